Source: an optimization exercise on an open RTL-to-GDS flow (aim: small area, a short achievable clock period and few clock cycles). Production flows keep margins and buffers that such runs may drop. At most, simulation tests tie the RTL to the original design; equivalence was not proved. Order is by start time. A run may have started before the one above it ended, and the first run may already hold edits. Some runs may be left out. An edit can pass the tests and still lose a function that they never use. Function not checked in runs 2 to 6: the RTL went through the layout flow alone. Power figures rest on the tool's default switching activity, not on a simulated workload.

==> design/flow/run.sh <==
#!/bin/bash
# synth_recipe.tcl (not shown) runs the flow's synth.tcl, then flattens the netlist and writes it again
# the make line also repeats each setting of config.mk as NAME=value (left out here)
make -C /OpenROAD-flow-scripts/flow DESIGN_CONFIG=/design/flow/config.mk WORK_HOME=/design/flow/orfs CLKGATE_MAP_FILE= SYNTH_SCRIPT=/design/flow/synth_recipe.tcl finish
==> design/flow/config.mk <==
export PLATFORM = sky130hd
export DESIGN_NAME = acc_core
export DESIGN_NICKNAME = acc_core
export VERILOG_FILES = /design/flow/design.v
export SDC_FILE = /design/flow/constraint.sdc
export NUM_CORES = 4
export LEC_CHECK = 0
export CAP_MARGIN = 20
export CORE_MARGIN = 2
export CORE_UTILIZATION = 40
export PLACE_DENSITY = 0.6
export SLEW_MARGIN = 20
==> design/flow/constraint.sdc <==
create_clock -name core_clock -period 8.0 [get_ports {clk}]
set_input_delay 1.6000 -clock core_clock [delete_from_list [all_inputs] [get_ports {clk}]]
set_output_delay 1.6000 -clock core_clock [all_outputs]
set_load 0.01 [all_outputs]
==> design/flow/design.v <==
module acc_core (
    input  wire        clk,
    input  wire        rst,           
    input  wire [31:0] max_steps,     
    output reg         mem_req,
    output reg         mem_we,
    output reg  [11:0] mem_addr,
    output reg  [15:0] mem_wdata,
    input  wire        mem_ready,
    input  wire [15:0] mem_rdata,
    output wire        done,
    output reg         halted,
    output reg  [2:0]  fault_kind,
    output reg  [15:0] fault_ea,
    output reg  [15:0] pc,
    output reg  [15:0] acc,
    output reg  [15:0] ir,
    output wire [3:0]  flags,         
    output reg  [31:0] step_count,
    input  wire [3:0]  dbg_sel,
    output wire [15:0] dbg_reg
);
    localparam OP_HALT  = 4'd0;
    localparam OP_LOAD  = 4'd1;
    localparam OP_STORE = 4'd2;
    localparam OP_ADD   = 4'd3;
    localparam OP_SUB   = 4'd4;
    localparam OP_CMP   = 4'd5;
    localparam OP_JMP   = 4'd6;
    localparam OP_JZ    = 4'd7;
    localparam OP_JNZ   = 4'd8;
    localparam F_NONE     = 3'd0;
    localparam F_PC_OOB   = 3'd1;
    localparam F_ILL_OP   = 3'd2;
    localparam F_RESV     = 3'd3;
    localparam F_ILL_MODE = 3'd4;
    localparam F_MEM_OOB  = 3'd5;
    localparam S_FETCH  = 3'd0;
    localparam S_DECODE = 3'd1;
    localparam S_PTR    = 3'd2;
    localparam S_MEM    = 3'd3;
    localparam S_EXEC   = 3'd4;
    reg [2:0]  state;
    reg [15:0] regs [0:15];
    reg        zf, sf, cf, of;
    reg [15:0] ea;      
    reg [15:0] mdr;     
    assign flags   = {zf, sf, cf, of};
    assign dbg_reg = regs[dbg_sel];
    assign done    = halted || (step_count == max_steps);
    wire [3:0]  opcode  = ir[15:12];
    wire [11:0] operand = ir[11:0];
    wire m_direct   = (operand < 12'd256);
    wire m_indirect = (operand >= 12'd256)  && (operand < 12'd512);
    wire m_imm      = (operand >= 12'd512)  && (operand < 12'd1024);
    wire m_reg      = (operand >= 12'd1024) && (operand < 12'd1040);
    wire m_regind   = (operand >= 12'd1040) && (operand < 12'd1056);
    wire m_resv     = (operand >= 12'd1056);
    wire [15:0] value_addr = {8'd0, operand[7:0]};         
    wire [15:0] value_imm  = {6'd0, operand - 12'd512};     
    wire [3:0]  value_reg  = operand[3:0];                  
    wire is_jump = (opcode == OP_JMP) || (opcode == OP_JZ) || (opcode == OP_JNZ);
    wire [16:0] sum  = {1'b0, acc} + {1'b0, mdr};
    wire [16:0] diff = {1'b0, acc} - {1'b0, mdr};
    integer i;
    always @(posedge clk) begin
        if (rst) begin
            state      <= S_FETCH;
            pc         <= 16'd0;
            acc        <= 16'd0;
            ir         <= 16'd0;
            zf         <= 1'b0;
            sf         <= 1'b0;
            cf         <= 1'b0;
            of         <= 1'b0;
            halted     <= 1'b0;
            fault_kind <= F_NONE;
            fault_ea   <= 16'd0;
            step_count <= 32'd0;
            ea         <= 16'd0;
            mdr        <= 16'd0;
            mem_req    <= 1'b0;
            mem_we     <= 1'b0;
            mem_addr   <= 12'd0;
            mem_wdata  <= 16'd0;
            for (i = 0; i < 16; i = i + 1)
                regs[i] <= 16'd0;
        end else begin
            case (state)
            S_FETCH: begin
                if (!done) begin
                    if (pc > 16'd4095) begin
                        halted     <= 1'b1;
                        fault_kind <= F_PC_OOB;
                    end else if (!mem_req) begin
                        mem_req  <= 1'b1;
                        mem_we   <= 1'b0;
                        mem_addr <= pc[11:0];
                    end else if (mem_ready) begin
                        mem_req <= 1'b0;
                        ir      <= mem_rdata;
                        state   <= S_DECODE;
                    end
                end
            end
            S_DECODE: begin
                if (opcode > OP_JNZ) begin
                    halted     <= 1'b1;
                    fault_kind <= F_ILL_OP;
                    state      <= S_FETCH;
                end else if (m_resv) begin
                    halted     <= 1'b1;
                    fault_kind <= F_RESV;
                    state      <= S_FETCH;
                end else if ((opcode == OP_STORE && m_imm) || (is_jump && !m_direct)) begin
                    halted     <= 1'b1;
                    fault_kind <= F_ILL_MODE;
                    state      <= S_FETCH;
                end else if (opcode == OP_HALT) begin
                    halted     <= 1'b1;
                    step_count <= step_count + 32'd1;
                    state      <= S_FETCH;
                end else if (is_jump) begin
                    if (opcode == OP_JMP || (opcode == OP_JZ && zf) || (opcode == OP_JNZ && !zf))
                        pc <= value_addr;
                    else
                        pc <= pc + 16'd1;
                    step_count <= step_count + 32'd1;
                    state      <= S_FETCH;
                end else if (m_direct) begin
                    ea    <= value_addr;
                    state <= S_MEM;
                end else if (m_indirect) begin
                    state <= S_PTR;
                end else if (m_imm) begin
                    mdr   <= value_imm;
                    state <= S_EXEC;
                end else if (m_reg) begin
                    mdr   <= regs[value_reg];
                    state <= S_EXEC;
                end else begin
                    if (regs[value_reg] > 16'd4095) begin
                        halted     <= 1'b1;
                        fault_kind <= F_MEM_OOB;
                        fault_ea   <= regs[value_reg];
                        state      <= S_FETCH;
                    end else begin
                        ea    <= regs[value_reg];
                        state <= S_MEM;
                    end
                end
            end
            S_PTR: begin
                if (!mem_req) begin
                    mem_req  <= 1'b1;
                    mem_we   <= 1'b0;
                    mem_addr <= value_addr[11:0];
                end else if (mem_ready) begin
                    mem_req <= 1'b0;
                    if (mem_rdata > 16'd4095) begin
                        halted     <= 1'b1;
                        fault_kind <= F_MEM_OOB;
                        fault_ea   <= mem_rdata;
                        state      <= S_FETCH;
                    end else begin
                        ea    <= mem_rdata;
                        state <= S_MEM;
                    end
                end
            end
            S_MEM: begin
                if (!mem_req) begin
                    mem_req   <= 1'b1;
                    mem_we    <= (opcode == OP_STORE);
                    mem_addr  <= ea[11:0];
                    mem_wdata <= acc;
                end else if (mem_ready) begin
                    mem_req <= 1'b0;
                    mem_we  <= 1'b0;
                    mdr     <= mem_rdata;
                    state   <= S_EXEC;
                end
            end
            S_EXEC: begin
                case (opcode)
                OP_LOAD: begin
                    acc <= mdr;
                    zf  <= (mdr == 16'd0);
                    sf  <= mdr[15];
                    cf  <= 1'b0;
                    of  <= mdr[15];
                end
                OP_STORE: begin
                    if (m_reg)
                        regs[value_reg] <= acc;
                end
                OP_ADD: begin
                    acc <= sum[15:0];
                    zf  <= (sum[15:0] == 16'd0);
                    sf  <= sum[15];
                    cf  <= sum[16];
                    of  <= sum[16] | sum[15];
                end
                OP_SUB, OP_CMP: begin
                    if (opcode == OP_SUB)
                        acc <= diff[15:0];
                    zf <= (diff[15:0] == 16'd0);
                    sf <= diff[15];
                    cf <= diff[16];
                    of <= diff[16] ^ diff[15];
                end
                default: ;
                endcase
                pc         <= pc + 16'd1;
                step_count <= step_count + 32'd1;
                state      <= S_FETCH;
            end
            default: state <= S_FETCH;
            endcase
        end
    end
endmodule
==> qor.yml, run 1 <==
worst_hold_path:
  hold_path_class: "reg -> reg"
clock_network:
  cts_hold_buf: 0
  cts_tree: "built"
  clkSinkCount: 425
  cts_setup_buffers: 0
  htree_num_levels: 2
  clkSlewWorstSetupHoldPaths_ns: 0.06
  clk_latency_ns: 0.62
  post_cts_resize_count: 0
  root_buffer: "clkbuf_16"
  clockBufferDepth: 3
  cts-buffers-inserted: 49
setup_path:
  worst_ep_required_time_ns: 6.40
  slowest_stage: "buf_2"
  crit_top_cell: "mux4_2"
  cp-start-kind: "input pin"
  reg2reg_to: "ea[10]"
  crit_start: "dbg_sel[1]"
  r2r_cells: 9
  arrival_ns: 4.33
  end_kind: "output port"
  cp_slowest_stage_delay_ns: 0.73
  crit_path_max_fanout: 34
  path_class: "in -> out"
  ff2ff_setup_slack_ns: 3.40
  path_cells: "buf_2, buf_4, mux4_2, mux4_2, clkdlybuf4s50_1"
  critPathCapture: "dbg_reg[10]"
floorplan:
  initial_core_util_pct: 40.4
  die_area_um2: 61300
  ioPinCount: 206
  core-area_um2: 58800
  fp-row-count: 89
  die_x_um: 248
  fp.dieH_um: 248
routing:
  post_drt_wl_per_cell_um: 25.1
  drt_iter0_markers: 1678
  ant_nets: 0
  firstDrtPassIters: 8
  vias_per_cell: 5.91
  route.detailed.drc: 0
  via_count: 18000
  wl_um: 76300
logic_synthesis:
  muxShareOfSynthArea_pct: 17.8
  synth_flop_cell: "edfxtp_1"
  synth-xor-area-share_pct: 3.03
  yosys.area_share.adder_pct: 2.12
  synth_edf_count: 256
  synth-compound-area-share_pct: 9.01
  yosys_warnings: 1
  syn_inst: 2098
  synth_cell_types: 89
  synth-seq-area-share_pct: 46.7
  synth_seq_cells: 425
  yosys.area_share.simple_pct: 17.9
  syn-cell-area_um2: 23700
  postSynthAreaPerCell_um2: 11.3
  synthArstFlopShare_pct: 0
  synth_comb_area_leader: "simple AND/OR/NAND/NOR gates"
layout:
  fin_area_um2: 28000
  diodes: 0
  drive_gt1_share_pct: 15.0
  nets: 2321
  final_cell_mix: "edfxtp_1 (256), and2_1 (244), clkdlybuf4s50_1 (202)"
  area_growth_pct: 17.9
  final_common_cell: "edfxtp_1"
timing:
  setup_ws_ns: 2.07
  min_period_over_period_pct: 74.1
  relSlewSlack_pct: 25.4
  fin_crit_ns: 5.93
  setup_tns_ns: 0
  finClkSkew_ns: 0.0364
  max_freq_mhz: 169
  drv_slew: 0
  rsz0062_at_grt: "no"
  setup_violations: 0
  tightestPinTransition_ns: 1.12
  hold_viol: 0
grt:
  grt_usage_pct: 24.7
  grt_antenna_before_repair: 0
  overflow: 0
  grt_max_degree: 69
  grt_first_pass_wirelength_um: 113000
  grt_pass1_vias: 17600
placement:
  place_congestion: 0.871
  post_dp_cell_area_um2: 26400
  numPortBuffers: 205
  dp_slack_ns: 2.12
  dp_hpwl_um: 50500
outcome:
  status: "finished clean"
power_and_ir_drop:
  ir_drop_mv: 0.182
  p_per_area_nw_per_um2: 191
  leakage_nw: 9.80
  finalPower_mw: 5.35
flow_run:
  cap_violations: 0
==> worst max-delay path, delay by kind of cell <==
kind,cells,cell delay (ns)
buf+inv,3,1.79
mux,2,0.90
==> layout make-up <==
type	instances	area (um2)
Clock inverter	26	254
Sequential cell	425	11100
Inverter	42	158
Fill cell	5330	30800
Clock buffer	64	1320
Tap cell	773	967
Multi-Input combinational cell	1467	11900
Timing Repair Buffer	242	2320
==> routing by layer <==
| layer | vias to the layer above | GRT usage [%] | wire, um |
|---|---|---|---|
| li1 | 8028 | - | - |
| met1 | 9049 | 34.1 | 32900 |
| met2 | 742 | 40.2 | 36300 |
| met3 | 147 | 3.91 | 5010 |
| met4 | 0 | 7.10 | 2110 |
| met5 | - | 0 | 0 |
==> Yosys cell counts (22+ instances only) <==
master,n,area [um2]
a21oi_1,98,490
mux4_2,160,3600
clkbuf_1,127,477
nor3_1,50,250
or2_2,23,144
dfxtp_1,169,3380
nor2_1,183,687
xnor2_1,65,569
nand3_1,35,175
mux2i_1,60,601
a211oi_1,22,165
and2_1,244,1530
inv_1,41,154
ha_1,37,463
nand2_1,144,541
o21ai_0,51,255
edfxtp_1,256,7690
==> logic make-up after synthesis <==
kind of cell               Yosys count
and+or+nand+nor                    811
DFF                                425
AOI/OAI and AO/OA                  313
muxes                              222
buffers and inverters              206
xor gates and xnor gates            82
adders and majority gates           39
==> report_power, final <==
part           internal, mW  leakage (nW)  switching, mW
Combinational         0.303          5.02          0.353
Sequential             2.39          4.01         0.0737
Clock                  1.27         0.767          0.966
==> sequential cells by signal (all words and copies together) (netlist names), named ones only <==
name and count:
acc 16, ea 12, sf 1, cf 1, of 1, mdr 16
halted 1, ir 16, mem_addr 12, step_count 32, zf 1, pc 16
regs 256, state 3, mem_we 1, mem_wdata 16, mem_req 1, fault_ea 16
fault_kind 3
==> metrics by stage <==
step	hold WS (ns)	utilization, %	instances
3_5_place_dp	0.446	44.9	2949
5_1_grt	0.471	47.6	3039
3_3_place_gp	0.446	44.9	2949
4_1_cts	0.455	47.6	3039
2_1_floorplan	0.463	-	2098
6_report	0.454	47.6	3039
==> how the worst min path moves through the flow <==
stage | to | startpoint | cells after the start
floorplan | ea[0] | ea[0] | 2
global placement | mem_wdata[0] | mem_wdata[0] | 2
detailed placement | mem_wdata[3] | mem_wdata[3] | 2
CTS | mem_wdata[3] | mem_wdata[3] | 2
global route | mem_wdata[3] | mem_wdata[3] | 2
finish | mem_wdata[3] | mem_wdata[3] | 2
Testbench counts, summed over its fixed seeds: cycles 252,045.
==> inputs of run 2 (changes only) <==
==> design/flow/design.v (replaced) <==
module acc_core (
    input  wire        clk,
    input  wire        rst,           
    input  wire [31:0] max_steps,     
    output wire        mem_req,
    output wire        mem_we,
    output wire [11:0] mem_addr,
    output wire [15:0] mem_wdata,
    input  wire        mem_ready,
    input  wire [15:0] mem_rdata,
    output wire        done,
    output wire        halted,
    output wire [2:0]  fault_kind,
    output wire [15:0] fault_ea,
    output wire [15:0] pc,
    output wire [15:0] acc,
    output wire [15:0] ir,
    output wire [3:0]  flags,         
    output wire [31:0] step_count,
    input  wire [3:0]  dbg_sel,
    output wire [15:0] dbg_reg
);
    localparam OP_HALT  = 4'd0;
    localparam OP_LOAD  = 4'd1;
    localparam OP_STORE = 4'd2;
    localparam OP_ADD   = 4'd3;
    localparam OP_SUB   = 4'd4;
    localparam OP_CMP   = 4'd5;
    localparam OP_JMP   = 4'd6;
    localparam OP_JZ    = 4'd7;
    localparam OP_JNZ   = 4'd8;
    localparam S_FETCH = 2'd0;
    localparam S_PTR   = 2'd1;
    localparam S_MEM   = 2'd2;
    reg [1:0]  state;
    reg [12:0] pc_r;        
    reg [15:0] acc_r;
    reg [15:0] ir_r;
    reg [15:0] ea;          
    reg        zf, sf, cf, of;
    reg        halted_r;
    reg [2:0]  fk;
    reg [31:0] sc;
    reg        done_r;
    reg        stop_r;      
    reg        first;       
    reg [15:0] regs [0:15];
    reg        pend;
    reg        p_load, p_sub, p_wr;
    reg [15:0] mdr;
    assign done       = done_r;
    assign halted     = halted_r;
    assign fault_kind = fk;
    assign fault_ea   = (fk == 3'd5) ? ea : 16'd0;
    assign pc         = {3'd0, pc_r};
    assign acc        = acc_r;
    assign ir         = ir_r;
    assign flags      = {zf, sf, cf, of};
    assign step_count = sc;
    wire [3:0]  rsel = done_r ? dbg_sel : mem_rdata[3:0];
    wire [15:0] rval = regs[rsel];
    assign dbg_reg = rval;
    wire [15:0] a_in = p_load ? 16'd0 : acc_r;
    wire [15:0] b_in = p_sub ? ~mdr : mdr;
    wire [16:0] r    = {1'b0, a_in} + {1'b0, b_in} + {16'd0, p_sub};
    wire [15:0] zt   = (a_in ^ b_in) ^ {(a_in[14:0] | b_in[14:0]), p_sub};
    wire r_zero = (zt == 16'd0);
    wire r_cf   = p_sub ? !r[16] : r[16];
    wire r_of   = p_sub ? (!r[16] ^ r[15]) : (r[16] | r[15]);
    wire        zf_now  = pend ? r_zero : zf;
    wire [15:0] acc_now = (pend && p_wr) ? r[15:0] : acc_r;
    wire [31:0] sc_inc = sc + 32'd1;
    wire eq1 = (sc_inc == max_steps);
    wire mz  = (max_steps == 32'd0);           
    wire hold = done_r || stop_r || (first && mz);
    wire run  = !hold;
    wire pc_oob = pc_r[12];
    wire [3:0] ir_op = ir_r[15:12];
    assign mem_req   = !hold && (state != S_FETCH || !pc_oob);
    assign mem_we    = !done_r && !stop_r && (state == S_MEM) && (ir_op == OP_STORE);
    assign mem_addr  = (state == S_FETCH) ? pc_r[11:0] : ea[11:0];
    assign mem_wdata = acc_r;
    wire [3:0]  f_op = mem_rdata[15:12];
    wire [11:0] f_o  = mem_rdata[11:0];
    wire f_direct   = (f_o[11:8] == 4'd0);
    wire f_indirect = (f_o[11:8] == 4'd1);
    wire f_imm      = (f_o[11:9] == 3'd1);
    wire f_reg      = (f_o[11:4] == 8'h40);
    wire f_regind   = (f_o[11:4] == 8'h41);
    wire f_resv     = !(f_direct || f_indirect || f_imm || f_reg || f_regind);
    wire f_jump     = (f_op == OP_JMP) || (f_op == OP_JZ) || (f_op == OP_JNZ);
    wire f_illop    = (f_op > OP_JNZ);
    wire f_badmode  = ((f_op == OP_STORE) && f_imm) || (f_jump && !f_direct);
    wire f_taken    = (f_op == OP_JMP) || ((f_op == OP_JZ) && zf_now) || ((f_op == OP_JNZ) && !zf_now);
    wire f_rval_oob = (rval[15:12] != 4'd0);
    wire in_fetch = (state == S_FETCH);
    wire [3:0] x_op = in_fetch ? f_op : ir_op;
    wire x_alu = (x_op == OP_LOAD) || (x_op == OP_ADD) || (x_op == OP_SUB) || (x_op == OP_CMP);
    integer i;
    always @(posedge clk) begin
        if (rst) begin
            state    <= S_FETCH;
            pc_r     <= 13'd0;
            acc_r    <= 16'd0;
            ir_r     <= 16'd0;
            ea       <= 16'd0;
            zf       <= 1'b0;
            sf       <= 1'b0;
            cf       <= 1'b0;
            of       <= 1'b0;
            halted_r <= 1'b0;
            fk       <= 3'd0;
            sc       <= 32'd0;
            done_r   <= 1'b0;
            stop_r   <= 1'b0;
            first    <= 1'b1;
            pend     <= 1'b0;
            p_load   <= 1'b0;
            p_sub    <= 1'b0;
            p_wr     <= 1'b0;
            mdr      <= 16'd0;
        end else begin
            first <= 1'b0;
            if (pend) begin
                if (p_wr)
                    acc_r <= r[15:0];
                zf <= r_zero;
                sf <= r[15];
                cf <= r_cf;
                of <= r_of;
            end
            pend <= 1'b0;
            if ((first && mz) || stop_r)
                done_r <= 1'b1;
            if (run) begin
                case (state)
                S_FETCH: begin
                    if (pc_oob) begin
                        halted_r <= 1'b1;
                        fk       <= 3'd1;
                        done_r   <= 1'b1;
                    end else if (mem_ready) begin
                        ir_r <= mem_rdata;
                        if (f_illop) begin
                            halted_r <= 1'b1;
                            fk       <= 3'd2;
                            done_r   <= 1'b1;
                        end else if (f_resv) begin
                            halted_r <= 1'b1;
                            fk       <= 3'd3;
                            done_r   <= 1'b1;
                        end else if (f_badmode) begin
                            halted_r <= 1'b1;
                            fk       <= 3'd4;
                            done_r   <= 1'b1;
                        end else if (f_op == OP_HALT) begin
                            halted_r <= 1'b1;
                            sc       <= sc_inc;
                            done_r   <= 1'b1;
                        end else if (f_jump) begin
                            pc_r   <= f_taken ? {5'd0, f_o[7:0]} : pc_r + 13'd1;
                            sc     <= sc_inc;
                            done_r <= eq1;
                        end else if (f_direct || f_indirect) begin
                            ea    <= {8'd0, f_o[7:0]};
                            state <= f_direct ? S_MEM : S_PTR;
                        end else if (f_regind) begin
                            ea <= rval;
                            if (f_rval_oob) begin
                                halted_r <= 1'b1;
                                fk       <= 3'd5;
                                done_r   <= 1'b1;
                            end else begin
                                state <= S_MEM;
                            end
                        end else begin
                            if (x_alu) begin
                                mdr    <= f_reg ? rval : {7'd0, f_o[8:0]};
                                pend   <= 1'b1;
                                p_load <= (x_op == OP_LOAD);
                                p_sub  <= (x_op == OP_SUB) || (x_op == OP_CMP);
                                p_wr   <= (x_op != OP_CMP);
                                stop_r <= eq1;
                            end else begin
                                done_r <= eq1;
                            end
                            pc_r <= pc_r + 13'd1;
                            sc   <= sc_inc;
                        end
                    end
                end
                S_PTR: begin
                    if (mem_ready) begin
                        ea <= mem_rdata;
                        if (mem_rdata[15:12] != 4'd0) begin
                            halted_r <= 1'b1;
                            fk       <= 3'd5;
                            done_r   <= 1'b1;
                            state    <= S_FETCH;
                        end else begin
                            state <= S_MEM;
                        end
                    end
                end
                default: begin  
                    if (mem_ready) begin
                        if (x_alu) begin
                            mdr    <= mem_rdata;
                            pend   <= 1'b1;
                            p_load <= (x_op == OP_LOAD);
                            p_sub  <= (x_op == OP_SUB) || (x_op == OP_CMP);
                            p_wr   <= (x_op != OP_CMP);
                            stop_r <= eq1;
                        end else begin
                            done_r <= eq1;
                        end
                        pc_r  <= pc_r + 13'd1;
                        sc    <= sc_inc;
                        state <= S_FETCH;
                    end
                end
                endcase
            end
        end
    end
    wire        rf_we   = run && in_fetch && !pc_oob && mem_ready &&
                          (mem_rdata[15:4] == {OP_STORE, 8'h40});
    wire [15:0] rf_data = rst ? 16'd0 : acc_now;
    always @(posedge clk) begin
        for (i = 0; i < 16; i = i + 1)
            if (rst || (rf_we && mem_rdata[3:0] == i))
                regs[i] <= rf_data;
    end
endmodule
--- a/design/flow/config.mk
+++ b/design/flow/config.mk
@@ -6,7 +6,9 @@
 export NUM_CORES = 4
 export LEC_CHECK = 0
+export ABC_CLOCK_PERIOD_IN_PS = 4000
 export CAP_MARGIN = 20
 export CORE_MARGIN = 2
 export CORE_UTILIZATION = 40
 export PLACE_DENSITY = 0.6
+export SETUP_SLACK_MARGIN = 4.0
 export SLEW_MARGIN = 20
==> run 2 against run 1 <==
Design area down 8.3%. Largest cell class is now flip-flops and latches. Critical path depth rose by 5. Clock power fell by 7%. Sequential cell count decreased by 43. Count of clock-buffer cells in the layout fell by 5. Non-clock buffer count grew 155. Die area down 20%. Worst setup slack gained 0.70 ns. Synthesized cell count fell by 16%. Still clean. Register-to-register slack gained 0.79 ns. Critical path type unchanged. Via count fell by 10%. Highest routed layer unchanged. First-iteration DRC count up 9.0%.
==> qor.yml, run 2 <==
layout:
  fin_util_pct: 55.0  # +7.4 points
  area_growth_pct: 35.3
  final_cells: 2709  # -11%
  fillers: 3964  # -26%
  nets: 2159  # -7.0%
  top_register: "regs"
  drive_gt1_share_pct: 22.4  # +7.4 points
  largest_register_ffs: 256  # unchanged
  final_common_cell: "edfxtp_1"
  final_cell_mix: "edfxtp_1 (256), nor2_1 (145), nand2_1 (142)"
  diodes: 0  # unchanged
  top_regs: "regs: 256 flops, sc: 32 flops"
timing:
  setup_violations: 0  # unchanged
  fin_crit_ns: 5.23  # -0.695 ns
  relSlewSlack_pct: 27.1  # +1.7 points
  hold_viol: 0  # unchanged
  finClkSkew_ns: 0.0408  # +0.00435 ns
  min_period_over_period_pct: 65.4  # -8.7 points
  tightestPinTransition_ns: 1.09  # -0.0252 ns
  setup_tns_ns: 0  # unchanged
  max_freq_mhz: 191  # +13%
  drv_slew: 0  # unchanged
  rsz0062_at_grt: "yes"
grt:
  grt_max_degree: 62  # -10%
  overflow: 0  # unchanged
  grt_first_pass_wirelength_um: 100000  # -11%
  grt_antenna_before_repair: 0  # unchanged
  grt_pass1_vias: 15600  # -11%
  grt_usage_pct: 26.9  # +2.2 points
logic_synthesis:
  synth_comb_area_leader: "simple AND/OR/NAND/NOR gates"
  syn-cell-area_um2: 18900  # -20%
  synth_area_leaders: "edfxtp_1 (41%), dfxtp_1 (13%), xnor2_1 (3.2%), a22oi_1 (3.0%), nor2_1 (3.0%)"
  synth_seq_cells: 382  # -10%
  synth_cell_types: 93  # +4.5%
  syn_inst: 1757  # -16%
  synth_flop_cell: "edfxtp_1"
  synth-compound-area-share_pct: 15.3  # +6.3 points
  yosys.area_share.adder_pct: 2.28  # +0.17 points
  yosysMostFrequentCell: "edfxtp_1"
  synthTopCellsByCount: "edfxtp_1 (256), nor2_1 (151), nand2_1 (147), dfxtp_1 (126), a22oi_1 (76)"
  yosys_warnings: 2  # +1
  postSynthAreaPerCell_um2: 10.8  # -4.7%
  muxShareOfSynthArea_pct: 2.40  # -15 points
  synth_edf_count: 256  # unchanged
  synth_largest_area_cell: "edfxtp_1"
  synthArstFlopShare_pct: 0  # unchanged
  synth-seq-area-share_pct: 53.9  # +7.2 points
  synth-xor-area-share_pct: 5.82  # +2.8 points
  yosysTopAreaCellShare_pct: 40.6  # +8.2 points
  yosys.area_share.simple_pct: 15.7  # -2.2 points
worst_hold_path:
  hold_path_class: "reg -> reg"
setup_path:
  crit_top_cell: "buf_6"
  path_cells: "buf_12, nand3b_1, buf_4, o32ai_4, buf_6, a222oi_1, o221ai_1, o32a_1, buf_6, buf_6"
  path_class: "in -> out"
  slowest_stage: "a222oi_1"
  cp_slowest_stage_delay_ns: 0.45  # -0.28 ns
  crit_path_max_fanout: 5  # -85%
  arrival_ns: 3.63  # -0.70 ns
  path_delay_family: "compound AO/OA/AOI/OAI gates"
  worst-path-buf-inv: 5  # +2
  worst_ep_required_time_ns: 6.40  # about the same
  cp-start-kind: "input pin"
  end_kind: "output port"
floorplan:
  fp.dieH_um: 222  # -10%
  core-area_um2: 46700  # -21%
  initial_core_util_pct: 40.6  # +0.26 points
  fp-row-count: 79  # -11%
  die_area_um2: 49100  # -20%
  ioPinCount: 206  # unchanged
  die_x_um: 222  # -10%
clock_network:
  clkSinkCount: 382  # -10%
  root_buffer: "clkbuf_16"
  cts_tree: "built"
  clkSlewWorstSetupHoldPaths_ns: 0.06  # about the same
  clockBufferDepth: 3  # unchanged
  cts-buffers-inserted: 44  # -10%
  clk_latency_ns: 0.60  # -0.02 ns
  htree_num_levels: 2  # unchanged
routing:
  wl_um: 68300  # -11%
  ant_nets: 0  # unchanged
  via_count: 16100  # -10%
  route.detailed.drc: 0  # unchanged
  drt_iter0_markers: 1829  # +9.0%
  post_drt_wl_per_cell_um: 25.2  # +0.40%
  vias_per_cell: 5.95  # +0.71%
  firstDrtPassIters: 24  # +16
power_and_ir_drop:
  leakage_nw: 9.50  # -3.1%
  ir_drop_mv: 0.167  # -8.2%
  finalPower_mw: 4.93  # -7.9%
  p_per_area_nw_per_um2: 192  # +0.53%
placement:
  dp_hpwl_um: 43100  # -15%
  dp_cells: 2468  # -16%
  place_congestion: 0.927  # +6.5%
  numPortBuffers: 202  # -1.5%
outcome:
  status: "finished clean"
flow_run:
  cap_violations: 0  # unchanged
-- run 2: changes by cell type in the layout (fill, tap and decap cells not counted), sizes merged, moves of 40 or more --
cell | previous run | this run
xor2 | 17 | 57
a22oi | 2 | 76
and2 | 244 | 29
dfxtp | 169 | 126
clkdlybuf4s50 | 202 | 132
mux4 | 160 | 0
buf | 40 | 223
-- run 2: worst reg2reg max path, stage by stage (launching register included) --
cell and delay (ns):
dfxtp_4 0.57, xor2_1 0.36, ha_1 0.36, xor2_1 0.27, nand4_1 0.19, nor4_4 0.43, mux2i_1 0.21, a32oi_1 0.40
nand3_1 0.34, nand2_4 0.27, a221oi_1 0.12, a211oi_1 0.22
-- run 2: final cells by class --
class	count	area [um2]	area share, %
clock buffer	59	1240	4.84
clock inverter	19	256	1.00
inverter	55	206	0.805
multi-input combinational	1190	8870	34.6
sequential	382	10200	39.9
tap	607	759	2.96
timing repair buffer	397	4100	16.0
-- run 2: report_power, final --
part	internal [mW]	leakage, nW	switching, mW
Sequential	2.15	3.66	0.0268
Clock	1.25	0.727	0.834
Combinational	0.294	5.11	0.371
Total	3.70	9.50	1.23
-- run 2: stage by stage --
stage          instance area [um2]  setup slack [ns]  hold WS, ns
6_report                     25600              2.77        0.486
5_1_grt                      25600              2.73        0.499
3_5_place_dp                 21600              1.23        0.464
3_3_place_gp                 21600              1.27        0.459
2_1_floorplan                19400              3.36        0.438
4_1_cts                      25300              2.95        0.479
-- run 2: routing by layer --
layer | global-route usage (%) | wire length [um] | vias up
li1 | - | - | 7181
met3 | 4.00 | 5700 | 201
met1 | 35.4 | 27300 | 7865
met2 | 43.5 | 31900 | 882
met5 | 0 | 0 | -
met4 | 13.2 | 3400 | 0
-- run 2: cells by family after synthesis --
group           count (synthesis)
xor+xnor                      126
flops                         382
other cells                     1
fa+ha+maj                      34
mux                            44
buf+inv                       188
compound gates                395
simple gates                  587
-- run 2: worst paths after layout --
kind,end,from,cells after the start,slack [ns]
setup reg to reg,pc_r[0],p_sub,11,4.19
hold / removal,stop_r,stop_r,2,0.49
hold reg to reg,stop_r,stop_r,2,0.49
setup / recovery,dbg_reg[14],dbg_sel[2],10,2.77
-- run 2: repair_timing --
action	4_1_cts	5_1_grt
setup endpoints to repair	509	230
pin swaps	76	40
setup buffers	132	24
gates cloned	7	0
gates resized for setup	376	67
hold buffers	0	0
==> inputs of run 3 (changes only) <==
--- a/design/flow/design.v
+++ b/design/flow/design.v
@@ -37,5 +37,5 @@
     reg [15:0] acc_r;
     reg [15:0] ir_r;
-    reg [15:0] ea;          
+    reg [15:0] md;
     reg        zf, sf, cf, of;
     reg        halted_r;
@@ -47,10 +47,8 @@
     reg [15:0] regs [0:15];
     reg        pend;
-    reg        p_load, p_sub, p_wr;
-    reg [15:0] mdr;
     assign done       = done_r;
     assign halted     = halted_r;
     assign fault_kind = fk;
-    assign fault_ea   = (fk == 3'd5) ? ea : 16'd0;
+    assign fault_ea   = (fk == 3'd5) ? md : 16'd0;
     assign pc         = {3'd0, pc_r};
     assign acc        = acc_r;
@@ -61,6 +59,10 @@
     wire [15:0] rval = regs[rsel];
     assign dbg_reg = rval;
+    wire [3:0] ir_op = ir_r[15:12];
+    wire p_load = (ir_op == OP_LOAD);
+    wire p_sub  = (ir_op == OP_SUB) || (ir_op == OP_CMP);
+    wire p_wr   = (ir_op != OP_CMP);
     wire [15:0] a_in = p_load ? 16'd0 : acc_r;
-    wire [15:0] b_in = p_sub ? ~mdr : mdr;
+    wire [15:0] b_in = p_sub ? ~md : md;
     wire [16:0] r    = {1'b0, a_in} + {1'b0, b_in} + {16'd0, p_sub};
     wire [15:0] zt   = (a_in ^ b_in) ^ {(a_in[14:0] | b_in[14:0]), p_sub};
@@ -76,8 +78,7 @@
     wire run  = !hold;
     wire pc_oob = pc_r[12];
-    wire [3:0] ir_op = ir_r[15:12];
     assign mem_req   = !hold && (state != S_FETCH || !pc_oob);
     assign mem_we    = !done_r && !stop_r && (state == S_MEM) && (ir_op == OP_STORE);
-    assign mem_addr  = (state == S_FETCH) ? pc_r[11:0] : ea[11:0];
+    assign mem_addr  = (state == S_FETCH) ? pc_r[11:0] : md[11:0];
     assign mem_wdata = acc_r;
     wire [3:0]  f_op = mem_rdata[15:12];
@@ -104,5 +105,5 @@
             acc_r    <= 16'd0;
             ir_r     <= 16'd0;
-            ea       <= 16'd0;
+            md       <= 16'd0;
             zf       <= 1'b0;
             sf       <= 1'b0;
@@ -116,8 +117,4 @@
             first    <= 1'b1;
             pend     <= 1'b0;
-            p_load   <= 1'b0;
-            p_sub    <= 1'b0;
-            p_wr     <= 1'b0;
-            mdr      <= 16'd0;
         end else begin
             first <= 1'b0;
@@ -163,8 +160,8 @@
                             done_r <= eq1;
                         end else if (f_direct || f_indirect) begin
-                            ea    <= {8'd0, f_o[7:0]};
+                            md    <= {8'd0, f_o[7:0]};
                             state <= f_direct ? S_MEM : S_PTR;
                         end else if (f_regind) begin
-                            ea <= rval;
+                            md <= rval;
                             if (f_rval_oob) begin
                                 halted_r <= 1'b1;
@@ -176,9 +173,6 @@
                         end else begin
                             if (x_alu) begin
-                                mdr    <= f_reg ? rval : {7'd0, f_o[8:0]};
+                                md     <= f_reg ? rval : {7'd0, f_o[8:0]};
                                 pend   <= 1'b1;
-                                p_load <= (x_op == OP_LOAD);
-                                p_sub  <= (x_op == OP_SUB) || (x_op == OP_CMP);
-                                p_wr   <= (x_op != OP_CMP);
                                 stop_r <= eq1;
                             end else begin
@@ -192,5 +186,5 @@
                 S_PTR: begin
                     if (mem_ready) begin
-                        ea <= mem_rdata;
+                        md <= mem_rdata;
                         if (mem_rdata[15:12] != 4'd0) begin
                             halted_r <= 1'b1;
@@ -206,9 +200,6 @@
                     if (mem_ready) begin
                         if (x_alu) begin
-                            mdr    <= mem_rdata;
+                            md     <= mem_rdata;
                             pend   <= 1'b1;
-                            p_load <= (x_op == OP_LOAD);
-                            p_sub  <= (x_op == OP_SUB) || (x_op == OP_CMP);
-                            p_wr   <= (x_op != OP_CMP);
                             stop_r <= eq1;
                         end else begin
--- a/design/flow/config.mk
+++ b/design/flow/config.mk
@@ -6,9 +6,7 @@
 export NUM_CORES = 4
 export LEC_CHECK = 0
-export ABC_CLOCK_PERIOD_IN_PS = 4000
 export CAP_MARGIN = 20
 export CORE_MARGIN = 2
 export CORE_UTILIZATION = 40
 export PLACE_DENSITY = 0.6
-export SETUP_SLACK_MARGIN = 4.0
 export SLEW_MARGIN = 20
==> run 3 against run 2 <==
Worst setup slack worse by 1.7 ns. Wire length is 11% lower. Non-clock buffer count is 133 lower. Synthesized cell count is 4.4% lower. Via count is 8.5% lower. Area after synthesis is 4.2% lower.
==> qor.yml, run 3 <==
outcome:
  status: "finished clean"
layout:
  fin_area_um2: 22200  # -14%
  regArea_um2: 9830  # -3.8%
  multi_input_area_um2: 7590  # -14%
  final_common_cell: "edfxtp_1"
  top_regs: "regs: 256 flops, sc: 32 flops"
  nets: 1955  # -9.4%
  drive_gt1_share_pct: 9.07  # -13 points
  largest_register_ffs: 256  # unchanged
  top_register: "regs"
  fillers: 4135  # +4.3%
  area_growth_pct: 22.0
  final_cell_mix: "edfxtp_1 (256), clkdlybuf4s50_1 (201), nor2_1 (138)"
routing:
  post_drt_wl_per_cell_um: 24.5  # -3.0%
  firstDrtPassIters: 6  # -75%
  route.detailed.drc: 0  # unchanged
  via_count: 14800  # -8.5%
  drt_iter0_markers: 1598  # -13%
  wl_um: 61100  # -11%
  vias_per_cell: 5.91  # -0.68%
  ant_nets: 0  # unchanged
grt:
  grt_pass1_vias: 13900  # -11%
  grt_max_degree: 80  # +29%
  grt_usage_pct: 25.4  # -1.5 points
  grt_first_pass_wirelength_um: 89200  # -11%
  grt_antenna_before_repair: 1  # +1
  overflow: 0  # unchanged
timing:
  tightestPinTransition_ns: 0.994  # -0.0992 ns
  min_period_over_period_pct: 87.1  # +22 points
  rsz0062_at_grt: "no"
  timing.hold.ws_ns: 0.477  # -0.00859 ns
  hold_viol: 0  # unchanged
  relSlewSlack_pct: 33.7  # +6.5 points
  setup_violations: 0  # unchanged
  drv_slew: 0  # unchanged
  finClkSkew_ns: 0.0189  # -0.0219 ns
  setup_tns_ns: 0  # unchanged
  max_freq_mhz: 143  # -25%
  setup_ws_ns: 1.03  # -1.74 ns
  fin_crit_ns: 6.97  # +1.74 ns
setup_path:
  slowest_stage: "clkdlybuf4s50_1"
  crit_start: "mem_rdata[0]"
  path_delay_family: "buffers and inverters"
  cp-start-kind: "input pin"
  ff2ff_setup_slack_ns: 3.13  # -1.06 ns
  reg2reg_to: "regs[13][14]"
  path_class: "in -> out"
  worst-path-buf-inv: 2  # -3
  arrival_ns: 5.37  # +1.74 ns
  r2r_cells: 13  # +2
  crit_top_cell: "clkdlybuf4s50_1"
  crit_path_max_fanout: 11  # +6
  cp_slowest_stage_delay_ns: 0.92  # +0.47 ns
  worst_ep_required_time_ns: 6.40  # about the same
  end_kind: "output port"
  path_cells: "clkdlybuf4s50_1, nand2b_1, o22ai_2, and2_1, a22oi_1, and3_1, a41oi_1, clkdlybuf4s50_1"
  reg2reg_from: "ir_r[15]"
logic_synthesis:
  synthTopCellsByCount: "edfxtp_1 (256), nor2_1 (138), nand2_1 (133), dfxtp_1 (107), a21oi_1 (95)"
  synth_largest_area_cell: "edfxtp_1"
  synth-compound-area-share_pct: 15.0  # -0.26 points
  yosysTopAreaCellShare_pct: 42.3  # +1.8 points
  synth_flop_cell: "edfxtp_1"
  synthArstFlopShare_pct: 0  # unchanged
  yosys.area_share.adder_pct: 2.38  # +0.099 points
  yosys.area_share.simple_pct: 15.2  # -0.49 points
  synth_cell_types: 93  # unchanged
  synth_seq_cells: 363  # -5.0%
  synth-xor-area-share_pct: 5.88  # +0.060 points
  yosys_warnings: 2  # unchanged
  postSynthAreaPerCell_um2: 10.8  # +0.24%
  synth_edf_count: 256  # unchanged
  synth_area_leaders: "edfxtp_1 (42%), dfxtp_1 (12%), xnor2_1 (4.1%), a22oi_1 (3.0%), nor2_1 (2.9%)"
  synth_comb_area_leader: "simple AND/OR/NAND/NOR gates"
  muxShareOfSynthArea_pct: 2.89  # +0.48 points
  syn_inst: 1680  # -4.4%
  synth-seq-area-share_pct: 54.1  # +0.24 points
  yosysMostFrequentCell: "edfxtp_1"
  syn-cell-area_um2: 18200  # -4.2%
flow_run:
  cap_violations: 0  # unchanged
power_and_ir_drop:
  netSwitchingFraction_pct: 25.2  # +0.20 points
  internal_power_mw: 3.29  # -11%
  clkPwrFrac_pct: 41.3  # -1.0 points
  p_per_area_nw_per_um2: 199  # +3.3%
  ir_drop_mv: 0.172  # +2.8%
  seqPwrFrac_pct: 47.5  # +3.3 points
  leakage_nw: 7.82  # -18%
  p_comb_share_pct: 11.2  # -2.3 points
  finalPower_mw: 4.40  # -11%
  netSwitchingPower_mw: 1.11  # -10%
worst_hold_path:
  hold_depth: 1  # -1
  min_to: "stop_r"
  hold_path_class: "reg -> reg"
  worst_hold_startpoint: "stop_r"
clock_network:
  cts_tree: "built"
  clkSinkCount: 363  # -5.0%
  root_buffer: "clkbuf_16"
  cts_setup_buffers: 0  # -100%
  clkSlewWorstSetupHoldPaths_ns: 0.05  # about the same
  cts_hold_buf: 0  # unchanged
  clk_latency_ns: 0.57  # -0.03 ns
  cts-buffers-inserted: 41  # -6.8%
  htree_num_levels: 2  # unchanged
  clockBufferDepth: 3  # unchanged
  post_cts_resize_count: 0  # -100%
placement:
  place_congestion: 0.933  # +0.68%
  dp_slack_ns: 1.15  # -0.0815 ns
  dp_hpwl_um: 42300  # -2.0%
  post_dp_cell_area_um2: 20900  # -3.6%
  numPortBuffers: 202  # unchanged
floorplan:
  ioPinCount: 206  # unchanged
  fp-row-count: 78  # -1.3%
  initial_core_util_pct: 40.3  # -0.33 points
  core-area_um2: 45100  # -3.4%
  die_area_um2: 47100  # -4.1%
  fp.dieH_um: 217  # -2.1%
  die_x_um: 217  # -2.1%
run 3: cell types whose count changed in the layout (fill, tap and decap cells not counted), sizes merged, moves of 14 or more:
cell / change
clkbuf: -14
o21ai: +14
and2: +15
clkdlybuf4s50: +69
dfxtp: -19
dlygate4sd2: -14
buf: -160
a21oi: +23
nand2b: -15
xnor2: +15
xor2: -19
run 3: cell families after synthesis:
group | Yosys count
compound gates | 388
flops | 363
buf+inv | 180
fa+ha+maj | 34
mux | 49
other cells | 1
xor+xnor | 122
simple gates | 543
run 3: worst max path at each step:
| stage | endpoint | slack [ns] | depth (start not counted) |
|---|---|---|---|
| 2_1_floorplan | dbg_reg[9] | 2.90 | 9 |
| 5_1_grt | dbg_reg[9] | 0.94 | 8 |
| 6_report | dbg_reg[9] | 1.03 | 8 |
| 4_1_cts | dbg_reg[9] | 1.13 | 7 |
| 3_3_place_gp | dbg_reg[9] | 1.17 | 8 |
| 3_5_place_dp | dbg_reg[9] | 1.15 | 7 |
run 3: area by class of cell:
cell class	instances	area share, %
flip-flops and latches	363	44.4
multi-input cells	1139	34.3
repair buffers	264	11.2
clock buffers	58	5.21
well taps	600	3.39
inverters	57	0.966
clock inverters	15	0.576
diodes	1	0.0113
run 3: power groups by stage:
| stage | sequential (mW) | clock (mW) | combinational (mW) |
|---|---|---|---|
| 4_1_cts | 2.09 | 1.85 | 0.487 |
| 5_1_grt | 2.09 | 1.93 | 0.522 |
| 3_3_place_gp | 2.13 | 0 | 0.482 |
| 2_1_floorplan | 2.12 | 0 | 0.259 |
| 6_report | 2.09 | 1.82 | 0.494 |
| 3_5_place_dp | 2.13 | 0 | 0.484 |
run 3: worst reg2reg max path, cell delays in order, from the launching register on:
cell and delay, ns:
dfxtp_1 0.37, or4b_2 0.94, and2_1 0.32, fa_1 0.47, a21o_1 0.20, a21o_1 0.20
a2111oi_0 0.60, o31ai_1 0.23, a21oi_1 0.28, o21bai_1 0.14, o31ai_1 0.26, xor2_1 0.21
a21oi_1 0.13, buf_4 0.26
run 3: stage by stage:
| stage | std cells | utilization (%) |
|---|---|---|
| CTS | 2495 | 49.1 |
| detailed placement | 2422 | 46.3 |
| global placement | 2422 | 46.3 |
| floorplan | 1682 | - |
| finish | 2497 | 49.1 |
| global route | 2497 | 49.1 |
run 3: per-layer routing:
metal  GRT usage (%)  routed length, um
met3            4.19               5330
met1            34.1              24900
met5               0                  0
met4            10.6               2340
met2            40.7              28500
==> inputs of run 4 (changes only) <==
--- a/design/flow/design.v
+++ b/design/flow/design.v
@@ -56,7 +56,6 @@
     assign flags      = {zf, sf, cf, of};
     assign step_count = sc;
-    wire [3:0]  rsel = done_r ? dbg_sel : mem_rdata[3:0];
-    wire [15:0] rval = regs[rsel];
-    assign dbg_reg = rval;
+    wire [15:0] rval = regs[mem_rdata[3:0]];
+    assign dbg_reg = regs[dbg_sel];
     wire [3:0] ir_op = ir_r[15:12];
     wire p_load = (ir_op == OP_LOAD);
--- a/design/flow/config.mk
+++ b/design/flow/config.mk
@@ -6,7 +6,9 @@
 export NUM_CORES = 4
 export LEC_CHECK = 0
+export ABC_CLOCK_PERIOD_IN_PS = 4000
 export CAP_MARGIN = 20
 export CORE_MARGIN = 2
 export CORE_UTILIZATION = 40
 export PLACE_DENSITY = 0.6
+export SETUP_SLACK_MARGIN = 4.0
 export SLEW_MARGIN = 20
==> run 4 against run 3 <==
Worst setup slack better by 2.3 ns. Critical path type unchanged. Count of clock-buffer cells in the layout down 1. Design area up 14%. Register-to-register slack better by 0.98 ns. Maximum frequency up 48%.
==> qor.yml, run 4 <==
setup_path:
  worst_ep_required_time_ns: 6.40  # about the same
  crit_start: "dbg_sel[2]"
  cp-start-kind: "input pin"
  reg2reg_from: "ir_r[15]"
  worst-path-buf-inv: 5  # +3
  slowest_stage: "nor3_4"
  path_delay_family: "buffers and inverters"
  crit_path_max_fanout: 6  # -5
  crit_top_cell: "buf_6"
  path_class: "in -> out"
  ff2ff_setup_slack_ns: 4.11  # +0.98 ns
  arrival_ns: 3.11  # -2.26 ns
  critPathCapture: "dbg_reg[10]"
  reg2reg_to: "regs[8][13]"
  end_kind: "output port"
  cp_slowest_stage_delay_ns: 0.24  # -0.68 ns
  path_cells: "buf_16, nand2b_4, buf_6, nor3_4, buf_6, buf_6, a22oi_2, nand4_1, o22a_2, buf_6"
  r2r_cells: 12  # -1
  crit_cells: 10  # +2
grt:
  grt_usage_pct: 29.1  # +3.7 points
  overflow: 0  # unchanged
  grt_first_pass_wirelength_um: 109000  # +22%
  grt_antenna_before_repair: 2  # +1
  grt_pass1_vias: 16600  # +19%
  grt_max_degree: 59  # -26%
logic_synthesis:
  synth-seq-area-share_pct: 50.8  # -3.4 points
  synthArstFlopShare_pct: 0  # unchanged
  synth_seq_cells: 363  # unchanged
  yosysMostFrequentCell: "edfxtp_1"
  synth_cell_types: 85  # -8.6%
  synth_flop_cell: "edfxtp_1"
  synth_area_leaders: "edfxtp_1 (40%), dfxtp_1 (11%), a22oi_1 (6.0%), xnor2_1 (4.5%), nor2_1 (3.4%)"
  synthTopCellsByCount: "edfxtp_1 (256), nor2_1 (177), a22oi_1 (156), nand2_1 (119), dfxtp_1 (107)"
  yosysTopAreaCellShare_pct: 39.7  # -2.6 points
  synth_largest_area_cell: "edfxtp_1"
  synth_edf_count: 256  # unchanged
  syn_inst: 1855  # +10%
  postSynthAreaPerCell_um2: 10.4  # -3.4%
  yosys_warnings: 2  # unchanged
  syn-cell-area_um2: 19400  # +6.6%
outcome:
  status: "finished clean"
power_and_ir_drop:
  p_per_area_nw_per_um2: 179  # -10%
  netSwitchingFraction_pct: 26.3  # +1.1 points
  internal_power_mw: 3.33  # +1.2%
  seqPwrFrac_pct: 46.8  # -0.7 points
  p_comb_share_pct: 12.1  # +0.9 points
  clkPwrFrac_pct: 41.1  # -0.2 points
  leakage_nw: 8.86  # +13%
  ir_drop_mv: 0.185  # +7.2%
  netSwitchingPower_mw: 1.19  # +7.2%
layout:
  drive_gt1_share_pct: 20.0  # +11 points
  nets: 2191  # +12%
  final_cell_mix: "edfxtp_1 (256), nor2_1 (163), a22oi_1 (140)"
  final_cells: 2751  # +10%
  fin_util_pct: 52.9  # +3.8 points
  largest_register_ffs: 256  # unchanged
  area_growth_pct: 30.6
  fillers: 4115  # -0.48%
  top_register: "regs"
  final_common_cell: "edfxtp_1"
  top_regs: "regs: 256 flops, sc: 32 flops"
floorplan:
  die_x_um: 224  # +3.2%
  core-area_um2: 47700  # +5.9%
  fp-row-count: 80  # +2.6%
  die_area_um2: 50200  # +6.5%
  initial_core_util_pct: 40.6  # +0.27 points
  fp.dieH_um: 224  # +3.2%
  ioPinCount: 206  # unchanged
timing:
  finClkSkew_ns: 0.0396  # +0.0208 ns
  setup_violations: 0  # unchanged
  relSlewSlack_pct: 33.6  # -0.063 points
  drv_slew: 0  # unchanged
  setup_tns_ns: 0  # unchanged
  tightestPinTransition_ns: 0.996  # +0.00204 ns
  rsz0062_at_grt: "yes"
  max_freq_mhz: 212  # +48%
  hold_viol: 0  # unchanged
  timing.hold.ws_ns: 0.481  # +0.00412 ns
  setup_ws_ns: 3.29  # +2.26 ns
  fin_crit_ns: 4.71  # -2.26 ns
  min_period_over_period_pct: 58.9  # -28 points
routing:
  route.detailed.drc: 0  # unchanged
  vias_per_cell: 6.47  # +9.5%
  firstDrtPassIters: 7  # +1
  wl_um: 76300  # +25%
  drt_iter0_markers: 2852  # +78%
  via_count: 17800  # +21%
  post_drt_wl_per_cell_um: 27.7  # +13%
  ant_nets: 0  # unchanged
placement:
  place_congestion: 0.930  # -0.36%
  numPortBuffers: 202  # unchanged
  dp_cells: 2569  # +6.1%
  dp_hpwl_um: 46900  # +11%
  dp_slack_ns: 1.64  # +0.488 ns
clock_network:
  cts-buffers-inserted: 41  # unchanged
  cts_tree: "built"
  clkSinkCount: 363  # unchanged
  htree_num_levels: 2  # unchanged
  clockBufferDepth: 3  # unchanged
  root_buffer: "clkbuf_16"
  clk_latency_ns: 0.60  # +0.03 ns
  clkSlewWorstSetupHoldPaths_ns: 0.06  # about the same
  cts_hold_buf: 0  # unchanged
worst_hold_path:
  hold_path_class: "reg -> reg"
flow_run:
  cap_violations: 0  # unchanged
## run 4: changes by cell type in the layout (fill, tap and decap cells not counted), moves of 29 or more
cell             delta
a22oi_1            +68
buf_12             +31
buf_2              +29
clkdlybuf4s50_1    -67
nand4_1            +30
## run 4: cells by family (layout without fill, tap and decap cells)
logic type               Yosys count  after routing  share of synthesized area, %
AO/OA/AOI/OAI                    492            492                          18.5
XOR/XNOR                         125            125                          5.65
adder cells (fa/ha/maj)           34             34                          2.24
buffers and inverters            186            460                          4.27
flip-flops                       363            363                          50.8
multiplexers                      28             28                          1.56
other                              1              5                        0.0194
AND/OR/NAND/NOR                  626            629                          17.0
## run 4: how the worst min path moves through the flow
| stage | from | depth (start not counted) | to |
|---|---|---|---|
| 2_1_floorplan | stop_r | 2 | stop_r |
| 3_3_place_gp | stop_r | 2 | stop_r |
| 3_5_place_dp | stop_r | 2 | stop_r |
| 4_1_cts | sf | 2 | sf |
| 5_1_grt | ir_r[1] | 2 | ir_r[1] |
| 6_report | sf | 2 | sf |
## run 4: what timing repair did
item / 4_1_cts / 5_1_grt
endpoints found under the setup margin: 514 / 336
cloned: 1 / 6
pin swaps: 64 / 49
hold endpoints to repair: 0 / 0
setup buffers: 75 / 23
gates resized for setup: 302 / 81
## run 4: tightest hold or removal path, stage by stage (launching register included)
cell      delay (ns)
dfxtp_1         0.31
nand2b_1        0.06
o22ai_1         0.07
## run 4: through the flow
stage	power [mW]	instance area, um2
3_5_place_dp	2.62	22100
6_report	4.52	25300
2_1_floorplan	2.39	19700
5_1_grt	4.64	25300
3_3_place_gp	2.61	22100
4_1_cts	4.48	24600
## run 4: area by class of cell
cell class	count	area [um2]	share of cell area [%]
inverters	43	165	0.653
clock buffers	57	1120	4.42
clock inverters	18	193	0.762
multi-input cells	1311	9700	38.4
well taps	615	769	3.04
repair buffers	342	3480	13.8
flip-flops and latches	363	9840	38.9
diodes	2	5.00	0.0198
## run 4: per-layer routing
metal / track usage (%) / part of all wire, % / vias up
li1: - / - / 7566
met1: 38.9 / 39 / 8595
met2: 45.3 / 44 / 1311
met3: 6.85 / 12 / 337
met4: 12.3 / 5.3 / 0
met5: 0 / 0 / -
## run 4: power groups by stage
stage,Clock [mW],Combinational [mW],Sequential [mW]
after floorplan,0,0.260,2.13
after global placement,0,0.466,2.15
after detailed placement,0,0.468,2.15
after CTS,1.87,0.501,2.11
after global routing,1.95,0.570,2.12
final,1.86,0.545,2.12
==> inputs of run 5 (changes only) <==
--- a/design/flow/config.mk
+++ b/design/flow/config.mk
@@ -6,9 +6,9 @@
 export NUM_CORES = 4
 export LEC_CHECK = 0
-export ABC_CLOCK_PERIOD_IN_PS = 4000
 export CAP_MARGIN = 20
 export CORE_MARGIN = 2
 export CORE_UTILIZATION = 40
 export PLACE_DENSITY = 0.6
-export SETUP_SLACK_MARGIN = 4.0
+export SETUP_SLACK_MARGIN = 3.5
 export SLEW_MARGIN = 20
+export TNS_END_PERCENT = 10
==> run 5 against run 4 <==
Still clean on timing, DRC and antenna. Sequential cell count stayed put. Design area is 3.3% lower. Register-to-register slack worse by 0.39 ns. Combinational power is 6.1% lower. Non-clock buffer count is 13 lower. Cell count is 0.58% lower. Wire length hardly changed. Largest power group unchanged.
==> qor.yml, run 5 <==
grt:
  grt_usage_pct: 29.7  # +0.59 points
  grt_pass1_vias: 16800  # +1.2%
  grt_max_degree: 72  # +22%
  grt_first_pass_wirelength_um: 111000  # +1.6%
  grt_antenna_before_repair: 3  # +1
  overflow: 0  # unchanged
layout:
  top_regs: "regs: 256 flops, sc: 32 flops"
  top_register: "regs"
  drive_gt1_share_pct: 15.4  # -4.5 points
  area_growth_pct: 26.3
  largest_register_ffs: 256  # unchanged
  final_cell_mix: "edfxtp_1 (256), nor2_1 (167), clkdlybuf4s50_1 (157)"
  fin_area_um2: 24500  # -3.3%
  final_cells: 2735  # -0.58%
  final_common_cell: "edfxtp_1"
  fin_util_pct: 51.2  # -1.7 points
  nets: 2175  # -0.73%
  regArea_um2: 9830  # -0.15%
  fillers: 4239  # +3.0%
  multi_input_area_um2: 9190  # -5.2%
placement:
  place_congestion: 0.978  # +5.2%
  dp_slack_ns: 1.47  # -0.168 ns
  dp_cells: 2585  # +0.62%
  numPortBuffers: 202  # unchanged
  dp_hpwl_um: 48100  # +2.4%
  post_dp_cell_area_um2: 22100  # -0.22%
setup_path:
  path_cells: "buf_12, nand2b_4, nor2_2, buf_6, buf_4, a22oi_1, nand4_1, o22a_1, dlygate4sd2_1"
  arrival_ns: 3.16  # +0.05 ns
  r2r_cells: 11  # -1
  ff2ff_setup_slack_ns: 3.72  # -0.39 ns
  cp-start-kind: "input pin"
  slowest_stage: "dlygate4sd2_1"
  cp_slowest_stage_delay_ns: 0.29  # +0.05 ns
  reg2reg_to: "regs[1][11]"
  worst_ep_required_time_ns: 6.40  # about the same
  reg2reg_from: "ir_r[12]"
  path_class: "in -> out"
  path_delay_family: "buffers and inverters"
  crit_path_max_fanout: 8  # +2
  worst-path-buf-inv: 4  # -1
  end_kind: "output port"
clock_network:
  root_buffer: "clkbuf_16"
  htree_num_levels: 2  # unchanged
  cts_tree: "built"
  clockBufferDepth: 3  # unchanged
  clk_latency_ns: 0.59  # about the same
  cts_hold_buf: 0  # unchanged
  cts-buffers-inserted: 41  # unchanged
  clkSinkCount: 363  # unchanged
  clkSlewWorstSetupHoldPaths_ns: 0.05  # about the same
worst_hold_path:
  min_to: "ir_r[1]"
  hold_depth: 2  # unchanged
  worst_hold_startpoint: "ir_r[1]"
  hold_path_class: "reg -> reg"
floorplan:
  die_x_um: 224  # unchanged
  die_area_um2: 50200  # unchanged
  fp-row-count: 80  # unchanged
  ioPinCount: 206  # unchanged
  core-area_um2: 47700  # unchanged
  initial_core_util_pct: 40.6  # unchanged
  fp.dieH_um: 224  # unchanged
routing:
  post_drt_wl_per_cell_um: 27.9  # +0.63%
  vias_per_cell: 6.44  # -0.45%
  ant_nets: 0  # unchanged
  firstDrtPassIters: 7  # unchanged
  route.detailed.drc: 0  # unchanged
  wl_um: 76300  # about the same
  drt_iter0_markers: 2706  # -5.1%
  via_count: 17600  # -1.0%
logic_synthesis:
  synth_area_leaders: "edfxtp_1 (40%), dfxtp_1 (11%), a22oi_1 (6.0%), xnor2_1 (4.5%), nor2_1 (3.4%)"
  yosysTopAreaCellShare_pct: 39.7  # unchanged
  synth-xor-area-share_pct: 5.65  # unchanged
  yosysMostFrequentCell: "edfxtp_1"
  synthArstFlopShare_pct: 0  # unchanged
  synth_seq_cells: 363  # unchanged
  synth_flop_cell: "edfxtp_1"
  synth-seq-area-share_pct: 50.8  # unchanged
  muxShareOfSynthArea_pct: 1.56  # unchanged
  synth_comb_area_leader: "compound AO/OA/AOI/OAI gates"
  synth_edf_count: 256  # unchanged
  postSynthAreaPerCell_um2: 10.4  # unchanged
  synth_largest_area_cell: "edfxtp_1"
  synth-compound-area-share_pct: 18.5  # unchanged
  yosys_warnings: 2  # unchanged
  syn-cell-area_um2: 19400  # unchanged
  yosys.area_share.simple_pct: 17.0  # unchanged
  synthTopCellsByCount: "edfxtp_1 (256), nor2_1 (177), a22oi_1 (156), nand2_1 (119), dfxtp_1 (107)"
  yosys.area_share.adder_pct: 2.24  # unchanged
  syn_inst: 1855  # unchanged
  synth_cell_types: 85  # unchanged
timing:
  drv_slew: 0  # unchanged
  max_freq_mhz: 210  # -1.1%
  rsz0062_at_grt: "yes"
  relSlewSlack_pct: 23.4  # -10 points
  timing.hold.ws_ns: 0.487  # +0.00576 ns
  setup_tns_ns: 0  # unchanged
  finClkSkew_ns: 0.0326  # -0.00701 ns
  setup_ws_ns: 3.24  # -0.0541 ns
  min_period_over_period_pct: 59.6  # +0.68 points
  tightestPinTransition_ns: 1.15  # +0.153 ns
  hold_viol: 0  # unchanged
  fin_crit_ns: 4.76  # +0.0541 ns
  setup_violations: 0  # unchanged
power_and_ir_drop:
  finalPower_mw: 4.47  # -1.0%
  leakage_nw: 8.61  # -2.8%
  p_per_area_nw_per_um2: 183  # +2.3%
  ir_drop_mv: 0.208  # +12%
flow_run:
  cap_violations: 0  # unchanged
outcome:
  status: "finished clean"
-- run 5: cell counts after synthesis --
No cell type changed its count.
-- run 5: tightest hold or removal path, stage by stage (launching register included) --
cell and delay [ns]:
dfxtp_1 0.32, a21oi_1 0.06, nor2_1 0.07
-- run 5: layer usage --
layer | up-vias | part of all wire [%] | track usage [%]
met2 | 1329 | 44 | 45.4
met4 | 0 | 5.1 | 13.6
li1 | 7544 | - | -
met3 | 301 | 12 | 7.41
met5 | - | 0 | 0
met1 | 8452 | 39 | 39.7
-- run 5: worst max path at each step --
stage | start | slack (ns) | cells after the start | endpoint
floorplan | ir_r[14] | 3.37 | 14 | regs[0][11]
global placement | dbg_sel[2] | 1.64 | 8 | dbg_reg[6]
global route | max_steps[27] | 3.19 | 7 | mem_req
CTS | max_steps[29] | 3.29 | 7 | mem_req
detailed placement | dbg_sel[2] | 1.47 | 8 | dbg_reg[6]
finish | dbg_sel[3] | 3.24 | 9 | dbg_reg[14]
-- run 5: layout make-up --
type	count	share of cell area, %
clock buffer	50	4.54
clock inverter	25	0.834
timing repair buffer	329	13.0
antenna	2	0.0205
multi-input combinational	1308	37.6
sequential	363	40.2
tap	615	3.15
inverter	43	0.660
-- run 5: logic make-up (layout without fill, tap and decap cells) --
family                     Yosys count  count (layout)
muxes                               28              28
adders and majority gates           34              34
DFF                                363             363
AOI/OAI and AO/OA                  492             492
other                                1               5
buffers and inverters              186             447
and+or+nand+nor                    626             626
xor gates and xnor gates           125             125
-- run 5: power by group --
part	switching (mW)	internal [mW]
Combinational	0.319	0.193
Sequential	0.0484	2.07
Clock	0.813	1.03
Total	1.18	3.29
-- run 5: timing repair --
action | 4_1_cts | 5_1_grt
pin swaps | 49 | 1
setup buffers | 71 | 2
resized for setup | 193 | 8
endpoints found under the hold margin | 0 | 0
endpoints found under the setup margin | 116 | 169
==> inputs of run 6 (changes only) <==
--- a/design/flow/config.mk
+++ b/design/flow/config.mk
@@ -9,4 +9,5 @@
 export CORE_MARGIN = 2
 export CORE_UTILIZATION = 40
+export CTS_BUF_LIST = sky130_fd_sc_hd__clkbuf_4 sky130_fd_sc_hd__clkbuf_8
 export PLACE_DENSITY = 0.6
 export SETUP_SLACK_MARGIN = 3.5
==> run 6 against run 5 <==
Maximum frequency shrank 1.2%. Worst setup slack lost 0.059 ns. Clock skew grew 0.025 ns. Cell count grew 1.6%. Critical path depth is the same. Count of clock-buffer cells in the layout grew 32. Via count grew 0.82%. Register-to-register slack lost 0.03 ns. Design area grew 0.88%. Critical path type unchanged.
==> qor.yml, run 6 <==
clock_network:
  cts-buffers-inserted: 61  # +49%
  clk_latency_ns: 0.70  # +0.11 ns
  clkSlewWorstSetupHoldPaths_ns: 0.06  # about the same
  cts_tree: "built"
  clkSinkCount: 363  # unchanged
  htree_num_levels: 2  # unchanged
  clockBufferDepth: 3  # unchanged
  cts_hold_buf: 0  # unchanged
  root_buffer: "clkbuf_8"
timing:
  finClkSkew_ns: 0.0574  # +0.0248 ns
  hold_viol: 0  # unchanged
  tightestPinTransition_ns: 1.17  # +0.0163 ns
  timing.hold.ws_ns: 0.488  # +0.00116 ns
  drv_slew: 0  # unchanged
  relSlewSlack_pct: 22.3  # -1.1 points
  setup_tns_ns: 0  # unchanged
  fin_crit_ns: 4.82  # +0.0590 ns
  max_freq_mhz: 207  # -1.2%
  min_period_over_period_pct: 60.3  # +0.74 points
  setup_violations: 0  # unchanged
  rsz0062_at_grt: "yes"
setup_path:
  arrival_ns: 3.22  # +0.06 ns
  crit_cells: 9  # unchanged
  cp-start-kind: "input pin"
  crit_start: "dbg_sel[2]"
  worst-path-buf-inv: 3  # -1
  ff2ff_setup_slack_ns: 3.69  # -0.03 ns
  crit_path_max_fanout: 7  # -1
  cp_slowest_stage_delay_ns: 0.25  # -0.04 ns
  slowest_stage: "a221oi_1"
  path_delay_family: "compound AO/OA/AOI/OAI gates"
  end_kind: "output port"
  reg2reg_from: "ir_r[14]"
  reg2reg_to: "regs[2][11]"
  r2r_cells: 13  # +2
  path_class: "in -> out"
  worst_ep_required_time_ns: 6.40  # about the same
  critPathCapture: "dbg_reg[6]"
  path_cells: "buf_12, nand2b_4, nor2_1, buf_6, a22o_1, a221oi_1, nand3_1, o22a_1, clkdlybuf4s15_2"
routing:
  route.detailed.drc: 0  # unchanged
  vias_per_cell: 6.39  # -0.81%
  firstDrtPassIters: 8  # +1
  via_count: 17800  # +0.82%
  post_drt_wl_per_cell_um: 27.6  # -1.1%
  wl_um: 76700  # +0.58%
  ant_nets: 0  # unchanged
  drt_iter0_markers: 2746  # +1.5%
floorplan:
  fp.dieH_um: 224  # unchanged
  ioPinCount: 206  # unchanged
  initial_core_util_pct: 40.6  # unchanged
  die_x_um: 224  # unchanged
  fp-row-count: 80  # unchanged
  core-area_um2: 47700  # unchanged
  die_area_um2: 50200  # unchanged
grt:
  grt_first_pass_wirelength_um: 111000  # +0.57%
  overflow: 0  # unchanged
  grt_antenna_before_repair: 6  # +3
  grt_pass1_vias: 17100  # +1.8%
  grt_usage_pct: 29.8  # +0.10 points
  grt_max_degree: 72  # unchanged
logic_synthesis:
  synthTopCellsByCount: "edfxtp_1 (256), nor2_1 (177), a22oi_1 (156), nand2_1 (119), dfxtp_1 (107)"
  syn_inst: 1855  # unchanged
  synth_seq_cells: 363  # unchanged
  synth_flop_cell: "edfxtp_1"
  postSynthAreaPerCell_um2: 10.4  # unchanged
  synth_largest_area_cell: "edfxtp_1"
  syn-cell-area_um2: 19400  # unchanged
  synth_area_leaders: "edfxtp_1 (40%), dfxtp_1 (11%), a22oi_1 (6.0%), xnor2_1 (4.5%), nor2_1 (3.4%)"
  synth_cell_types: 85  # unchanged
  yosysTopAreaCellShare_pct: 39.7  # unchanged
  yosys_warnings: 2  # unchanged
  yosysMostFrequentCell: "edfxtp_1"
  synth-seq-area-share_pct: 50.8  # unchanged
  synth_edf_count: 256  # unchanged
  synthArstFlopShare_pct: 0  # unchanged
worst_hold_path:
  hold_path_class: "reg -> reg"
power_and_ir_drop:
  ir_drop_mv: 0.164  # -21%
  leakage_nw: 8.95  # +3.9%
  p_per_area_nw_per_um2: 189  # +3.1%
layout:
  nets: 2200  # +1.1%
  top_regs: "regs: 256 flops, sc: 32 flops"
  drive_gt1_share_pct: 17.3  # +1.9 points
  largest_register_ffs: 256  # unchanged
  fillers: 4224  # -0.35%
  final_cell_mix: "edfxtp_1 (256), nor2_1 (168), a22oi_1 (153)"
  final_common_cell: "edfxtp_1"
  top_register: "regs"
  area_growth_pct: 27.4
placement:
  numPortBuffers: 202  # unchanged
  place_congestion: 0.978  # unchanged
  dp_hpwl_um: 48100  # unchanged
flow_run:
  cap_violations: 0  # unchanged
outcome:
  status: "finished clean"
## run 6: worst reg2reg max path, delay by kind of cell, from the launching register on
family / cells / cell delay (ns)
adders and majority gates: 1 / 0.26
AOI/OAI and AO/OA: 4 / 1.36
buffers and inverters: 2 / 0.45
and+or+nand+nor: 4 / 1.02
DFF: 1 / 0.43
xor gates and xnor gates: 2 / 0.47
## run 6: what timing repair did
item / CTS / global route
pin swaps: 31 / 12
gates cloned: 0 / 0
setup buffers: 76 / 2
endpoints found under the setup margin: 87 / 180
gates resized for setup: 146 / 56
## run 6: layout make-up
cell class / count / area, um2 / share of cell area, %
diodes: 3 / 7.51 / 0.0304
well taps: 615 / 769 / 3.12
multi-input cells: 1308 / 9170 / 37.2
clock buffers: 82 / 1020 / 4.14
clock inverters: 32 / 460 / 1.87
inverters: 43 / 161 / 0.654
repair buffers: 334 / 3250 / 13.2
flip-flops and latches: 363 / 9830 / 39.8
## run 6: power breakdown
part           internal [mW]  switching [mW]
clock network           1.20           0.830
registers               2.07          0.0485
logic                  0.193           0.319
## run 6: worst min-delay path by stage
stage / from / end / slack (ns) / cells past startpoint
floorplan: stop_r / stop_r / 0.44 / 2
global placement: stop_r / stop_r / 0.46 / 2
detailed placement: stop_r / stop_r / 0.48 / 2
CTS: fk[1] / fk[1] / 0.49 / 2
global route: fk[1] / fk[1] / 0.52 / 2
finish: sf / sf / 0.49 / 2
## run 6: routing by layer
metal / wire [um] / global-route usage (%)
met5: 23 / 0
met4: 3990 / 14.1
met3: 9470 / 7.95
met2: 33600 / 45.6
met1: 29600 / 39.2
## run 6: cell families after synthesis
family | after synthesis | share of synthesized area (%)
AOI/OAI and AO/OA | 492 | 18.5
xor gates and xnor gates | 125 | 5.65
adders and majority gates | 34 | 2.24
buffers and inverters | 186 | 4.27
DFF | 363 | 50.8
muxes | 28 | 1.56
other | 1 | 0.0194
and+or+nand+nor | 626 | 17.0
## run 6: through the flow
stage | instance area (um2) | setup slack [ns] | util, % | power [mW] | instances
2_1_floorplan | 19400 | 3.37 | - | 2.38 | 1857
3_3_place_gp | 22100 | 1.64 | 46.2 | 2.61 | 2584
3_5_place_dp | 22100 | 1.47 | 46.3 | 2.62 | 2585
4_1_cts | 24500 | 3.18 | 51.4 | 4.65 | 2775
5_1_grt | 24700 | 3.17 | 51.7 | 4.77 | 2780
6_report | 24700 | 3.18 | 51.7 | 4.65 | 2780
==> inputs of run 7 (changes only) <==
--- a/design/flow/design.v
+++ b/design/flow/design.v
@@ -65,6 +65,5 @@
     wire [15:0] b_in = p_sub ? ~md : md;
     wire [16:0] r    = {1'b0, a_in} + {1'b0, b_in} + {16'd0, p_sub};
-    wire [15:0] zt   = (a_in ^ b_in) ^ {(a_in[14:0] | b_in[14:0]), p_sub};
-    wire r_zero = (zt == 16'd0);
+    wire r_zero = (r[15:0] == 16'd0);
     wire r_cf   = p_sub ? !r[16] : r[16];
     wire r_of   = p_sub ? (!r[16] ^ r[15]) : (r[16] | r[15]);
@@ -74,8 +73,7 @@
     wire eq1 = (sc_inc == max_steps);
     wire mz  = (max_steps == 32'd0);           
-    wire hold = done_r || stop_r || (first && mz);
-    wire run  = !hold;
+    wire run = !done_r && !stop_r && !(first && mz);
     wire pc_oob = pc_r[12];
-    assign mem_req   = !hold && (state != S_FETCH || !pc_oob);
+    assign mem_req   = !done_r && !stop_r && (state != S_FETCH || !pc_oob);
     assign mem_we    = !done_r && !stop_r && (state == S_MEM) && (ir_op == OP_STORE);
     assign mem_addr  = (state == S_FETCH) ? pc_r[11:0] : md[11:0];
@@ -104,9 +102,9 @@
             acc_r    <= 16'd0;
             ir_r     <= 16'd0;
-            md       <= 16'd0;
             zf       <= 1'b0;
             sf       <= 1'b0;
             cf       <= 1'b0;
             of       <= 1'b0;
+            md       <= 16'd0;
             halted_r <= 1'b0;
             fk       <= 3'd0;
@@ -117,5 +115,6 @@
             pend     <= 1'b0;
         end else begin
-            first <= 1'b0;
+            if (!(first && mz && !mem_ready))
+                first <= 1'b0;
             if (pend) begin
                 if (p_wr)
@@ -127,5 +126,5 @@
             end
             pend <= 1'b0;
-            if ((first && mz) || stop_r)
+            if ((first && mz && mem_ready) || stop_r)
                 done_r <= 1'b1;
             if (run) begin
--- a/design/flow/config.mk
+++ b/design/flow/config.mk
@@ -6,8 +6,8 @@
 export NUM_CORES = 4
 export LEC_CHECK = 0
+export ABC_AREA = 1
 export CAP_MARGIN = 20
 export CORE_MARGIN = 2
 export CORE_UTILIZATION = 40
-export CTS_BUF_LIST = sky130_fd_sc_hd__clkbuf_4 sky130_fd_sc_hd__clkbuf_8
 export PLACE_DENSITY = 0.6
 export SETUP_SLACK_MARGIN = 3.5
==> run 7 against run 6 <==
Sequential share of layout area fell by 0.87 points. Critical path type unchanged. Worst hold slack worse by 0.018 ns. Total power increased by 5.8%. Sequential power is essentially flat. Synthesized cell count grew 29%. Core utilization decreased by 0.15 points. Die area is 2.6% higher. Clock skew shrank 0.031 ns. Wire length increased by 12%. Register-to-register slack improved by 0.31 ns. Critical path depth grew 3. Area after synthesis grew 2.6%.
==> qor.yml, run 7 <==
floorplan:
  fp.dieH_um: 227  # +1.3%
  fp-row-count: 81  # +1.3%
  initial_core_util_pct: 40.6  # +0.047 points
  die_x_um: 227  # +1.3%
  core-area_um2: 49000  # +2.5%
  die_area_um2: 51500  # +2.6%
  ioPinCount: 206  # unchanged
routing:
  via_count: 19500  # +9.7%
  post_drt_wl_per_cell_um: 25.6  # -7.4%
  drt_iter0_markers: 2543  # -7.4%
  ant_nets: 0  # unchanged
  firstDrtPassIters: 6  # -2
  wl_um: 85800  # +12%
  vias_per_cell: 5.81  # -9.1%
  route.detailed.drc: 0  # unchanged
logic_synthesis:
  yosysMostFrequentCell: "nand2_1"
  synth_cell_types: 63  # -26%
  synth_largest_area_cell: "edfxtp_1"
  synth_edf_count: 256  # unchanged
  syn-cell-area_um2: 19900  # +2.6%
  yosys_warnings: 2  # unchanged
  syn_inst: 2402  # +29%
  synth_area_leaders: "edfxtp_1 (39%), nand2_1 (11%), dfxtp_1 (11%), inv_1 (5.9%), nor2_1 (4.2%)"
  yosysTopAreaCellShare_pct: 38.7  # -1.0 points
  synth_seq_cells: 363  # unchanged
  synth_flop_cell: "edfxtp_1"
  postSynthAreaPerCell_um2: 8.27  # -21%
  synth-seq-area-share_pct: 49.5  # -1.3 points
  synthTopCellsByCount: "nand2_1 (576), inv_1 (311), edfxtp_1 (256), nor2_1 (223), o21ai_0 (136)"
  synthArstFlopShare_pct: 0  # unchanged
power_and_ir_drop:
  seqPwrFrac_pct: 43.6  # -1.8 points
  netSwitchingFraction_pct: 26.5  # +0.75 points
  leakage_nw: 10.0  # +12%
  p_per_area_nw_per_um2: 195  # +3.5%
  p_comb_share_pct: 12.4  # +1.4 points
  clkPwrFrac_pct: 44.0  # +0.4 points
  internal_power_mw: 3.62  # +4.7%
  ir_drop_mv: 0.189  # +16%
  netSwitchingPower_mw: 1.30  # +8.9%
placement:
  dp_slack_ns: 1.57  # +0.101 ns
  dp_hpwl_um: 60100  # +25%
  numPortBuffers: 202  # unchanged
  dp_cells: 3219  # +25%
  place_congestion: 0.981  # +0.33%
  post_dp_cell_area_um2: 22700  # +2.9%
timing:
  rsz0062_at_grt: "yes"
  tightestPinTransition_ns: 1.09  # -0.0742 ns
  finClkSkew_ns: 0.0268  # -0.0306 ns
  drv_slew: 0  # unchanged
  fin_crit_ns: 4.82  # -0.00590 ns
  max_freq_mhz: 208  # +0.12%
  relSlewSlack_pct: 26.9  # +4.7 points
  setup_ws_ns: 3.18  # +0.00590 ns
  setup_tns_ns: 0  # unchanged
  hold_viol: 0  # unchanged
  min_period_over_period_pct: 60.2  # -0.074 points
  setup_violations: 0  # unchanged
grt:
  grt_pass1_vias: 18800  # +9.9%
  grt_max_degree: 52  # -28%
  grt_first_pass_wirelength_um: 124000  # +11%
  grt_usage_pct: 33.1  # +3.3 points
  grt_antenna_before_repair: 4  # -2
  overflow: 0  # unchanged
worst_hold_path:
  worst_hold_startpoint: "halted_r"
  hold_path_class: "reg -> reg"
layout:
  final_cells: 3356  # +21%
  top_register: "regs"
  fillers: 4660  # +10%
  area_growth_pct: 26.9
  top_regs: "regs: 256 flops, sc: 32 flops"
  largest_register_ffs: 256  # unchanged
  final_common_cell: "nand2_1"
  nets: 2730  # +24%
  fin_area_um2: 25200  # +2.2%
  final_cell_mix: "nand2_1 (563), inv_1 (293), edfxtp_1 (256)"
  drive_gt1_share_pct: 13.8  # -3.5 points
setup_path:
  cp-start-kind: "input pin"
  crit_start: "dbg_sel[1]"
  path_class: "in -> out"
  arrival_ns: 3.22  # about the same
  worst_ep_required_time_ns: 6.40  # about the same
  end_kind: "output port"
  crit_path_max_fanout: 4  # -3
  reg2reg_from: "ir_r[13]"
clock_network:
  root_buffer: "clkbuf_16"
  clkSinkCount: 363  # unchanged
  cts-buffers-inserted: 43  # -30%
  clk_latency_ns: 0.60  # -0.10 ns
  clkSlewWorstSetupHoldPaths_ns: 0.05  # about the same
  cts_tree: "built"
  clockBufferDepth: 3  # unchanged
  htree_num_levels: 2  # unchanged
  cts_hold_buf: 0  # unchanged
outcome:
  status: "finished clean"
flow_run:
  cap_violations: 0  # unchanged
[run 7: cell count changes in the layout (fill, tap and decap cells not counted), moves of 27 or more]
| cell | previous run | this run |
|---|---|---|
| clkbuf_8 | 65 | 3 |
| xnor2_1 | 99 | 3 |
| buf_4 | 100 | 73 |
| nand2_1 | 116 | 563 |
| a22oi_1 | 153 | 2 |
| nor2_1 | 168 | 200 |
| inv_1 | 43 | 293 |
| nand3_1 | 50 | 116 |
| o21ai_0 | 22 | 118 |
| clkbuf_16 | 0 | 43 |
| and2_1 | 37 | 1 |
| clkdlybuf4s50_1 | 144 | 182 |
[run 7: repair_timing]
item                                    4_1_cts  5_1_grt
setup buffers                                46       10
pin swaps                                    33       18
endpoints found under the setup margin       77      290
gates resized for setup                     185       46
[run 7: stage by stage]
step                      power, mW  util [%]  hold WS, ns
after detailed placement       2.75      46.4        0.467
final                          4.92      51.5        0.470
after floorplan                2.46         -        0.441
after global routing           5.06      51.5        0.485
after CTS                      4.92      51.1        0.475
after global placement         2.75      46.4        0.441
[run 7: cell families after synthesis]
family	Yosys count	share of synthesized area (%)
and+or+nand+nor	1069	23.5
AOI/OAI and AO/OA	479	15.1
buffers and inverters	430	8.76
DFF	363	49.5
xor gates and xnor gates	41	1.91
adders and majority gates	19	1.23
other	1	0.0189
[run 7: cell type report]
cell class              count  area [um2]  area share, %
diodes                      2        5.00         0.0198
flip-flops and latches    363        9830           39.0
repair buffers            301        2920           11.6
inverters                 336        1320           5.23
clock inverters            27         400           1.59
clock buffers              52        1140           4.53
well taps                 664         831           3.29
multi-input cells        1611        8770           34.8
[run 7: final timing paths]
kind                end  slack (ns)  depth (start not counted)
max reg2reg     pc_r[6]        4.00                         26
min reg2reg    halted_r        0.47                          2
min            halted_r        0.47                          2
max          dbg_reg[9]        3.18                         12
[run 7: worst max-delay path, stage by stage]
cell and delay (ns):
buf_12 0.10, nor2_4 0.04, buf_6 0.11, clkinvlp_4 0.14
nor2_4 0.06, buf_8 0.14, buf_4 0.13, buf_6 0.12
a22o_1 0.22, a211oi_2 0.21, o2111ai_2 0.16, buf_2 0.17
[run 7: power groups by stage]
| stage | Combinational, mW | Sequential, mW | Clock, mW |
|---|---|---|---|
| global route | 0.653 | 2.15 | 2.26 |
| finish | 0.612 | 2.14 | 2.16 |
| floorplan | 0.291 | 2.17 | 0 |
| CTS | 0.592 | 2.14 | 2.19 |
| detailed placement | 0.566 | 2.18 | 0 |
| global placement | 0.565 | 2.18 | 0 |
[run 7: layer usage]
metal | routed length [um] | track usage [%]
met4 | 4760 | 16.6
met5 | 21 | 0
met2 | 38200 | 52.1
met3 | 8300 | 5.97
met1 | 34500 | 43.6
Testbench counts for the RTL of run 7, summed over its fixed seeds: cycles 80,223.
==> inputs of run 8 (changes only) <==
==> design/flow/flow/run.sh (new file) <==
#!/bin/bash
# The standard layout (standard.sh), with the port buffers made of the
# smallest plain buffer instead of the delay buffer buffer_ports picks on
# its own; timing repair still resizes them where a path needs it.
set -o pipefail
export BUFFER_PORTS_ARGS="-buffer_cell sky130_fd_sc_hd__buf_1"
bash standard.sh > standard.log 2>&1
==> design/flow/standard.sh (new file) <==
#!/bin/bash
# synth_recipe.tcl (not shown) runs the flow's synth.tcl, then flattens the netlist and writes it again
# the make line also repeats each setting of config.mk as NAME=value (left out here)
make -C /OpenROAD-flow-scripts/flow DESIGN_CONFIG=/design/flow/config.mk WORK_HOME=/design/flow/orfs CLKGATE_MAP_FILE= SYNTH_SCRIPT=/design/flow/synth_recipe.tcl "${@:-finish}"
--- a/design/flow/config.mk
+++ b/design/flow/config.mk
@@ -6,5 +6,4 @@
 export NUM_CORES = 4
 export LEC_CHECK = 0
-export ABC_AREA = 1
 export CAP_MARGIN = 20
 export CORE_MARGIN = 2
removed: design/flow/run.sh
==> run 8 against run 7 <==
Global-route usage shrank 3.3 points. Area after synthesis shrank 4.6%. Largest cell class unchanged. Cell count decreased by 20%. Non-clock buffer count is 6 higher.
==> qor.yml, run 8 <==
outcome:
  status: "finished clean"
clock_network:
  clkSlewWorstSetupHoldPaths_ns: 0.06  # about the same
  htree_num_levels: 2  # unchanged
  root_buffer: "clkbuf_16"
  clkSinkCount: 363  # unchanged
  clk_latency_ns: 0.59  # about the same
  clockBufferDepth: 3  # unchanged
  cts_tree: "built"
  cts_hold_buf: 0  # unchanged
  cts-buffers-inserted: 41  # -4.7%
timing:
  rsz0062_at_grt: "yes"
  max_freq_mhz: 216  # +3.9%
  setup_ws_ns: 3.36  # +0.179 ns
  finClkSkew_ns: 0.0357  # +0.00893 ns
  hold_viol: 0  # unchanged
  timing.hold.ws_ns: 0.460  # -0.0104 ns
  setup_violations: 0  # unchanged
  fin_crit_ns: 4.64  # -0.179 ns
  min_period_over_period_pct: 58.0  # -2.2 points
  relSlewSlack_pct: 19.6  # -7.3 points
  setup_tns_ns: 0  # unchanged
  drv_slew: 0  # unchanged
  tightestPinTransition_ns: 1.20  # +0.113 ns
worst_hold_path:
  hold_depth: 2  # unchanged
  worst_hold_startpoint: "ir_r[3]"
  hold_path_class: "reg -> reg"
  min_to: "ir_r[3]"
floorplan:
  fp.dieH_um: 222  # -2.3%
  initial_core_util_pct: 40.7  # +0.056 points
  fp-row-count: 79  # -2.5%
  core-area_um2: 46700  # -4.7%
  ioPinCount: 206  # unchanged
  die_area_um2: 49200  # -4.5%
  die_x_um: 222  # -2.3%
layout:
  drive_gt1_share_pct: 14.7  # +0.95 points
  final_cells: 2696  # -20%
  final_common_cell: "edfxtp_1"
  area_growth_pct: 20.7
  largest_register_ffs: 256  # unchanged
  top_register: "regs"
  nets: 2134  # -22%
  final_cell_mix: "edfxtp_1 (256), nand2_1 (190), buf_1 (179)"
  top_regs: "regs: 256 flops, sc: 32 flops"
  fin_util_pct: 49.1  # -2.4 points
  fillers: 4269  # -8.4%
routing:
  post_drt_wl_per_cell_um: 27.9  # +9.3%
  ant_nets: 0  # unchanged
  via_count: 17600  # -9.6%
  vias_per_cell: 6.53  # +12%
  route.detailed.drc: 0  # unchanged
  wl_um: 75300  # -12%
  firstDrtPassIters: 22  # +16
  drt_iter0_markers: 3094  # +22%
setup_path:
  cp_slowest_stage_delay_ns: 0.21  # about the same
  slowest_stage: "o22a_1"
  path_delay_family: "buffers and inverters"
  end_kind: "output port"
  ff2ff_setup_slack_ns: 3.46  # -0.54 ns
  crit_top_cell: "buf_12"
  worst_ep_required_time_ns: 6.40  # about the same
  worst-path-buf-inv: 4  # -3
  cp-start-kind: "input pin"
  reg2reg_to: "pc_r[9]"
  r2r_cells: 14  # -46%
  reg2reg_from: "ir_r[14]"
  arrival_ns: 3.04  # -0.18 ns
  path_cells: "buf_12, nand2b_4, buf_4, nor2_4, buf_12, a22oi_1, nand4_1, o22a_1, buf_2"
  crit_path_max_fanout: 8  # +4
  path_class: "in -> out"
logic_synthesis:
  synthTopCellsByCount: "edfxtp_1 (256), nand2_1 (200), a22oi_1 (151), nor2_1 (144), a21oi_1 (128)"
  postSynthAreaPerCell_um2: 10.2  # +24%
  yosys_warnings: 2  # unchanged
  muxShareOfSynthArea_pct: 1.48  # +1.5 points
  syn_inst: 1852  # -23%
  synth-compound-area-share_pct: 18.4  # +3.3 points
  synth-seq-area-share_pct: 51.8  # +2.4 points
  synthArstFlopShare_pct: 0  # unchanged
  synth_edf_count: 256  # unchanged
  synth_flop_cell: "edfxtp_1"
  synth_cell_types: 85  # +35%
  synth_area_leaders: "edfxtp_1 (41%), dfxtp_1 (11%), a22oi_1 (6.0%), nand2_1 (4.0%), a21oi_1 (3.4%)"
  synth_comb_area_leader: "compound AO/OA/AOI/OAI gates"
  yosysTopAreaCellShare_pct: 40.5  # +1.8 points
  yosysMostFrequentCell: "edfxtp_1"
  yosys.area_share.adder_pct: 1.29  # +0.059 points
  synth_largest_area_cell: "edfxtp_1"
  synth-xor-area-share_pct: 5.36  # +3.4 points
  yosys.area_share.simple_pct: 17.9  # -5.7 points
  synth_seq_cells: 363  # unchanged
  syn-cell-area_um2: 19000  # -4.6%
grt:
  grt_antenna_before_repair: 3  # -1
  grt_usage_pct: 29.8  # -3.3 points
  grt_max_degree: 48  # -7.7%
  overflow: 0  # unchanged
  grt_pass1_vias: 16800  # -11%
  grt_first_pass_wirelength_um: 110000  # -11%
power_and_ir_drop:
  ir_drop_mv: 0.194  # +2.5%
  p_per_area_nw_per_um2: 194  # -0.53%
  leakage_nw: 8.04  # -20%
flow_run:
  cap_violations: 0  # unchanged
placement:
  place_congestion: 0.939  # -4.3%
  dp_hpwl_um: 47300  # -21%
  dp_cells: 2563  # -20%
  dp_slack_ns: 2.24  # +0.670 ns
  numPortBuffers: 202  # unchanged
run 8: logic make-up after synthesis:
logic type      Yosys count
compound gates          492
xor+xnor                116
fa+ha+maj                19
buf+inv                 159
flops                   363
mux                      25
other cells               1
simple gates            677
run 8: worst max path at each step:
stage            startpoint          end  slack (ns)  cells after the start
6_report         dbg_sel[1]   dbg_reg[1]        3.36                      9
5_1_grt          dbg_sel[1]  dbg_reg[11]        3.26                      9
3_3_place_gp   mem_rdata[1]       done_r        2.36                     10
4_1_cts        max_steps[2]   regs[5][0]        3.31                      9
2_1_floorplan    dbg_sel[0]   dbg_reg[5]        3.52                      5
3_5_place_dp   mem_rdata[1]       done_r        2.24                     10
run 8: cell type report:
cell class / instances / area [um2] / share of cell area [%]
Antenna cell: 1 / 2.50 / 0.0109
Inverter: 15 / 58.8 / 0.257
Clock inverter: 21 / 255 / 1.11
Multi-Input combinational cell: 1332 / 8960 / 39.1
Tap cell: 607 / 759 / 3.32
Sequential cell: 363 / 9830 / 43.0
Timing Repair Buffer: 307 / 1930 / 8.41
Clock buffer: 50 / 1100 / 4.82
run 8: stage by stage:
| step | cell area (um2) | power (mW) |
|---|---|---|
| 2_1_floorplan | 19000 | 2.33 |
| 3_3_place_gp | 20300 | 2.49 |
| 3_5_place_dp | 20400 | 2.49 |
| 4_1_cts | 22800 | 4.44 |
| 5_1_grt | 22900 | 4.56 |
| 6_report | 22900 | 4.44 |
run 8: report_power, final:
group          leakage, nW  total (mW)  internal [mW]  switching, mW
combinational         3.86       0.414          0.137          0.277
sequential            3.51        2.10           2.06         0.0421
clock                0.670        1.93           1.12          0.809
run 8: worst reg2reg max path: cells and delay by family (launching register included):
family | cells | cell delay [ns]
AOI/OAI and AO/OA | 6 | 1.45
buffers and inverters | 1 | 0.17
xor gates and xnor gates | 1 | 0.20
and+or+nand+nor | 5 | 1.86
DFF | 1 | 0.35
adders and majority gates | 1 | 0.41
run 8: timing repair:
| action | 4_1_cts | 5_1_grt |
|---|---|---|
| resized for setup | 138 | 9 |
| pin swaps | 45 | 1 |
| gates cloned | 5 | 0 |
| setup buffers | 53 | 1 |
| setup endpoints to repair | 330 | 288 |
run 8: metal layers:
layer,GRT usage (%),vias up,share of wire [%]
li1,-,7454,-
met1,38.7,8428,37
met2,45.5,1446,44
met3,9.14,282,13
met4,13.8,2,4.9
met5,0,-,0.019
==> inputs of run 9 (changes only) <==
--- a/design/flow/config.mk
+++ b/design/flow/config.mk
@@ -8,6 +8,6 @@
 export CAP_MARGIN = 20
 export CORE_MARGIN = 2
-export CORE_UTILIZATION = 40
-export PLACE_DENSITY = 0.6
+export CORE_UTILIZATION = 55
+export PLACE_DENSITY = 0.7
 export SETUP_SLACK_MARGIN = 3.5
 export SLEW_MARGIN = 20
==> run 9 against run 8 <==
Total power rose by 1.9%. Count of clock-buffer cells in the layout decreased by 2. Maximum frequency down 1.9%. Cell count is 4.5% lower. Largest cell class unchanged. Critical path type unchanged. Wire length is 5.1% lower. Worst setup slack worse by 0.091 ns. Design area grew 0.39%.
==> qor.yml, run 9 <==
clock_network:
  clockBufferDepth: 3  # unchanged
  root_buffer: "clkbuf_16"
  clkSlewWorstSetupHoldPaths_ns: 0.06  # about the same
  htree_num_levels: 2  # unchanged
  clk_latency_ns: 0.58  # about the same
  cts_hold_buf: 0  # unchanged
  cts_tree: "built"
  clkSinkCount: 363  # unchanged
  cts-buffers-inserted: 40  # -2.4%
timing:
  setup_ws_ns: 3.27  # -0.0908 ns
  hold_viol: 0  # unchanged
  max_freq_mhz: 211  # -1.9%
  finClkSkew_ns: 0.0409  # +0.00514 ns
  fin_crit_ns: 4.73  # +0.0908 ns
  rsz0062_at_grt: "yes"
  tightestPinTransition_ns: 1.21  # +0.00936 ns
  setup_violations: 0  # unchanged
  setup_tns_ns: 0  # unchanged
  relSlewSlack_pct: 19.1  # -0.54 points
  min_period_over_period_pct: 59.1  # +1.1 points
  drv_slew: 0  # unchanged
logic_synthesis:
  yosysTopAreaCellShare_pct: 40.5  # unchanged
  synth_seq_cells: 363  # unchanged
  syn_inst: 1852  # unchanged
  synth-seq-area-share_pct: 51.8  # unchanged
  postSynthAreaPerCell_um2: 10.2  # unchanged
  syn-cell-area_um2: 19000  # unchanged
  synthArstFlopShare_pct: 0  # unchanged
  synthTopCellsByCount: "edfxtp_1 (256), nand2_1 (200), a22oi_1 (151), nor2_1 (144), a21oi_1 (128)"
  synth_cell_types: 85  # unchanged
  synth_largest_area_cell: "edfxtp_1"
  synth_flop_cell: "edfxtp_1"
  yosys_warnings: 2  # unchanged
  synth_area_leaders: "edfxtp_1 (41%), dfxtp_1 (11%), a22oi_1 (6.0%), nand2_1 (4.0%), a21oi_1 (3.4%)"
  synth_edf_count: 256  # unchanged
  yosysMostFrequentCell: "edfxtp_1"
routing:
  post_drt_wl_per_cell_um: 27.8  # -0.65%
  wl_um: 71500  # -5.1%
  drt_iter0_markers: 2708  # -12%
  ant_nets: 0  # unchanged
  firstDrtPassIters: 7  # -68%
  via_count: 18000  # +2.0%
  vias_per_cell: 6.97  # +6.8%
  route.detailed.drc: 0  # unchanged
grt:
  grt_usage_pct: 38.4  # +8.6 points
  grt_antenna_before_repair: 1  # -2
  overflow: 0  # unchanged
  grt_max_degree: 48  # unchanged
  grt_pass1_vias: 16700  # -0.24%
  grt_first_pass_wirelength_um: 104000  # -6.1%
worst_hold_path:
  hold_path_class: "reg -> reg"
  hold_depth: 2  # unchanged
  worst_hold_startpoint: "ir_r[11]"
  min_to: "ir_r[11]"
power_and_ir_drop:
  leakage_nw: 8.21  # +2.0%
  ir_drop_mv: 0.226  # +16%
  p_per_area_nw_per_um2: 197  # +1.5%
setup_path:
  crit_top_cell: "buf_4"
  reg2reg_from: "ir_r[15]"
  crit_path_max_fanout: 7  # -1
  path_delay_family: "buffers and inverters"
  end_kind: "output port"
  r2r_cells: 15  # +1
  arrival_ns: 3.13  # +0.09 ns
  slowest_stage: "nor4_4"
  ff2ff_setup_slack_ns: 3.42  # -0.04 ns
  worst_ep_required_time_ns: 6.40  # about the same
  path_class: "in -> out"
  worst-path-buf-inv: 5  # +1
  cp_slowest_stage_delay_ns: 0.40  # +0.19 ns
  crit_start: "dbg_sel[1]"
  path_cells: "buf_12, buf_4, nor4_4, clkbuf_8, buf_4, a21oi_1, nand4_1, o22a_1, buf_2"
  cp-start-kind: "input pin"
  reg2reg_to: "pc_r[6]"
flow_run:
  cap_violations: 0  # unchanged
placement:
  numPortBuffers: 202  # unchanged
  dp_slack_ns: 2.33  # +0.0897 ns
  dp_cells: 2412  # -5.9%
  place_congestion: 0.941  # +0.22%
  dp_hpwl_um: 43100  # -8.9%
outcome:
  status: "finished clean"
layout:
  drive_gt1_share_pct: 16.3  # +1.6 points
  final_cells: 2576  # -4.5%
  largest_register_ffs: 256  # unchanged
  top_regs: "regs: 256 flops, sc: 32 flops"
  final_cell_mix: "edfxtp_1 (256), nand2_1 (184), buf_1 (180)"
  final_common_cell: "edfxtp_1"
  area_growth_pct: 21.2
  top_register: "regs"
  fillers: 2613  # -39%
  nets: 2164  # +1.4%
floorplan:
  initial_core_util_pct: 55.3  # +15 points
  die_area_um2: 36000  # -27%
  die_x_um: 190  # -14%
  fp-row-count: 68  # -14%
  core-area_um2: 34300  # -27%
  fp.dieH_um: 190  # -14%
  ioPinCount: 206  # unchanged
run 9: cell counts after synthesis:
No cell type changed its count.
run 9: worst min-delay path, cell delays in order (launching register included):
cell     delay [ns]
dfxtp_1        0.31
nand2_1        0.05
a21oi_1        0.05
run 9: layout make-up:
type                       count  area (um2)  area share [%]
antenna                        1        2.50          0.0109
clock buffer                  48        1090            4.76
clock inverter                24         322            1.40
inverter                      15        58.8           0.256
multi-input combinational   1332        8960            39.0
sequential                   363        9840            42.8
tap                          455         569            2.48
timing repair buffer         338        2140            9.33
run 9: kinds of logic after synthesis:
kind of cell | count (synthesis) | share of synthesized area, %
AOI/OAI and AO/OA | 492 | 18.4
adders and majority gates | 19 | 1.29
xor gates and xnor gates | 116 | 5.36
other | 1 | 0.0198
buffers and inverters | 159 | 3.75
muxes | 25 | 1.48
and+or+nand+nor | 677 | 17.9
DFF | 363 | 51.8
run 9: per-layer routing:
metal	global-route usage [%]	vias up	part of all wire, %
li1	-	7516	-
met1	49.9	8581	36
met2	60.1	1484	44
met3	9.72	384	13
met4	19.2	0	6.1
met5	0	-	0
run 9: how the worst max path moves through the flow:
stage | slack (ns) | cells after the start | end
detailed placement | 2.33 | 9 | regs[5][12]
global route | 3.28 | 11 | dbg_reg[7]
CTS | 3.23 | 9 | regs[4][13]
finish | 3.27 | 9 | dbg_reg[2]
floorplan | 3.52 | 5 | dbg_reg[5]
global placement | 2.55 | 9 | regs[4][14]
run 9: timing repair:
| action | CTS | global route |
|---|---|---|
| resized for setup | 124 | 39 |
| setup buffers | 72 | 12 |
| pin swaps | 51 | 13 |
| endpoints found under the setup margin | 334 | 323 |
| cloned | 5 | 2 |
run 9: power by group:
part	total [mW]	internal, mW	switching [mW]
Combinational	0.418	0.145	0.274
Sequential	2.11	2.06	0.0450
Clock	2.00	1.19	0.817
run 9: through the flow:
stage,area [um2],hold slack (ns),util (%),total power [mW]
4_1_cts,22800,0.461,66.4,4.49
2_1_floorplan,19000,0.447,-,2.33
5_1_grt,23000,0.474,67.0,4.62
6_report,23000,0.460,67.0,4.53
3_5_place_dp,20100,0.452,58.7,2.48
3_3_place_gp,20100,0.443,58.7,2.48
==> inputs of run 10 (changes only) <==
==> design/flow/flow/run.sh (replaced) <==
#!/bin/bash
# The standard layout (standard.sh) with two changes:
#  - synthesis maps the logic with abc's own default (area-oriented) script
#    instead of ORFS's speed script; everything else in the synthesis is
#    synth_recipe.tcl unchanged, so the registers are the standard ones
#  - the port buffers are the smallest plain buffer rather than the delay
#    buffer buffer_ports picks on its own; timing repair resizes them where a
#    path needs it
# make's output goes to standard.log; each ORFS step keeps its own log under
# orfs/logs.
set -o pipefail
cat flow/abc_override.tcl synth_recipe.tcl > my_synth.tcl
sed "s#SYNTH_SCRIPT=[^ ]*#SYNTH_SCRIPT=$PWD/my_synth.tcl#" standard.sh > my_standard.sh
grep -q "SYNTH_SCRIPT=$PWD/my_synth.tcl" my_standard.sh || { echo "could not point standard.sh at my_synth.tcl"; exit 1; }
export BUFFER_PORTS_ARGS="-buffer_cell sky130_fd_sc_hd__buf_1"
bash my_standard.sh > standard.log 2>&1
==> design/flow/flow/abc_override.tcl (new file) <==
# abc with its own default (area-oriented) mapping script instead of the
# script, delay target and constraints ORFS hands it; liberty and dont_use
# arguments are kept
proc abc {args} {
  set kept {}
  for {set i 0} {$i < [llength $args]} {incr i} {
    set a [lindex $args $i]
    if {$a in {-script -D -constr}} { incr i; continue }
    lappend kept $a
  }
  yosys abc {*}$kept
}
--- a/design/flow/config.mk
+++ b/design/flow/config.mk
@@ -8,6 +8,6 @@
 export CAP_MARGIN = 20
 export CORE_MARGIN = 2
-export CORE_UTILIZATION = 55
-export PLACE_DENSITY = 0.7
+export CORE_UTILIZATION = 40
+export PLACE_DENSITY = 0.6
 export SETUP_SLACK_MARGIN = 3.5
 export SLEW_MARGIN = 20
==> run 10 against run 9 <==
Combinational power increased by 7.7%. Via count fell by 10%. Wire length shrank 6.3%. Critical endpoint is now pc_r[9]. Largest cell class unchanged.
==> qor.yml, run 10 <==
outcome:
  status: "finished clean"
power_and_ir_drop:
  internal_power_mw: 3.25  # -4.1%
  finalPower_mw: 4.38  # -3.3%
  leakage_nw: 7.86  # -4.2%
  ir_drop_mv: 0.199  # -12%
  clkPwrFrac_pct: 41.1  # -3.1 points
  netSwitchingPower_mw: 1.12  # -1.1%
  p_comb_share_pct: 10.3  # +1.1 points
  seqPwrFrac_pct: 48.6  # +2.1 points
  p_per_area_nw_per_um2: 200  # +1.7%
  netSwitchingFraction_pct: 25.7  # +0.58 points
logic_synthesis:
  yosys.area_share.adder_pct: 1.42  # +0.13 points
  synth-seq-area-share_pct: 57.1  # +5.2 points
  synthTopCellsByCount: "edfxtp_1 (256), nor2_1 (174), nand2_1 (149), dfxtp_1 (107), a222oi_1 (105)"
  synth_flop_cell: "edfxtp_1"
  synth-compound-area-share_pct: 18.8  # +0.34 points
  syn_inst: 1537  # -17%
  postSynthAreaPerCell_um2: 11.2  # +9.4%
  synth_comb_area_leader: "compound AO/OA/AOI/OAI gates"
  yosys_warnings: 2  # unchanged
  yosysTopAreaCellShare_pct: 44.6  # +4.1 points
  yosys.area_share.simple_pct: 16.3  # -1.5 points
  muxShareOfSynthArea_pct: 0.436  # -1.0 points
  yosysMostFrequentCell: "edfxtp_1"
  synthArstFlopShare_pct: 0  # unchanged
  synth_area_leaders: "edfxtp_1 (45%), dfxtp_1 (12%), a222oi_1 (6.1%), nor2_1 (3.8%), nand2_1 (3.2%)"
  synth-xor-area-share_pct: 4.47  # -0.88 points
  synth_edf_count: 256  # unchanged
  synth_cell_types: 51  # -40%
  synth_seq_cells: 363  # unchanged
  synth_largest_area_cell: "edfxtp_1"
  syn-cell-area_um2: 17200  # -9.2%
layout:
  diodes: 0  # -1
  area_growth_pct: 26.9
  top_register: "regs"
  final_common_cell: "edfxtp_1"
  nets: 1981  # -8.5%
  top_regs: "regs: 256 flops, sc: 32 flops"
  final_cell_mix: "edfxtp_1 (256), buf_1 (183), nor2_1 (166)"
  fillers: 3851  # +47%
  drive_gt1_share_pct: 16.4  # +0.14 points
  largest_register_ffs: 256  # unchanged
clock_network:
  clkSlewWorstSetupHoldPaths_ns: 0.06  # about the same
  clk_latency_ns: 0.58  # about the same
  cts-buffers-inserted: 41  # +2.5%
  clkSinkCount: 363  # unchanged
  root_buffer: "clkbuf_16"
  htree_num_levels: 2  # unchanged
  clockBufferDepth: 3  # unchanged
  cts_tree: "built"
setup_path:
  crit_cells: 27  # +18
  slowest_stage: "or4_4"
  worst-path-buf-inv: 4  # -1
  cp-start-kind: "register"
  path_class: "reg -> reg"
  crit_top_cell: "a21oi_2"
  arrival_ns: 5.50  # +2.37 ns
  path_delay_family: "compound AO/OA/AOI/OAI gates"
  r2r_cells: 27  # +12
  cp_slowest_stage_delay_ns: 0.43  # +0.03 ns
  end_kind: "register"
  crit_path_max_fanout: 6  # -1
  worst_ep_required_time_ns: 8.41  # +2.01 ns
timing:
  timing.hold.ws_ns: 0.458  # -0.00212 ns
  drv_slew: 0  # unchanged
  relSlewSlack_pct: 22.0  # +2.9 points
  setup_violations: 0  # unchanged
  max_freq_mhz: 196  # -7.1%
  finClkSkew_ns: 0.0317  # -0.00918 ns
  hold_viol: 0  # unchanged
  setup_ws_ns: 2.91  # -0.363 ns
  fin_crit_ns: 5.09  # +0.363 ns
  min_period_over_period_pct: 63.7  # +4.5 points
  tightestPinTransition_ns: 1.17  # -0.0437 ns
  setup_tns_ns: 0  # unchanged
  rsz0062_at_grt: "yes"
grt:
  grt_first_pass_wirelength_um: 95700  # -7.6%
  grt_usage_pct: 29.0  # -9.5 points
  overflow: 0  # unchanged
  grt_antenna_before_repair: 0  # -1
  grt_max_degree: 69  # +44%
  grt_pass1_vias: 14800  # -11%
floorplan:
  ioPinCount: 206  # unchanged
  core-area_um2: 42800  # +25%
  initial_core_util_pct: 40.3  # -15 points
  die_area_um2: 44700  # +24%
  die_x_um: 212  # +12%
  fp-row-count: 76  # +12%
  fp.dieH_um: 212  # +12%
routing:
  post_drt_wl_per_cell_um: 27.0  # -2.8%
  vias_per_cell: 6.48  # -7.1%
  firstDrtPassIters: 12  # +5
  route.detailed.drc: 0  # unchanged
  ant_nets: 0  # unchanged
  via_count: 16100  # -10%
  drt_iter0_markers: 2897  # +7.0%
  wl_um: 67000  # -6.3%
flow_run:
  cap_violations: 0  # unchanged
placement:
  dp_hpwl_um: 40000  # -7.1%
  numPortBuffers: 202  # unchanged
  dp_slack_ns: 2.54  # +0.212 ns
  place_congestion: 0.959  # +1.9%
worst_hold_path:
  hold_depth: 2  # unchanged
  hold_path_class: "reg -> reg"
[run 10: cell types whose count changed in the layout (fill, tap and decap cells not counted), sizes merged, moves of 23 or more]
cell and change:
nand2 -51, nor3 +35, nand3 -26, nor2 +30, nand4 -24, a22oi -102, xnor2 -30, clkinv +23
a211oi +45, a21oi -63, a222oi +105
[run 10: power groups by stage]
stage | registers [mW] | logic [mW] | clock network [mW]
floorplan | 2.15 | 0.197 | 0
global placement | 2.16 | 0.366 | 0
detailed placement | 2.16 | 0.372 | 0
CTS | 2.12 | 0.424 | 1.81
global route | 2.13 | 0.472 | 1.89
finish | 2.13 | 0.450 | 1.80
[run 10: cells by family after synthesis]
logic type | Yosys count
AO/OA/AOI/OAI | 421
XOR/XNOR | 88
adder cells (fa/ha/maj) | 19
buffers and inverters | 45
flip-flops | 363
multiplexers | 7
other | 1
AND/OR/NAND/NOR | 593
[run 10: cell type report]
class                   instances  area, um2  share of cell area, %
flip-flops and latches        363       9840                   45.0
multi-input cells            1131       7710                   35.3
repair buffers                349       2280                   10.4
clock buffers                  57       1130                   5.16
well taps                     546        683                   3.13
clock inverters                16        133                  0.607
inverters                      21       78.8                  0.361
[run 10: what timing repair did]
action | in CTS | in global routing
pin swaps | 61 | 32
gates resized for setup | 110 | 49
cloned | 4 | 0
setup buffers | 62 | 18
setup endpoints to repair | 137 | 321
hold buffers | 0 | 0
[run 10: final timing paths]
| path | slack, ns | startpoint | endpoint |
|---|---|---|---|
| setup / recovery | 2.91 | ir_r[14] | pc_r[9] |
| hold / removal | 0.46 | ir_r[11] | ir_r[11] |
| setup reg to reg | 2.91 | ir_r[14] | pc_r[9] |
| hold reg to reg | 0.46 | ir_r[11] | ir_r[11] |
[run 10: tightest hold or removal path, delay by kind of cell, from the launching register on]
family	cells	cell delay, ns
and+or+nand+nor	1	0.05
AOI/OAI and AO/OA	1	0.05
DFF	1	0.31
[run 10: per-layer routing]
layer | share of wire (%) | GRT usage [%] | wire length [um] | up-vias
met5 | 0 | 0 | 0 | -
met4 | 4.6 | 13.1 | 3070 | 0
met3 | 14 | 7.94 | 9260 | 235
met2 | 44 | 44.1 | 29300 | 1276
met1 | 38 | 38.5 | 25400 | 7651
li1 | - | - | - | 6918
[run 10: metrics by stage]
step / std cells / cell area (um2) / utilization [%]
2_1_floorplan: 1539 / 17400 / -
3_3_place_gp: 2324 / 19200 / 44.9
3_5_place_dp: 2325 / 19200 / 44.9
4_1_cts: 2464 / 21500 / 50.3
5_1_grt: 2483 / 21900 / 51.1
6_report: 2483 / 21900 / 51.1
==> inputs of run 11 (changes only) <==
--- a/design/flow/design.v
+++ b/design/flow/design.v
@@ -65,5 +65,6 @@
     wire [15:0] b_in = p_sub ? ~md : md;
     wire [16:0] r    = {1'b0, a_in} + {1'b0, b_in} + {16'd0, p_sub};
-    wire r_zero = (r[15:0] == 16'd0);
+    wire [15:0] zt   = (a_in ^ b_in) ^ {(a_in[14:0] | b_in[14:0]), p_sub};
+    wire r_zero = (zt == 16'd0);
     wire r_cf   = p_sub ? !r[16] : r[16];
     wire r_of   = p_sub ? (!r[16] ^ r[15]) : (r[16] | r[15]);
==> run 11 against run 10 <==
Maximum frequency grew 6.6%. Non-clock buffer count shrank 17. Synthesized cell count grew 1.7%. Area after synthesis grew 1.9%. Sequential share of layout area shrank 0.37 points. Design area grew 0.77%. Sequential power is essentially flat. Via count grew 0.91%. Register-to-register slack gained 0.74 ns. Worst setup slack gained 0.32 ns. Highest routed layer unchanged.
==> qor.yml, run 11 <==
outcome:
  status: "finished clean"
routing:
  wl_um: 67800  # +1.2%
  ant_nets: 0  # unchanged
  via_count: 16200  # +0.91%
  post_drt_wl_per_cell_um: 26.8  # -0.84%
  route.detailed.drc: 0  # unchanged
  firstDrtPassIters: 13  # +1
  vias_per_cell: 6.40  # -1.2%
  drt_iter0_markers: 2739  # -5.5%
clock_network:
  clockBufferDepth: 3  # unchanged
  htree_num_levels: 2  # unchanged
  clk_latency_ns: 0.59  # about the same
  cts_tree: "built"
  root_buffer: "clkbuf_16"
  cts-buffers-inserted: 42  # +2.4%
  clkSlewWorstSetupHoldPaths_ns: 0.06  # about the same
  clkSinkCount: 363  # unchanged
timing:
  setup_violations: 0  # unchanged
  finClkSkew_ns: 0.0406  # +0.00889 ns
  hold_viol: 0  # unchanged
  setup_tns_ns: 0  # unchanged
  fin_crit_ns: 4.78  # -0.315 ns
  min_period_over_period_pct: 59.7  # -3.9 points
  timing.hold.ws_ns: 0.454  # -0.00356 ns
  rsz0062_at_grt: "yes"
  drv_slew: 0  # unchanged
  tightestPinTransition_ns: 1.15  # -0.0221 ns
  max_freq_mhz: 209  # +6.6%
  relSlewSlack_pct: 23.5  # +1.5 points
worst_hold_path:
  hold_path_class: "reg -> reg"
  min_to: "ir_r[0]"
  worst_hold_startpoint: "ir_r[0]"
  hold_depth: 2  # unchanged
power_and_ir_drop:
  ir_drop_mv: 0.165  # -17%
  leakage_nw: 7.77  # -1.2%
  p_per_area_nw_per_um2: 202  # +0.73%
placement:
  place_congestion: 0.925  # -3.5%
  dp_hpwl_um: 41000  # +2.6%
  numPortBuffers: 202  # unchanged
floorplan:
  core-area_um2: 43200  # +0.89%
  fp.dieH_um: 214  # +0.93%
  die_area_um2: 45600  # +1.9%
  ioPinCount: 206  # unchanged
  fp-row-count: 76  # unchanged
  initial_core_util_pct: 40.7  # +0.41 points
  die_x_um: 214  # +0.93%
logic_synthesis:
  synth_seq_cells: 363  # unchanged
  synth_cell_types: 58  # +14%
  synth_edf_count: 256  # unchanged
  synth_largest_area_cell: "edfxtp_1"
  yosysMostFrequentCell: "edfxtp_1"
  syn-cell-area_um2: 17600  # +1.9%
  synthTopCellsByCount: "edfxtp_1 (256), nand2_1 (155), nor2_1 (154), dfxtp_1 (107), a222oi_1 (106)"
  postSynthAreaPerCell_um2: 11.2  # +0.21%
  syn_inst: 1563  # +1.7%
  synthArstFlopShare_pct: 0  # unchanged
  synth_area_leaders: "edfxtp_1 (44%), dfxtp_1 (12%), a222oi_1 (6.0%), nand2_1 (3.3%), nor2_1 (3.3%)"
  synth_flop_cell: "edfxtp_1"
  yosysTopAreaCellShare_pct: 43.8  # -0.84 points
  synth-seq-area-share_pct: 56.0  # -1.1 points
  yosys_warnings: 2  # unchanged
grt:
  grt_first_pass_wirelength_um: 96500  # +0.89%
  overflow: 0  # unchanged
  grt_usage_pct: 29.0  # about the same
  grt_pass1_vias: 15000  # +1.3%
  grt_antenna_before_repair: 0  # unchanged
  grt_max_degree: 69  # unchanged
setup_path:
  reg2reg_to: "of"
  cp-start-kind: "input pin"
  worst-path-buf-inv: 4  # unchanged
  path_cells: "buf_12, nand2b_4, buf_6, nor2_2, buf_6, a22o_1, a221oi_1, nand4_1, buf_2"
  path_class: "in -> out"
  path_delay_family: "buffers and inverters"
  cp_slowest_stage_delay_ns: 0.28  # -0.15 ns
  reg2reg_from: "ir_r[15]"
  slowest_stage: "a221oi_1"
  ff2ff_setup_slack_ns: 3.65  # +0.74 ns
  crit_top_cell: "buf_6"
  arrival_ns: 3.18  # -2.32 ns
  crit_path_max_fanout: 7  # +1
  end_kind: "output port"
  worst_ep_required_time_ns: 6.40  # -2.01 ns
  r2r_cells: 24  # -11%
layout:
  diodes: 0  # unchanged
  area_growth_pct: 25.4
  largest_register_ffs: 256  # unchanged
  top_register: "regs"
  nets: 2006  # +1.3%
  top_regs: "regs: 256 flops, sc: 32 flops"
  final_common_cell: "edfxtp_1"
  final_cell_mix: "edfxtp_1 (256), buf_1 (182), nand2_1 (153)"
  drive_gt1_share_pct: 15.0  # -1.4 points
flow_run:
  cap_violations: 0  # unchanged
[run 11: changes by cell type after synthesis, moves of 13 or more]
cell	change
xor2_1	-28
nor3_1	-24
a211oi_1	+16
ha_1	+15
xnor2_1	+13
clkinv_1	+30
nor2_1	-20
[run 11: worst reg2reg max path: stages (launching register included)]
cell	delay [ns]
dfxtp_2	0.36
nor3b_4	0.26
buf_12	0.17
or2_1	0.14
nand2_1	0.09
fa_1	0.46
nor2b_1	0.12
o21ai_0	0.11
a21boi_0	0.19
o21ai_1	0.11
a21boi_1	0.21
o21ai_1	0.11
a21boi_1	0.20
o21ai_0	0.14
a21boi_1	0.22
o21ai_1	0.11
a21oi_2	0.19
o21ai_2	0.09
a21boi_2	0.15
o21ai_1	0.10
and2_0	0.18
ha_1	0.28
clkinv_1	0.05
a21oi_1	0.12
nor3_1	0.06
[run 11: report_power, final]
part | total, mW | internal, mW | switching, mW
registers | 2.13 | 2.07 | 0.0539
clock network | 1.85 | 1.04 | 0.811
logic | 0.465 | 0.164 | 0.301
[run 11: what timing repair did]
| item | CTS | global route |
|---|---|---|
| hold buffers | 0 | 0 |
| pin swaps | 46 | 10 |
| gates cloned | 3 | 2 |
| setup endpoints to repair | 325 | 335 |
| setup buffers | 56 | 12 |
| gates resized for setup | 111 | 55 |
[run 11: worst max path at each step]
stage / from / to / slack (ns) / cells after the start
global route: dbg_sel[1] / dbg_reg[0] / 3.17 / 10
global placement: mem_rdata[5] / md[9] / 2.19 / 10
detailed placement: mem_rdata[5] / md[9] / 2.21 / 10
CTS: ir_r[13] / of / 3.20 / 24
finish: dbg_sel[1] / dbg_reg[12] / 3.22 / 9
floorplan: ir_r[14] / regs[0][15] / 3.08 / 17
[run 11: cell type report]
| class | count | area, um2 |
|---|---|---|
| fillers | 3871 | 21100 |
| flip-flops and latches | 363 | 9840 |
| multi-input cells | 1127 | 7830 |
| repair buffers | 332 | 2110 |
| clock buffers | 54 | 1130 |
| well taps | 585 | 732 |
| clock inverters | 23 | 195 |
| inverters | 51 | 191 |
[run 11: logic make-up after synthesis]
kind of cell,synth area share (%)
flip-flops,56.0
other,0.0214
multiplexers,0.171
XOR/XNOR,4.04
AO/OA/AOI/OAI,19.9
AND/OR/NAND/NOR,15.3
buffers and inverters,2.12
adder cells (fa/ha/maj),2.47
[run 11: stage by stage]
stage               power [mW]  utilization [%]  cells  instance area (um2)  worst slack, ns
floorplan                 2.37                -   1565                17600             3.08
global placement          2.56             45.1   2385                19500             2.19
CTS                       4.44             50.3   2521                21700             3.20
finish                    4.44             51.0   2535                22000             3.22
detailed placement        2.56             45.1   2385                19500             2.21
global route              4.57             51.0   2535                22000             3.17
[run 11: routing by layer]
| metal | routed length, um | track usage, % |
|---|---|---|
| met1 | 24900 | 37.1 |
| met2 | 30200 | 45.8 |
| met3 | 9030 | 7.57 |
| met4 | 3750 | 13.8 |
| met5 | 0 | 0 |
Testbench counts for the RTL of run 11, summed over its fixed seeds: cycles 80,223.
==> inputs of run 12 (changes only) <==
--- a/design/flow/config.mk
+++ b/design/flow/config.mk
@@ -9,4 +9,6 @@
 export CORE_MARGIN = 2
 export CORE_UTILIZATION = 40
+export CTS_CLUSTER_DIAMETER = 150
+export CTS_CLUSTER_SIZE = 30
 export PLACE_DENSITY = 0.6
 export SETUP_SLACK_MARGIN = 3.5
==> run 12 against run 11 <==
Still clean on timing, DRC and antenna. Wire length fell by 1.6%. Register-to-register slack is essentially flat. Total power is 19% lower. Sequential share of layout area increased by 1.8 points. Combinational power is essentially flat. Global-route usage is 0.67 points lower. Critical path depth is 1 higher. Synthesized cell count unchanged. Clock skew decreased by 0.0053 ns. Clock power is 45% lower. Count of clock-buffer cells in the layout is 32 lower. Critical path type unchanged. Critical endpoint is now dbg_reg[1]. Largest power group unchanged.
==> qor.yml, run 12 <==
setup_path:
  cp-start-kind: "input pin"
  crit_path_max_fanout: 7  # unchanged
  reg2reg_from: "ir_r[15]"
  reg2reg_to: "of"
  ff2ff_setup_slack_ns: 3.66  # about the same
  path_class: "in -> out"
  worst_ep_required_time_ns: 6.40  # about the same
  r2r_cells: 24  # unchanged
  end_kind: "output port"
  arrival_ns: 3.17  # about the same
routing:
  via_count: 15900  # -2.3%
  wl_um: 66800  # -1.6%
  route.detailed.drc: 0  # unchanged
  vias_per_cell: 6.39  # about the same
  ant_nets: 0  # unchanged
  drt_iter0_markers: 2837  # +3.6%
  post_drt_wl_per_cell_um: 26.9  # +0.65%
  firstDrtPassIters: 9  # -4
timing:
  setup_tns_ns: 0  # unchanged
  rsz0062_at_grt: "yes"
  tightestPinTransition_ns: 1.16  # +0.0101 ns
  drv_slew: 0  # unchanged
  min_period_over_period_pct: 59.7  # about the same
  relSlewSlack_pct: 22.8  # -0.68 points
  finClkSkew_ns: 0.0352  # -0.00534 ns
  hold_viol: 0  # unchanged
  fin_crit_ns: 4.77  # -0.00266 ns
  max_freq_mhz: 209  # about the same
  setup_violations: 0  # unchanged
clock_network:
  clockBufferDepth: 3  # unchanged
  htree_num_levels: 1  # -1
  cts-buffers-inserted: 16  # -62%
  cts_tree: "built"
  clkSinkCount: 363  # unchanged
  clkSlewWorstSetupHoldPaths_ns: 0.12  # +0.06 ns
  cts_hold_buf: 0  # unchanged
  root_buffer: "clkbuf_16"
  clk_latency_ns: 0.55  # -0.04 ns
grt:
  grt_pass1_vias: 14600  # -2.6%
  overflow: 0  # unchanged
  grt_antenna_before_repair: 0  # unchanged
  grt_max_degree: 69  # unchanged
  grt_usage_pct: 28.3  # -0.67 points
  grt_first_pass_wirelength_um: 95000  # -1.6%
floorplan:
  core-area_um2: 43200  # unchanged
  initial_core_util_pct: 40.7  # unchanged
  ioPinCount: 206  # unchanged
  die_area_um2: 45600  # unchanged
  die_x_um: 214  # unchanged
  fp-row-count: 76  # unchanged
  fp.dieH_um: 214  # unchanged
layout:
  diodes: 0  # unchanged
  final_cell_mix: "edfxtp_1 (256), buf_1 (181), nand2_1 (151)"
  largest_register_ffs: 256  # unchanged
  fillers: 3935  # +1.7%
  top_register: "regs"
  final_common_cell: "edfxtp_1"
  nets: 1977  # -1.4%
  drive_gt1_share_pct: 13.1  # -1.8 points
  area_growth_pct: 20.5
  regArea_um2: 9840  # about the same
  multi_input_area_um2: 7860  # +0.35%
  top_regs: "regs: 256 flops, sc: 32 flops"
logic_synthesis:
  synth_edf_count: 256  # unchanged
  postSynthAreaPerCell_um2: 11.2  # unchanged
  syn-cell-area_um2: 17600  # unchanged
  yosysTopAreaCellShare_pct: 43.8  # unchanged
  synth-seq-area-share_pct: 56.0  # unchanged
  synthTopCellsByCount: "edfxtp_1 (256), nand2_1 (155), nor2_1 (154), dfxtp_1 (107), a222oi_1 (106)"
  synth_cell_types: 58  # unchanged
  synth_largest_area_cell: "edfxtp_1"
  synth_seq_cells: 363  # unchanged
  syn_inst: 1563  # unchanged
  synth_area_leaders: "edfxtp_1 (44%), dfxtp_1 (12%), a222oi_1 (6.0%), nand2_1 (3.3%), nor2_1 (3.3%)"
  yosysMostFrequentCell: "edfxtp_1"
  synthArstFlopShare_pct: 0  # unchanged
  synth_flop_cell: "edfxtp_1"
  yosys_warnings: 2  # unchanged
power_and_ir_drop:
  leakage_nw: 7.36  # -5.3%
  ir_drop_mv: 0.140  # -15%
  finalPower_mw: 3.60  # -19%
  p_per_area_nw_per_um2: 170  # -16%
worst_hold_path:
  worst_hold_startpoint: "ir_r[0]"
  min_to: "ir_r[0]"
  hold_path_class: "reg -> reg"
  hold_depth: 2  # unchanged
placement:
  numPortBuffers: 202  # unchanged
  dp_hpwl_um: 41000  # unchanged
  place_congestion: 0.925  # unchanged
flow_run:
  cap_violations: 0  # unchanged
outcome:
  status: "finished clean"
run 12: cell counts after synthesis:
No cell type changed its count.
run 12: how the worst max path moves through the flow:
stage	startpoint	end	slack (ns)	cells after the start
floorplan	ir_r[14]	regs[0][15]	3.08	17
global placement	mem_rdata[5]	md[9]	2.19	10
detailed placement	mem_rdata[5]	md[9]	2.21	10
CTS	mem_rdata[1]	fk[1]	3.16	14
global route	dbg_sel[1]	dbg_reg[0]	3.15	10
finish	dbg_sel[1]	dbg_reg[1]	3.23	10
run 12: what timing repair did:
item	CTS	global route
setup endpoints to repair	327	348
pin swaps	38	12
setup buffers	52	13
gates resized for setup	108	64
gates cloned	3	2
run 12: worst max-delay path: stages:
cell and delay, ns:
buf_12 0.10, nand2b_4 0.16, buf_6 0.11, nor2_4 0.04, buf_8 0.15, buf_8 0.15, a222oi_1 0.35, and4_1 0.27
nand3_1 0.08, buf_2 0.15
run 12: final cells by class:
type | count | share of cell area [%]
Sequential cell | 363 | 46.5
Clock buffer | 22 | 2.10
Clock inverter | 2 | 0.136
Inverter | 51 | 0.905
Multi-Input combinational cell | 1127 | 37.1
Timing Repair Buffer | 329 | 9.76
Tap cell | 585 | 3.46
run 12: through the flow:
step / area [um2] / setup slack, ns / hold slack (ns) / utilization (%) / instances
4_1_cts: 20800 / 3.16 / 0.467 / 48.3 / 2464
5_1_grt: 21200 / 3.15 / 0.496 / 49.0 / 2479
3_3_place_gp: 19500 / 2.19 / 0.447 / 45.1 / 2385
3_5_place_dp: 19500 / 2.21 / 0.450 / 45.1 / 2385
2_1_floorplan: 17600 / 3.08 / 0.433 / - / 1565
6_report: 21200 / 3.23 / 0.463 / 49.0 / 2479
run 12: where the power goes:
| group | leakage [nW] | total (mW) | internal, mW | switching [mW] |
|---|---|---|---|---|
| Sequential | 3.51 | 2.12 | 2.07 | 0.0536 |
| Combinational | 3.62 | 0.465 | 0.165 | 0.300 |
| Clock | 0.230 | 1.01 | 0.404 | 0.610 |
| Total | 7.36 | 3.60 | 2.64 | 0.963 |
run 12: metal layers:
| metal | global-route usage, % | wire, um |
|---|---|---|
| met2 | 46.3 | 30900 |
| met5 | 0 | 0 |
| met4 | 11.1 | 2620 |
| met1 | 37.0 | 25200 |
| met3 | 5.73 | 8020 |
run 12: logic make-up after synthesis:
family | after synthesis | share of synthesized area (%)
compound gates | 451 | 19.9
xor+xnor | 76 | 4.04
fa+ha+maj | 34 | 2.47
buf+inv | 75 | 2.12
flops | 363 | 56.0
mux | 3 | 0.171
other cells | 1 | 0.0214
simple gates | 560 | 15.3
==> inputs of run 13 (changes only) <==
--- a/design/flow/config.mk
+++ b/design/flow/config.mk
@@ -9,6 +9,6 @@
 export CORE_MARGIN = 2
 export CORE_UTILIZATION = 40
-export CTS_CLUSTER_DIAMETER = 150
-export CTS_CLUSTER_SIZE = 30
+export CTS_CLUSTER_DIAMETER = 120
+export CTS_CLUSTER_SIZE = 20
 export PLACE_DENSITY = 0.6
 export SETUP_SLACK_MARGIN = 3.5
==> run 13 against run 12 <==
Still clean. Core utilization grew 0.83 points. Clock skew shrank 0.0040 ns. Area after synthesis is the same. Cell count grew 1.2%. Critical path type unchanged. Critical endpoint is now dbg_reg[15]. Highest routed layer unchanged.
==> qor.yml, run 13 <==
power_and_ir_drop:
  p_per_area_nw_per_um2: 175  # +2.8%
  seqPwrFrac_pct: 56.4  # -2.6 points
  leakage_nw: 7.54  # +2.4%
  internal_power_mw: 2.77  # +4.9%
  netSwitchingPower_mw: 0.999  # +3.7%
  ir_drop_mv: 0.169  # +21%
  p_comb_share_pct: 12.6  # -0.3 points
  netSwitchingFraction_pct: 26.5  # -0.22 points
  clkPwrFrac_pct: 31.0  # +2.9 points
grt:
  grt_max_degree: 69  # unchanged
  grt_antenna_before_repair: 0  # unchanged
  grt_first_pass_wirelength_um: 95400  # +0.49%
  grt_usage_pct: 28.3  # +0.050 points
  overflow: 0  # unchanged
  grt_pass1_vias: 14800  # +1.5%
timing:
  min_period_over_period_pct: 60.2  # +0.50 points
  setup_tns_ns: 0  # unchanged
  rsz0062_at_grt: "yes"
  setup_violations: 0  # unchanged
  finClkSkew_ns: 0.0312  # -0.00400 ns
  hold_viol: 0  # unchanged
  drv_slew: 0  # unchanged
  fin_crit_ns: 4.81  # +0.0400 ns
  max_freq_mhz: 208  # -0.83%
  timing.hold.ws_ns: 0.461  # -0.00215 ns
  relSlewSlack_pct: 20.5  # -2.3 points
  tightestPinTransition_ns: 1.19  # +0.0348 ns
setup_path:
  reg2reg_from: "ir_r[14]"
  worst-path-buf-inv: 4  # -1
  path_cells: "buf_12, buf_12, nand2_8, nor2_1, buf_6, a222oi_1, nand4_1, a211o_1, buf_2"
  cp_slowest_stage_delay_ns: 0.39  # +0.04 ns
  path_class: "in -> out"
  path_delay_family: "compound AO/OA/AOI/OAI gates"
  arrival_ns: 3.21  # +0.04 ns
  crit_top_cell: "buf_12"
  crit_start: "dbg_sel[1]"
  cp-start-kind: "input pin"
  worst_ep_required_time_ns: 6.40  # about the same
  reg2reg_to: "regs[12][15]"
  r2r_cells: 20  # -17%
  ff2ff_setup_slack_ns: 3.67  # about the same
  slowest_stage: "a222oi_1"
  end_kind: "output port"
  crit_path_max_fanout: 16  # +9
floorplan:
  fp-row-count: 76  # unchanged
  fp.dieH_um: 214  # unchanged
  core-area_um2: 43200  # unchanged
  initial_core_util_pct: 40.7  # unchanged
  die_area_um2: 45600  # unchanged
  die_x_um: 214  # unchanged
  ioPinCount: 206  # unchanged
routing:
  firstDrtPassIters: 9  # unchanged
  via_count: 16000  # +1.0%
  vias_per_cell: 6.39  # -0.14%
  drt_iter0_markers: 2677  # -5.6%
  ant_nets: 0  # unchanged
  route.detailed.drc: 0  # unchanged
  wl_um: 67000  # +0.37%
  post_drt_wl_per_cell_um: 26.7  # -0.79%
logic_synthesis:
  syn-cell-area_um2: 17600  # unchanged
  synth_edf_count: 256  # unchanged
  synth_seq_cells: 363  # unchanged
  yosysMostFrequentCell: "edfxtp_1"
  yosys_warnings: 2  # unchanged
  synthArstFlopShare_pct: 0  # unchanged
  syn_inst: 1563  # unchanged
  synth-seq-area-share_pct: 56.0  # unchanged
  synthTopCellsByCount: "edfxtp_1 (256), nand2_1 (155), nor2_1 (154), dfxtp_1 (107), a222oi_1 (106)"
  postSynthAreaPerCell_um2: 11.2  # unchanged
  synth_flop_cell: "edfxtp_1"
  synth_largest_area_cell: "edfxtp_1"
  synth_cell_types: 58  # unchanged
  synth_area_leaders: "edfxtp_1 (44%), dfxtp_1 (12%), a222oi_1 (6.0%), nand2_1 (3.3%), nor2_1 (3.3%)"
  yosysTopAreaCellShare_pct: 43.8  # unchanged
layout:
  drive_gt1_share_pct: 13.9  # +0.79 points
  top_register: "regs"
  largest_register_ffs: 256  # unchanged
  final_cell_mix: "edfxtp_1 (256), buf_1 (181), nand2_1 (151)"
  final_common_cell: "edfxtp_1"
  diodes: 0  # unchanged
  top_regs: "regs: 256 flops, sc: 32 flops"
  nets: 1997  # +1.0%
  area_growth_pct: 22.6
clock_network:
  clockBufferDepth: 3  # unchanged
  htree_num_levels: 1  # unchanged
  clkSlewWorstSetupHoldPaths_ns: 0.10  # -0.02 ns
  root_buffer: "clkbuf_16"
  clk_latency_ns: 0.57  # +0.02 ns
  cts-buffers-inserted: 22  # +6
  clkSinkCount: 363  # unchanged
  cts_tree: "built"
  cts_hold_buf: 0  # unchanged
worst_hold_path:
  hold_path_class: "reg -> reg"
  worst_hold_startpoint: "ir_r[0]"
  hold_depth: 2  # unchanged
  min_to: "ir_r[0]"
placement:
  place_congestion: 0.925  # unchanged
  dp_hpwl_um: 41000  # unchanged
  numPortBuffers: 202  # unchanged
flow_run:
  cap_violations: 0  # unchanged
outcome:
  status: "finished clean"
-- run 13: cell counts after synthesis --
Identical to the previous run, type by type.
-- run 13: metal layers --
| layer | global-route usage (%) | vias to the layer above | wire (um) |
|---|---|---|---|
| met2 | 45.0 | 1189 | 30100 |
| met3 | 6.06 | 259 | 8200 |
| met4 | 14.2 | 0 | 3670 |
| met5 | 0 | - | 0 |
| met1 | 36.8 | 7589 | 25100 |
| li1 | - | 6979 | - |
-- run 13: final cells by class --
class	instances	area (um2)
fill	3923	21700
sequential	363	9840
multi-input combinational	1127	7870
timing repair buffer	343	2240
tap	585	732
clock buffer	36	603
inverter	51	191
clock inverter	3	37.5
-- run 13: how the worst max path moves through the flow --
stage                        to  slack [ns]  cells after the start
floorplan           regs[0][15]        3.08                     17
global placement          md[9]        2.19                     10
detailed placement        md[9]        2.21                     10
CTS                       fk[1]        3.16                     14
global route         dbg_reg[0]        3.13                     10
finish              dbg_reg[15]        3.19                      9
-- run 13: what timing repair did --
item                       4_1_cts  5_1_grt
pin swaps                       44       11
gates cloned                     6        2
setup buffers                   60       16
gates resized for setup        117       63
setup endpoints to repair      327      362
-- run 13: per-stage QoR --
step	area (um2)	power, mW	utilization (%)	cells	setup WS (ns)
2_1_floorplan	17600	2.37	-	1565	3.08
3_3_place_gp	19500	2.56	45.1	2385	2.19
3_5_place_dp	19500	2.56	45.1	2385	2.21
4_1_cts	21200	3.75	49.0	2490	3.16
5_1_grt	21500	3.88	49.8	2508	3.13
6_report	21500	3.77	49.8	2508	3.19
-- run 13: cell families after synthesis --
family / share of synthesized area, %
compound gates: 19.9
mux: 0.171
buf+inv: 2.12
other cells: 0.0214
flops: 56.0
fa+ha+maj: 2.47
simple gates: 15.3
xor+xnor: 4.04
-- run 13: worst register-to-register path, stage by stage (launching register included) --
cell and delay, ns:
dfxtp_4 0.39, nor3b_4 0.25, buf_12 0.17, xnor2_2 0.16
ha_1 0.31, a31o_1 0.22, a21o_1 0.17, a21o_1 0.16
a21o_1 0.18, a21o_1 0.16, a21o_1 0.18, a21o_1 0.17
a21o_1 0.18, a21o_1 0.17, a21o_1 0.20, a31oi_4 0.17
o21ai_2 0.09, xnor2_2 0.19, a211oi_4 0.37, buf_4 0.17
buf_6 0.13
-- run 13: power by group through the flow --
stage	clock network, mW	logic [mW]	registers (mW)
floorplan	0	0.214	2.15
global placement	0	0.393	2.16
detailed placement	0	0.397	2.16
CTS	1.18	0.443	2.12
global route	1.25	0.502	2.13
finish	1.17	0.473	2.12
==> inputs of run 14 (changes only) <==
==> design/flow/flow/run.sh (replaced) <==
#!/bin/bash
# The standard layout (standard.sh), with the port buffers made of the
# smallest plain buffer instead of the delay buffer buffer_ports picks on
# its own; timing repair still resizes them where a path needs it.
set -o pipefail
export BUFFER_PORTS_ARGS="-buffer_cell sky130_fd_sc_hd__buf_1"
bash standard.sh > standard.log 2>&1
removed: design/flow/flow/abc_override.tcl
==> run 14 against run 13 <==
Register-to-register slack got worse by 0.14 ns. Global-route usage rose by 0.36 points. First-iteration DRC count rose by 8.7%. Design area rose by 5.5%. Synthesized cell count rose by 19%. Maximum frequency rose by 1.6%. Sequential power barely moved. Total power fell by 0.23%. Sequential share of layout area fell by 2.4 points. Clock power barely moved. Sequential cell count did not move. Largest power group unchanged. Wire length rose by 11%.
==> qor.yml, run 14 <==
clock_network:
  clk_latency_ns: 0.59  # +0.02 ns
  clkSinkCount: 363  # unchanged
  clkSlewWorstSetupHoldPaths_ns: 0.09  # about the same
  cts_tree: "built"
  root_buffer: "clkbuf_16"
  cts-buffers-inserted: 22  # unchanged
  htree_num_levels: 1  # unchanged
  clockBufferDepth: 3  # unchanged
  cts_hold_buf: 0  # unchanged
grt:
  grt_usage_pct: 28.7  # +0.36 points
  grt_util_met3_pct: 7.24  # +1.2 points
  grt_busiest_layer: "met2"
  use_met2_pct: 43.3  # -1.7 points
  grt_max_degree: 57  # -17%
  overflow: 0  # unchanged
  grt_pass1_vias: 16400  # +10%
  met1_usage_pct: 39.0  # +2.2 points
  grt_antenna_before_repair: 2  # +2
  grt_first_pass_wirelength_um: 107000  # +12%
timing:
  setup_violations: 0  # unchanged
  fin_crit_ns: 4.74  # -0.0746 ns
  min_period_over_period_pct: 59.3  # -0.93 points
  tightestPinTransition_ns: 1.31  # +0.120 ns
  rsz0062_at_grt: "yes"
  finClkSkew_ns: 0.0265  # -0.00469 ns
  max_freq_mhz: 211  # +1.6%
  hold_viol: 0  # unchanged
  relSlewSlack_pct: 12.4  # -8.1 points
  drv_slew: 0  # unchanged
  setup_tns_ns: 0  # unchanged
worst_hold_path:
  hold_path_class: "reg -> reg"
  worst_hold_startpoint: "halted_r"
  hold_depth: 2  # unchanged
  min_to: "halted_r"
layout:
  top_register: "regs"
  final_cells: 2692  # +7.3%
  diodes: 0  # unchanged
  area_growth_pct: 17.3
  final_cell_mix: "edfxtp_1 (256), buf_1 (178), a22oi_1 (153)"
  drive_gt1_share_pct: 13.1  # -0.79 points
  final_common_cell: "edfxtp_1"
  multi_input_area_um2: 9110  # +16%
  regArea_um2: 9830  # -0.10%
  nets: 2151  # +7.7%
  fin_util_pct: 47.6  # -2.3 points
  fillers: 4363  # +11%
  largest_register_ffs: 256  # unchanged
  top_regs: "regs: 256 flops, sc: 32 flops"
logic_synthesis:
  synth_seq_cells: 363  # unchanged
  synthArstFlopShare_pct: 0  # unchanged
  synth_largest_area_cell: "edfxtp_1"
  yosysTopAreaCellShare_pct: 39.7  # -4.1 points
  synth_edf_count: 256  # unchanged
  syn_inst: 1859  # +19%
  yosys_warnings: 2  # unchanged
  yosysMostFrequentCell: "edfxtp_1"
  synth_area_leaders: "edfxtp_1 (40%), dfxtp_1 (11%), a22oi_1 (6.6%), xnor2_1 (3.1%), a21oi_1 (2.8%)"
  syn-cell-area_um2: 19400  # +10%
  synthTopCellsByCount: "edfxtp_1 (256), a22oi_1 (169), nor2_1 (135), nand2_1 (132)"
  synth-seq-area-share_pct: 50.8  # -5.2 points
  synth_cell_types: 91  # +57%
  postSynthAreaPerCell_um2: 10.4  # -7.3%
  synth_flop_cell: "edfxtp_1"
setup_path:
  ff2ff_setup_slack_ns: 3.53  # -0.14 ns
  cp-start-kind: "input pin"
  reg2reg_from: "ir_r[15]"
  end_kind: "register"
  reg2reg_to: "of"
  r2r_cells: 16  # -20%
  worst_ep_required_time_ns: 8.20  # +1.80 ns
  arrival_ns: 4.94  # +1.73 ns
  path_class: "in -> reg"
  crit_path_max_fanout: 16  # unchanged
floorplan:
  fp.dieH_um: 224  # +4.9%
  ioPinCount: 206  # unchanged
  fp-row-count: 80  # +5.3%
  die_area_um2: 50200  # +10%
  core-area_um2: 47700  # +11%
  initial_core_util_pct: 40.5  # -0.13 points
  die_x_um: 224  # +4.9%
placement:
  place_congestion: 0.927  # +0.19%
  numPortBuffers: 202  # unchanged
  dp_hpwl_um: 45300  # +10%
  dp_cells: 2579  # +8.1%
power_and_ir_drop:
  seqPwrFrac_pct: 56.0  # -0.4 points
  leakage_nw: 7.95  # +5.4%
  netSwitchingPower_mw: 1.00  # +0.30%
  ir_drop_mv: 0.189  # +12%
  internal_power_mw: 2.76  # -0.42%
  clkPwrFrac_pct: 31.7  # +0.7 points
  netSwitchingFraction_pct: 26.7  # +0.14 points
  p_comb_share_pct: 12.4  # -0.2 points
  p_per_area_nw_per_um2: 165  # -5.5%
routing:
  via_count: 17600  # +9.9%
  route.detailed.drc: 0  # unchanged
  vias_per_cell: 6.54  # +2.4%
  wl_um: 74600  # +11%
  post_drt_wl_per_cell_um: 27.7  # +3.7%
  ant_nets: 0  # unchanged
  firstDrtPassIters: 7  # -2
  drt_iter0_markers: 2909  # +8.7%
outcome:
  status: "finished clean"
flow_run:
  cap_violations: 0  # unchanged
run 14: worst max-delay path, stage by stage:
cell	delay, ns
buf_1	0.19
or4_4	0.60
nor3_2	0.87
and3_1	0.67
a21o_1	0.99
run 14: cells by family (layout without fill, tap and decap cells):
| family | after synthesis | count (layout) | synth area share, % |
|---|---|---|---|
| fa+ha+maj | 34 | 34 | 2.24 |
| buf+inv | 196 | 412 | 4.50 |
| other cells | 1 | 3 | 0.0194 |
| compound gates | 520 | 520 | 19.1 |
| simple gates | 602 | 602 | 16.6 |
| flops | 363 | 363 | 50.8 |
| mux | 31 | 31 | 1.68 |
| xor+xnor | 112 | 112 | 5.07 |
run 14: layout make-up:
class / instances / share of cell area, %
tap: 615 / 3.39
sequential: 363 / 43.3
multi-input combinational: 1302 / 40.1
clock buffer: 37 / 2.67
clock inverter: 2 / 0.220
timing repair buffer: 324 / 9.50
inverter: 49 / 0.810
run 14: power groups by stage:
stage	registers, mW	clock network (mW)	logic (mW)
CTS	2.10	1.20	0.444
floorplan	2.13	0	0.238
detailed placement	2.14	0	0.394
global placement	2.14	0	0.390
global route	2.11	1.27	0.488
finish	2.10	1.19	0.464
run 14: metal layers:
layer,up-vias,wire [um],part of all wire (%)
met1,8427,28900,39
met5,-,10,0.013
met2,1387,32400,43
met4,2,3600,4.8
met3,300,9680,13
li1,7487,-,-
run 14: through the flow:
stage	power (mW)	hold WS (ns)	setup WS [ns]	area (um2)
6_report	3.76	0.495	3.26	22700
5_1_grt	3.86	0.526	3.27	22700
4_1_cts	3.75	0.495	3.27	22600
3_5_place_dp	2.53	0.475	2.34	20700
3_3_place_gp	2.53	0.454	2.40	20700
2_1_floorplan	2.37	0.452	3.51	19400
run 14: worst max-delay path by stage:
stage,startpoint,endpoint,slack [ns],cells after the start
after global placement,dbg_sel[3],dbg_reg[1],2.40,8
after global routing,mem_rdata[6],regs[10][10],3.27,5
final,mem_rdata[6],regs[3][14],3.26,5
after floorplan,dbg_sel[2],dbg_reg[1],3.51,6
after CTS,ir_r[15],regs[3][12],3.27,13
after detailed placement,dbg_sel[3],dbg_reg[11],2.34,8
run 14: repair_timing:
item / 4_1_cts / 5_1_grt
setup endpoints to repair: 175 / 232
resized for setup: 126 / 16
cloned: 7 / 0
pin swaps: 47 / 11
setup buffers: 63 / 4
==> inputs of run 15 (changes only) <==
==> design/flow/flow/run.sh (replaced) <==
#!/bin/bash
# The standard layout (standard.sh) with two changes:
#  - synthesis maps the logic with abc's own default (area-oriented) script
#    instead of ORFS's speed script; everything else in the synthesis is
#    synth_recipe.tcl unchanged, so the registers are the standard ones
#  - the port buffers are the smallest plain buffer rather than the delay
#    buffer buffer_ports picks on its own; timing repair resizes them where a
#    path needs it
# make's output goes to standard.log; each ORFS step keeps its own log under
# orfs/logs.
set -o pipefail
cat flow/abc_override.tcl synth_recipe.tcl > my_synth.tcl
sed "s#SYNTH_SCRIPT=[^ ]*#SYNTH_SCRIPT=$PWD/my_synth.tcl#" standard.sh > my_standard.sh
grep -q "SYNTH_SCRIPT=$PWD/my_synth.tcl" my_standard.sh || { echo "could not point standard.sh at my_synth.tcl"; exit 1; }
export BUFFER_PORTS_ARGS="-buffer_cell sky130_fd_sc_hd__buf_1"
bash my_standard.sh > standard.log 2>&1
==> design/flow/flow/abc_override.tcl (new file) <==
# abc with its own default (area-oriented) mapping script instead of the
# script, delay target and constraints ORFS hands it; liberty and dont_use
# arguments are kept
proc abc {args} {
  set kept {}
  for {set i 0} {$i < [llength $args]} {incr i} {
    set a [lindex $args $i]
    if {$a in {-script -D -constr}} { incr i; continue }
    lappend kept $a
  }
  yosys abc {*}$kept
}
--- a/design/flow/config.mk
+++ b/design/flow/config.mk
@@ -12,5 +12,5 @@
 export CTS_CLUSTER_SIZE = 20
 export PLACE_DENSITY = 0.6
-export SETUP_SLACK_MARGIN = 3.5
+export SETUP_SLACK_MARGIN = 3.25
 export SLEW_MARGIN = 20
 export TNS_END_PERCENT = 10
==> run 15 against run 14 <==
Still clean on timing, DRC and antenna. Clock power is essentially flat. Sequential power is essentially flat. Via count shrank 10%. Global-route usage shrank 1.1 points. Wire length shrank 12%. First-iteration DRC count shrank 7.6%. Critical path type is now in -> out. Largest cell class unchanged. Highest routed layer is now met4.
==> qor.yml, run 15 <==
power_and_ir_drop:
  netSwitchingPower_mw: 0.990  # -1.2%
  finalPower_mw: 3.74  # -0.52%
  internal_power_mw: 2.75  # -0.29%
  p_per_area_nw_per_um2: 181  # +9.1%
  ir_drop_mv: 0.176  # -6.7%
  seqPwrFrac_pct: 56.8  # +0.8 points
  clkPwrFrac_pct: 31.5  # -0.2 points
  p_comb_share_pct: 11.6  # -0.8 points
  leakage_nw: 7.10  # -11%
  netSwitchingFraction_pct: 26.5  # -0.17 points
clock_network:
  htree_num_levels: 1  # unchanged
  root_buffer: "clkbuf_16"
  cts_tree: "built"
  clockBufferDepth: 3  # unchanged
  clkSlewWorstSetupHoldPaths_ns: 0.09  # about the same
  clk_latency_ns: 0.57  # -0.02 ns
  cts-buffers-inserted: 22  # unchanged
  clkSinkCount: 363  # unchanged
  cts_hold_buf: 0  # unchanged
setup_path:
  path_delay_family: "buffers and inverters"
  reg2reg_from: "ir_r[14]"
  crit_path_max_fanout: 7  # -9
  cp_slowest_stage_delay_ns: 0.35  # -0.64 ns
  r2r_cells: 24  # +8
  path_cells: "buf_6, nand2b_4, nor3_2, buf_6, buf_4, a222oi_1, and4_1, nand3_1, buf_1"
  ff2ff_setup_slack_ns: 3.42  # -0.11 ns
  path_class: "in -> out"
  worst_ep_required_time_ns: 6.40  # -1.80 ns
  reg2reg_to: "of"
  crit_top_cell: "buf_6"
  slowest_stage: "a222oi_1"
  cp-start-kind: "input pin"
  end_kind: "output port"
  arrival_ns: 3.20  # -1.74 ns
  worst-path-buf-inv: 4  # +3
logic_synthesis:
  synth_flop_cell: "edfxtp_1"
  synth_seq_cells: 363  # unchanged
  postSynthAreaPerCell_um2: 11.2  # +7.9%
  synthArstFlopShare_pct: 0  # unchanged
  syn_inst: 1563  # -16%
  yosysMostFrequentCell: "edfxtp_1"
  yosys_warnings: 2  # unchanged
  synth_area_leaders: "edfxtp_1 (44%), dfxtp_1 (12%), a222oi_1 (6.0%), nand2_1 (3.3%), nor2_1 (3.3%)"
  syn-cell-area_um2: 17600  # -9.3%
  synth_largest_area_cell: "edfxtp_1"
  synth_edf_count: 256  # unchanged
  synthTopCellsByCount: "edfxtp_1 (256), nand2_1 (155), nor2_1 (154), dfxtp_1 (107), a222oi_1 (106)"
  synth-seq-area-share_pct: 56.0  # +5.2 points
  synth_cell_types: 58  # -36%
  yosysTopAreaCellShare_pct: 43.8  # +4.1 points
layout:
  area_growth_pct: 18.0
  fin_util_pct: 48.0  # +0.41 points
  final_cells: 2453  # -8.9%
  top_regs: "regs: 256 flops, sc: 32 flops"
  diodes: 0  # unchanged
  top_register: "regs"
  fin_area_um2: 20700  # -8.8%
  nets: 1942  # -9.7%
  final_cell_mix: "edfxtp_1 (256), buf_1 (191), nand2_1 (154)"
  drive_gt1_share_pct: 9.15  # -4.0 points
  final_common_cell: "edfxtp_1"
  largest_register_ffs: 256  # unchanged
routing:
  vias_per_cell: 6.45  # -1.3%
  firstDrtPassIters: 10  # +3
  route.detailed.drc: 0  # unchanged
  drt_iter0_markers: 2689  # -7.6%
  wl_um: 65800  # -12%
  via_count: 15800  # -10%
  ant_nets: 0  # unchanged
  post_drt_wl_per_cell_um: 26.8  # -3.1%
grt:
  grt_pass1_vias: 14400  # -12%
  grt_usage_pct: 27.6  # -1.1 points
  grt_antenna_before_repair: 0  # -2
  overflow: 0  # unchanged
  grt_max_degree: 63  # +11%
  grt_first_pass_wirelength_um: 92900  # -13%
worst_hold_path:
  min_to: "ir_r[9]"
  worst_hold_startpoint: "ir_r[9]"
  hold_path_class: "reg -> reg"
  hold_depth: 2  # unchanged
placement:
  dp_hpwl_um: 41800  # -7.8%
  post_dp_cell_area_um2: 19500  # -6.0%
  dp_cells: 2385  # -7.5%
  numPortBuffers: 202  # unchanged
  place_congestion: 0.932  # +0.52%
  dp_slack_ns: 2.00  # -0.331 ns
timing:
  tightestPinTransition_ns: 1.18  # -0.129 ns
  fin_crit_ns: 4.80  # +0.0580 ns
  timing.hold.ws_ns: 0.473  # -0.0220 ns
  setup_ws_ns: 3.20  # -0.0580 ns
  finClkSkew_ns: 0.0341  # +0.00760 ns
  min_period_over_period_pct: 60.0  # +0.73 points
  setup_violations: 0  # unchanged
  drv_slew: 0  # unchanged
  max_freq_mhz: 208  # -1.2%
  rsz0062_at_grt: "yes"
  relSlewSlack_pct: 21.1  # +8.7 points
  hold_viol: 0  # unchanged
  setup_tns_ns: 0  # unchanged
outcome:
  status: "finished clean"
floorplan:
  die_area_um2: 45600  # -9.1%
  core-area_um2: 43200  # -9.6%
  die_x_um: 214  # -4.7%
  initial_core_util_pct: 40.7  # +0.13 points
  ioPinCount: 206  # unchanged
  fp.dieH_um: 214  # -4.7%
  fp-row-count: 76  # -5.0%
flow_run:
  cap_violations: 0  # unchanged
[run 15: changes by cell type after synthesis, sizes merged, moves of 29 or more]
| cell | delta |
|---|---|
| a22oi | -117 |
| a222oi | +105 |
| clkbuf | -91 |
| clkinv | +51 |
| a211oi | +49 |
| a21oi | -49 |
| inv | -49 |
| buf | -32 |
| nand4 | -29 |
[run 15: cell type report]
| cell class | instances | area [um2] |
|---|---|---|
| sequential | 363 | 9840 |
| clock buffer | 36 | 613 |
| fill | 4007 | 22500 |
| inverter | 51 | 191 |
| multi-input combinational | 1127 | 7680 |
| timing repair buffer | 288 | 1620 |
| tap | 585 | 732 |
| clock inverter | 3 | 33.8 |
[run 15: power groups by stage]
stage	registers [mW]	clock network, mW	logic, mW
after floorplan	2.15	0	0.214
after global placement	2.16	0	0.395
after detailed placement	2.16	0	0.397
after CTS	2.12	1.19	0.414
after global routing	2.13	1.25	0.459
final	2.13	1.18	0.434
[run 15: what timing repair did]
| item | in CTS | in global routing |
|---|---|---|
| gates cloned | 0 | 1 |
| endpoints found under the setup margin | 298 | 332 |
| gates resized for setup | 47 | 27 |
| endpoints found under the hold margin | 0 | 0 |
| setup buffers | 20 | 8 |
| pin swaps | 10 | 7 |
[run 15: worst max path at each step]
stage | startpoint | end | slack [ns] | depth (start not counted)
after CTS | mem_rdata[1] | fk[2] | 3.01 | 15
after global routing | ir_r[14] | of | 3.07 | 24
after global placement | mem_rdata[5] | md[9] | 2.03 | 10
after floorplan | ir_r[14] | regs[0][15] | 3.08 | 17
final | dbg_sel[1] | dbg_reg[10] | 3.20 | 9
after detailed placement | mem_rdata[5] | md[15] | 2.00 | 10
[run 15: worst min-delay path, cell delays in order, from the launching register on]
cell     delay, ns
dfxtp_1       0.33
nand2_1       0.05
a21oi_1       0.05
[run 15: metal layers]
| layer | share of wire, % | global-route usage (%) | up-vias |
|---|---|---|---|
| met5 | 0 | 0 | - |
| met2 | 45 | 43.7 | 1158 |
| met1 | 38 | 37.3 | 7615 |
| li1 | - | - | 6858 |
| met4 | 4.4 | 10.8 | 0 |
| met3 | 12 | 5.59 | 203 |
[run 15: cell families (layout without fill, tap and decap cells)]
group | count (synthesis) | after routing | share of synthesized area, %
AO/OA/AOI/OAI | 451 | 451 | 19.9
XOR/XNOR | 76 | 76 | 4.04
adder cells (fa/ha/maj) | 34 | 34 | 2.47
buffers and inverters | 75 | 378 | 2.12
flip-flops | 363 | 363 | 56.0
multiplexers | 3 | 3 | 0.171
other | 1 | 3 | 0.0214
AND/OR/NAND/NOR | 560 | 560 | 15.3
==> inputs of run 16 (changes only) <==
--- a/design/flow/config.mk
+++ b/design/flow/config.mk
@@ -12,5 +12,5 @@
 export CTS_CLUSTER_SIZE = 20
 export PLACE_DENSITY = 0.6
-export SETUP_SLACK_MARGIN = 3.25
+export SETUP_SLACK_MARGIN = 3.0
 export SLEW_MARGIN = 20
 export TNS_END_PERCENT = 10
==> run 16 against run 15 <==
Still clean. Worst setup slack got worse by 0.31 ns. Maximum frequency fell by 6.1%. Sequential cell count did not move. Wire length fell by 2.1%. Worst hold slack got worse by 0.011 ns. Clock skew rose by 0.011 ns. Core utilization fell by 1.0 points. Critical endpoint is now dbg_reg[0].
==> qor.yml, run 16 <==
outcome:
  status: "finished clean"
layout:
  nets: 1921  # -1.1%
  top_regs: "regs: 256 flops, sc: 32 flops"
  diodes: 0  # unchanged
  area_growth_pct: 15.5
  top_register: "regs"
  fillers: 4047  # +1.0%
  final_cells: 2432  # -0.86%
  final_common_cell: "edfxtp_1"
  drive_gt1_share_pct: 6.93  # -2.2 points
  largest_register_ffs: 256  # unchanged
  fin_area_um2: 20300  # -2.1%
  final_cell_mix: "edfxtp_1 (256), buf_1 (197), nand2_1 (155)"
setup_path:
  r2r_cells: 19  # -21%
  crit_path_max_fanout: 16  # +9
  slowest_stage: "a222oi_1"
  arrival_ns: 3.51  # +0.31 ns
  cp_slowest_stage_delay_ns: 0.37  # +0.02 ns
  ff2ff_setup_slack_ns: 3.01  # -0.41 ns
  crit_start: "dbg_sel[3]"
  critPathCapture: "dbg_reg[0]"
  worst_ep_required_time_ns: 6.40  # about the same
  reg2reg_to: "regs[4][15]"
  path_class: "in -> out"
  reg2reg_from: "ir_r[12]"
  end_kind: "output port"
  cp-start-kind: "input pin"
  path_cells: "buf_2, nand2b_1, nor3_2, buf_4, a222oi_1, nand2_1, a221oi_1, and3_1, nand3_1, buf_1"
timing:
  fin_crit_ns: 5.11  # +0.311 ns
  finClkSkew_ns: 0.0450  # +0.0109 ns
  tightestPinTransition_ns: 1.12  # -0.0598 ns
  drv_slew: 0  # unchanged
  setup_ws_ns: 2.89  # -0.311 ns
  setup_violations: 0  # unchanged
  min_period_over_period_pct: 63.9  # +3.9 points
  hold_viol: 0  # unchanged
  setup_tns_ns: 0  # unchanged
  rsz0062_at_grt: "yes"
  max_freq_mhz: 196  # -6.1%
  relSlewSlack_pct: 24.7  # +3.6 points
grt:
  grt_max_degree: 70  # +11%
  grt_antenna_before_repair: 0  # unchanged
  use_met2_pct: 43.0  # -0.73 points
  grt_util_met3_pct: 5.23  # -0.37 points
  met1_usage_pct: 37.1  # -0.17 points
  grt_busiest_layer: "met2"
  grt_usage_pct: 27.3  # -0.34 points
  grt_pass1_vias: 14400  # +0.12%
  overflow: 0  # unchanged
  grt_first_pass_wirelength_um: 92300  # -0.63%
floorplan:
  initial_core_util_pct: 40.7  # unchanged
  core-area_um2: 43200  # unchanged
  die_x_um: 214  # unchanged
  fp.dieH_um: 214  # unchanged
  ioPinCount: 206  # unchanged
  die_area_um2: 45600  # unchanged
  fp-row-count: 76  # unchanged
logic_synthesis:
  synth_flop_cell: "edfxtp_1"
  yosys.area_share.simple_pct: 15.3  # unchanged
  synth_cell_types: 58  # unchanged
  synth_comb_area_leader: "compound AO/OA/AOI/OAI gates"
  muxShareOfSynthArea_pct: 0.171  # unchanged
  yosysMostFrequentCell: "edfxtp_1"
  syn_inst: 1563  # unchanged
  synth-compound-area-share_pct: 19.9  # unchanged
  syn-cell-area_um2: 17600  # unchanged
  synth_edf_count: 256  # unchanged
  synth-seq-area-share_pct: 56.0  # unchanged
  synthTopCellsByCount: "edfxtp_1 (256), nand2_1 (155), nor2_1 (154), dfxtp_1 (107), a222oi_1 (106)"
  synth_largest_area_cell: "edfxtp_1"
  synth_seq_cells: 363  # unchanged
  postSynthAreaPerCell_um2: 11.2  # unchanged
  synth_area_leaders: "edfxtp_1 (44%), dfxtp_1 (12%), a222oi_1 (6.0%), nand2_1 (3.3%), nor2_1 (3.3%)"
  yosys_warnings: 2  # unchanged
  yosysTopAreaCellShare_pct: 43.8  # unchanged
  synth-xor-area-share_pct: 4.04  # unchanged
  synthArstFlopShare_pct: 0  # unchanged
  yosys.area_share.adder_pct: 2.47  # unchanged
clock_network:
  clkSlewWorstSetupHoldPaths_ns: 0.08  # about the same
  cts_tree: "built"
  htree_num_levels: 1  # unchanged
  cts-buffers-inserted: 22  # unchanged
  clk_latency_ns: 0.59  # +0.02 ns
  clkSinkCount: 363  # unchanged
  root_buffer: "clkbuf_16"
  cts_hold_buf: 0  # unchanged
  clockBufferDepth: 3  # unchanged
routing:
  wl_um: 64500  # -2.1%
  ant_nets: 0  # unchanged
  drt_iter0_markers: 2851  # +6.0%
  via_count: 15500  # -1.9%
  route.detailed.drc: 0  # unchanged
  firstDrtPassIters: 18  # +8
  vias_per_cell: 6.39  # -1.0%
  post_drt_wl_per_cell_um: 26.5  # -1.2%
power_and_ir_drop:
  p_per_area_nw_per_um2: 183  # +1.4%
  leakage_nw: 6.89  # -3.1%
  ir_drop_mv: 0.176  # -0.41%
  finalPower_mw: 3.71  # -0.77%
placement:
  dp_slack_ns: 2.24  # +0.238 ns
  numPortBuffers: 202  # unchanged
  dp_cells: 2383  # -0.084%
  dp_hpwl_um: 41500  # -0.57%
  place_congestion: 0.909  # -2.4%
  post_dp_cell_area_um2: 19500  # -0.19%
flow_run:
  cap_violations: 0  # unchanged
worst_hold_path:
  worst_hold_startpoint: "ir_r[7]"
  hold_path_class: "reg -> reg"
-- run 16: how the worst min path moves through the flow --
stage / to / slack, ns / cells past startpoint
floorplan: stop_r / 0.43 / 2
global placement: ir_r[7] / 0.45 / 2
detailed placement: ir_r[5] / 0.45 / 2
CTS: ir_r[5] / 0.47 / 2
global route: ir_r[8] / 0.48 / 2
finish: ir_r[7] / 0.46 / 2
-- run 16: logic make-up (layout without fill, tap and decap cells) --
logic type | count (synthesis) | in the layout
AOI/OAI and AO/OA | 451 | 451
xor gates and xnor gates | 76 | 76
adders and majority gates | 34 | 34
buffers and inverters | 75 | 357
DFF | 363 | 363
muxes | 3 | 3
other | 1 | 3
and+or+nand+nor | 560 | 560
-- run 16: final cells by class --
cell class	count	area, um2	area share, %
Timing Repair Buffer	267	1290	6.35
Tap cell	585	732	3.61
Inverter	51	191	0.944
Sequential cell	363	9840	48.5
Multi-Input combinational cell	1127	7570	37.3
Clock buffer	36	603	2.98
Clock inverter	3	50.0	0.247
-- run 16: layer usage --
metal	wire length, um	vias to the layer above	share of wire (%)
li1	-	6810	-
met5	0	-	0
met4	2560	0	4.0
met2	29000	1113	45
met1	25200	7409	39
met3	7670	206	12
-- run 16: stage by stage --
step | hold slack [ns] | util (%)
2_1_floorplan | 0.433 | -
3_3_place_gp | 0.446 | 45.1
4_1_cts | 0.465 | 46.9
6_report | 0.462 | 47.0
5_1_grt | 0.485 | 47.0
3_5_place_dp | 0.453 | 45.1
-- run 16: worst max-delay path: cells and delay by family --
| kind | cells | cell delay (ns) |
|---|---|---|
| AOI/OAI and AO/OA | 2 | 0.59 |
| and+or+nand+nor | 5 | 0.71 |
| buffers and inverters | 3 | 0.61 |
-- run 16: where the power goes --
part	internal, mW	leakage [nW]	switching (mW)
Clock	0.529	0.310	0.643
Combinational	0.130	3.06	0.283
Sequential	2.07	3.51	0.0545
Total	2.73	6.89	0.980
-- run 16: repair_timing --
item | in CTS | in global routing
resized for setup | 10 | 4
cloned | 0 | 0
setup buffers | 9 | 0
endpoints found under the setup margin | 65 | 153
pin swaps | 2 | 0
==> inputs of run 17 (changes only) <==
--- a/design/flow/config.mk
+++ b/design/flow/config.mk
@@ -10,7 +10,7 @@
 export CORE_UTILIZATION = 40
 export CTS_CLUSTER_DIAMETER = 120
-export CTS_CLUSTER_SIZE = 20
+export CTS_CLUSTER_SIZE = 25
 export PLACE_DENSITY = 0.6
-export SETUP_SLACK_MARGIN = 3.0
+export SETUP_SLACK_MARGIN = 3.25
 export SLEW_MARGIN = 20
 export TNS_END_PERCENT = 10
==> run 17 against run 16 <==
Clock power shrank 9%. Sequential share of layout area down 0.91 points. Wire length up 1.6%. Combinational power rose by 6.3%. First-iteration DRC count up 1.3%. Cell count increased by 0.82%. Via count rose by 1.6%. Die area unchanged. Area after synthesis is the same. Non-clock buffer count grew 28. Critical endpoint is now dbg_reg[15].
==> qor.yml, run 17 <==
routing:
  wl_um: 65500  # +1.6%
  route.detailed.drc: 0  # unchanged
  vias_per_cell: 6.44  # +0.76%
  ant_nets: 0  # unchanged
  via_count: 15800  # +1.6%
  drt_iter0_markers: 2888  # +1.3%
  post_drt_wl_per_cell_um: 26.7  # +0.74%
  firstDrtPassIters: 10  # -8
logic_synthesis:
  synth_largest_area_cell: "edfxtp_1"
  postSynthAreaPerCell_um2: 11.2  # unchanged
  synth-seq-area-share_pct: 56.0  # unchanged
  syn-cell-area_um2: 17600  # unchanged
  synth_flop_cell: "edfxtp_1"
  yosysMostFrequentCell: "edfxtp_1"
  yosysTopAreaCellShare_pct: 43.8  # unchanged
  synthArstFlopShare_pct: 0  # unchanged
  yosys_warnings: 2  # unchanged
  synth_seq_cells: 363  # unchanged
  synth_edf_count: 256  # unchanged
  synthTopCellsByCount: "edfxtp_1 (256), nand2_1 (155), nor2_1 (154), dfxtp_1 (107), a222oi_1 (106)"
  synth_area_leaders: "edfxtp_1 (44%), dfxtp_1 (12%), a222oi_1 (6.0%), nand2_1 (3.3%), nor2_1 (3.3%)"
  syn_inst: 1563  # unchanged
  synth_cell_types: 58  # unchanged
layout:
  nets: 1945  # +1.2%
  largest_register_ffs: 256  # unchanged
  top_register: "regs"
  final_cell_mix: "edfxtp_1 (256), buf_1 (191), nand2_1 (154)"
  top_regs: "regs: 256 flops, sc: 32 flops"
  final_common_cell: "edfxtp_1"
  fin_area_um2: 20700  # +1.9%
  diodes: 0  # unchanged
  area_growth_pct: 17.7
  multi_input_area_um2: 7690  # +1.6%
  regArea_um2: 9840  # about the same
  drive_gt1_share_pct: 9.64  # +2.7 points
  fin_util_pct: 47.9  # +0.91 points
  fillers: 4019  # -0.69%
  final_cells: 2452  # +0.82%
setup_path:
  worst-path-buf-inv: 3  # unchanged
  slowest_stage: "a222oi_1"
  arrival_ns: 3.22  # -0.29 ns
  path_delay_family: "compound AO/OA/AOI/OAI gates"
  end_kind: "output port"
  path_cells: "buf_6, nand2_1, nor2_1, buf_4, a222oi_1, nand4_1, a211o_1, buf_1"
  cp-start-kind: "input pin"
  crit_path_max_fanout: 16  # unchanged
  path_class: "in -> out"
  worst_ep_required_time_ns: 6.40  # about the same
  cp_slowest_stage_delay_ns: 0.40  # +0.03 ns
timing:
  hold_viol: 0  # unchanged
  tightestPinTransition_ns: 1.12  # -0.00753 ns
  min_period_over_period_pct: 60.3  # -3.6 points
  max_freq_mhz: 207  # +6.0%
  setup_tns_ns: 0  # unchanged
  relSlewSlack_pct: 25.6  # +0.91 points
  rsz0062_at_grt: "yes"
  finClkSkew_ns: 0.0287  # -0.0163 ns
  timing.hold.ws_ns: 0.474  # +0.0117 ns
  setup_ws_ns: 3.18  # +0.289 ns
  drv_slew: 0  # unchanged
  fin_crit_ns: 4.82  # -0.289 ns
  setup_violations: 0  # unchanged
floorplan:
  initial_core_util_pct: 40.7  # unchanged
  core-area_um2: 43200  # unchanged
  fp-row-count: 76  # unchanged
  fp.dieH_um: 214  # unchanged
  ioPinCount: 206  # unchanged
  die_area_um2: 45600  # unchanged
  die_x_um: 214  # unchanged
grt:
  grt_first_pass_wirelength_um: 92500  # +0.22%
  grt_max_degree: 63  # -10%
  overflow: 0  # unchanged
  grt_usage_pct: 27.4  # +0.18 points
  grt_antenna_before_repair: 1  # +1
  grt_pass1_vias: 14300  # -0.85%
placement:
  numPortBuffers: 202  # unchanged
  place_congestion: 0.932  # +2.4%
  post_dp_cell_area_um2: 19500  # +0.19%
  dp_slack_ns: 2.00  # -0.238 ns
  dp_hpwl_um: 41800  # +0.57%
  dp_cells: 2385  # +0.084%
clock_network:
  clkSlewWorstSetupHoldPaths_ns: 0.10  # +0.02 ns
  htree_num_levels: 1  # unchanged
  clkSinkCount: 363  # unchanged
  cts_hold_buf: 0  # unchanged
  clk_latency_ns: 0.56  # -0.03 ns
  cts_tree: "built"
  root_buffer: "clkbuf_16"
  cts-buffers-inserted: 18  # -18%
  clockBufferDepth: 3  # unchanged
power_and_ir_drop:
  finalPower_mw: 3.63  # -2.1%
  ir_drop_mv: 0.124  # -29%
  p_per_area_nw_per_um2: 176  # -3.9%
  leakage_nw: 7.09  # +2.9%
worst_hold_path:
  hold_path_class: "reg -> reg"
flow_run:
  cap_violations: 0  # unchanged
outcome:
  status: "finished clean"
-- run 17: cell counts after synthesis --
Identical to the previous run, type by type.
-- run 17: worst paths after layout --
| kind | startpoint | endpoint | slack, ns | depth (start not counted) |
|---|---|---|---|---|
| hold reg to reg | ir_r[0] | ir_r[0] | 0.47 | 2 |
| setup / recovery | dbg_sel[2] | dbg_reg[15] | 3.18 | 8 |
| hold / removal | ir_r[0] | ir_r[0] | 0.47 | 2 |
| setup reg to reg | ir_r[13] | of | 3.54 | 24 |
-- run 17: repair_timing --
item                                    CTS  global route
resized for setup                        46            37
endpoints found under the setup margin  307           333
setup buffers                            23            12
pin swaps                                10            10
cloned                                    0             1
-- run 17: area by class of cell --
class / count / share of cell area (%)
Inverter: 51 / 0.926
Sequential cell: 363 / 47.6
Clock inverter: 3 / 0.242
Timing Repair Buffer: 295 / 8.09
Multi-Input combinational cell: 1127 / 37.2
Clock buffer: 28 / 2.36
Tap cell: 585 / 3.54
-- run 17: per-layer routing --
layer	GRT usage, %	up-vias	wire (um)
met3	5.40	230	7770
met1	37.2	7587	25500
met2	43.2	1116	28900
met5	0	-	13
met4	11.4	2	3280
li1	-	6850	-
-- run 17: report_power, final --
group / switching [mW] / internal (mW) / total (mW) / leakage, nW
Sequential: 0.0540 / 2.07 / 2.12 / 3.51
Clock: 0.621 / 0.450 / 1.07 / 0.260
Combinational: 0.291 / 0.146 / 0.438 / 3.31
-- run 17: cells by family (layout without fill, tap and decap cells) --
logic type	after synthesis	in the layout	synth area share [%]
simple gates	560	560	15.3
compound gates	451	451	19.9
flops	363	363	56.0
xor+xnor	76	76	4.04
buf+inv	75	377	2.12
fa+ha+maj	34	34	2.47
mux	3	3	0.171
other cells	1	3	0.0214
-- run 17: worst reg2reg max path: stages, from the launching register on --
cell,delay [ns]
dfxtp_2,0.38
nor3b_4,0.31
buf_12,0.16
or2_1,0.14
nand2_1,0.08
fa_1,0.46
nor2b_1,0.12
o21ai_0,0.11
a21boi_1,0.17
o21ai_1,0.10
a21boi_1,0.18
o21ai_0,0.12
a21boi_1,0.21
o21ai_1,0.11
a21boi_1,0.19
o21ai_0,0.12
a21oi_1,0.20
o21ai_0,0.14
a21boi_1,0.24
o21ai_1,0.12
and2_0,0.17
ha_1,0.27
clkinv_1,0.06
a21oi_1,0.12
nor3_1,0.05
==> inputs of run 18 (changes only) <==
--- a/design/flow/config.mk
+++ b/design/flow/config.mk
@@ -10,7 +10,7 @@
 export CORE_UTILIZATION = 40
 export CTS_CLUSTER_DIAMETER = 120
-export CTS_CLUSTER_SIZE = 25
+export CTS_CLUSTER_SIZE = 20
 export PLACE_DENSITY = 0.6
-export SETUP_SLACK_MARGIN = 3.25
+export SETUP_SLACK_MARGIN = 3.35
 export SLEW_MARGIN = 20
 export TNS_END_PERCENT = 10
==> run 18 against run 17 <==
Core utilization up 0.72 points. Area after synthesis unchanged. Still clean. Non-clock buffer count up 9. Sequential power about the same. Clock skew up 0.0085 ns. Largest power group unchanged. Maximum frequency down 1.5%. Via count up 0.63%. Total power up 3.3%. Die area unchanged. First-iteration DRC count down 1.0%.
==> qor.yml, run 18 <==
clock_network:
  htree_num_levels: 1  # unchanged
  root_buffer: "clkbuf_16"
  clockBufferDepth: 3  # unchanged
  cts-buffers-inserted: 22  # +4
  cts_hold_buf: 0  # unchanged
  cts_tree: "built"
  clk_latency_ns: 0.59  # +0.03 ns
  clkSinkCount: 363  # unchanged
  clkSlewWorstSetupHoldPaths_ns: 0.09  # about the same
logic_synthesis:
  postSynthAreaPerCell_um2: 11.2  # unchanged
  synthTopCellsByCount: "edfxtp_1 (256), nand2_1 (155), nor2_1 (154), dfxtp_1 (107), a222oi_1 (106)"
  synth_cell_types: 58  # unchanged
  yosys_warnings: 2  # unchanged
  synth_seq_cells: 363  # unchanged
  synth_edf_count: 256  # unchanged
  synth_largest_area_cell: "edfxtp_1"
  synth_flop_cell: "edfxtp_1"
  syn-cell-area_um2: 17600  # unchanged
  yosysTopAreaCellShare_pct: 43.8  # unchanged
  synth-seq-area-share_pct: 56.0  # unchanged
  syn_inst: 1563  # unchanged
  yosysMostFrequentCell: "edfxtp_1"
  synthArstFlopShare_pct: 0  # unchanged
  synth_area_leaders: "edfxtp_1 (44%), dfxtp_1 (12%), a222oi_1 (6.0%), nand2_1 (3.3%), nor2_1 (3.3%)"
layout:
  nets: 1958  # +0.67%
  final_common_cell: "edfxtp_1"
  fin_area_um2: 21000  # +1.5%
  diodes: 0  # unchanged
  top_regs: "regs: 256 flops, sc: 32 flops"
  fillers: 3968  # -1.3%
  final_cell_mix: "edfxtp_1 (256), buf_1 (186), nand2_1 (152)"
  largest_register_ffs: 256  # unchanged
  top_register: "regs"
  multi_input_area_um2: 7760  # +0.89%
  fin_util_pct: 48.6  # +0.72 points
  area_growth_pct: 19.5
  drive_gt1_share_pct: 10.8  # +1.1 points
  regArea_um2: 9840  # about the same
timing:
  max_freq_mhz: 204  # -1.5%
  tightestPinTransition_ns: 1.20  # +0.0826 ns
  setup_tns_ns: 0  # unchanged
  min_period_over_period_pct: 61.2  # +0.91 points
  fin_crit_ns: 4.89  # +0.0728 ns
  setup_violations: 0  # unchanged
  drv_slew: 0  # unchanged
  relSlewSlack_pct: 20.1  # -5.5 points
  finClkSkew_ns: 0.0372  # +0.00849 ns
  rsz0062_at_grt: "yes"
  hold_viol: 0  # unchanged
routing:
  post_drt_wl_per_cell_um: 26.5  # -0.68%
  wl_um: 65500  # about the same
  vias_per_cell: 6.43  # -0.11%
  drt_iter0_markers: 2859  # -1.0%
  firstDrtPassIters: 13  # +3
  route.detailed.drc: 0  # unchanged
  ant_nets: 0  # unchanged
  via_count: 15900  # +0.63%
power_and_ir_drop:
  p_comb_share_pct: 11.8  # -0.2 points
  clkPwrFrac_pct: 31.6  # +2.1 points
  p_per_area_nw_per_um2: 179  # +1.8%
  finalPower_mw: 3.75  # +3.3%
  netSwitchingPower_mw: 0.998  # +3.4%
  internal_power_mw: 2.76  # +3.3%
  ir_drop_mv: 0.179  # +44%
  seqPwrFrac_pct: 56.6  # -1.9 points
  netSwitchingFraction_pct: 26.6  # about the same
  leakage_nw: 7.25  # +2.4%
grt:
  grt_util_met3_pct: 6.22  # +0.82 points
  grt_busiest_layer: "met2"
  overflow: 0  # unchanged
  met1_usage_pct: 37.2  # +0.076 points
  use_met2_pct: 42.8  # -0.43 points
  grt_pass1_vias: 14600  # +1.8%
  grt_max_degree: 68  # +7.9%
  grt_first_pass_wirelength_um: 93400  # +1.0%
  grt_antenna_before_repair: 0  # -1
  grt_usage_pct: 27.6  # +0.17 points
flow_run:
  cap_violations: 0  # unchanged
setup_path:
  path_class: "in -> out"
  arrival_ns: 3.29  # +0.07 ns
  cp-start-kind: "input pin"
  end_kind: "output port"
  crit_path_max_fanout: 16  # unchanged
  worst_ep_required_time_ns: 6.40  # about the same
worst_hold_path:
  hold_path_class: "reg -> reg"
floorplan:
  die_area_um2: 45600  # unchanged
  initial_core_util_pct: 40.7  # unchanged
  ioPinCount: 206  # unchanged
  die_x_um: 214  # unchanged
  core-area_um2: 43200  # unchanged
  fp.dieH_um: 214  # unchanged
  fp-row-count: 76  # unchanged
outcome:
  status: "finished clean"
placement:
  numPortBuffers: 202  # unchanged
  dp_hpwl_um: 41100  # -1.7%
  place_congestion: 0.958  # +2.8%
  post_dp_cell_area_um2: 19500  # -0.21%
==> run 18: cells by family (layout without fill, tap and decap cells) <==
group | count (synthesis) | after routing | synth area share, %
xor+xnor | 76 | 76 | 4.04
other cells | 1 | 3 | 0.0214
simple gates | 560 | 560 | 15.3
fa+ha+maj | 34 | 34 | 2.47
buf+inv | 75 | 395 | 2.12
flops | 363 | 363 | 56.0
mux | 3 | 3 | 0.171
compound gates | 451 | 451 | 19.9
==> run 18: power groups by stage <==
stage | sequential [mW] | clock [mW] | combinational [mW]
2_1_floorplan | 2.15 | 0 | 0.214
3_3_place_gp | 2.16 | 0 | 0.389
3_5_place_dp | 2.16 | 0 | 0.393
4_1_cts | 2.12 | 1.20 | 0.421
5_1_grt | 2.13 | 1.26 | 0.471
6_report | 2.13 | 1.19 | 0.442
==> run 18: repair_timing <==
item,4_1_cts,5_1_grt
cloned,2,1
hold endpoints to repair,0,0
pin swaps,24,7
setup buffers,41,8
setup endpoints to repair,295,347
gates resized for setup,78,36
==> run 18: worst paths after layout <==
kind | start | end | slack, ns | cells after the start
setup / recovery | dbg_sel[3] | dbg_reg[0] | 3.11 | 10
hold / removal | ir_r[0] | ir_r[0] | 0.46 | 2
setup reg to reg | ir_r[12] | regs[14][13] | 3.24 | 18
hold reg to reg | ir_r[0] | ir_r[0] | 0.46 | 2
==> run 18: per-layer routing <==
layer | part of all wire, % | vias up
li1 | - | 6881
met1 | 38 | 7557
met3 | 13 | 258
met5 | 0 | -
met4 | 5.2 | 0
met2 | 44 | 1188
==> run 18: worst max-delay path: stages <==
cell and delay (ns):
buf_6 0.15, nand2b_4 0.19, nor3_2 0.05, buf_6 0.19
a222oi_1 0.35, nand2_1 0.10, a221oi_1 0.21, and3_1 0.19
nand3_1 0.09, buf_2 0.17
==> run 18: layout make-up <==
type,instances,share of cell area (%)
timing repair buffer,304,8.54
multi-input combinational,1127,37.0
sequential,363,46.9
clock inverter,2,0.239
tap,585,3.49
clock buffer,38,2.91
inverter,51,0.913
==> run 18: per-stage QoR <==
step | hold WS (ns) | setup slack, ns | cells
after floorplan | 0.433 | 3.08 | 1565
after global placement | 0.449 | 2.39 | 2378
after detailed placement | 0.453 | 2.25 | 2378
after CTS | 0.466 | 3.10 | 2461
after global routing | 0.493 | 3.05 | 2470
final | 0.462 | 3.11 | 2470
==> inputs of run 19 (changes only) <==
==> design/flow/config.mk (replaced) <==
export PLATFORM = sky130hd
export DESIGN_NAME = acc_core
export DESIGN_NICKNAME = acc_core
export VERILOG_FILES = /design/flow/design.v
export SDC_FILE = /design/flow/constraint.sdc
export NUM_CORES = 4
export LEC_CHECK = 0
export CAP_MARGIN = 10
export CORE_MARGIN = 2
export CORE_UTILIZATION = 40
export CTS_CLUSTER_DIAMETER = 120
export CTS_CLUSTER_SIZE = 25
export PLACE_DENSITY = 0.6
export SETUP_SLACK_MARGIN = 3.25
export SLEW_MARGIN = 10
export TNS_END_PERCENT = 10
==> run 19 against run 18 <==
Synthesized cell count is the same. Critical path depth is the same. Clock power shrank 12%. Largest cell class unchanged.
==> qor.yml, run 19 <==
outcome:
  status: "finished clean"
logic_synthesis:
  syn_inst: 1563  # unchanged
  synth_seq_cells: 363  # unchanged
  yosys_warnings: 2  # unchanged
  synth_cell_types: 58  # unchanged
  synth_edf_count: 256  # unchanged
  yosysTopAreaCellShare_pct: 43.8  # unchanged
  synth-seq-area-share_pct: 56.0  # unchanged
  synth_area_leaders: "edfxtp_1 (44%), dfxtp_1 (12%), a222oi_1 (6.0%), nand2_1 (3.3%), nor2_1 (3.3%)"
  synthArstFlopShare_pct: 0  # unchanged
  postSynthAreaPerCell_um2: 11.2  # unchanged
  syn-cell-area_um2: 17600  # unchanged
  yosysMostFrequentCell: "edfxtp_1"
  synth_flop_cell: "edfxtp_1"
  synthTopCellsByCount: "edfxtp_1 (256), nand2_1 (155), nor2_1 (154), dfxtp_1 (107), a222oi_1 (106)"
  synth_largest_area_cell: "edfxtp_1"
timing:
  finClkSkew_ns: 0.0256  # -0.0117 ns
  max_freq_mhz: 204  # -0.12%
  drv_slew: 0  # unchanged
  relSlewSlack_pct: 18.5  # -1.6 points
  hold_viol: 0  # unchanged
  rsz0062_at_grt: "yes"
  tightestPinTransition_ns: 1.22  # +0.0221 ns
  setup_tns_ns: 0  # unchanged
  fin_crit_ns: 4.90  # +0.00588 ns
  setup_ws_ns: 3.10  # -0.00588 ns
  setup_violations: 0  # unchanged
  timing.hold.ws_ns: 0.465  # +0.00381 ns
  min_period_over_period_pct: 61.2  # +0.074 points
power_and_ir_drop:
  ir_drop_mv: 0.128  # -29%
  p_per_area_nw_per_um2: 175  # -2.1%
  leakage_nw: 7.05  # -2.8%
  finalPower_mw: 3.61  # -3.9%
routing:
  route.detailed.drc: 0  # unchanged
  post_drt_wl_per_cell_um: 26.7  # +0.71%
  drt_iter0_markers: 2640  # -7.7%
  vias_per_cell: 6.44  # +0.12%
  wl_um: 65400  # -0.19%
  firstDrtPassIters: 10  # -3
  via_count: 15800  # -0.77%
  ant_nets: 0  # unchanged
flow_run:
  cap_violations: 0  # unchanged
floorplan:
  ioPinCount: 206  # unchanged
  core-area_um2: 43200  # unchanged
  fp.dieH_um: 214  # unchanged
  initial_core_util_pct: 40.7  # unchanged
  fp-row-count: 76  # unchanged
  die_area_um2: 45600  # unchanged
  die_x_um: 214  # unchanged
setup_path:
  r2r_cells: 24  # +6
  cp-start-kind: "input pin"
  crit_top_cell: "nor2_1"
  path_class: "in -> reg"
  ff2ff_setup_slack_ns: 3.38  # +0.14 ns
  reg2reg_to: "of"
  end_kind: "register"
  slowest_stage: "o21a_2"
  crit_path_max_fanout: 32  # +16
  cp_slowest_stage_delay_ns: 0.64  # +0.29 ns
  arrival_ns: 5.35  # +2.06 ns
  reg2reg_from: "ir_r[14]"
  worst_ep_required_time_ns: 8.45  # +2.05 ns
  path_cells: "buf_1, or4_1, nor4b_2, nor2_1, nor3_1, nor2_1, nor4_1, o21a_2, nor2_1, a211oi_1"
grt:
  overflow: 0  # unchanged
  grt_pass1_vias: 14500  # -0.37%
  grt_usage_pct: 27.6  # -0.053 points
  grt_first_pass_wirelength_um: 93000  # -0.50%
  grt_max_degree: 63  # -7.4%
  grt_antenna_before_repair: 0  # unchanged
placement:
  dp_slack_ns: 2.06  # -0.191 ns
  place_congestion: 0.932  # -2.7%
  dp_hpwl_um: 41800  # +1.7%
  numPortBuffers: 202  # unchanged
layout:
  drive_gt1_share_pct: 9.18  # -1.6 points
  largest_register_ffs: 256  # unchanged
  top_regs: "regs: 256 flops, sc: 32 flops"
  diodes: 0  # unchanged
  fillers: 4000  # +0.81%
  area_growth_pct: 17.2
  top_register: "regs"
  nets: 1941  # -0.87%
  final_cell_mix: "edfxtp_1 (256), buf_1 (192), nand2_1 (154)"
  fin_util_pct: 47.7  # -0.90 points
  final_common_cell: "edfxtp_1"
clock_network:
  root_buffer: "clkbuf_16"
  clockBufferDepth: 3  # unchanged
  clkSinkCount: 363  # unchanged
  cts_hold_buf: 0  # unchanged
  clkSlewWorstSetupHoldPaths_ns: 0.10  # about the same
  cts_tree: "built"
  htree_num_levels: 1  # unchanged
  cts-buffers-inserted: 18  # -18%
  clk_latency_ns: 0.55  # -0.04 ns
worst_hold_path:
  worst_hold_startpoint: "ir_r[6]"
  min_to: "ir_r[6]"
  hold_depth: 2  # unchanged
  hold_path_class: "reg -> reg"
run 19: worst max-delay path, delay by kind of cell:
kind | cells | cell delay [ns]
AO/OA/AOI/OAI | 2 | 0.90
buffers and inverters | 1 | 0.18
AND/OR/NAND/NOR | 7 | 2.66
run 19: cell type report:
type,count,area [um2],share of cell area [%]
sequential,363,9840,47.8
tap,585,732,3.56
clock inverter,3,31.3,0.152
clock buffer,28,488,2.37
multi-input combinational,1127,7670,37.2
inverter,51,191,0.930
timing repair buffer,291,1640,7.96
run 19: per-layer routing:
layer  part of all wire [%]  vias to the layer above  wire length (um)  global-route usage, %
li1                       -                     6850                 -                      -
met1                     39                     7571             25300                   37.2
met2                     45                     1124             29100                   43.2
met3                     12                      217              7820                   5.45
met4                    4.9                        0              3180                   12.1
met5                      0                        -                 0                      0
run 19: where the power goes:
group	leakage [nW]	switching, mW	internal, mW
Clock	0.251	0.615	0.434
Sequential	3.51	0.0539	2.07
Combinational	3.29	0.289	0.144
Total	7.05	0.959	2.65
run 19: logic make-up after synthesis:
family,Yosys count,synth area share (%)
simple gates,560,15.3
compound gates,451,19.9
flops,363,56.0
xor+xnor,76,4.04
buf+inv,75,2.12
fa+ha+maj,34,2.47
mux,3,0.171
other cells,1,0.0214
run 19: metrics by stage:
stage                     instances  cell area, um2
after floorplan                1565           17600
after global placement         2385           19500
after detailed placement       2385           19500
after CTS                      2438           20400
after global routing           2448           20600
final                          2448           20600
run 19: worst max path at each step:
stage                 start           to  slack, ns
6_report       mem_rdata[5]       md[15]       3.10
5_1_grt        mem_rdata[5]       md[15]       2.96
4_1_cts        mem_rdata[3]        fk[1]       2.94
3_5_place_dp   mem_rdata[5]       md[15]       2.06
3_3_place_gp   mem_rdata[5]        md[9]       2.03
2_1_floorplan      ir_r[14]  regs[0][15]       3.08
run 19: timing repair:
| action | CTS | global route |
|---|---|---|
| cloned | 0 | 1 |
| setup buffers | 22 | 9 |
| setup endpoints to repair | 303 | 356 |
| pin swaps | 10 | 7 |
| gates resized for setup | 45 | 32 |
==> inputs of run 20 (changes only) <==
==> design/flow/config.mk (replaced) <==
export PLATFORM = sky130hd
export DESIGN_NAME = acc_core
export DESIGN_NICKNAME = acc_core
export VERILOG_FILES = /design/flow/design.v
export SDC_FILE = /design/flow/constraint.sdc
export NUM_CORES = 4
export LEC_CHECK = 0
export CAP_MARGIN = 20
export CORE_MARGIN = 2
export CORE_UTILIZATION = 50
export CTS_CLUSTER_DIAMETER = 120
export CTS_CLUSTER_SIZE = 25
export PLACE_DENSITY = 0.7
export SETUP_SLACK_MARGIN = 3.25
export SLEW_MARGIN = 20
export TNS_END_PERCENT = 10
==> run 20 against run 19 <==
Combinational power down 3%. Count of clock-buffer cells in the layout rose by 2. Largest cell class unchanged. Register-to-register slack hardly changed. Non-clock buffer count fell by 14. Worst setup slack worse by 0.049 ns. Cell count is 5.8% lower.
==> qor.yml, run 20 <==
clock_network:
  clk_latency_ns: 0.55  # about the same
  clkSinkCount: 363  # unchanged
  root_buffer: "clkbuf_16"
  cts-buffers-inserted: 18  # unchanged
  htree_num_levels: 1  # unchanged
  clockBufferDepth: 3  # unchanged
  clkSlewWorstSetupHoldPaths_ns: 0.10  # about the same
  cts_tree: "built"
placement:
  place_congestion: 0.957  # +2.7%
  dp_hpwl_um: 39400  # -5.7%
  dp_slack_ns: 2.34  # +0.283 ns
  numPortBuffers: 202  # unchanged
floorplan:
  fp.dieH_um: 191  # -10%
  die_area_um2: 36600  # -20%
  ioPinCount: 206  # unchanged
  initial_core_util_pct: 50.8  # +10 points
  die_x_um: 191  # -10%
  core-area_um2: 34500  # -20%
  fp-row-count: 68  # -11%
setup_path:
  crit_path_max_fanout: 16  # -50%
  arrival_ns: 3.35  # -2.00 ns
  path_class: "in -> out"
  end_kind: "output port"
  worst_ep_required_time_ns: 6.40  # -2.05 ns
  cp-start-kind: "input pin"
logic_synthesis:
  synth_area_leaders: "edfxtp_1 (44%), dfxtp_1 (12%), a222oi_1 (6.0%), nand2_1 (3.3%), nor2_1 (3.3%)"
  yosys_warnings: 2  # unchanged
  synthArstFlopShare_pct: 0  # unchanged
  muxShareOfSynthArea_pct: 0.171  # unchanged
  synth_seq_cells: 363  # unchanged
  yosysMostFrequentCell: "edfxtp_1"
  synth_flop_cell: "edfxtp_1"
  synth-compound-area-share_pct: 19.9  # unchanged
  yosys.area_share.adder_pct: 2.47  # unchanged
  postSynthAreaPerCell_um2: 11.2  # unchanged
  synth_edf_count: 256  # unchanged
  synth_cell_types: 58  # unchanged
  synthTopCellsByCount: "edfxtp_1 (256), nand2_1 (155), nor2_1 (154), dfxtp_1 (107), a222oi_1 (106)"
  syn-cell-area_um2: 17600  # unchanged
  synth-xor-area-share_pct: 4.04  # unchanged
  syn_inst: 1563  # unchanged
  synth-seq-area-share_pct: 56.0  # unchanged
  yosys.area_share.simple_pct: 15.3  # unchanged
  synth_largest_area_cell: "edfxtp_1"
  yosysTopAreaCellShare_pct: 43.8  # unchanged
  synth_comb_area_leader: "compound AO/OA/AOI/OAI gates"
power_and_ir_drop:
  seqPwrFrac_pct: 59.3  # +0.4 points
  p_per_area_nw_per_um2: 177  # +0.97%
  netSwitchingPower_mw: 0.938  # -2.1%
  internal_power_mw: 2.64  # -0.18%
  finalPower_mw: 3.58  # -0.70%
  ir_drop_mv: 0.222  # +74%
  clkPwrFrac_pct: 29.0  # about the same
  p_comb_share_pct: 11.7  # -0.3 points
  netSwitchingFraction_pct: 26.2  # -0.38 points
  leakage_nw: 6.94  # -1.6%
layout:
  area_growth_pct: 15.3
  fin_util_pct: 58.6  # +11 points
  drive_gt1_share_pct: 8.00  # -1.2 points
  final_cell_mix: "edfxtp_1 (256), buf_1 (195), nand2_1 (154)"
  largest_register_ffs: 256  # unchanged
  nets: 1927  # -0.72%
  final_common_cell: "edfxtp_1"
  top_regs: "regs: 256 flops, sc: 32 flops"
  diodes: 0  # unchanged
  top_register: "regs"
  fillers: 2919  # -27%
outcome:
  status: "finished clean"
timing:
  setup_ws_ns: 3.05  # -0.0493 ns
  rsz0062_at_grt: "yes"
  min_period_over_period_pct: 61.9  # +0.62 points
  setup_tns_ns: 0  # unchanged
  tightestPinTransition_ns: 1.20  # -0.0244 ns
  relSlewSlack_pct: 20.2  # +1.8 points
  setup_violations: 0  # unchanged
  finClkSkew_ns: 0.0339  # +0.00837 ns
  hold_viol: 0  # unchanged
  fin_crit_ns: 4.95  # +0.0493 ns
  drv_slew: 0  # unchanged
  timing.hold.ws_ns: 0.465  # -0.000803 ns
  max_freq_mhz: 202  # -1.0%
routing:
  firstDrtPassIters: 10  # unchanged
  route.detailed.drc: 0  # unchanged
  ant_nets: 0  # unchanged
  wl_um: 61400  # -6.0%
  via_count: 15600  # -0.72%
  vias_per_cell: 6.79  # +5.4%
  post_drt_wl_per_cell_um: 26.7  # -0.17%
  drt_iter0_markers: 3363  # +27%
grt:
  grt_max_degree: 63  # unchanged
  grt_first_pass_wirelength_um: 90700  # -2.4%
  grt_antenna_before_repair: 0  # unchanged
  grt_pass1_vias: 14700  # +1.4%
  overflow: 0  # unchanged
  grt_usage_pct: 32.9  # +5.4 points
flow_run:
  cap_violations: 0  # unchanged
worst_hold_path:
  hold_path_class: "reg -> reg"
## run 20: cell count changes in the layout (fill, tap and decap cells not counted), sizes merged
cell,previous run,this run
buf,286,276
clkbuf,33,31
inv,2,0
clkinv,52,53
## run 20: final timing paths
path              start          end  slack [ns]  cells after the start
max reg2reg    ir_r[13]           of        3.38                     24
min reg2reg     ir_r[1]      ir_r[1]        0.46                      2
min             ir_r[1]      ir_r[1]        0.46                      2
max          dbg_sel[2]  dbg_reg[15]        3.05                      8
## run 20: metal layers
layer	part of all wire [%]	up-vias	GRT usage (%)
met5	0	-	0
met4	5.0	0	13.1
met3	14	254	7.16
met1	37	7318	44.9
met2	44	1255	51.2
li1	-	6821	-
## run 20: stage by stage
step / cells / instance area, um2
3_5_place_dp: 2251 / 19300
5_1_grt: 2305 / 20200
2_1_floorplan: 1565 / 17600
4_1_cts: 2304 / 20200
3_3_place_gp: 2251 / 19300
6_report: 2305 / 20200
## run 20: worst max-delay path: stages
cell	delay [ns]
buf_4	0.19
nand2b_4	0.21
nor2_1	0.07
buf_4	0.25
a222oi_1	0.37
nand4_1	0.15
a211o_1	0.32
buf_1	0.16
## run 20: power by group through the flow
stage / combinational [mW] / sequential (mW) / clock, mW
finish: 0.420 / 2.12 / 1.04
detailed placement: 0.390 / 2.16 / 0
CTS: 0.406 / 2.12 / 1.05
global placement: 0.385 / 2.16 / 0
floorplan: 0.214 / 2.15 / 0
global route: 0.447 / 2.13 / 1.11
## run 20: logic make-up (layout without fill, tap and decap cells)
| logic type | Yosys count | count (layout) |
|---|---|---|
| AO/OA/AOI/OAI | 451 | 451 |
| XOR/XNOR | 76 | 76 |
| adder cells (fa/ha/maj) | 34 | 34 |
| buffers and inverters | 75 | 360 |
| flip-flops | 363 | 363 |
| multiplexers | 3 | 3 |
| other | 1 | 3 |
| AND/OR/NAND/NOR | 560 | 560 |
## run 20: final cells by class
class                           instances  area (um2)  area share (%)
Sequential cell                       363        9840            48.6
Multi-Input combinational cell       1127        7650            37.8
Timing Repair Buffer                  277        1470            7.27
Tap cell                              455         569            2.81
Clock buffer                           30         495            2.45
Inverter                               51         191           0.946
Clock inverter                          2        32.5           0.161
## run 20: what timing repair did
item	CTS	global route
endpoints found under the setup margin	146	336
pin swaps	12	3
hold buffers	0	0
resized for setup	38	19
setup buffers	21	1
hold endpoints to repair	0	0

==> what the ideal ports hide <==
The results above use ideal ports. As a check the final layouts listed here were re-extracted and re-timed, cells and wires unchanged. Step 1: set_driving_cell puts a clkbuf_16 on clk and a buf_2 on each other input, an assumption about the parent block. Step 2 also shifts input and output timing later by t, the mid clock arrival at the registers, as if the neighbouring blocks saw the same clock. Slacks: ideal ports / drivers / drivers and shift; pairs: ideal ports / drivers.
run	t (ns)	slack for setup (ns)	cell pins on the clock port's net
run 1	0.655	2.070 / 2.033 / 2.033	1
run 2	0.635	2.765 / 2.668 / 2.668	1
run 3	0.619	1.029 / 1.002 / 1.002	1
run 4	0.636	3.289 / 3.228 / 3.228	1
run 5	0.636	3.235 / 3.172 / 2.942	1
run 6	0.730	3.176 / 3.105 / 2.912	1
run 7	0.643	3.182 / 3.118 / 2.719	1
run 8	0.629	3.361 / 3.305 / 2.865	1
run 9	0.612	3.270 / 3.221 / 2.791	1
run 10	0.617	2.907 / 2.907 / 2.907	1
run 11	0.631	3.222 / 3.157 / 2.867	1
run 12	0.597	3.225 / 3.141 / 2.884	1
run 13	0.609	3.185 / 3.128 / 2.879	1
run 14	0.631	3.260 / 3.255 / 2.667	1
run 15	0.615	3.202 / 3.158 / 2.699	1
run 16	0.629	2.890 / 2.868 / 2.376	1
run 17	0.605	3.180 / 3.148 / 2.734	1
run 18	0.627	3.107 / 3.065 / 2.821	1
run 19	0.595	3.101 / 3.130 / 2.535	1
run 20	0.589	3.052 / 3.020 / 2.528	1
After both steps every run listed still meets setup and hold. For run 14, which loses most, drivers alone change the setup slack by -0.005 ns; drivers and shift together by -0.593 ns.
